Background: an optimization exercise with open tools, aiming at small area, a short achievable clock period and few clock cycles per item. Do not read the settings as production practice.
RTL that was checked went through simulation tests only; none was proved equivalent to the original.
Order is by start time. A run may have started before the one above it ended, and the first run may already hold edits.
The series may have gaps, and a smaller design here may also do less where the tests do not look.
Function not checked in runs 4 to 9, 14, 15, 19 and 20: the RTL went through the layout flow alone.

--- flow/run.sh ---
#!/bin/bash
# synth_recipe.tcl (not shown) runs the flow's synth.tcl, then flattens the netlist and writes it again
# the make line also repeats each setting of config.mk as NAME=value (left out here)
make -C /OpenROAD-flow-scripts/flow DESIGN_CONFIG=/design/flow/config.mk WORK_HOME=/design/flow/orfs CLKGATE_MAP_FILE= SYNTH_SCRIPT=/design/flow/synth_recipe.tcl finish
--- flow/config.mk ---
export PLATFORM = sky130hd
export DESIGN_NAME = pn532_codec
export DESIGN_NICKNAME = pn532_codec
export VERILOG_FILES = /design/flow/design.v
export SDC_FILE = /design/flow/constraint.sdc
export NUM_CORES = 4
export LEC_CHECK = 0
export CAP_MARGIN = 20
export CORE_MARGIN = 2
export CORE_UTILIZATION = 40
export SLEW_MARGIN = 20
--- flow/constraint.sdc ---
create_clock -name core_clock -period 5.0 [get_ports {clk}]
set_input_delay 1.0000 -clock core_clock [delete_from_list [all_inputs] [get_ports {clk}]]
set_output_delay 1.0000 -clock core_clock [all_outputs]
set_load 0.01 [all_outputs]
--- flow/design.v ---
module pn532_codec (
    input  wire       clk,
    input  wire       rst,
    input  wire [7:0] in_data,
    input  wire       in_valid,
    output wire       in_ready,
    output wire [7:0] out_data,
    output wire       out_valid,
    output wire       out_last,
    output wire       out_fault,
    input  wire       out_ready
);
    localparam [7:0] OP_DCS    = 8'h01;
    localparam [7:0] OP_CRCA   = 8'h02;
    localparam [7:0] OP_CRC15  = 8'h03;
    localparam [7:0] OP_ENCODE = 8'h04;
    localparam [7:0] OP_DECODE = 8'h06;
    localparam [7:0] OP_STATUS = 8'h7E;
    localparam [7:0] OP_RESET  = 8'h7F;
    localparam [7:0] TFI_HOST = 8'hD4;
    localparam [7:0] DEC_OK         = 8'h00;
    localparam [7:0] DEC_MALFORMED  = 8'h01;
    localparam [7:0] DEC_CHECKSUM   = 8'h02;
    localparam [7:0] DEC_INCOMPLETE = 8'h03;
    localparam [3:0] S_OPC    = 4'd0;    
    localparam [3:0] S_CMD    = 4'd1;    
    localparam [3:0] S_LEN    = 4'd2;    
    localparam [3:0] S_DATA   = 4'd3;    
    localparam [3:0] S_SKIP   = 4'd4;    
    localparam [3:0] S_EHDR   = 4'd5;    
    localparam [3:0] S_EPAY   = 4'd6;    
    localparam [3:0] S_ETAIL  = 4'd7;    
    localparam [3:0] S_RESULT = 4'd8;    
    function [15:0] crc_byte;
        input [15:0] crc_in;
        input [7:0]  b;
        integer i;
        reg [15:0] c;
        begin
            c = crc_in ^ {8'h00, b};
            for (i = 0; i < 8; i = i + 1) begin
                if (c[0])
                    c = (c >> 1) ^ 16'h8408;
                else
                    c = c >> 1;
            end
            crc_byte = c;
        end
    endfunction
    reg [3:0]  state;
    reg [7:0]  opc;
    reg [7:0]  cmd;
    reg [7:0]  len;         
    reg [7:0]  cnt;         
    reg [2:0]  hidx;        
    reg [15:0] crc_a;
    reg [15:0] crc_b;
    reg [7:0]  sum;         
    reg [7:0]  dec_len;     
    reg        dec_pass;    
    reg [7:0]  dec_status;
    reg        refuse;
    reg [7:0]  fault_code;
    reg [4:0]  fault;       
    reg [7:0]  o_data;
    reg        o_valid;
    reg        o_last;
    reg        o_fault;
    wire ob_free = !o_valid || out_ready;
    wire       last_byte  = (cnt == len - 8'd1);
    wire [8:0] dec_need   = {1'b0, dec_len} + 9'd13;
    wire       dec_out_pos = dec_pass && (cnt >= 8'd12) &&
                             ({1'b0, cnt} <= {1'b0, dec_len} + 9'd10);
    wire [7:0] enc_l   = len + 8'd2;
    reg in_rdy;
    always @(*) begin
        case (state)
            S_OPC:  in_rdy = 1'b1;
            S_CMD:  in_rdy = 1'b1;
            S_LEN:  in_rdy = 1'b1;
            S_DATA: in_rdy = (opc == OP_DECODE && dec_out_pos) ? ob_free : 1'b1;
            S_SKIP: in_rdy = 1'b1;
            S_EPAY: in_rdy = ob_free;
            default: in_rdy = 1'b0;
        endcase
    end
    assign in_ready = in_rdy;
    wire in_fire = in_valid && in_rdy;
    reg [7:0] hdr_byte;
    always @(*) begin
        case (hidx)
            3'd0: hdr_byte = 8'h00;
            3'd1: hdr_byte = 8'h00;
            3'd2: hdr_byte = 8'hFF;
            3'd3: hdr_byte = enc_l;
            3'd4: hdr_byte = 8'h00 - enc_l;
            3'd5: hdr_byte = TFI_HOST;
            default: hdr_byte = cmd;
        endcase
    end
    reg [7:0] res_byte;
    reg       res_last;
    always @(*) begin
        res_byte = 8'h00;
        res_last = 1'b1;
        if (refuse) begin
            res_byte = fault_code;
        end else begin
            case (opc)
                OP_DCS:   res_byte = 8'h00 - sum;
                OP_CRCA: begin
                    res_byte = (hidx == 3'd0) ? crc_a[7:0] : crc_a[15:8];
                    res_last = (hidx != 3'd0);
                end
                OP_CRC15: begin
                    res_byte = (hidx == 3'd0) ? ~crc_b[7:0] : ~crc_b[15:8];
                    res_last = (hidx != 3'd0);
                end
                OP_DECODE: res_byte = dec_status;
                OP_STATUS: res_byte = {3'b000, fault};
                default:   res_byte = 8'h00;
            endcase
        end
    end
    always @(posedge clk) begin
        if (rst) begin
            state   <= S_OPC;
            o_valid <= 1'b0;
            o_last  <= 1'b0;
            o_fault <= 1'b0;
            o_data  <= 8'h00;
            fault   <= 5'd0;
            refuse  <= 1'b0;
            opc     <= 8'h00;
            cmd     <= 8'h00;
            len     <= 8'h00;
            cnt     <= 8'h00;
            hidx    <= 3'd0;
            crc_a   <= 16'h6363;
            crc_b   <= 16'hFFFF;
            sum     <= 8'h00;
            dec_len <= 8'h00;
            dec_pass <= 1'b0;
            dec_status <= DEC_INCOMPLETE;
            fault_code <= 8'h00;
        end else begin
            if (o_valid && out_ready)
                o_valid <= 1'b0;
            case (state)
                S_OPC: begin
                    if (in_fire) begin
                        opc    <= in_data;
                        refuse <= 1'b0;
                        hidx   <= 3'd0;
                        case (in_data)
                            OP_DCS, OP_CRCA, OP_CRC15, OP_DECODE:
                                state <= S_LEN;
                            OP_ENCODE:
                                state <= S_CMD;
                            OP_STATUS:
                                state <= S_RESULT;
                            OP_RESET: begin
                                fault <= 5'd0;
                                state <= S_OPC;
                            end
                            default: begin
                                refuse     <= 1'b1;
                                fault_code <= 8'h04;
                                fault[4]   <= 1'b1;
                                state      <= S_RESULT;
                            end
                        endcase
                    end
                end
                S_CMD: begin
                    if (in_fire) begin
                        cmd   <= in_data;
                        state <= S_LEN;
                    end
                end
                S_LEN: begin
                    if (in_fire) begin
                        len        <= in_data;
                        cnt        <= 8'h00;
                        crc_a      <= 16'h6363;
                        crc_b      <= 16'hFFFF;
                        dec_len    <= 8'h00;
                        dec_pass   <= 1'b0;
                        dec_status <= DEC_INCOMPLETE;
                        if (opc == OP_ENCODE) begin
                            sum <= TFI_HOST + cmd;
                            if (in_data > 8'd253) begin
                                refuse     <= 1'b1;
                                fault_code <= 8'h01;
                                fault[1]   <= 1'b1;
                                state      <= S_SKIP;
                            end else begin
                                state <= S_EHDR;
                            end
                        end else begin
                            sum <= 8'h00;
                            if (in_data == 8'h00)
                                state <= S_RESULT;
                            else
                                state <= S_DATA;
                        end
                    end
                end
                S_DATA: begin
                    if (in_fire) begin
                        cnt   <= cnt + 8'd1;
                        crc_a <= crc_byte(crc_a, in_data);
                        crc_b <= crc_byte(crc_b, in_data);
                        if (opc == OP_DECODE) begin
                            if (cnt == 8'd9)
                                dec_len <= in_data;
                            if (cnt == 8'd10) begin
                                if ({1'b0, len} < dec_need) begin
                                    dec_status <= DEC_INCOMPLETE;
                                end else if ((dec_len + in_data) != 8'h00 ||
                                             dec_len < 8'd2) begin
                                    dec_status <= DEC_MALFORMED;
                                end else begin
                                    dec_pass <= 1'b1;
                                end
                            end
                            if (dec_pass && ({1'b0, cnt} <= {1'b0, dec_len} + 9'd11))
                                sum <= sum + in_data;
                            if (dec_out_pos) begin
                                o_valid <= 1'b1;
                                o_last  <= 1'b0;
                                o_fault <= 1'b0;
                                o_data  <= (cnt == 8'd12) ? in_data - 8'd1 : in_data;
                            end
                        end else begin
                            sum <= sum + in_data;
                        end
                        if (last_byte)
                            state <= S_RESULT;
                    end
                end
                S_SKIP: begin
                    if (in_fire) begin
                        cnt <= cnt + 8'd1;
                        if (last_byte)
                            state <= S_RESULT;
                    end
                end
                S_EHDR: begin
                    if (ob_free) begin
                        o_valid <= 1'b1;
                        o_last  <= 1'b0;
                        o_fault <= 1'b0;
                        o_data  <= hdr_byte;
                        if (hidx == 3'd6) begin
                            hidx  <= 3'd0;
                            state <= (len == 8'h00) ? S_ETAIL : S_EPAY;
                        end else begin
                            hidx <= hidx + 3'd1;
                        end
                    end
                end
                S_EPAY: begin
                    if (in_fire) begin
                        o_valid <= 1'b1;
                        o_last  <= 1'b0;
                        o_fault <= 1'b0;
                        o_data  <= in_data;
                        sum     <= sum + in_data;
                        cnt     <= cnt + 8'd1;
                        if (last_byte)
                            state <= S_ETAIL;
                    end
                end
                S_ETAIL: begin
                    if (ob_free) begin
                        o_valid <= 1'b1;
                        o_fault <= 1'b0;
                        if (hidx == 3'd0) begin
                            o_data <= 8'h00 - sum;
                            o_last <= 1'b0;
                            hidx   <= 3'd1;
                        end else begin
                            o_data <= 8'h00;
                            o_last <= 1'b1;
                            hidx   <= 3'd0;
                            state  <= S_OPC;
                        end
                    end
                end
                S_RESULT: begin
                    if (opc == OP_DECODE && dec_pass && hidx == 3'd0) begin
                        dec_status <= (sum == 8'h00) ? DEC_OK : DEC_CHECKSUM;
                        dec_pass   <= 1'b0;
                    end else if (ob_free) begin
                        o_valid <= 1'b1;
                        o_data  <= res_byte;
                        o_last  <= res_last;
                        o_fault <= refuse;
                        if (res_last) begin
                            hidx  <= 3'd0;
                            state <= S_OPC;
                        end else begin
                            hidx <= hidx + 3'd1;
                        end
                    end
                end
                default: state <= S_OPC;
            endcase
        end
    end
    assign out_data  = o_data;
    assign out_valid = o_valid;
    assign out_last  = o_last;
    assign out_fault = o_fault;
endmodule
==> run notes, run 1 <==
- Worst EP arrival: 3430 ps
- Hold Path Class: reg2reg
- Overall Global Routing Usage: 0.2576
- Gr busiest metal: met2
- Largest net degree at the start of global routing: 74
- First drt pass iteration count: 5
- Clock latency at the later pin of the worst-skew pair: between 300 and 400 ps
- I/O Buffers: 23
- CTS Hold Buffers Added: 0
- Drt total wl: between 20000 and 30000 um
- # H-tree levels: 3
- Min Tclk post-route: 4430 ps
- WP data required: 4000 ps
- Gr ovfl total: 0
- Area contributors post-synth: dfxtp_1 25%, ha_1 9.1%, nor2_1 6.1%
- Initial antenna violation count: 0
- GPL Wtd Cong: roughly 1.0
- DRT antenna net count: 0
- Post-CTS Repair Setup Buffers: 0
- CTS Buf Count: 9
- DP HPWL: 20880 um
- # resized after CTS: 0
- CTS tree: built
- Max transition margin: 0.3375
- Setup repair after global routing missed its margin: false
- Crit. End Element: output port
- Area grow syn2layout: 8.401%
- Wire length per cell: 20.44 um
- Final Max Tran Viols: 0
- Reg-to-Reg Start: dec_len[1]
- Final Hold Viols: 0
- Grt met2 use: 0.4100
- Startpoint class of the critical path: register
- Worst setup path class: reg2out
- Max-cap viol count: 0
- Syn avg cell area: 7.558 sq um
- 1st-iter DRT viols: 765
- Detailed-route via count: 8387
- Boundary pin count: 24
- Outcome: complete, no violations
- Vias in the first global route: 7934
- Post-synth top cells: 139 x nor2_1, 106 x dfxtp_1, 104 x nand2_1
- Core area: 21090 sq um
- Share of layout cells above drive strength 1: 0.05487
- DRC: 0
- Max clock buf depth: 2
- Async SR Flop Fraction: 0
- Full die area: 22750 sq um
- Chip width: 150.8 um
- Met1 global-route usage: 0.3636
- Register-to-register setup slack: 910 ps
- Ys flop type: dfxtp_1
- Initial core utilization: 0.4089
- Clock root cell: clkbuf_16
- YS warnings: 1
- Clock sink count: 106
- Global-route wire length before repair: ~45000 um
- Die Ht: around 150 um
- Post-Syn Instances: 1141
- Seq cells post-synth: 106
- Cell variety after synth: 80
- Seq/Total Area, Yosys: 0.2461
- Post-Route Setup TNS: 0 ps
- Post-Syn Area: around 8600 sq um
- Num rows: 53
- Top cell type by total area after synthesis: dfxtp_1
- Met3 Resource Use GR: 0.03946
- Reg-to-reg endpoint: sum[3]
- Final period util: 0.8859
- Post-synth top area share: 0.2461
- Max Freq: 0.2258 GHz
- Worst-path maximum fanout: 10
- Number of synthesized flops with an enable pin: 0
- Vias per inst: 5.969
- Hold Crit Start: o_data[5]
- Fillers: 2180
- Final setup viols: 0
- Most common cell in the netlist: nor2_1
- R2R cell count: 14
- Syn nets: 1218
- Skew final: 9.513 ps
- CTS clk-pin slew, worst paths: 80 ps
- Worst Max-Slew Pin Slew: 968.7 ps
- Final Net Count: approximately 1.2k
- Hold EP: o_data[5]
- Antenna cells: 0
- Hold depth: 2
## logic make-up (layout without fill, tap and decap cells)
group / count (synthesis) / after routing / share of synthesized area
and+or+nand+nor: 462 / 462 / 0.2615
AOI/OAI and AO/OA: 276 / 276 / 0.2104
DFF: 106 / 106 / 0.2461
buffers and inverters: 105 / 94 / 0.04977
xor gates and xnor gates: 101 / 101 / 0.1026
adders and majority gates: 65 / 65 / 0.09605
muxes: 26 / 26 / 0.03366
## registers in the layout (all words and copies together) (netlist names), 3 cells and up
signal,count
crc_a,16
crc_b,16
cmd,8
cnt,8
dec_len,8
len,8
o_data,8
opc,8
sum,8
state,4
hidx,3
## per-layer routing
metal,wire length (um),vias to the layer above
met1,13460,4025
met5,0,-
li1,-,4060
met4,610,0
met2,12890,258
met3,1758,44
## placed cells by master (no fill, tap or decap), types with 10 or more instances in the layout
cell type          n
a21oi_1           77
inv_1             34
o211ai_1          10
mux2i_1           20
dfxtp_1          106
nand3_1           42
or3_1             13
nand2b_1          22
nand2_1          104
ha_1              63
a211oi_1          16
o21ai_0           65
nor3_1            56
buf_4             21
a31oi_1           10
xnor2_1           51
xor2_1            50
clkdlybuf4s50_1   22
nor2_1           138
nor2b_1           13
## worst max-delay path by stage
stage                           from        to  cells past startpoint
after floorplan           dec_len[1]    sum[3]                     15
after global placement    dec_len[2]  in_ready                     10
after detailed placement  dec_len[1]    sum[3]                     14
after CTS                 dec_len[2]  in_ready                     10
after global routing      dec_len[2]  in_ready                     10
final                     dec_len[2]  in_ready                     10
## cell type report
class                      instances  area [sq um]  share of cell area
clock inverter                     6         62.56            0.006693
sequential                       106          2122              0.2270
inverter                          35         131.4             0.01405
timing repair buffer              44         382.9             0.04096
multi-input combinational        930          6080              0.6504
clock buffer                       9         225.2             0.02409
tap                              275         344.1             0.03681
## worst max-delay path, cell delays in order (launching register included)
cell,delay [ps]
dfxtp_1,570
ha_1,310
o21ai_0,120
xor2_1,190
ha_1,220
a22oi_1,150
o211ai_1,120
o211ai_1,450
a31oi_1,150
o31a_1,310
clkdlybuf4s50_1,490
## through the flow
stage	hold slack, ps	utilization	worst slack (ps)	cell area (sq um)	instances
floorplan	435.8	-	1592	8623	1141
global placement	452.2	0.4296	1048	9060	1390
detailed placement	451.2	0.4296	1001	9060	1390
CTS	462.4	0.4433	605.1	9348	1405
global route	499.1	0.4433	356.6	9348	1405
finish	461.6	0.4433	570.3	9348	1405
Testbench counts, summed over its fixed seeds: cycles 81,264, items 1,920.
Power of run 1 is not shown: the default activity estimate is doubtful for this run.
==> run 2: changes to the inputs <==
==> flow/design.v (replaced) <==
module pn532_codec (
    input  wire       clk,
    input  wire       rst,
    input  wire [7:0] in_data,
    input  wire       in_valid,
    output wire       in_ready,
    output wire [7:0] out_data,
    output wire       out_valid,
    output wire       out_last,
    output wire       out_fault,
    input  wire       out_ready
);
    localparam [4:0] S_IDLE = 5'd0;    
    localparam [4:0] S_TAIL = 5'd1;    
    localparam [4:0] S_LEN  = 5'd2;    
    localparam [4:0] S_DATA = 5'd3;    
    localparam [4:0] S_SKIP = 5'd4;    
    localparam [4:0] S_DPRE = 5'd5;    
    localparam [4:0] S_DLCS = 5'd6;    
    localparam [4:0] S_DTFI = 5'd7;    
    localparam [4:0] S_DRC  = 5'd8;    
    localparam [4:0] S_DPAY = 5'd9;    
    localparam [4:0] S_DST  = 5'd10;   
    localparam [4:0] S_ECMD = 5'd11;   
    localparam [4:0] S_ELEN = 5'd12;   
    localparam [4:0] S_EPAY = 5'd13;   
    localparam [4:0] S_EH1  = 5'd16;   
    localparam [4:0] S_EH2  = 5'd17;   
    localparam [4:0] S_EH3  = 5'd18;   
    localparam [4:0] S_EH4  = 5'd19;   
    localparam [4:0] S_EH5  = 5'd20;   
    localparam [4:0] S_EH6  = 5'd21;   
    localparam [4:0] S_EDCS = 5'd22;   
    localparam [4:0] S_LO   = 5'd23;   
    localparam [4:0] S_STAT = 5'd24;   
    localparam [4:0] S_REF  = 5'd25;   
    localparam [1:0] M_DCS = 2'd0, M_CRCA = 2'd1, M_CRCB = 2'd2, M_DEC = 2'd3;
    reg [4:0]  st;
    reg [1:0]  mode;
    reg [7:0]  rem;
    reg [15:0] acc;
    reg        f1, f4;
    reg [7:0]  o_data;
    reg        o_valid, o_last, o_fault;
    wire ob_free = !o_valid || out_ready;
    assign in_ready = !st[4] && ob_free;
    wire fire = in_valid && in_ready;
    wire inv = (mode == M_CRCB);
    wire [7:0]  cx = acc[7:0] ^ in_data;
    wire [7:0]  ct = {cx[7:4] ^ cx[3:0], cx[3:0]};
    wire [15:0] crc_n = {ct[7:3], ct[2:0] ^ ct[7:5], acc[15:12] ^ ct[4:1],
                         acc[11] ^ ct[0] ^ ct[7], acc[10:8] ^ ct[6:4]};
    wire [7:0] diff   = acc[15:8] - in_data;      
    wire [7:0] rem_m1 = rem - 8'd1;
    wire [7:0] lo_m1  = acc[7:0] - 8'd1;
    wire [8:0] n_p2   = {1'b0, in_data} + 9'd2;
    wire       r_last = (rem == 8'd3);
    wire       hi_z   = (acc[15:8] == 8'h00);
    wire       lo_z   = (acc[7:0] == 8'h00);
    wire       n_z    = (in_data == 8'h00);
    wire is_idle = (st == S_IDLE) || (st == S_TAIL);
    wire d_inc = ({1'b0, rem} < {1'b0, acc[7:0]} + 9'd4);
    wire d_bad = !hi_z || (acc[7:1] == 7'd0);
    reg [4:0] st_n;
    always @(*) begin
        st_n = st;
        case (st)
            S_IDLE, S_TAIL: begin
                if (st == S_TAIL && ob_free)
                    st_n = S_IDLE;
                if (fire) begin
                    case (in_data)
                        8'h01, 8'h02, 8'h03, 8'h06: st_n = S_LEN;
                        8'h04: st_n = S_ECMD;
                        8'h7E: st_n = S_STAT;
                        8'h7F: st_n = S_IDLE;
                        default: st_n = S_REF;
                    endcase
                end
            end
            S_LEN: if (fire) begin
                case (mode)
                    M_DCS:   st_n = n_z ? S_TAIL : S_DATA;
                    M_DEC:   st_n = (in_data < 8'd13) ? (n_z ? S_IDLE : S_SKIP) : S_DPRE;
                    default: st_n = n_z ? S_LO : S_DATA;
                endcase
            end
            S_DATA: if (fire && r_last) st_n = (mode == M_DCS) ? S_TAIL : S_LO;
            S_SKIP: if (fire && r_last) st_n = S_IDLE;
            S_DPRE: if (fire && lo_z) st_n = S_DLCS;
            S_DLCS: if (fire) st_n = S_DTFI;
            S_DTFI: if (fire) st_n = (d_inc || d_bad) ? S_SKIP : S_DRC;
            S_DRC:  if (fire) st_n = S_DPAY;
            S_DPAY: if (fire && lo_z) st_n = S_DST;
            S_DST:  if (ob_free) st_n = (fire && r_last) ? S_IDLE : S_SKIP;
            S_ECMD: if (fire) st_n = S_ELEN;
            S_ELEN: if (fire) st_n = n_p2[8] ? S_SKIP : S_EH1;
            S_EPAY: if (fire && r_last) st_n = S_EDCS;
            S_EH6:  if (ob_free) st_n = (rem == 8'd2) ? S_EDCS : S_EPAY;
            S_EH1, S_EH2, S_EH3, S_EH4, S_EH5:
                    if (ob_free) st_n = st + 5'd1;
            S_EDCS: if (ob_free) st_n = S_TAIL;
            S_LO:   if (ob_free) st_n = S_TAIL;
            S_STAT, S_REF: if (ob_free) st_n = S_IDLE;
            default: st_n = S_IDLE;
        endcase
    end
    reg       emit;
    reg       e_last, e_fault;
    reg [7:0] e_const;       
    reg       s_acc, s_in, s_rem, s_lcs, s_dec;
    always @(*) begin
        emit = 1'b0; e_last = 1'b0; e_fault = 1'b0; e_const = 8'h00;
        s_acc = 1'b0; s_in = 1'b0; s_rem = 1'b0; s_lcs = 1'b0; s_dec = 1'b0;
        case (st)
            S_TAIL: begin emit = ob_free; e_last = 1'b1; s_acc = 1'b1; end
            S_LO, S_EH6, S_EDCS: begin emit = ob_free; s_acc = 1'b1; end
            S_STAT: begin emit = ob_free; e_last = 1'b1; e_const = {3'b000, f4, 2'b00, f1, 1'b0}; end
            S_REF:  begin emit = ob_free; e_last = 1'b1; e_fault = 1'b1; e_const = 8'h04; end
            S_LEN:  begin emit = fire && mode == M_DEC && in_data < 8'd13; e_last = 1'b1; e_const = 8'h03; end
            S_DTFI: begin emit = fire && (d_inc || d_bad); e_last = 1'b1; e_const = d_inc ? 8'h03 : 8'h01; end
            S_DRC:  begin emit = fire; s_in = 1'b1; s_dec = 1'b1; end
            S_DPAY: begin emit = fire && !lo_z; s_in = 1'b1; end
            S_EPAY: begin emit = fire; s_in = 1'b1; end
            S_DST:  begin emit = ob_free; e_last = 1'b1; e_const = hi_z ? 8'h00 : 8'h02; end
            S_ELEN: begin emit = fire; e_last = n_p2[8]; e_fault = n_p2[8]; e_const = n_p2[8] ? 8'h01 : 8'h00; end
            S_EH1:  begin emit = ob_free; end
            S_EH2:  begin emit = ob_free; e_const = 8'hFF; end
            S_EH3:  begin emit = ob_free; s_rem = 1'b1; end
            S_EH4:  begin emit = ob_free; s_lcs = 1'b1; end
            S_EH5:  begin emit = ob_free; e_const = 8'hD4; end
            default: ;
        endcase
    end
    wire       acc_hi_sel = (st == S_TAIL) || (st == S_EDCS);
    wire [7:0] acc_byte   = (acc_hi_sel ? acc[15:8] : acc[7:0]) ^ {8{inv}};
    wire [7:0] in_byte    = s_dec ? in_data - 8'd1 : in_data;
    wire [7:0] e_data = e_const
                      | ({8{s_acc}} & acc_byte)
                      | ({8{s_in}}  & in_byte)
                      | ({8{s_rem}} & rem)
                      | ({8{s_lcs}} & ~rem_m1);
    reg        hi_ld_c, hi_ld_d, hi_ld_crc;
    reg  [7:0] hi_c;
    reg        lo_ld_c, lo_ld_in, lo_ld_dec, lo_ld_crc;
    reg  [7:0] lo_c;
    reg        rem_ld, rem_dec;
    always @(*) begin
        hi_ld_c = 1'b0; hi_ld_d = 1'b0; hi_ld_crc = 1'b0; hi_c = 8'h00;
        lo_ld_c = 1'b0; lo_ld_in = 1'b0; lo_ld_dec = 1'b0; lo_ld_crc = 1'b0; lo_c = 8'h00;
        rem_ld = 1'b0; rem_dec = 1'b0;
        case (st)
            S_IDLE, S_TAIL: begin
                hi_ld_c = fire && in_data == 8'h04; hi_c = 8'h2C;    
            end
            S_LEN: begin
                rem_ld = fire;
                hi_ld_c = fire; lo_ld_c = fire;
                case (mode)
                    M_CRCA: begin hi_c = 8'h63; lo_c = 8'h63; end
                    M_CRCB: begin hi_c = 8'hFF; lo_c = 8'hFF; end
                    M_DEC:  begin hi_c = 8'h00; lo_c = 8'h09; end
                    default: begin hi_c = 8'h00; lo_c = 8'h00; end
                endcase
            end
            S_DATA: begin
                rem_dec = fire; lo_ld_crc = fire;
                hi_ld_d = fire && mode == M_DCS; hi_ld_crc = fire && mode != M_DCS;
            end
            S_SKIP: rem_dec = fire;
            S_DPRE: begin
                rem_dec = fire; hi_ld_d = fire && lo_z;
                lo_ld_in = fire && lo_z; lo_ld_dec = fire && !lo_z;
            end
            S_DLCS: begin rem_dec = fire; hi_ld_d = fire; end
            S_DTFI: begin
                rem_dec = fire;
                hi_ld_d = fire; lo_ld_dec = fire;
            end
            S_DRC, S_DPAY: begin rem_dec = fire; hi_ld_d = fire; lo_ld_dec = fire; end
            S_DST: rem_dec = fire;
            S_ECMD: begin hi_ld_d = fire; lo_ld_in = fire; end
            S_ELEN: rem_ld = fire;
            S_EPAY: begin rem_dec = fire; hi_ld_d = fire; end
            S_EDCS: begin hi_ld_c = ob_free; hi_c = 8'h00; end
            default: ;
        endcase
    end
    wire [7:0] hi_n = ({8{hi_ld_c}} & hi_c) | ({8{hi_ld_d}} & diff) | ({8{hi_ld_crc}} & crc_n[15:8]);
    wire [7:0] lo_n = ({8{lo_ld_c}} & lo_c) | ({8{lo_ld_in}} & in_data) |
                      ({8{lo_ld_dec}} & lo_m1) | ({8{lo_ld_crc}} & crc_n[7:0]);
    always @(posedge clk) begin
        if (hi_ld_c || hi_ld_d || hi_ld_crc)
            acc[15:8] <= hi_n;
        if (lo_ld_c || lo_ld_in || lo_ld_dec || lo_ld_crc)
            acc[7:0] <= lo_n;
        if (rem_ld)
            rem <= n_p2[7:0];
        else if (rem_dec)
            rem <= rem_m1;
        if (is_idle && fire)
            mode <= (in_data == 8'h02) ? M_CRCA :
                    (in_data == 8'h03) ? M_CRCB :
                    (in_data == 8'h06) ? M_DEC  : M_DCS;
        if (emit) begin
            o_data  <= e_data;
            o_last  <= e_last;
            o_fault <= e_fault;
        end
    end
    always @(posedge clk) begin
        if (rst) begin
            st      <= S_IDLE;
            o_valid <= 1'b0;
            f1      <= 1'b0;
            f4      <= 1'b0;
        end else begin
            st <= st_n;
            if (emit)
                o_valid <= 1'b1;
            else if (out_ready)
                o_valid <= 1'b0;
            if (is_idle && fire && in_data == 8'h7F) begin
                f1 <= 1'b0;
                f4 <= 1'b0;
            end else begin
                if (st == S_ELEN && fire && n_p2[8])
                    f1 <= 1'b1;
                if (is_idle && fire && st_n == S_REF)
                    f4 <= 1'b1;
            end
        end
    end
    assign out_data  = o_data;
    assign out_valid = o_valid;
    assign out_last  = o_last;
    assign out_fault = o_fault;
endmodule
==> run 2 against run 1 <==
Net effect:
- critical endpoint is now f4
- worst setup slack gained 720 ps
- wire length fell by 42%
- final area down 42%
- synthesized area fell by 43%
- clock-buffer cell count shrank 4
- register-to-register slack gained 410 ps
- critical path depth unchanged
- hold slack better by 37 ps
- final cell count decreased by 47%
==> run notes, run 2 <==
- Gr ovfl total: 0 (unchanged)
- Worst EP arrival: 3920 ps (was 3430 ps)
- Full die area: 13170 sq um (was 22750 sq um)
- Skew final: 14.08 ps (was 9.513 ps)
- Largest stage delay on the critical path: 600 ps (was 570 ps)
- CTS Buf Count: 5 (was 9)
- Async SR Flop Fraction: 0 (unchanged)
- CTS tree: built (unchanged)
- Final setup margin: 1295 ps (was 570.3 ps)
- CTS clk-pin slew, worst paths: 60 ps (was 80 ps)
- Detailed-route via count: 4760 (was 8387)
- Final setup viols: 0 (unchanged)
- Num rows: 40 (was 53)
- Commonest cells after routing, fill and taps aside: 52 x nand2_1, 48 x xnor2_1, 43 x nor2_1 (was 138 x nor2_1, 106 x dfxtp_1, 104 x nand2_1)
- Initial antenna violation count: 0 (unchanged)
- Final Max Tran Viols: 0 (unchanged)
- Max Freq: 0.2699 GHz (was 0.2258 GHz)
- Bufs and invs on worst path: 2 (was 1)
- Post-Syn Area: 4907 sq um (was 8623 sq um)
- Post-CTS Repair Setup Buffers: 0 (unchanged)
- Wire length per cell: 22.27 um (was 20.44 um)
- YS warnings: 1 (unchanged)
- Footprint of the multi-input gates: 3359 sq um (was 6080 sq um)
- Final Hold Viols: 0 (unchanged)
- CP max stage cell: clkdlybuf4s50_1 (was dfxtp_1)
- Clock root cell: clkbuf_16 (unchanged)
- Clock latency at the later pin of the worst-skew pair: 310 ps (was 370 ps)
- Die Ht: 114.8 um (was 150.8 um)
- GPL Wtd Cong: 0.9724 (was 1.012)
- Crit-path cells: clkdlybuf4s50_1 > inv_1 > ha_1 > nor3b_1 > nand2_1 > or4_1 > a41oi_1 > nand4_1 > a21o_1 > o31ai_1 (was ha_1 > o21ai_0 > xor2_1 > ha_1 > a22oi_1 > o211ai_1 > o211ai_1 > a31oi_1 > o31a_1 > clkdlybuf4s50_1)
- Ys flop type: edfxtp_1 (was dfxtp_1)
- Worst path top cell family by delay: simple AND/OR/NAND/NOR gates (was compound AO/OA/AOI/OAI gates)
- Clock sink count: 44 (was 106)
- Setup repair after global routing missed its margin: false (unchanged)
- Area grow syn2layout: 9.663% (was 8.401%)
- Register area: 1241 sq um (was 2122 sq um)
- I/O Buffers: 23 (unchanged)
- 1st-iter DRT viols: 585 (was 765)
- Global-route wire length before repair: 26460 um (was 45340 um)
- Startpoint class of the critical path: primary input (was register)
- Crit. End Element: register (was output port)
- Seq cells post-synth: 44 (was 106)
- Antenna cells: 0 (unchanged)
- Vias in the first global route: 4588 (was 7934)
- Post-Syn Instances: 597 (was 1141)
- Overall Global Routing Usage: 0.2602 (was 0.2576)
- Top cell type by total area after synthesis: edfxtp_1 (was dfxtp_1)
- First drt pass iteration count: 5 (unchanged)
- Worst setup path class: in2reg (was reg2out)
- Final Net Count: 647 (was 1203)
- DP Worst Slack: 1035 ps (was 1001 ps)
- Syn avg cell area: 8.220 sq um (was 7.558 sq um)
- Initial core utilization: 0.4085 (was 0.4089)
- Share of layout cells above drive strength 1: 0.06344 (was 0.05487)
- Number of synthesized flops with an enable pin: 36 (was 0)
- Number of flip-flops in the largest register: 16
- Most common cell in the netlist: nand2_1 (was nor2_1)
- Biggest register: acc
- DRT antenna net count: 0 (unchanged)
- Cell variety after synth: 76 (was 80)
- Drt total wl: 16620 um (was 28720 um)
- Syn nets: 646 (was 1218)
- Boundary pin count: 24 (unchanged)
- Final period util: 0.7409 (was 0.8859)
- Post-Route Setup TNS: 0 ps (unchanged)
- Core area: 12010 sq um (was 21090 sq um)
- Fillers: 1187 (was 2180)
- # resized after CTS: 0 (unchanged)
- WP data required: 5210 ps (was 4000 ps)
- Commonest non-fill, non-tap cell in the layout: nand2_1 (was nor2_1)
- Post-synth top cells: 52 x nand2_1, 48 x xnor2_1, 43 x nor2_1 (was 139 x nor2_1, 106 x dfxtp_1, 104 x nand2_1)
- DP HPWL: 12780 um (was 20880 um)
- Max-cap viol count: 0 (unchanged)
- Largest net degree at the start of global routing: 30 (was 74)
- Worst-path maximum fanout: 8 (was 10)
- Chip width: 114.8 um (was 150.8 um)
- # H-tree levels: 2 (was 3)
- DRC: 0 (unchanged)
- Seq/Total Area, Yosys: 0.2529 (was 0.2461)
- Vias per inst: 6.381 (was 5.969)
- Area contributors post-synth: edfxtp_1 22%, ha_1 9.2%, xnor2_1 8.6% (was dfxtp_1 25%, ha_1 9.1%, nor2_1 6.1%)
- Largest regs: acc (16), o_data (8), rem (8) (was crc_a (16), crc_b (16))
- CTS Hold Buffers Added: 0 (unchanged)
- Worst Max-Slew Pin Slew: 988.4 ps (was 968.7 ps)
- Hold Path Class: reg2reg (unchanged)
- Max clock buf depth: 2 (unchanged)
- Max transition margin: 0.3410 (was 0.3375)
- Min Tclk post-route: 3705 ps (was 4430 ps)
- Outcome: complete, no violations (unchanged)
- Post-synth top area share: 0.2203 (was 0.2461)
run 2: cell count changes in the layout (fill, tap and decap cells not counted), sizes merged, moves of 32 or more:
cell and change:
a21oi -40, dfxtp -98, edfxtp +36, nand2 -51, nor2 -96, nor3 -45, xor2 -32
run 2: worst paths after layout:
kind / end / cells after the start / startpoint / slack [ps]
setup / recovery: f4 / 10 / in_data[1] / 1300
hold / removal: f4 / 2 / f4 / 500
setup reg to reg: f4 / 9 / st[0] / 1320
hold reg to reg: f4 / 2 / f4 / 500
run 2: kinds of logic (layout without fill, tap and decap cells):
group	count (synthesis)	count (layout)	synth area share
and+or+nand+nor	204	204	0.2213
adders and majority gates	38	38	0.09791
muxes	8	8	0.01632
buffers and inverters	71	73	0.06247
DFF	44	44	0.2529
AOI/OAI and AO/OA	166	166	0.2313
xor gates and xnor gates	66	66	0.1178
run 2: tightest hold or removal path, cell delays in order (launching register included):
cell and delay, ps:
dfxtp_1 340, nand2_1 60, o31ai_1 60
run 2: through the flow:
| step | util | hold WS [ps] | instance area (sq um) | cells |
|---|---|---|---|---|
| CTS | 0.4474 | 494.3 | 5374 | 745 |
| global route | 0.4480 | 544.0 | 5381 | 746 |
| floorplan | - | 424.9 | 4907 | 597 |
| global placement | 0.4334 | 484.0 | 5206 | 737 |
| detailed placement | 0.4334 | 484.6 | 5206 | 737 |
| finish | 0.4480 | 498.7 | 5381 | 746 |
run 2: cell type report:
type / instances / share of cell area
clock buffers: 5 / 0.02325
clock inverters: 3 / 0.007905
inverters: 31 / 0.02162
multi-input cells: 482 / 0.6243
flip-flops and latches: 44 / 0.2306
well taps: 147 / 0.03418
repair buffers: 34 / 0.05813
run 2: layer usage:
| metal | share of wire | vias up | wire length [um] | track usage |
|---|---|---|---|---|
| li1 | - | 2202 | - | - |
| met1 | 0.44 | 2260 | 7313 | 0.3722 |
| met2 | 0.44 | 271 | 7317 | 0.3905 |
| met3 | 0.098 | 27 | 1635 | 0.06220 |
| met4 | 0.021 | 0 | 349 | 0.07791 |
| met5 | 0 | - | 0 | 0 |
Testbench counts for the RTL of run 2, summed over its fixed seeds: cycles 78,358, items 1,920.
Power of run 2 is not shown: the default activity estimate is doubtful for this run.
==> run 3: changes to the inputs <==
--- a/flow/config.mk
+++ b/flow/config.mk
@@ -8,4 +8,5 @@
 export CAP_MARGIN = 20
 export CORE_MARGIN = 2
 export CORE_UTILIZATION = 40
+export SETUP_SLACK_MARGIN = 2.5
 export SLEW_MARGIN = 20
==> run 3 against run 2 <==
Net effect:
- worst setup slack gained 800 ps
- wire length increased by 8.8%
- synthesized area unchanged
- via count is 9.6% higher
- critical endpoint unchanged
- sequential share of layout area decreased by 4.2 points
- first-iteration DRC count fell by 21%
- synthesized cell count unchanged
- global-route usage increased by 1.7 points
==> run notes, run 3 <==
- Outcome: complete, no violations (unchanged)
- Area contributors post-synth: edfxtp_1 22%, ha_1 9.2%, xnor2_1 8.6% (unchanged)
- CTS Buf Count: 5 (unchanged)
- Final period util: 0.5802 (was 0.7409)
- Bufs and invs on worst path: 1 (was 2)
- Post-synth top cells: 52 x nand2_1, 48 x xnor2_1, 43 x nor2_1 (unchanged)
- Post-Syn Instances: 597 (unchanged)
- Initial antenna violation count: 0 (unchanged)
- Overall Global Routing Usage: 0.2770 (was 0.2602)
- Commonest cells after routing, fill and taps aside: 60 x buf_4, 48 x nand2_1, 46 x xnor2_1 (was 52 x nand2_1, 48 x xnor2_1, 43 x nor2_1)
- Core area: 12010 sq um (unchanged)
- Syn nets: 646 (unchanged)
- DRC: 0 (unchanged)
- Post-Syn Area: 4907 sq um (unchanged)
- Chip width: 114.8 um (unchanged)
- Setup repair after global routing missed its margin: true (was false)
- Worst-path maximum fanout: 3 (was 8)
- Min Tclk post-route: 2901 ps (was 3705 ps)
- Max Freq: 0.3447 GHz (was 0.2699 GHz)
- Most common cell in the netlist: nand2_1 (unchanged)
- Worst setup path class: reg2reg (was in2reg)
- Max-cap viol count: 0 (unchanged)
- Final setup viols: 0 (unchanged)
- Syn avg cell area: 8.220 sq um (unchanged)
- Largest net degree at the start of global routing: 29 (was 30)
- Startpoint class of the critical path: register (was primary input)
- Max transition margin: 0.5179 (was 0.3410)
- I/O Buffers: 23 (unchanged)
- Commonest non-fill, non-tap cell in the layout: buf_4 (was nand2_1)
- Register-to-register setup slack: 2100 ps (was 1320 ps)
- 1st-iter DRT viols: 460 (was 585)
- Worst Max-Slew Pin Slew: 723.0 ps (was 988.4 ps)
- Drt total wl: 18080 um (was 16620 um)
- DP HPWL: 12620 um (was 12780 um)
- YS warnings: 1 (unchanged)
- Top cell type by total area after synthesis: edfxtp_1 (unchanged)
- CTS clk-pin slew, worst paths: 80 ps (was 60 ps)
- Skew final: 10.91 ps (was 14.08 ps)
- Final Net Count: 710 (was 647)
- Final setup margin: 2099 ps (was 1295 ps)
- Final Max Tran Viols: 0 (unchanged)
- Clock latency at the later pin of the worst-skew pair: 310 ps (about the same)
- Post-synth top area share: 0.2203 (unchanged)
- Clock root cell: clkbuf_16 (unchanged)
- Largest regs: acc (16), o_data (8), rem (8) (unchanged)
- CTS tree: built (unchanged)
- Biggest register: acc (unchanged)
- Initial core utilization: 0.4085 (unchanged)
- Seq/Total Area, Yosys: 0.2529 (unchanged)
- Wire length per cell: 22.35 um (was 22.27 um)
- Number of synthesized flops with an enable pin: 36 (unchanged)
- Crit-path cells: ha_2 > and3_4 > xnor2_2 > ha_1 > o21a_1 > o21ai_2 > a32oi_1 > nand4_1 > buf_6 > or4_4 > a21o_1 > o31ai_1 (was clkdlybuf4s50_1 > inv_1 > ha_1 > nor3b_1 > nand2_1 > or4_1 > a41oi_1 > nand4_1 > a21o_1 > o31ai_1)
- Gr ovfl total: 0 (unchanged)
- First drt pass iteration count: 5 (unchanged)
- Hold Path Class: reg2reg (unchanged)
- # H-tree levels: 2 (unchanged)
- Clock sink count: 44 (unchanged)
- DRT antenna net count: 0 (unchanged)
- Crit. End Element: register (unchanged)
- WP data required: 5220 ps (was 5210 ps)
- Num rows: 40 (unchanged)
- Post-Route Setup TNS: 0 ps (unchanged)
- Seq cells post-synth: 44 (unchanged)
- DP Cell Count: 733 (was 737)
- Final Hold Viols: 0 (unchanged)
- DP Worst Slack: 822.0 ps (was 1035 ps)
- Vias per inst: 6.451 (was 6.381)
- Antenna cells: 0 (unchanged)
- Async SR Flop Fraction: 0 (unchanged)
- Largest stage delay on the critical path: 490 ps (was 600 ps)
- Cell variety after synth: 76 (unchanged)
- Boundary pin count: 24 (unchanged)
- Max clock buf depth: 2 (unchanged)
- GPL Wtd Cong: 0.9815 (was 0.9724)
- Vias in the first global route: 5019 (was 4588)
- Finished Layout Cells: 809 (was 746)
- Detailed-route via count: 5219 (was 4760)
- Die Ht: 114.8 um (unchanged)
- Number of flip-flops in the largest register: 16 (unchanged)
- Share of layout cells above drive strength 1: 0.2900 (was 0.06344)
- CTS Hold Buffers Added: 0 (unchanged)
- Global-route wire length before repair: 28210 um (was 26460 um)
- Area grow syn2layout: 34.14% (was 9.663%)
- Worst path top cell family by delay: simple AND/OR/NAND/NOR gates (unchanged)
- Worst EP arrival: 3120 ps (was 3920 ps)
- Ys flop type: edfxtp_1 (unchanged)
- CP max stage cell: or4_4 (was clkdlybuf4s50_1)
- Full die area: 13170 sq um (unchanged)
## run 3: cell counts after synthesis
Identical to the previous run, type by type.
## run 3: cells by family after synthesis
logic type | count (synthesis) | synth area share
xor+xnor | 66 | 0.1178
simple gates | 204 | 0.2213
fa+ha+maj | 38 | 0.09791
mux | 8 | 0.01632
buf+inv | 71 | 0.06247
compound gates | 166 | 0.2313
flops | 44 | 0.2529
## run 3: stage by stage
step	hold slack (ps)	cell area, sq um	utilization
floorplan	424.9	5146	-
global placement	497.5	5359	0.4461
detailed placement	493.9	5359	0.4461
CTS	503.9	6272	0.5222
global route	529.8	6583	0.5480
finish	499.1	6583	0.5480
## run 3: path summary, 6_finish.rpt
check                            start  cells past startpoint  end
worst max-delay path            acc[2]                     12   f4
worst min-delay path                f4                      2   f4
worst max register to register  acc[2]                     12   f4
worst min register to register      f4                      2   f4
## run 3: routing by layer
| metal | up-vias | wire length, um | track usage |
|---|---|---|---|
| li1 | 2338 | - | - |
| met4 | 0 | 624 | 0.1052 |
| met1 | 2503 | 7633 | 0.3805 |
| met5 | - | 0 | 0 |
| met2 | 320 | 8124 | 0.4327 |
| met3 | 58 | 1696 | 0.05430 |
## run 3: timing repair
action,CTS,global route
setup buffers,54,12
cloned,1,1
pin swaps,33,26
resized for setup,143,42
endpoints found under the setup margin,78,73
## run 3: worst reg2reg max path, cell delays in order (launching register included)
cell      delay, ps
edfxtp_1        400
ha_2            210
and3_4          190
xnor2_2         120
ha_1            290
o21a_1          130
o21ai_2          60
a32oi_1         240
nand4_1         170
buf_6           170
or4_4           490
a21o_1          170
o31ai_1         180
## run 3: final cells by class
| class | instances | area [sq um] |
|---|---|---|
| repair inverters | 1 | 6.256 |
| multi-input cells | 482 | 3956 |
| fillers | 1054 | 5429 |
| clock buffers | 5 | 125.1 |
| well taps | 147 | 183.9 |
| inverters | 31 | 142.6 |
| clock inverters | 3 | 46.29 |
| flip-flops and latches | 44 | 1245 |
| repair buffers | 96 | 877.1 |
Power of run 3 is not shown: the default activity estimate is doubtful for this run.
==> run 4: changes to the inputs <==
==> flow/design.v (replaced) <==
module pn532_codec (
    input  wire       clk,
    input  wire       rst,
    input  wire [7:0] in_data,
    input  wire       in_valid,
    output wire       in_ready,
    output wire [7:0] out_data,
    output wire       out_valid,
    output wire       out_last,
    output wire       out_fault,
    input  wire       out_ready
);
    localparam [4:0] S_IDLE = 5'd0;    
    localparam [4:0] S_TAIL = 5'd1;    
    localparam [4:0] S_LEN  = 5'd2;    
    localparam [4:0] S_DATA = 5'd3;    
    localparam [4:0] S_SKIP = 5'd4;    
    localparam [4:0] S_DPRE = 5'd5;    
    localparam [4:0] S_DLCS = 5'd6;    
    localparam [4:0] S_DTFI = 5'd7;    
    localparam [4:0] S_DRC  = 5'd8;    
    localparam [4:0] S_DPAY = 5'd9;    
    localparam [4:0] S_DST  = 5'd10;   
    localparam [4:0] S_ECMD = 5'd11;   
    localparam [4:0] S_ELEN = 5'd12;   
    localparam [4:0] S_EPAY = 5'd13;   
    localparam [4:0] S_EH1  = 5'd16;   
    localparam [4:0] S_EH2  = 5'd17;   
    localparam [4:0] S_EH3  = 5'd18;   
    localparam [4:0] S_EH4  = 5'd19;   
    localparam [4:0] S_EH5  = 5'd20;   
    localparam [4:0] S_EH6  = 5'd21;   
    localparam [4:0] S_LO   = 5'd22;   
    localparam [4:0] S_RES  = 5'd23;   
    reg [4:0]  st;
    reg [1:0]  mode;
    reg [7:0]  rem;
    reg [15:0] acc;
    reg        f1, f4;
    reg [7:0]  o_data;
    reg        o_valid, o_last, o_fault;
    wire ob_free = !o_valid || out_ready;
    assign in_ready = !st[4] && ob_free;
    wire fire = in_valid && in_ready;
    wire m_dcs = (mode == 2'b00);
    wire m_dec = (mode == 2'b11);
    wire inv   = (mode == 2'b10);
    wire [7:0]  cx = acc[7:0] ^ in_data;
    wire [7:0]  ct = {cx[7:4] ^ cx[3:0], cx[3:0]};
    wire [15:0] crc_n = {ct[7:3], ct[2:0] ^ ct[7:5], acc[15:12] ^ ct[4:1],
                         acc[11] ^ ct[0] ^ ct[7], acc[10:8] ^ ct[6:4]};
    wire [7:0] fc     = acc[15:8];
    wire [7:0] diff   = acc[7:0] - in_data;       
    wire [7:0] rem_m1 = rem - 8'd1;
    wire [7:0] fc_m1  = fc - 8'd1;
    wire [8:0] n_p2   = {1'b0, in_data} + 9'd2;
    wire       r_last = (rem == 8'd3);
    wire       lo_z   = (acc[7:0] == 8'h00);
    wire       fc_1   = (fc == 8'h01);
    wire       n_z    = (in_data == 8'h00);
    wire op_dcs = (in_data == 8'h01);
    wire op_a   = (in_data == 8'h02);
    wire op_b   = (in_data == 8'h03);
    wire op_enc = (in_data == 8'h04);
    wire op_dec = (in_data == 8'h06);
    wire op_st  = (in_data == 8'h7E);
    wire op_rst = (in_data == 8'h7F);
    wire op_len = op_dcs || op_a || op_b || op_dec;
    wire op_ref = !(op_len || op_enc || op_st || op_rst);
    wire d_inc  = ({1'b0, rem} < {1'b0, fc} + 9'd4);
    wire d_bad  = !lo_z || (fc[7:1] == 7'd0);
    wire d_fail = d_inc || d_bad;
    wire n_lt13 = (in_data < 8'd13);
    wire is_op = (st == S_IDLE) || (st == S_TAIL);
    reg [4:0] st_n;
    always @(*) begin
        st_n = st;
        case (st)
            S_IDLE, S_TAIL: begin
                if (st == S_TAIL && ob_free)
                    st_n = S_IDLE;
                if (fire)
                    st_n = op_len ? S_LEN : op_enc ? S_ECMD :
                           op_rst ? S_IDLE : S_RES;
            end
            S_LEN: if (fire)
                st_n = m_dec ? ((n_lt13) ? (n_z ? S_IDLE : S_SKIP) : S_DPRE) :
                       n_z ? S_LO : S_DATA;
            S_DATA: if (fire && r_last) st_n = S_LO;
            S_SKIP: if (fire && r_last) st_n = S_IDLE;
            S_DPRE: if (fire && fc_1) st_n = S_DLCS;
            S_DLCS: if (fire) st_n = S_DTFI;
            S_DTFI: if (fire) st_n = d_fail ? S_SKIP : S_DRC;
            S_DRC:  if (fire) st_n = S_DPAY;
            S_DPAY: if (fire && fc_1) st_n = S_DST;
            S_DST:  if (ob_free) st_n = (fire && r_last) ? S_IDLE : S_SKIP;
            S_ECMD: if (fire) st_n = S_ELEN;
            S_ELEN: if (fire) st_n = n_p2[8] ? S_SKIP : S_EH1;
            S_EPAY: if (fire && r_last) st_n = S_LO;
            S_EH6:  if (ob_free) st_n = (rem == 8'd2) ? S_LO : S_EPAY;
            S_LO:   if (ob_free) st_n = m_dcs ? S_IDLE : S_TAIL;
            S_RES:  if (ob_free) st_n = S_IDLE;
            default: if (ob_free) st_n = st + 5'd1;    
        endcase
    end
    reg       emit, e_last, e_fault;
    reg [7:0] e_const;
    reg       s_hi, s_lo, s_in, s_dec, s_rem, s_lcs;
    wire [7:0] fbyte = {3'b000, f4, 2'b00, f1, 1'b0};
    always @(*) begin
        emit = 1'b0; e_last = 1'b0; e_fault = 1'b0; e_const = 8'h00;
        s_hi = 1'b0; s_lo = 1'b0; s_in = 1'b0; s_dec = 1'b0; s_rem = 1'b0; s_lcs = 1'b0;
        case (st)
            S_TAIL: begin emit = ob_free; e_last = 1'b1; s_hi = 1'b1; end
            S_LEN:  begin emit = fire && m_dec && n_lt13; e_last = 1'b1; e_const = 8'h03; end
            S_DTFI: begin emit = fire && d_fail; e_last = 1'b1; e_const = {6'd0, d_inc, 1'b1}; end
            S_DRC:  begin emit = fire; s_in = 1'b1; s_dec = 1'b1; end
            S_DPAY: begin emit = fire && !fc_1; s_in = 1'b1; end
            S_EPAY: begin emit = fire; s_in = 1'b1; end
            S_DST:  begin emit = ob_free; e_last = 1'b1; e_const = {6'd0, !lo_z, 1'b0}; end
            S_ELEN: begin emit = fire; e_last = n_p2[8]; e_fault = n_p2[8]; e_const = {7'd0, n_p2[8]}; end
            S_EH1:  begin emit = ob_free; end
            S_EH2:  begin emit = ob_free; e_const = 8'hFF; end
            S_EH3:  begin emit = ob_free; s_rem = 1'b1; end
            S_EH4:  begin emit = ob_free; s_lcs = 1'b1; end
            S_EH5:  begin emit = ob_free; e_const = 8'hD4; end
            S_EH6:  begin emit = ob_free; s_hi = 1'b1; end
            S_LO:   begin emit = ob_free; e_last = m_dcs; s_lo = 1'b1; end
            S_RES:  begin emit = ob_free; e_last = 1'b1; e_fault = mode[0];
                          e_const = mode[0] ? 8'h04 : fbyte; end
            default: ;
        endcase
    end
    wire [7:0] acc_byte = ((s_hi ? acc[15:8] : 8'h00) | (s_lo ? acc[7:0] : 8'h00)) ^ {8{inv}};
    wire [7:0] in_byte  = s_dec ? in_data - 8'd1 : in_data;
    wire [7:0] e_data = e_const | acc_byte | ({8{s_in}} & in_byte) |
                        ({8{s_rem}} & rem) | ({8{s_lcs}} & ~rem_m1);
    always @(posedge clk) begin
        case (st)
            S_IDLE, S_TAIL:
                if (fire && op_enc) acc[7:0] <= 8'h2C;    
            S_LEN:
                if (fire)
                    acc <= (mode == 2'b01) ? 16'h6363 :
                           (mode == 2'b10) ? 16'hFFFF :
                           (mode == 2'b11) ? 16'h0A00 : 16'h0000;
            S_DATA:
                if (fire) begin
                    acc[15:8] <= crc_n[15:8];
                    acc[7:0]  <= m_dcs ? diff : crc_n[7:0];
                end
            S_DPRE:
                if (fire) begin
                    if (fc_1) begin
                        acc[15:8] <= in_data;    
                        acc[7:0]  <= diff;       
                    end else
                        acc[15:8] <= fc_m1;
                end
            S_DLCS, S_DRC, S_EPAY:
                if (fire) acc[7:0] <= diff;
            S_DTFI, S_DPAY:
                if (fire) begin
                    acc[7:0]  <= diff;
                    acc[15:8] <= fc_m1;
                end
            S_ECMD:
                if (fire) begin
                    acc[15:8] <= in_data;
                    acc[7:0]  <= diff;
                end
            S_EH6:
                if (ob_free) acc[15:8] <= 8'h00;
            default: ;
        endcase
        if (fire) begin
            if (st == S_LEN || st == S_ELEN)
                rem <= n_p2[7:0];
            else
                rem <= rem_m1;
        end
        if (is_op && fire)
            mode <= {op_b || op_dec, !(op_dcs || op_b || op_st)};
        if (emit) begin
            o_data  <= e_data;
            o_last  <= e_last;
            o_fault <= e_fault;
        end
    end
    always @(posedge clk) begin
        if (rst) begin
            st      <= S_IDLE;
            o_valid <= 1'b0;
            f1      <= 1'b0;
            f4      <= 1'b0;
        end else begin
            st <= st_n;
            if (emit)
                o_valid <= 1'b1;
            else if (out_ready)
                o_valid <= 1'b0;
            if (is_op && fire && op_rst) begin
                f1 <= 1'b0;
                f4 <= 1'b0;
            end else begin
                if (st == S_ELEN && fire && n_p2[8])
                    f1 <= 1'b1;
                if (is_op && fire && op_ref)
                    f4 <= 1'b1;
            end
        end
    end
    assign out_data  = o_data;
    assign out_valid = o_valid;
    assign out_last  = o_last;
    assign out_fault = o_fault;
endmodule
--- a/flow/config.mk
+++ b/flow/config.mk
@@ -8,5 +8,4 @@
 export CAP_MARGIN = 20
 export CORE_MARGIN = 2
 export CORE_UTILIZATION = 40
-export SETUP_SLACK_MARGIN = 2.5
 export SLEW_MARGIN = 20
==> run 4 against run 3 <==
Net effect:
- synthesized area decreased by 2.3%
- maximum frequency decreased by 20%
- final area decreased by 20%
- first-iteration DRC count increased by 22%
- clock skew increased by 2.3 ps
==> run notes, run 4 <==
- Post-synth top area share: 0.2256 (was 0.2203)
- Footprint of the multi-input gates: 3286 sq um (was 3956 sq um)
- Max-cap viol count: 0 (unchanged)
- Final Hold Viols: 0 (unchanged)
- Cell variety after synth: 69 (was 76)
- Worst Max-Slew Pin Slew: 886.7 ps (was 723.0 ps)
- DRT antenna net count: 0 (unchanged)
- Boundary pin count: 24 (unchanged)
- Biggest register: acc (unchanged)
- Post-DP Area: 5105 sq um (was 5359 sq um)
- Full die area: 12870 sq um (was 13170 sq um)
- WP data required: 5070 ps (was 5220 ps)
- CP endpoint: acc[7] (was f4)
- CTS clk-pin slew, worst paths: 80 ps (about the same)
- Final setup margin: 1360 ps (was 2099 ps)
- Fillers: 1113 (was 1054)
- Commonest cells after routing, fill and taps aside: 54 x nand2_1, 39 x ha_1, 36 x edfxtp_1 (was 60 x buf_4, 48 x nand2_1, 46 x xnor2_1)
- Reg-to-reg endpoint: st[3] (was f4)
- Ys flop type: edfxtp_1 (unchanged)
- # H-tree levels: 2 (unchanged)
- Post-Syn Area: 4792 sq um (was 4907 sq um)
- Worst-path maximum fanout: 10 (was 3)
- Number of flip-flops in the largest register: 16 (unchanged)
- Final Max Tran Viols: 0 (unchanged)
- Number of synthesized flops with an enable pin: 36 (unchanged)
- Outcome: complete, no violations (unchanged)
- CTS Buf Count: 5 (unchanged)
- Seq cells post-synth: 44 (unchanged)
- Reg-to-Reg Start: acc[12] (was acc[2])
- CP Launch Point: in_data[1] (was acc[2])
- CTS Hold Buffers Added: 0 (unchanged)
- Crit. End Element: register (unchanged)
- Area contributors post-synth: edfxtp_1 23%, ha_1 10%, xor2_1 5.7% (was edfxtp_1 22%, ha_1 9.2%, xnor2_1 8.6%)
- Final Net Count: 634 (was 710)
- Worst EP arrival: 3710 ps (was 3120 ps)
- Clock latency at the later pin of the worst-skew pair: 310 ps (about the same)
- Post-Route Setup TNS: 0 ps (unchanged)
- Max transition margin: 0.4089 (was 0.5179)
- Antenna cells: 0 (unchanged)
- Chip width: 113.5 um (was 114.8 um)
- Final period util: 0.7280 (was 0.5802)
- Commonest non-fill, non-tap cell in the layout: nand2_1 (was buf_4)
- Die Ht: 113.5 um (was 114.8 um)
- DP Worst Slack: 1105 ps (was 822.0 ps)
- Cell area after layout: 5276 sq um (was 6583 sq um)
- Detailed-route via count: 4779 (was 5219)
- R2R cell count: 9 (was 12)
- Hold Path Class: reg2reg (unchanged)
- Largest regs: acc (16), o_data (8), rem (8) (unchanged)
- Global-route wire length before repair: 24850 um (was 28210 um)
- DRC: 0 (unchanged)
- Vias per inst: 6.583 (was 6.451)
- Mux share of post-synthesis cell area: 0.01488 (was 0.01632)
- Min Tclk post-route: 3640 ps (was 2901 ps)
- Worst setup path class: in2reg (was reg2reg)
- Adder-cell share of the synthesized area: 0.1060 (was 0.09791)
- Setup repair after global routing missed its margin: false (was true)
- Post-Syn Instances: 579 (was 597)
- Register area: 1241 sq um (was 1245 sq um)
- First drt pass iteration count: 5 (unchanged)
- Wire length per cell: 22.00 um (was 22.35 um)
- DP HPWL: 12110 um (was 12620 um)
- Max clock buf depth: 2 (unchanged)
- Clock sink count: 44 (unchanged)
- Core area: 11560 sq um (was 12010 sq um)
- Initial core utilization: 0.4144 (was 0.4085)
- Clock root cell: clkbuf_16 (unchanged)
- Initial antenna violation count: 1 (was 0)
- Share of layout cells above drive strength 1: 0.04803 (was 0.2900)
- 1st-iter DRT viols: 560 (was 460)
- Post-CTS Repair Setup Buffers: 0 (was 54)
- Vias in the first global route: 4441 (was 5019)
- # resized after CTS: 0 (was 143)
- Syn avg cell area: 8.277 sq um (was 8.220 sq um)
- Skew final: 13.24 ps (was 10.91 ps)
- XOR/XNOR Fraction of Synth Area: 0.1078 (was 0.1178)
- Post-synth top cells: 54 x nand2_1, 39 x ha_1, 36 x edfxtp_1 (was 52 x nand2_1, 48 x xnor2_1, 43 x nor2_1)
- Hold depth: 2 (unchanged)
- Startpoint class of the critical path: primary input (was register)
- Syn nets: 631 (was 646)
- Num rows: 39 (was 40)
- YS warnings: 1 (unchanged)
- I/O Buffers: 23 (unchanged)
- Gr ovfl total: 0 (unchanged)
- Area grow syn2layout: 10.10% (was 34.14%)
- Largest net degree at the start of global routing: 39 (was 29)
- Async SR Flop Fraction: 0 (unchanged)
- GPL Wtd Cong: 0.9760 (was 0.9815)
- Overall Global Routing Usage: 0.2508 (was 0.2770)
- Simple-gate area share of the yosys netlist: 0.2230 (was 0.2213)
- Top cell type by total area after synthesis: edfxtp_1 (unchanged)
- Most common cell in the netlist: nand2_1 (unchanged)
- Largest family of logic cells by synthesized area: compound AO/OA/AOI/OAI gates (unchanged)
- Final setup viols: 0 (unchanged)
- Register-to-register setup slack: 1640 ps (was 2100 ps)
- CTS tree: built (unchanged)
- Seq/Total Area, Yosys: 0.2590 (was 0.2529)
- Max Freq: 0.2747 GHz (was 0.3447 GHz)
- Drt total wl: 15970 um (was 18080 um)
- Post-synthesis compound-gate area fraction: 0.2339 (was 0.2313)
-- run 4: area by class of cell --
cell class / count / share of cell area
clock buffer: 5 / 0.02371
clock inverter: 3 / 0.008774
inverter: 31 / 0.02205
multi-input combinational: 470 / 0.6227
sequential: 44 / 0.2352
tap: 143 / 0.03391
timing repair buffer: 30 / 0.05359
-- run 4: metrics by stage --
step	std cells	utilization	hold slack (ps)
final	726	0.4562	563.8
after global routing	726	0.4562	609.7
after CTS	726	0.4562	555.7
after detailed placement	718	0.4414	540.4
after global placement	718	0.4414	522.4
after floorplan	579	-	437.6
-- run 4: worst min-delay path by stage --
stage / endpoint / slack, ps / startpoint
4_1_cts: f1 / 560 / f1
2_1_floorplan: f4 / 440 / f4
3_3_place_gp: f1 / 520 / f1
6_report: f1 / 560 / f1
3_5_place_dp: f4 / 540 / f4
5_1_grt: f4 / 610 / f4
-- run 4: logic make-up (layout without fill, tap and decap cells) --
group | Yosys count | count (layout)
and+or+nand+nor | 206 | 206
AOI/OAI and AO/OA | 158 | 158
buffers and inverters | 65 | 69
xor gates and xnor gates | 59 | 59
DFF | 44 | 44
adders and majority gates | 40 | 40
muxes | 7 | 7
-- run 4: routing by layer --
layer,share of wire,GRT usage
met4,0.037,0.1098
met3,0.11,0.07439
met1,0.42,0.3431
met5,0.00081,0
met2,0.43,0.3673
-- run 4: worst max-delay path, cell delays in order --
cell             delay, ps
clkdlybuf4s50_1        780
inv_1                  280
ha_1                   460
a21oi_1                110
o21bai_1               310
a311oi_1               160
or3_1                  360
a31o_2                 240
Power of run 4 is not shown: the default activity estimate is doubtful for this run.
==> run 5: changes to the inputs <==
--- a/flow/config.mk
+++ b/flow/config.mk
@@ -8,4 +8,5 @@
 export CAP_MARGIN = 20
 export CORE_MARGIN = 2
 export CORE_UTILIZATION = 40
+export SETUP_SLACK_MARGIN = 1.5
 export SLEW_MARGIN = 20
==> run 5 against run 4 <==
Net effect:
- non-clock buffer count unchanged
- still clean on timing, DRC and antenna
- final cell count unchanged
- synthesized area unchanged
- clock skew down 1.4 ps
- worst setup slack better by 290 ps
- core utilization up 0.087 points
==> run notes, run 5 <==
- Area contributors post-synth: edfxtp_1 23%, ha_1 10%, xor2_1 5.7% (unchanged)
- Post-Route Setup TNS: 0 ps (unchanged)
- Vias in the first global route: 4441 (unchanged)
- CTS Buf Count: 5 (unchanged)
- # H-tree levels: 2 (unchanged)
- Post-CTS Repair Setup Buffers: 0 (unchanged)
- Largest family of logic cells by synthesized area: compound AO/OA/AOI/OAI gates (unchanged)
- Num rows: 39 (unchanged)
- Commonest non-fill, non-tap cell in the layout: nand2_1 (unchanged)
- Ys flop type: edfxtp_1 (unchanged)
- Die Ht: 113.5 um (unchanged)
- Mux share of post-synthesis cell area: 0.01488 (unchanged)
- Crit. End Element: register (unchanged)
- Overall Global Routing Usage: 0.2508 (unchanged)
- Commonest cells after routing, fill and taps aside: 54 x nand2_1, 39 x ha_1, 36 x edfxtp_1 (unchanged)
- Min Tclk post-route: 3349 ps (was 3640 ps)
- Vias per inst: 6.591 (was 6.583)
- Clock latency at the later pin of the worst-skew pair: 310 ps (about the same)
- Largest regs: acc (16), o_data (8), rem (8) (unchanged)
- Full die area: 12870 sq um (unchanged)
- Adder-cell share of the synthesized area: 0.1060 (unchanged)
- Most common cell in the netlist: nand2_1 (unchanged)
- Post-synth top cells: 54 x nand2_1, 39 x ha_1, 36 x edfxtp_1 (unchanged)
- Worst setup path class: in2reg (unchanged)
- Simple-gate area share of the yosys netlist: 0.2230 (unchanged)
- Worst EP arrival: 3360 ps (was 3710 ps)
- Area grow syn2layout: 10.31% (was 10.10%)
- Biggest register: acc (unchanged)
- Reg-to-Reg Start: acc[10] (was acc[12])
- Clock root cell: clkbuf_16 (unchanged)
- Startpoint class of the critical path: primary input (unchanged)
- Syn nets: 631 (unchanged)
- Gr ovfl total: 0 (unchanged)
- Final Hold Viols: 0 (unchanged)
- Number of flip-flops in the largest register: 16 (unchanged)
- Final Max Tran Viols: 0 (unchanged)
- CTS clk-pin slew, worst paths: 70 ps (was 80 ps)
- Post-Syn Area: 4792 sq um (unchanged)
- Outcome: complete, no violations (unchanged)
- R2R cell count: 10 (was 9)
- Initial core utilization: 0.4144 (unchanged)
- Setup repair after global routing missed its margin: false (unchanged)
- Async SR Flop Fraction: 0 (unchanged)
- Final period util: 0.6698 (was 0.7280)
- CTS tree: built (unchanged)
- Detailed-route via count: 4785 (was 4779)
- Drt total wl: 16000 um (was 15970 um)
- Max transition margin: 0.4000 (was 0.4089)
- Antenna cells: 0 (unchanged)
- CP endpoint: acc[4] (was acc[7])
- Share of layout cells above drive strength 1: 0.04974 (was 0.04803)
- CTS Hold Buffers Added: 0 (unchanged)
- GPL Wtd Cong: 0.9760 (unchanged)
- CP Launch Point: in_data[7] (was in_data[1])
- DP HPWL: 12110 um (unchanged)
- WP data required: 5010 ps (was 5070 ps)
- Boundary pin count: 24 (unchanged)
- Largest net degree at the start of global routing: 39 (unchanged)
- Core area: 11560 sq um (unchanged)
- I/O Buffers: 23 (unchanged)
- DRC: 0 (unchanged)
- Chip width: 113.5 um (unchanged)
- Register-to-register setup slack: 1700 ps (was 1640 ps)
- Post-synth top area share: 0.2256 (unchanged)
- Syn avg cell area: 8.277 sq um (unchanged)
- First drt pass iteration count: 6 (was 5)
- Global-route wire length before repair: 24850 um (unchanged)
- XOR/XNOR Fraction of Synth Area: 0.1078 (unchanged)
- Skew final: 11.81 ps (was 13.24 ps)
- Initial antenna violation count: 1 (unchanged)
- Hold Path Class: reg2reg (unchanged)
- Wire length per cell: 22.04 um (was 22.00 um)
- Worst-path maximum fanout: 10 (unchanged)
- Worst Max-Slew Pin Slew: 900.0 ps (was 886.7 ps)
- Number of synthesized flops with an enable pin: 36 (unchanged)
- Max Freq: 0.2986 GHz (was 0.2747 GHz)
- YS warnings: 1 (unchanged)
- Clock sink count: 44 (unchanged)
- Final setup viols: 0 (unchanged)
- DRT antenna net count: 0 (unchanged)
- Reg-to-reg endpoint: o_data[3] (was st[3])
- Max-cap viol count: 0 (unchanged)
- 1st-iter DRT viols: 642 (was 560)
- Final Net Count: 634 (unchanged)
- Seq/Total Area, Yosys: 0.2590 (unchanged)
- Top cell type by total area after synthesis: edfxtp_1 (unchanged)
- Max clock buf depth: 2 (unchanged)
- Post-synthesis compound-gate area fraction: 0.2339 (unchanged)
- Cell variety after synth: 69 (unchanged)
- Post-Syn Instances: 579 (unchanged)
- Seq cells post-synth: 44 (unchanged)
run 5: cell counts after synthesis:
Identical to the previous run, type by type.
run 5: layout make-up:
class	instances	area, sq um
multi-input cells	470	3292
clock buffers	5	125.1
clock inverters	3	46.29
repair buffers	30	286.5
inverters	31	116.4
flip-flops and latches	44	1241
fillers	1112	6279
well taps	143	178.9
run 5: stage by stage:
step	setup WS, ps	util	cells	hold slack, ps	area, sq um
2_1_floorplan	1646	-	579	437.6	4792
3_3_place_gp	1233	0.4414	718	522.4	5105
3_5_place_dp	1105	0.4414	718	540.4	5105
4_1_cts	1561	0.4561	726	555.7	5275
5_1_grt	1515	0.4571	726	609.7	5286
6_report	1651	0.4571	726	569.1	5286
run 5: logic make-up after synthesis:
| logic type | count (synthesis) |
|---|---|
| compound gates | 158 |
| xor+xnor | 59 |
| fa+ha+maj | 40 |
| buf+inv | 65 |
| flops | 44 |
| mux | 7 |
| simple gates | 206 |
run 5: worst min path at each step:
stage	start	slack, ps	end	cells after the start
2_1_floorplan	f4	440	f4	2
3_3_place_gp	f1	520	f1	2
3_5_place_dp	f4	540	f4	2
4_1_cts	f1	560	f1	2
5_1_grt	f4	610	f4	2
6_report	f1	570	f1	2
run 5: repair_timing:
action	in CTS	in global routing
endpoints found under the setup margin	1	3
resized for setup	1	3
hold endpoints to repair	0	0
run 5: worst max-delay path, stage by stage:
cell             delay [ps]
clkdlybuf4s50_1         660
or4_1                   700
nor3_1                  320
nand2_1                  90
o21a_1                  120
a211oi_1                230
buf_4                   230
run 5: per-layer routing:
layer  GRT usage  vias up  part of all wire
li1            -     2168                 -
met1      0.3431     2241              0.41
met2      0.3673      322              0.43
met3     0.07439       52              0.12
met4      0.1098        2             0.039
met5           0        -           0.00081
Power of run 5 is not shown: the default activity estimate is doubtful for this run.
==> run 6: changes to the inputs <==
--- a/flow/config.mk
+++ b/flow/config.mk
@@ -8,5 +8,5 @@
 export CAP_MARGIN = 20
 export CORE_MARGIN = 2
 export CORE_UTILIZATION = 40
-export SETUP_SLACK_MARGIN = 1.5
+export SETUP_SLACK_MARGIN = 2.0
 export SLEW_MARGIN = 20
==> run 6 against run 5 <==
Net effect:
- non-clock buffer count up 13
- die area unchanged
- global-route usage up 0.55 points
- critical path type is now reg2reg
- synthesized area unchanged
- worst setup slack better by 410 ps
- register-to-register slack better by 360 ps
- synthesized cell count unchanged
- first-iteration DRC count down 4.5%
- wire length up 3.2%
- via count up 1.5%
- still clean
- final cell count up 1.8%
- final area up 3.7%
==> run notes, run 6 <==
- Final Net Count: 647 (was 634)
- Metal2 WL: 7165 um (was 6881 um)
- CTS clk-pin slew, worst paths: 60 ps (was 70 ps)
- Cell variety after synth: 69 (unchanged)
- Startpoint class of the critical path: register (was primary input)
- DRT antenna net count: 0 (unchanged)
- Largest regs: acc (16), o_data (8), rem (8) (unchanged)
- Async SR Flop Fraction: 0 (unchanged)
- Post-synth top cells: 54 x nand2_1, 39 x ha_1, 36 x edfxtp_1 (unchanged)
- Min Tclk post-route: 2942 ps (was 3349 ps)
- XOR/XNOR Fraction of Synth Area: 0.1078 (unchanged)
- Syn avg cell area: 8.277 sq um (unchanged)
- Adder-cell share of the synthesized area: 0.1060 (unchanged)
- Clock latency at the later pin of the worst-skew pair: 300 ps (was 310 ps)
- Chip width: 113.5 um (unchanged)
- Post-Syn Instances: 579 (unchanged)
- Wire length per cell: 22.35 um (was 22.04 um)
- Top Metal Used: met4 (was met5)
- Post-Route Setup TNS: 0 ps (unchanged)
- Num rows: 39 (unchanged)
- WP data required: 5000 ps (was 5010 ps)
- I/O Buffers: 23 (unchanged)
- R2R cell count: 7 (was 10)
- CTS Hold Buffers Added: 0 (unchanged)
- DP HPWL: 12500 um (was 12110 um)
- CTS Buf Count: 5 (unchanged)
- Clock root cell: clkbuf_16 (unchanged)
- Detailed-route via count: 4855 (was 4785)
- Boundary pin count: 24 (unchanged)
- Syn nets: 631 (unchanged)
- Hold Path Class: reg2reg (unchanged)
- Largest family of logic cells by synthesized area: compound AO/OA/AOI/OAI gates (unchanged)
- Share of layout cells above drive strength 1: 0.1091 (was 0.04974)
- Finished Layout Cells: 739 (was 726)
- Max-cap viol count: 0 (unchanged)
- GPL Wtd Cong: 0.9593 (was 0.9760)
- Number of synthesized flops with an enable pin: 36 (unchanged)
- Post-synthesis compound-gate area fraction: 0.2339 (unchanged)
- Crit-path cells: inv_1 > ha_1 > nand2b_1 > nor2_1 > a22oi_1 > xor2_1 > o2111ai_1 (was clkdlybuf4s50_1 > or4_1 > nor3_1 > nand2_1 > o21a_1 > a211oi_1 > buf_4)
- Core area: 11560 sq um (unchanged)
- Initial core utilization: 0.4144 (unchanged)
- Final period util: 0.5884 (was 0.6698)
- Mux share of post-synthesis cell area: 0.01488 (unchanged)
- Hold depth: 2 (unchanged)
- Met3 wire len: 1556 um (was 1845 um)
- Gr ovfl total: 0 (unchanged)
- Worst Max-Slew Pin Slew: 819.7 ps (was 900.0 ps)
- Cell area after layout: 5484 sq um (was 5286 sq um)
- First drt pass iteration count: 7 (was 6)
- Vias in the first global route: 4409 (was 4441)
- Largest stage delay on the critical path: 590 ps (was 700 ps)
- Worst setup path class: reg2reg (was in2reg)
- Crit. End Element: register (unchanged)
- YS warnings: 1 (unchanged)
- Largest net degree at the start of global routing: 39 (unchanged)
- Outcome: complete, no violations (unchanged)
- Most common cell in the netlist: nand2_1 (unchanged)
- # H-tree levels: 2 (unchanged)
- Max transition margin: 0.4524 (was 0.4000)
- Die Ht: 113.5 um (unchanged)
- Biggest register: acc (unchanged)
- Skew final: 6.711 ps (was 11.81 ps)
- Post-DP Area: 5117 sq um (was 5105 sq um)
- Simple-gate area share of the yosys netlist: 0.2230 (unchanged)
- Vias per inst: 6.570 (was 6.591)
- Final Max Tran Viols: 0 (unchanged)
- Antenna cells: 0 (unchanged)
- Setup repair after global routing missed its margin: false (unchanged)
- Seq cells post-synth: 44 (unchanged)
- Worst-path maximum fanout: 15 (was 10)
- Clock sink count: 44 (unchanged)
- Commonest cells after routing, fill and taps aside: 53 x nand2_1, 36 x edfxtp_1, 35 x ha_1 (was 54 x nand2_1, 39 x ha_1, 36 x edfxtp_1)
- DP Worst Slack: 1185 ps (was 1105 ps)
- DP Cell Count: 718 (unchanged)
- Area contributors post-synth: edfxtp_1 23%, ha_1 10%, xor2_1 5.7% (unchanged)
- Max Freq: 0.3399 GHz (was 0.2986 GHz)
- CTS tree: built (unchanged)
- Seq/Total Area, Yosys: 0.2590 (unchanged)
- Area grow syn2layout: 14.44% (was 10.31%)
- Worst EP arrival: 2940 ps (was 3360 ps)
- Drt total wl: 16520 um (was 16000 um)
- DRC: 0 (unchanged)
- 1st-iter DRT viols: 613 (was 642)
- Routed length on met1: 7300 um (was 6634 um)
- Post-Syn Area: 4792 sq um (unchanged)
- Top cell type by total area after synthesis: edfxtp_1 (unchanged)
- Full die area: 12870 sq um (unchanged)
- Global-route wire length before repair: 25550 um (was 24850 um)
- Final setup margin: 2058 ps (was 1651 ps)
- Overall Global Routing Usage: 0.2563 (was 0.2508)
- Final setup viols: 0 (unchanged)
- CP max stage cell: nor2_1 (was or4_1)
- Commonest non-fill, non-tap cell in the layout: nand2_1 (unchanged)
- Number of flip-flops in the largest register: 16 (unchanged)
- Initial antenna violation count: 0 (was 1)
- Max clock buf depth: 2 (unchanged)
- Ys flop type: edfxtp_1 (unchanged)
- Final Hold Viols: 0 (unchanged)
- Post-synth top area share: 0.2256 (unchanged)
==> run 6: cell counts after synthesis <==
Identical to the previous run, type by type.
==> run 6: logic make-up after synthesis <==
group,count (synthesis)
muxes,7
AOI/OAI and AO/OA,158
xor gates and xnor gates,59
and+or+nand+nor,206
DFF,44
adders and majority gates,40
buffers and inverters,65
==> run 6: worst max-delay path, delay by kind of cell, from the launching register on <==
family	cells	cell delay, ps
compound gates	2	440
xor+xnor	1	210
fa+ha+maj	1	560
buf+inv	1	130
flops	1	370
simple gates	2	910
==> run 6: cell type report <==
cell class                 instances  area [sq um]
clock inverter                     2         35.03
clock buffer                       6         128.9
tap                              143         178.9
inverter                          31         123.9
fill                            1111          6081
timing repair buffer              43         386.6
multi-input combinational        470          3390
sequential                        44          1241
==> run 6: final timing paths <==
check	startpoint	to	slack, ps
min	f1	f1	560
min reg2reg	f1	f1	560
max	st[0]	o_data[1]	2060
max reg2reg	st[0]	o_data[1]	2060
==> run 6: metal layers <==
metal  GRT usage  up-vias
li1            -     2189
met1      0.3832     2296
met2      0.3788      324
met3     0.03985       46
met4     0.08049        0
met5           0        -
==> run 6: what timing repair did <==
| action | 4_1_cts | 5_1_grt |
|---|---|---|
| setup buffers | 11 | 2 |
| resized for setup | 25 | 21 |
| endpoints found under the hold margin | 0 | 0 |
| pin swaps | 1 | 0 |
| endpoints found under the setup margin | 35 | 38 |
==> run 6: stage by stage <==
stage          utilization  hold slack (ps)
2_1_floorplan            -            437.6
3_3_place_gp        0.4425            531.5
3_5_place_dp        0.4425            539.9
4_1_cts             0.4693            553.8
5_1_grt             0.4742            590.3
6_report            0.4742            563.2
Power of run 6 is not shown: the default activity estimate is doubtful for this run.
==> run 7: changes to the inputs <==
--- a/flow/config.mk
+++ b/flow/config.mk
@@ -8,5 +8,5 @@
 export CAP_MARGIN = 20
 export CORE_MARGIN = 2
 export CORE_UTILIZATION = 40
-export SETUP_SLACK_MARGIN = 2.0
+export SETUP_SLACK_MARGIN = 2.5
 export SLEW_MARGIN = 20
==> run 7 against run 6 <==
Net effect:
- largest cell class unchanged
- sequential share of layout area down 2.0 points
- clock-buffer cell count fell by 1
- final cell count rose by 1.8%
- global-route usage up 1.7 points
- register-to-register slack better by 270 ps
- highest routed layer unchanged
- synthesized area is the same
- clock skew up 9.1 ps
==> run notes, run 7 <==
- Final period util: 0.5338 (was 0.5884)
- DRC: 0 (unchanged)
- Max transition margin: 0.5774 (was 0.4524)
- Largest regs: acc (16), o_data (8), rem (8) (unchanged)
- Startpoint class of the critical path: register (unchanged)
- Final Core Density: 0.5224 (was 0.4742)
- Die Ht: 113.5 um (unchanged)
- I/O Buffers: 23 (unchanged)
- Biggest register: acc (unchanged)
- Largest net degree at the start of global routing: 32 (was 39)
- Ys flop type: edfxtp_1 (unchanged)
- Crit. End Element: register (unchanged)
- Worst path top cell family by delay: simple AND/OR/NAND/NOR gates (unchanged)
- Detailed-route via count: 4878 (was 4855)
- DP HPWL: 12650 um (was 12500 um)
- Commonest cells after routing, fill and taps aside: 52 x nand2_1, 36 x edfxtp_1, 29 x xor2_1 (was 53 x nand2_1, 36 x edfxtp_1, 35 x ha_1)
- CTS Hold Buffers Added: 0 (unchanged)
- CTS tree: built (unchanged)
- Core area: 11560 sq um (unchanged)
- Final Hold Viols: 0 (unchanged)
- Post-Route Setup TNS: 0 ps (unchanged)
- WP data required: 5230 ps (was 5000 ps)
- GPL Wtd Cong: 0.9563 (was 0.9593)
- Full die area: 12870 sq um (unchanged)
- Num rows: 39 (unchanged)
- Outcome: complete, no violations (unchanged)
- Final Net Count: 660 (was 647)
- Footprint of the multi-input gates: 3804 sq um (was 3390 sq um)
- Crit-path cells: or4_1 > nor4b_2 > or3_1 > o311ai_2 > or3_1 > a221oi_2 (was inv_1 > ha_1 > nand2b_1 > nor2_1 > a22oi_1 > xor2_1 > o2111ai_1)
- Vias in the first global route: 4645 (was 4409)
- Register area: 1246 sq um (was 1241 sq um)
- Worst-path maximum fanout: 7 (was 15)
- Overall Global Routing Usage: 0.2730 (was 0.2563)
- DRT antenna net count: 0 (unchanged)
- Number of synthesized flops with an enable pin: 36 (unchanged)
- # H-tree levels: 2 (unchanged)
- Min Tclk post-route: 2669 ps (was 2942 ps)
- YS warnings: 1 (unchanged)
- Most common cell in the netlist: nand2_1 (unchanged)
- First drt pass iteration count: 5 (was 7)
- Hold Crit Start: f1 (unchanged)
- Top cell type by total area after synthesis: edfxtp_1 (unchanged)
- Worst EP arrival: 2900 ps (was 2940 ps)
- Antenna cells: 0 (unchanged)
- Number of flip-flops in the largest register: 16 (unchanged)
- Post-synth top cells: 54 x nand2_1, 39 x ha_1, 36 x edfxtp_1 (unchanged)
- Hold Path Class: reg2reg (unchanged)
- Cell mode on critical path: or3_1
- Clock sink count: 44 (unchanged)
- Area grow syn2layout: 26.08% (was 14.44%)
- Worst Max-Slew Pin Slew: 625.0 ps (was 819.7 ps)
- Clock root cell: clkbuf_16 (unchanged)
- Initial core utilization: 0.4144 (unchanged)
- Cell variety after synth: 69 (unchanged)
- Max-cap viol count: 0 (unchanged)
- Boundary pin count: 24 (unchanged)
- R2R cell count: 6 (was 7)
- CTS Buf Count: 5 (unchanged)
- Final Max Tran Viols: 0 (unchanged)
- Seq cells post-synth: 44 (unchanged)
- CTS clk-pin slew, worst paths: 80 ps (was 60 ps)
- Skew final: 15.78 ps (was 6.711 ps)
- Hold slack: 549.6 ps (was 563.2 ps)
- Hold EP: f1 (unchanged)
- Fillers: 1044 (was 1111)
- Drt total wl: 17370 um (was 16520 um)
- Share of layout cells above drive strength 1: 0.2332 (was 0.1091)
- Global-route wire length before repair: 26990 um (was 25550 um)
- Post-Syn Area: 4792 sq um (unchanged)
- Post-synth top area share: 0.2256 (unchanged)
- Register-to-register setup slack: 2330 ps (was 2060 ps)
- Chip width: 113.5 um (unchanged)
- Bufs and invs on worst path: 0 (was 1)
- Post-Syn Instances: 579 (unchanged)
- Commonest non-fill, non-tap cell in the layout: nand2_1 (unchanged)
- Reg-to-Reg Start: rem[2] (was st[0])
- 1st-iter DRT viols: 598 (was 613)
- Seq/Total Area, Yosys: 0.2590 (unchanged)
- Max clock buf depth: 2 (unchanged)
- Vias per inst: 6.487 (was 6.570)
- Initial antenna violation count: 0 (unchanged)
- Area contributors post-synth: edfxtp_1 23%, ha_1 10%, xor2_1 5.7% (unchanged)
- Reg-to-reg endpoint: st[3] (was o_data[1])
- Max Freq: 0.3747 GHz (was 0.3399 GHz)
- Hold depth: 2 (unchanged)
- Largest stage delay on the critical path: 630 ps (was 590 ps)
- Syn nets: 631 (unchanged)
- Syn avg cell area: 8.277 sq um (unchanged)
- Clock latency at the later pin of the worst-skew pair: 320 ps (was 300 ps)
- Worst setup path class: reg2reg (unchanged)
- Setup repair after global routing missed its margin: true (was false)
- Final setup viols: 0 (unchanged)
- Async SR Flop Fraction: 0 (unchanged)
- Wire length per cell: 23.09 um (was 22.35 um)
- CP max stage cell: or4_1 (was nor2_1)
- Gr ovfl total: 0 (unchanged)
run 7: worst max-delay path by stage:
stage	startpoint	to	slack [ps]	cells past startpoint
final	rem[2]	st[3]	2330	6
after global routing	acc[10]	st[3]	2260	9
after CTS	out_ready	in_ready	2360	4
after detailed placement	in_data[1]	o_data[4]	1250	8
after global placement	in_data[1]	o_data[7]	1320	8
after floorplan	in_data[7]	acc[0]	2240	6
run 7: worst register-to-register path: cells and delay by family (launching register included):
family / cells / cell delay (ps)
simple gates: 4 / 1670
compound gates: 2 / 390
flops: 1 / 530
run 7: repair_timing:
action,in CTS,in global routing
gates cloned,1,0
hold endpoints to repair,0,0
gates resized for setup,111,36
setup buffers,21,7
setup endpoints to repair,67,45
pin swaps,19,15
run 7: per-stage QoR:
stage               area (sq um)  setup slack [ps]  std cells
global placement            5249              1317        715
CTS                         5856              2361        745
finish                      6042              2331        752
global route                6042              2264        752
detailed placement          5249              1252        715
floorplan                   5042              2236        579
run 7: final cells by class:
| class | count | share of cell area |
|---|---|---|
| multi-input combinational | 471 | 0.6295 |
| clock buffer | 5 | 0.02071 |
| inverter | 31 | 0.02154 |
| sequential | 44 | 0.2063 |
| clock inverter | 3 | 0.007662 |
| timing repair buffer | 55 | 0.08470 |
| tap | 143 | 0.02961 |
run 7: metal layers:
layer,track usage,up-vias,wire length [um]
li1,-,2224,-
met1,0.3838,2324,7392
met2,0.4132,286,7788
met3,0.07014,44,1720
met4,0.08455,0,465
met5,0,-,0
run 7: kinds of logic after synthesis:
family / after synthesis / synth area share
AO/OA/AOI/OAI: 158 / 0.2339
XOR/XNOR: 59 / 0.1078
adder cells (fa/ha/maj): 40 / 0.1060
buffers and inverters: 65 / 0.05535
flip-flops: 44 / 0.2590
multiplexers: 7 / 0.01488
AND/OR/NAND/NOR: 206 / 0.2230
Power of run 7 is not shown: the default activity estimate is doubtful for this run.
==> run 8: changes to the inputs <==
==> flow/design.v (replaced) <==
module pn532_codec (
    input  wire       clk,
    input  wire       rst,
    input  wire [7:0] in_data,
    input  wire       in_valid,
    output wire       in_ready,
    output wire [7:0] out_data,
    output wire       out_valid,
    output wire       out_last,
    output wire       out_fault,
    input  wire       out_ready
);
    localparam I_IDLE = 0;    
    localparam I_TAIL = 1;    
    localparam I_LEN  = 2;    
    localparam I_DATA = 3;    
    localparam I_SKIP = 4;    
    localparam I_DPRE = 5;    
    localparam I_DLCS = 6;    
    localparam I_DTFI = 7;    
    localparam I_DRC  = 8;    
    localparam I_DPAY = 9;    
    localparam I_DST  = 10;   
    localparam I_ECMD = 11;   
    localparam I_ELEN = 12;   
    localparam I_EPAY = 13;   
    localparam I_EH1  = 14;   
    localparam I_EH2  = 15;   
    localparam I_EH3  = 16;   
    localparam I_EH4  = 17;   
    localparam I_EH5  = 18;   
    localparam I_EH6  = 19;   
    localparam I_LO   = 20;   
    localparam I_RES  = 21;   
    localparam NS     = 22;
    reg [NS-1:0] st;
    reg [1:0]  mode;
    reg [7:0]  rem;
    reg [15:0] acc;
    reg        f1, f4;
    reg [7:0]  o_data;
    reg        o_valid, o_last, o_fault;
    function [7:0] dec8;
        input [7:0] x;
        integer i;
        reg b;
        begin
            b = 1'b1;
            for (i = 0; i < 8; i = i + 1) begin
                dec8[i] = x[i] ^ b;
                b = b & ~x[i];
            end
        end
    endfunction
    function [8:0] inc2;
        input [7:0] x;
        integer i;
        reg c;
        begin
            inc2[0] = x[0];
            c = 1'b1;
            for (i = 1; i < 8; i = i + 1) begin
                inc2[i] = x[i] ^ c;
                c = c & x[i];
            end
            inc2[8] = c;
        end
    endfunction
    function [7:0] sub8;
        input [7:0] a;
        input [7:0] b;
        integer i;
        reg br;
        begin
            br = 1'b0;
            for (i = 0; i < 8; i = i + 1) begin
                sub8[i] = a[i] ^ b[i] ^ br;
                br = (~a[i] & b[i]) | (~(a[i] ^ b[i]) & br);
            end
        end
    endfunction
    function lt8;
        input [7:0] a;
        input [7:0] b;
        integer i;
        reg l;
        begin
            l = 1'b0;
            for (i = 0; i < 8; i = i + 1)
                l = (~a[i] & b[i]) | (~(a[i] ^ b[i]) & l);
            lt8 = l;
        end
    endfunction
    wire s_idle = st[I_IDLE], s_tail = st[I_TAIL], s_len = st[I_LEN], s_data = st[I_DATA];
    wire s_skip = st[I_SKIP], s_dpre = st[I_DPRE], s_dlcs = st[I_DLCS], s_dtfi = st[I_DTFI];
    wire s_drc = st[I_DRC], s_dpay = st[I_DPAY], s_dst = st[I_DST], s_ecmd = st[I_ECMD];
    wire s_elen = st[I_ELEN], s_epay = st[I_EPAY], s_eh1 = st[I_EH1], s_eh2 = st[I_EH2];
    wire s_eh3 = st[I_EH3], s_eh4 = st[I_EH4], s_eh5 = st[I_EH5], s_eh6 = st[I_EH6];
    wire s_lo = st[I_LO], s_res = st[I_RES];
    wire ob_free = !o_valid || out_ready;
    wire takes   = !(s_eh1 || s_eh2 || s_eh3 || s_eh4 || s_eh5 || s_eh6 || s_lo || s_res);
    assign in_ready = takes && ob_free;
    wire v    = in_valid;
    wire fire = v && in_ready;
    wire m_dcs = (mode == 2'b00);
    wire m_dec = (mode == 2'b11);
    wire inv   = (mode == 2'b10);
    wire [7:0]  cx = acc[7:0] ^ in_data;
    wire [7:0]  ct = {cx[7:4] ^ cx[3:0], cx[3:0]};
    wire [15:0] crc_n = {ct[7:3], ct[2:0] ^ ct[7:5], acc[15:12] ^ ct[4:1],
                         acc[11] ^ ct[0] ^ ct[7], acc[10:8] ^ ct[6:4]};
    wire [7:0] fc     = acc[15:8];
    wire [7:0] diff   = sub8(acc[7:0], in_data);     
    wire [7:0] rem_m1 = dec8(rem);
    wire [7:0] fc_m1  = dec8(fc);
    wire [8:0] n_p2   = inc2(in_data);
    wire       ovf    = n_p2[8];
    wire       r_last = (rem == 8'd3);
    wire       rem2   = (rem == 8'd2);
    wire       lo_z   = (acc[7:0] == 8'h00);
    wire       fc_1   = (fc == 8'h01);
    wire       n_z    = (in_data == 8'h00);
    wire       n_lt13 = (in_data < 8'd13);
    wire op_dcs = (in_data == 8'h01);
    wire op_a   = (in_data == 8'h02);
    wire op_b   = (in_data == 8'h03);
    wire op_enc = (in_data == 8'h04);
    wire op_dec = (in_data == 8'h06);
    wire op_st  = (in_data == 8'h7E);
    wire op_rst = (in_data == 8'h7F);
    wire op_len = op_dcs || op_a || op_b || op_dec;
    wire op_ref = !(op_len || op_enc || op_st || op_rst);
    wire [7:0] rem_q  = dec8({2'b00, rem[7:2]});
    wire [7:0] rem_m4 = {rem_q[5:0], rem[1:0]};
    wire d_inc  = lt8(rem_m4, fc);
    wire d_bad  = !lo_z || (fc[7:1] == 7'd0);
    wire d_fail = d_inc || d_bad;
    wire f_op  = fire && (s_idle || s_tail);
    wire f_len = fire && s_len;
    wire [NS-1:0] st_n;
    assign st_n[I_IDLE] = (s_idle && !fire) || (s_tail && ob_free && !fire) ||
                          (f_op && op_rst) || (f_len && m_dec && n_lt13 && n_z) ||
                          ((s_skip || s_dst) && fire && r_last) ||
                          (s_lo && ob_free && m_dcs) || (s_res && ob_free);
    assign st_n[I_TAIL] = (s_tail && !ob_free) || (s_lo && ob_free && !m_dcs);
    assign st_n[I_LEN]  = (s_len && !fire) || (f_op && op_len);
    assign st_n[I_DATA] = (s_data && !(fire && r_last)) || (f_len && !m_dec && !n_z);
    assign st_n[I_SKIP] = (s_skip && !(fire && r_last)) || (f_len && m_dec && n_lt13 && !n_z) ||
                          (s_dtfi && fire && d_fail) || (s_dst && ob_free && !(fire && r_last)) ||
                          (s_elen && fire && ovf);
    assign st_n[I_DPRE] = (s_dpre && !(fire && fc_1)) || (f_len && m_dec && !n_lt13);
    assign st_n[I_DLCS] = (s_dlcs && !fire) || (s_dpre && fire && fc_1);
    assign st_n[I_DTFI] = (s_dtfi && !fire) || (s_dlcs && fire);
    assign st_n[I_DRC]  = (s_drc && !fire) || (s_dtfi && fire && !d_fail);
    assign st_n[I_DPAY] = (s_dpay && !(fire && fc_1)) || (s_drc && fire);
    assign st_n[I_DST]  = (s_dst && !ob_free) || (s_dpay && fire && fc_1);
    assign st_n[I_ECMD] = (s_ecmd && !fire) || (f_op && op_enc);
    assign st_n[I_ELEN] = (s_elen && !fire) || (s_ecmd && fire);
    assign st_n[I_EPAY] = (s_epay && !(fire && r_last)) || (s_eh6 && ob_free && !rem2);
    assign st_n[I_EH1]  = (s_eh1 && !ob_free) || (s_elen && fire && !ovf);
    assign st_n[I_EH2]  = (s_eh2 && !ob_free) || (s_eh1 && ob_free);
    assign st_n[I_EH3]  = (s_eh3 && !ob_free) || (s_eh2 && ob_free);
    assign st_n[I_EH4]  = (s_eh4 && !ob_free) || (s_eh3 && ob_free);
    assign st_n[I_EH5]  = (s_eh5 && !ob_free) || (s_eh4 && ob_free);
    assign st_n[I_EH6]  = (s_eh6 && !ob_free) || (s_eh5 && ob_free);
    assign st_n[I_LO]   = (s_lo && !ob_free) || (s_data && fire && r_last) ||
                          (f_len && !m_dec && n_z) || (s_eh6 && ob_free && rem2) ||
                          (s_epay && fire && r_last);
    assign st_n[I_RES]  = (s_res && !ob_free) || (f_op && op_ref) || (f_op && op_st);
    wire emit = ob_free && (s_tail || s_dst || !takes ||
                            (v && (s_drc || s_epay || s_elen || (s_dpay && !fc_1) ||
                                   (s_len && m_dec && n_lt13) || (s_dtfi && d_fail))));
    wire e_last  = s_tail || s_len || s_dtfi || s_dst || s_res || (s_lo && m_dcs) || (s_elen && ovf);
    wire e_fault = (s_res && mode[0]) || (s_elen && ovf);
    wire [7:0] e_const;
    assign e_const[0] = s_len || s_dtfi || (s_elen && ovf) || s_eh2;
    assign e_const[1] = s_len || (s_dtfi && d_inc) || (s_dst && !lo_z) || (s_res && !mode[0] && f1) || s_eh2;
    assign e_const[2] = s_eh2 || s_eh5 || (s_res && mode[0]);
    assign e_const[3] = s_eh2;
    assign e_const[4] = s_eh2 || s_eh5 || (s_res && !mode[0] && f4);
    assign e_const[5] = s_eh2;
    assign e_const[6] = s_eh2 || s_eh5;
    assign e_const[7] = s_eh2 || s_eh5;
    wire       s_in  = s_drc || s_dpay || s_epay;
    wire [7:0] acc_byte = (({8{s_tail || s_eh6}} & acc[15:8]) | ({8{s_lo}} & acc[7:0])) ^ {8{inv}};
    wire [7:0] in_byte  = s_drc ? dec8(in_data) : in_data;
    wire [7:0] e_data = e_const | acc_byte | ({8{s_in}} & in_byte) |
                        ({8{s_eh3}} & rem) | ({8{s_eh4}} & ~rem_m1);
    wire lo_2c   = f_op && op_enc;
    wire lo_init = f_len;
    wire lo_crc  = fire && s_data && !m_dcs;
    wire lo_diff = fire && ((s_data && m_dcs) || (s_dpre && fc_1) || s_dlcs || s_dtfi ||
                            s_drc || s_dpay || s_ecmd || s_epay);
    wire [7:0] lo_iv = (mode == 2'b01) ? 8'h63 : (mode == 2'b10) ? 8'hFF : 8'h00;
    wire [7:0] lo_n = ({8{lo_2c}} & 8'h2C) | ({8{lo_init}} & lo_iv) |
                      ({8{lo_crc}} & crc_n[7:0]) | ({8{lo_diff}} & diff);
    wire hi_init = f_len;
    wire hi_crc  = fire && s_data;
    wire hi_in   = fire && ((s_dpre && fc_1) || s_ecmd);
    wire hi_dec  = fire && ((s_dpre && !fc_1) || s_dtfi || s_dpay);
    wire hi_z    = s_eh6 && ob_free;
    wire [7:0] hi_iv = (mode == 2'b01) ? 8'h63 : (mode == 2'b10) ? 8'hFF :
                       (mode == 2'b11) ? 8'h0A : 8'h00;
    wire [7:0] hi_n = ({8{hi_init}} & hi_iv) | ({8{hi_crc}} & crc_n[15:8]) |
                      ({8{hi_in}} & in_data) | ({8{hi_dec}} & fc_m1);
    always @(posedge clk) begin
        acc[7:0]  <= lo_n | ({8{!(lo_2c || lo_init || lo_crc || lo_diff)}} & acc[7:0]);
        acc[15:8] <= hi_n | ({8{!(hi_init || hi_crc || hi_in || hi_dec || hi_z)}} & acc[15:8]);
        if (fire)
            rem <= (s_len || s_elen) ? n_p2[7:0] : rem_m1;
        if (f_op)
            mode <= {op_b || op_dec, !(op_dcs || op_b || op_st)};
        if (emit) begin
            o_data  <= e_data;
            o_last  <= e_last;
            o_fault <= e_fault;
        end
    end
    always @(posedge clk) begin
        if (rst) begin
            st      <= {{(NS-1){1'b0}}, 1'b1};
            o_valid <= 1'b0;
            f1      <= 1'b0;
            f4      <= 1'b0;
        end else begin
            st <= st_n;
            if (emit)
                o_valid <= 1'b1;
            else if (out_ready)
                o_valid <= 1'b0;
            if (f_op && op_rst) begin
                f1 <= 1'b0;
                f4 <= 1'b0;
            end else begin
                if (s_elen && fire && ovf)
                    f1 <= 1'b1;
                if (f_op && op_ref)
                    f4 <= 1'b1;
            end
        end
    end
    assign out_data  = o_data;
    assign out_valid = o_valid;
    assign out_last  = o_last;
    assign out_fault = o_fault;
endmodule
==> run 8 against run 7 <==
Net effect:
- die area fell by 6.4%
- register-to-register slack lost 510 ps
- synthesized area decreased by 6.6%
- still clean
- clock skew decreased by 4.7 ps
- global-route usage down 1.7 points
- first-iteration DRC count shrank 50%
- final cell count is 6.5% lower
- worst setup slack lost 720 ps
- maximum frequency fell by 21%
- sequential share of layout area increased by 4.1 points
- final area shrank 4.3%
- hold slack got worse by 70 ps
- critical endpoint is now acc[7]
==> run notes, run 8 <==
- Crit-path cells: buf_8 > ha_4 > fa_2 > inv_2 > fa_2 > fa_2 > fa_2 > fa_2 > inv_2 > fa_2 > xnor2_1 > or2_4 > a211oi_2 > a211o_1 (was or4_1 > nor4b_2 > or3_1 > o311ai_2 > or3_1 > a221oi_2)
- 1st-iter DRT viols: 299 (was 598)
- Antenna cells: 0 (unchanged)
- Worst EP arrival: 3700 ps (was 2900 ps)
- Outcome: complete, no violations (unchanged)
- Max clock buf depth: 2 (unchanged)
- Final setup viols: 0 (unchanged)
- # H-tree levels: 3 (was 2)
- Vias per inst: 5.927 (was 6.487)
- Reg-to-reg endpoint: acc[7] (was st[3])
- Final Max Tran Viols: 0 (unchanged)
- CTS tree: built (unchanged)
- Seq/Total Area, Yosys: 0.3177 (was 0.2590)
- Seq cells post-synth: 61 (was 44)
- Worst-path maximum fanout: 2 (was 7)
- Largest stage delay on the critical path: 370 ps (was 630 ps)
- Core area: 10890 sq um (was 11560 sq um)
- Worst path top cell family by delay: adder cells (was simple AND/OR/NAND/NOR gates)
- Share of layout cells above drive strength 1: 0.2469 (was 0.2332)
- Setup repair after global routing missed its margin: true (unchanged)
- Final Net Count: 629 (was 660)
- First drt pass iteration count: 5 (unchanged)
- Post-Syn Instances: 509 (was 579)
- Fillers: 1014 (was 1044)
- Detailed-route via count: 4167 (was 4878)
- CP Depth: 14 (was 6)
- Clock root cell: clkbuf_8 (was clkbuf_16)
- Max-cap viol count: 0 (unchanged)
- Skew final: 11.09 ps (was 15.78 ps)
- Final period util: 0.6774 (was 0.5338)
- Hold Crit Start: st[6] (was f1)
- YS warnings: 1 (unchanged)
- Post-Syn Area: 4474 sq um (was 4792 sq um)
- Final Hold Viols: 0 (unchanged)
- Post-synth top cells: 66 x nand2_1, 53 x ha_1, 44 x inv_1 (was 54 x nand2_1, 39 x ha_1, 36 x edfxtp_1)
- I/O Buffers: 23 (unchanged)
- Max transition margin: 0.3775 (was 0.5774)
- CP max stage cell: fa_2 (was or4_1)
- CTS Buf Count: 9 (was 5)
- CTS Hold Buffers Added: 0 (unchanged)
- Bufs and invs on worst path: 3 (was 0)
- Commonest non-fill, non-tap cell in the layout: nand2_1 (unchanged)
- Post-Route Setup TNS: 0 ps (unchanged)
- DRC: 0 (unchanged)
- Top cell type by total area after synthesis: dfxtp_1 (was edfxtp_1)
- Global-route wire length before repair: 22740 um (was 26990 um)
- Full die area: 12050 sq um (was 12870 sq um)
- Cell mode on critical path: fa_2 (was or3_1)
- Chip width: 109.8 um (was 113.5 um)
- Register-to-register setup slack: 1820 ps (was 2330 ps)
- Finished Layout Cells: 703 (was 752)
- Clock sink count: 61 (was 44)
- Gr ovfl total: 0 (unchanged)
- Overall Global Routing Usage: 0.2564 (was 0.2730)
- Initial core utilization: 0.4109 (was 0.4144)
- Num rows: 38 (was 39)
- Number of synthesized flops with an enable pin: 20 (was 36)
- Async SR Flop Fraction: 0 (unchanged)
- Commonest cells after routing, fill and taps aside: 65 x nand2_1, 36 x dfxtp_1, 35 x inv_1 (was 52 x nand2_1, 36 x edfxtp_1, 29 x xor2_1)
- DRT antenna net count: 0 (unchanged)
- Die Ht: 109.8 um (was 113.5 um)
- Worst setup path class: in2reg (was reg2reg)
- Wire length per cell: 20.73 um (was 23.09 um)
- DP HPWL: 10510 um (was 12650 um)
- CP Launch Point: in_data[0] (was rem[2])
- Clock latency at the later pin of the worst-skew pair: 380 ps (was 320 ps)
- Syn avg cell area: 8.790 sq um (was 8.277 sq um)
- Reg-to-Reg Start: acc[0] (was rem[2])
- Ys flop type: dfxtp_1 (was edfxtp_1)
- Vias in the first global route: 4105 (was 4645)
- Boundary pin count: 24 (unchanged)
- Worst Max-Slew Pin Slew: 930.8 ps (was 625.0 ps)
- Hold slack: 479.3 ps (was 549.6 ps)
- Cell variety after synth: 63 (was 69)
- R2R cell count: 14 (was 6)
- WP data required: 5320 ps (was 5230 ps)
- Syn nets: 580 (was 631)
- DP Cell Count: 659 (was 715)
- Initial antenna violation count: 0 (unchanged)
- Area grow syn2layout: 29.17% (was 26.08%)
- Crit. End Element: register (unchanged)
- Most common cell in the netlist: nand2_1 (unchanged)
- Post-synth top area share: 0.1834 (was 0.2256)
- Area contributors post-synth: dfxtp_1 18%, ha_1 15%, edfxtp_1 13% (was edfxtp_1 23%, ha_1 10%, xor2_1 5.7%)
- Min Tclk post-route: 3387 ps (was 2669 ps)
- Drt total wl: 14570 um (was 17370 um)
- Hold Path Class: reg2reg (unchanged)
- CTS clk-pin slew, worst paths: 70 ps (was 80 ps)
- Max Freq: 0.2952 GHz (was 0.3747 GHz)
- CP endpoint: acc[7] (was st[3])
- Largest net degree at the start of global routing: 24 (was 32)
- Startpoint class of the critical path: primary input (was register)
- GPL Wtd Cong: 0.9110 (was 0.9563)
[run 8: worst min-delay path by stage]
stage	endpoint	depth (start not counted)
global route	f4	2
global placement	f4	2
CTS	f1	2
detailed placement	f1	2
floorplan	f4	2
finish	register	2
[run 8: cells by family (layout without fill, tap and decap cells)]
logic type,count (synthesis),count (layout),share of synthesized area
compound gates,129,130,0.1958
simple gates,163,163,0.1860
mux,2,2,0.004474
fa+ha+maj,59,59,0.1751
xor+xnor,29,29,0.05677
flops,61,61,0.3177
buf+inv,66,119,0.06432
[run 8: cell type report]
cell class	count	area, sq um	share of cell area
well taps	140	175.2	0.03031
inverters	45	192.7	0.03334
clock inverters	6	45.04	0.007794
clock buffers	10	148.9	0.02576
flip-flops and latches	61	1430	0.2475
multi-input cells	383	3198	0.5534
repair buffers	58	589.3	0.1020
[run 8: layer usage]
metal,GRT usage,wire length [um]
met1,0.3383,6158
met2,0.4008,6709
met3,0.06165,1274
met4,0.1067,429
met5,0,0
[run 8: stage by stage]
step / util / worst slack [ps] / instance area (sq um)
2_1_floorplan: - / 1416 / 4766
3_3_place_gp: 0.4686 / 760.5 / 5102
3_5_place_dp: 0.4686 / 701.0 / 5102
4_1_cts: 0.5126 / 1602 / 5582
5_1_grt: 0.5308 / 1463 / 5779
6_report: 0.5308 / 1613 / 5779
[run 8: tightest hold or removal path: stages, from the launching register on]
cell and delay (ps):
dfxtp_1 330, nand2_1 60, a21oi_1 50
[run 8: what timing repair did]
action | CTS | global route
setup buffers | 19 | 8
pin swaps | 26 | 20
setup endpoints to repair | 55 | 35
gates resized for setup | 89 | 35
cloned | 1 | 0
endpoints found under the hold margin | 0 | 0
Power of run 8 is not shown: the default activity estimate is doubtful for this run.
==> run 9: changes to the inputs <==
--- a/flow/design.v
+++ b/flow/design.v
@@ -204,8 +204,10 @@
     wire [7:0] hi_n = ({8{hi_init}} & hi_iv) | ({8{hi_crc}} & crc_n[15:8]) |
                       ({8{hi_in}} & in_data) | ({8{hi_dec}} & fc_m1);
     always @(posedge clk) begin
-        acc[7:0]  <= lo_n | ({8{!(lo_2c || lo_init || lo_crc || lo_diff)}} & acc[7:0]);
-        acc[15:8] <= hi_n | ({8{!(hi_init || hi_crc || hi_in || hi_dec || hi_z)}} & acc[15:8]);
+        if (lo_2c || lo_init || lo_crc || lo_diff)
+            acc[7:0] <= lo_n;
+        if (hi_init || hi_crc || hi_in || hi_dec || hi_z)
+            acc[15:8] <= hi_n;
         if (fire)
             rem <= (s_len || s_elen) ? n_p2[7:0] : rem_m1;
         if (f_op)
==> run 9 against run 8 <==
Net effect:
- still clean on timing, DRC and antenna
- global-route usage shrank 0.47 points
- clock skew fell by 2.9 ps
- worst setup slack better by 21 ps
- final cell count is 3.6% lower
- wire length up 6.0%
- via count down 2.9%
- largest cell class unchanged
==> run notes, run 9 <==
- Number of synthesized flops with an enable pin: 36 (was 20)
- Crit-path cells: buf_8 > ha_4 > fa_2 > inv_2 > fa_2 > fa_2 > fa_2 > fa_2 > inv_2 > fa_2 > o221ai_2 (was buf_8 > ha_4 > fa_2 > inv_2 > fa_2 > fa_2 > fa_2 > fa_2 > inv_2 > fa_2 > xnor2_1 > or2_4 > a211oi_2 > a211o_1)
- Gr ovfl total: 0 (unchanged)
- CP max stage cell: fa_2 (unchanged)
- Setup repair after global routing missed its margin: true (unchanged)
- Hold slack: 453.8 ps (was 479.3 ps)
- Chip width: 110.6 um (was 109.8 um)
- Commonest cells after routing, fill and taps aside: 49 x nand2_1, 36 x edfxtp_1, 35 x inv_1 (was 65 x nand2_1, 36 x dfxtp_1, 35 x inv_1)
- Vias per inst: 5.969 (was 5.927)
- Adder-cell share of the synthesized area: 0.1752 (was 0.1751)
- Max Freq: 0.2971 GHz (was 0.2952 GHz)
- R2R cell count: 11 (was 14)
- Worst EP arrival: 3540 ps (was 3700 ps)
- XOR/XNOR Fraction of Synth Area: 0.05591 (was 0.05677)
- Area grow syn2layout: 32.80% (was 29.17%)
- CTS clk-pin slew, worst paths: 60 ps (was 70 ps)
- Overall Global Routing Usage: 0.2517 (was 0.2564)
- Largest net degree at the start of global routing: 24 (unchanged)
- # H-tree levels: 3 (unchanged)
- Min Tclk post-route: 3366 ps (was 3387 ps)
- Async SR Flop Fraction: 0 (unchanged)
- Post-Syn Instances: 485 (was 509)
- I/O Buffers: 23 (unchanged)
- CP endpoint: acc[6] (was acc[7])
- Max transition margin: 0.3850 (was 0.3775)
- DRC: 0 (unchanged)
- Worst Max-Slew Pin Slew: 922.6 ps (was 930.8 ps)
- Die Ht: 110.6 um (was 109.8 um)
- Reg-to-reg endpoint: acc[6] (was acc[7])
- Post-synth top area share: 0.2380 (was 0.1834)
- Max clock buf depth: 2 (unchanged)
- Vias in the first global route: 4022 (was 4105)
- Seq cells post-synth: 61 (unchanged)
- Final Max Tran Viols: 0 (unchanged)
- Share of layout cells above drive strength 1: 0.2751 (was 0.2469)
- CTS tree: built (unchanged)
- Seq/Total Area, Yosys: 0.3481 (was 0.3177)
- Outcome: complete, no violations (unchanged)
- Post-synth top cells: 54 x ha_1, 52 x nand2_1, 44 x inv_1 (was 66 x nand2_1, 53 x ha_1, 44 x inv_1)
- Antenna cells: 0 (unchanged)
- Detailed-route via count: 4047 (was 4167)
- Post-synthesis compound-gate area fraction: 0.1853 (was 0.1957)
- Top cell type by total area after synthesis: edfxtp_1 (was dfxtp_1)
- Clock latency at the later pin of the worst-skew pair: 340 ps (was 380 ps)
- CP Depth: 11 (was 14)
- Mux share of post-synthesis cell area: 0.004406 (was 0.004474)
- Wire length per cell: 22.78 um (was 20.73 um)
- Final Hold Viols: 0 (unchanged)
- Final setup viols: 0 (unchanged)
- Global-route wire length before repair: 23540 um (was 22740 um)
- CP Launch Point: in_data[0] (unchanged)
- Post-Route Setup TNS: 0 ps (unchanged)
- Full die area: 12230 sq um (was 12050 sq um)
- CTS Hold Buffers Added: 0 (unchanged)
- Cell variety after synth: 67 (was 63)
- 1st-iter DRT viols: 444 (was 299)
- Reg-to-Reg Start: acc[0] (unchanged)
- Final Net Count: 605 (was 629)
- Core area: 10980 sq um (was 10890 sq um)
- Hold Path Class: reg2reg (unchanged)
- Boundary pin count: 24 (unchanged)
- Startpoint class of the critical path: primary input (unchanged)
- Register-to-register setup slack: 1820 ps (about the same)
- Max-cap viol count: 0 (unchanged)
- Ys flop type: edfxtp_1 (was dfxtp_1)
- Initial antenna violation count: 0 (unchanged)
- Worst path top cell family by delay: adder cells (unchanged)
- Cell mode on critical path: fa_2 (unchanged)
- First drt pass iteration count: 8 (was 5)
- Post-Syn Area: 4543 sq um (was 4474 sq um)
- Final period util: 0.6732 (was 0.6774)
- GPL Wtd Cong: 0.8945 (was 0.9110)
- Worst setup path class: in2reg (unchanged)
- Largest stage delay on the critical path: 430 ps (was 370 ps)
- Drt total wl: 15450 um (was 14570 um)
- WP data required: 5180 ps (was 5320 ps)
- Num rows: 38 (unchanged)
- Worst-path maximum fanout: 2 (unchanged)
- Commonest non-fill, non-tap cell in the layout: nand2_1 (unchanged)
- Crit. End Element: register (unchanged)
- DP HPWL: 10590 um (was 10510 um)
- YS warnings: 1 (unchanged)
- Simple-gate area share of the yosys netlist: 0.1680 (was 0.1860)
- Clock sink count: 61 (unchanged)
- Bufs and invs on worst path: 3 (unchanged)
- Initial core utilization: 0.4136 (was 0.4109)
- Clock root cell: clkbuf_16 (was clkbuf_8)
- Largest family of logic cells by synthesized area: compound AO/OA/AOI/OAI gates (unchanged)
- DRT antenna net count: 0 (unchanged)
- Skew final: 8.225 ps (was 11.09 ps)
- Most common cell in the netlist: ha_1 (was nand2_1)
- Syn nets: 557 (was 580)
- Area contributors post-synth: edfxtp_1 24%, ha_1 15%, dfxtp_1 11% (was dfxtp_1 18%, ha_1 15%, edfxtp_1 13%)
- CTS Buf Count: 9 (unchanged)
- Syn avg cell area: 9.367 sq um (was 8.790 sq um)
==> run 9: changes by cell type in the layout (fill, tap and decap cells not counted), moves of 5 or more <==
cell / previous run / this run
buf_4: 20 / 26
edfxtp_1: 20 / 36
clkbuf_8: 9 / 3
a211o_1: 6 / 1
dfxtp_1: 36 / 21
nand2_1: 65 / 49
buf_6: 18 / 11
nand2b_1: 1 / 9
o21ai_0: 24 / 10
a21oi_1: 28 / 34
clkbuf_16: 1 / 11
==> run 9: layout make-up <==
type	instances	area, sq um
Fill cell	980	4950
Multi-Input combinational cell	354	3166
Sequential cell	61	1589
Timing Repair Buffer	62	599.3
Clock buffer	14	295.3
Inverter	45	195.2
Tap cell	140	175.2
Clock inverter	2	13.76
==> run 9: layer usage <==
metal / vias to the layer above / global-route usage / share of wire
met1: 1953 / 0.3437 / 0.42
met5: - / 0 / 0
met4: 0 / 0.1042 / 0.026
met2: 182 / 0.3935 / 0.47
met3: 33 / 0.04501 / 0.081
li1: 1879 / - / -
==> run 9: worst min path at each step <==
stage          startpoint  end  slack (ps)  cells after the start
6_report               f4   f4         450                      2
5_1_grt                f4   f4         480                      2
4_1_cts                f4   f4         460                      2
3_5_place_dp           f4   f4         450                      2
2_1_floorplan          f4   f4         420                      2
3_3_place_gp           f4   f4         440                      2
==> run 9: stage by stage <==
stage                 util  worst slack [ps]  std cells  cell area [sq um]
global route        0.5493              1577        678               6033
global placement    0.4728             858.0        628               5192
CTS                 0.5262              1591        660               5779
detailed placement  0.4728             815.6        628               5192
floorplan                -              1542        485               4876
finish              0.5493              1634        678               6033
==> run 9: logic make-up (layout without fill, tap and decap cells) <==
kind of cell,after synthesis,after routing
compound gates,119,119
xor+xnor,29,29
fa+ha+maj,60,60
buf+inv,71,123
flops,61,61
mux,2,2
simple gates,143,144
==> run 9: repair_timing <==
| action | 4_1_cts | 5_1_grt |
|---|---|---|
| setup endpoints to repair | 85 | 51 |
| pin swaps | 25 | 14 |
| setup buffers | 15 | 17 |
| gates resized for setup | 82 | 19 |
| cloned | 1 | 1 |
==> run 9: worst register-to-register path: cells and delay by family (launching register included) <==
family,cells,cell delay (ps)
AO/OA/AOI/OAI,1,170
flip-flops,1,430
adder cells (fa/ha/maj),7,2210
buffers and inverters,3,230
Power of run 9 is not shown: the default activity estimate is doubtful for this run.
==> run 10: changes to the inputs <==
--- a/flow/design.v
+++ b/flow/design.v
@@ -110,15 +110,15 @@
     wire [15:0] crc_n = {ct[7:3], ct[2:0] ^ ct[7:5], acc[15:12] ^ ct[4:1],
                          acc[11] ^ ct[0] ^ ct[7], acc[10:8] ^ ct[6:4]};
     wire [7:0] fc     = acc[15:8];
-    wire [7:0] diff   = sub8(acc[7:0], in_data);     
+    wire [7:0] diff   = acc[7:0] - in_data;         
     wire [7:0] rem_m1 = dec8(rem);
     wire [7:0] fc_m1  = dec8(fc);
-    wire [8:0] n_p2   = inc2(in_data);
+    wire [8:0] n_p2   = {1'b0, in_data} + 9'd2;
     wire       ovf    = n_p2[8];
-    wire       r_last = (rem == 8'd3);
+    reg        r_last;                           
     wire       rem2   = (rem == 8'd2);
     wire       lo_z   = (acc[7:0] == 8'h00);
-    wire       fc_1   = (fc == 8'h01);
+    reg        fc_1;                             
     wire       n_z    = (in_data == 8'h00);
     wire       n_lt13 = (in_data < 8'd13);
     wire op_dcs = (in_data == 8'h01);
@@ -130,9 +130,9 @@
     wire op_rst = (in_data == 8'h7F);
     wire op_len = op_dcs || op_a || op_b || op_dec;
     wire op_ref = !(op_len || op_enc || op_st || op_rst);
-    wire [7:0] rem_q  = dec8({2'b00, rem[7:2]});
-    wire [7:0] rem_m4 = {rem_q[5:0], rem[1:0]};
-    wire d_inc  = lt8(rem_m4, fc);
+    wire [7:0] rem_q  = dec8({2'b00, rem_m1[7:2]});
+    wire [7:0] rem_m4 = {rem_q[5:0], rem_m1[1:0]};
+    reg  d_inc;
     wire d_bad  = !lo_z || (fc[7:1] == 7'd0);
     wire d_fail = d_inc || d_bad;
     wire f_op  = fire && (s_idle || s_tail);
@@ -183,7 +183,7 @@
     assign e_const[7] = s_eh2 || s_eh5;
     wire       s_in  = s_drc || s_dpay || s_epay;
     wire [7:0] acc_byte = (({8{s_tail || s_eh6}} & acc[15:8]) | ({8{s_lo}} & acc[7:0])) ^ {8{inv}};
-    wire [7:0] in_byte  = s_drc ? dec8(in_data) : in_data;
+    wire [7:0] in_byte  = s_drc ? in_data - 8'd1 : in_data;
     wire [7:0] e_data = e_const | acc_byte | ({8{s_in}} & in_byte) |
                         ({8{s_eh3}} & rem) | ({8{s_eh4}} & ~rem_m1);
     wire lo_2c   = f_op && op_enc;
@@ -208,8 +208,14 @@
             acc[7:0] <= lo_n;
         if (hi_init || hi_crc || hi_in || hi_dec || hi_z)
             acc[15:8] <= hi_n;
-        if (fire)
-            rem <= (s_len || s_elen) ? n_p2[7:0] : rem_m1;
+        if (fire) begin
+            rem    <= (s_len || s_elen) ? n_p2[7:0] : rem_m1;
+            r_last <= (s_len || s_elen) ? (in_data == 8'd1) : (rem == 8'd4);
+        end
+        if (hi_init || hi_in || hi_dec)
+            fc_1 <= hi_dec ? (fc == 8'd2) : hi_in ? (in_data == 8'd1) : 1'b0;
+        if (s_dlcs)
+            d_inc <= lt8(rem_m4, fc);
         if (f_op)
             mode <= {op_b || op_dec, !(op_dcs || op_b || op_st)};
         if (emit) begin
==> run 10 against run 9 <==
Net effect:
- still clean
- via count grew 6.8%
- global-route usage shrank 0.54 points
- critical path depth shrank 3
- wire length shrank 2.1%
- worst setup slack gained 730 ps
- clock skew grew 1.0 ps
- die area grew 1.7%
- final area grew 0.77%
- largest cell class unchanged
==> run notes, run 10 <==
- Wire length per cell: 21.18 um (was 22.78 um)
- Worst Max-Slew Pin Slew: 902.2 ps (was 922.6 ps)
- Register area: 1682 sq um (was 1589 sq um)
- Top cell type by total area after synthesis: edfxtp_1 (unchanged)
- Largest stage delay on the critical path: 510 ps (was 430 ps)
- Full die area: 12430 sq um (was 12230 sq um)
- Most common cell in the netlist: nand2_1 (was ha_1)
- Outcome: complete, no violations (unchanged)
- Share of layout cells above drive strength 1: 0.2347 (was 0.2751)
- I/O Buffers: 23 (unchanged)
- Global-route wire length before repair: 23690 um (was 23540 um)
- Skew final: 9.271 ps (was 8.225 ps)
- WP data required: 5060 ps (was 5180 ps)
- Ys flop type: edfxtp_1 (unchanged)
- GPL Wtd Cong: 0.9526 (was 0.8945)
- 1st-iter DRT viols: 384 (was 444)
- Gr ovfl total: 0 (unchanged)
- Simple-gate area share of the yosys netlist: 0.1797 (was 0.1680)
- CTS clk-pin slew, worst paths: 60 ps (about the same)
- Post-Route Setup TNS: 0 ps (unchanged)
- Adder-cell share of the synthesized area: 0.1207 (was 0.1752)
- Number of synthesized flops with an enable pin: 39 (was 36)
- Die Ht: 111.5 um (was 110.6 um)
- Final setup viols: 0 (unchanged)
- Post-Syn Area: 4623 sq um (was 4543 sq um)
- Worst EP arrival: 2700 ps (was 3540 ps)
- Startpoint class of the critical path: primary input (unchanged)
- Mux share of post-synthesis cell area: 0.004330 (was 0.004406)
- Bufs and invs on worst path: 3 (unchanged)
- CP max stage cell: or4_4 (was fa_2)
- Final period util: 0.5272 (was 0.6732)
- Final Max Tran Viols: 0 (unchanged)
- Seq/Total Area, Yosys: 0.3616 (was 0.3481)
- DRT antenna net count: 0 (unchanged)
- Footprint of the multi-input gates: 3144 sq um (was 3166 sq um)
- Crit. End Element: register (unchanged)
- Worst path top cell family by delay: simple AND/OR/NAND/NOR gates (was adder cells)
- Num rows: 39 (was 38)
- Hold Path Class: reg2reg (unchanged)
- XOR/XNOR Fraction of Synth Area: 0.07957 (was 0.05591)
- Worst-path maximum fanout: 5 (was 2)
- Final Hold Viols: 0 (unchanged)
- Commonest cells after routing, fill and taps aside: 56 x nand2_1, 44 x a21oi_1, 39 x edfxtp_1 (was 49 x nand2_1, 36 x edfxtp_1, 35 x inv_1)
- YS warnings: 1 (unchanged)
- Seq cells post-synth: 64 (was 61)
- DP HPWL: 10830 um (was 10590 um)
- DP Worst Slack: 1245 ps (was 815.6 ps)
- Clock root cell: clkbuf_16 (unchanged)
- Max Freq: 0.3794 GHz (was 0.2971 GHz)
- Fillers: 1008 (was 980)
- Max clock buf depth: 2 (unchanged)
- Initial antenna violation count: 0 (unchanged)
- Min Tclk post-route: 2636 ps (was 3366 ps)
- Post-Syn Instances: 518 (was 485)
- Detailed-route via count: 4322 (was 4047)
- Area grow syn2layout: 31.50% (was 32.80%)
- Core area: 11370 sq um (was 10980 sq um)
- Clock latency at the later pin of the worst-skew pair: 350 ps (was 340 ps)
- First drt pass iteration count: 5 (was 8)
- Boundary pin count: 24 (unchanged)
- Post-synth top cells: 57 x nand2_1, 46 x a21oi_1, 43 x ha_1 (was 54 x ha_1, 52 x nand2_1, 44 x inv_1)
- Async SR Flop Fraction: 0 (unchanged)
- Largest family of logic cells by synthesized area: compound AO/OA/AOI/OAI gates (unchanged)
- Vias per inst: 6.053 (was 5.969)
- Max-cap viol count: 0 (unchanged)
- Crit-path cells: buf_8 > or3_4 > or4_4 > o2111ai_4 > o32ai_4 > a21oi_4 > buf_6 > buf_12 (was buf_8 > ha_4 > fa_2 > inv_2 > fa_2 > fa_2 > fa_2 > fa_2 > inv_2 > fa_2 > o221ai_2)
- CTS tree: built (unchanged)
- CTS Hold Buffers Added: 0 (unchanged)
- Cell variety after synth: 63 (was 67)
- Syn avg cell area: 8.925 sq um (was 9.367 sq um)
- Post-synth top area share: 0.2533 (was 0.2380)
- DRC: 0 (unchanged)
- Drt total wl: 15120 um (was 15450 um)
- Final setup margin: 2364 ps (was 1634 ps)
- Clock sink count: 64 (was 61)
- Initial core utilization: 0.4066 (was 0.4136)
- Worst setup path class: in2reg (unchanged)
- Syn nets: 574 (was 557)
- Largest net degree at the start of global routing: 27 (was 24)
- Final Core Density: 0.5347 (was 0.5493)
- Max transition margin: 0.3967 (was 0.3850)
- Antenna cells: 0 (unchanged)
- Area contributors post-synth: edfxtp_1 25%, ha_1 12%, dfxtp_1 11% (was edfxtp_1 24%, ha_1 15%, dfxtp_1 11%)
- Commonest non-fill, non-tap cell in the layout: nand2_1 (unchanged)
- Final Net Count: 622 (was 605)
- Overall Global Routing Usage: 0.2463 (was 0.2517)
- # H-tree levels: 3 (unchanged)
- Post-synthesis compound-gate area fraction: 0.2038 (was 0.1853)
- Chip width: 111.5 um (was 110.6 um)
- CTS Buf Count: 9 (unchanged)
- Vias in the first global route: 4281 (was 4022)
- Setup repair after global routing missed its margin: true (unchanged)
run 10: cell count changes in the layout (fill, tap and decap cells not counted), sizes merged, moves of 7 or more:
cell	delta
a21o	+7
a21oi	+11
ha	-11
inv	-15
nand2b	-7
nor2	+10
xnor2	+8
run 10: worst min-delay path, stage by stage (launching register included):
cell     delay (ps)
dfxtp_1         340
a21oi_1          50
nor2_1           70
run 10: timing repair:
| action | in CTS | in global routing |
|---|---|---|
| endpoints found under the setup margin | 90 | 36 |
| pin swaps | 24 | 18 |
| resized for setup | 85 | 24 |
| gates cloned | 1 | 0 |
| setup buffers | 28 | 9 |
run 10: per-stage QoR:
stage | std cells | instance area (sq um) | hold WS, ps
finish | 714 | 6080 | 497.8
floorplan | 518 | 4957 | 432.6
detailed placement | 660 | 5226 | 479.8
global route | 714 | 6080 | 523.5
CTS | 705 | 5938 | 494.9
global placement | 660 | 5226 | 485.6
run 10: kinds of logic (layout without fill, tap and decap cells):
group	count (synthesis)	in the layout
DFF	64	64
xor gates and xnor gates	42	42
muxes	2	2
adders and majority gates	44	44
buffers and inverters	59	112
AOI/OAI and AO/OA	145	145
and+or+nand+nor	162	162
run 10: path summary, 6_finish.rpt:
path | startpoint | endpoint | slack [ps] | cells past startpoint
worst max-delay path | in_data[5] | o_data[6] | 2360 | 8
worst min-delay path | f1 | f1 | 500 | 2
worst max register to register | rem[0] | d_inc | 2390 | 12
worst min register to register | f1 | f1 | 500 | 2
run 10: area by class of cell:
cell class,instances,area share
Clock buffer,13,0.05001
Sequential cell,64,0.2766
Multi-Input combinational cell,395,0.5172
Tap cell,143,0.02943
Clock inverter,3,0.003087
Inverter,32,0.02243
Timing Repair Buffer,64,0.1013
run 10: routing by layer:
metal	vias to the layer above	global-route usage	wire, um
met5	-	0	0
met4	0	0.09547	280
met3	21	0.04899	1099
met2	188	0.3951	7195
met1	2117	0.3296	6549
li1	1996	-	-
Testbench counts for the RTL of run 10, summed over its fixed seeds: cycles 78,497, items 1,920.
Power of run 10 is not shown: the default activity estimate is doubtful for this run.
==> run 11: changes to the inputs <==
--- a/flow/config.mk
+++ b/flow/config.mk
@@ -8,5 +8,5 @@
 export CAP_MARGIN = 20
 export CORE_MARGIN = 2
 export CORE_UTILIZATION = 40
-export SETUP_SLACK_MARGIN = 2.5
+export SETUP_SLACK_MARGIN = 2.0
 export SLEW_MARGIN = 20
==> run 11 against run 10 <==
Net effect:
- still clean on timing, DRC and antenna
- synthesized cell count did not move
- via count fell by 3.6%
- first-iteration DRC count fell by 1.0%
==> run notes, run 11 <==
- Boundary pin count: 24 (unchanged)
- Syn nets: 574 (unchanged)
- Worst setup path class: reg2reg (was in2reg)
- Area contributors post-synth: edfxtp_1 25%, ha_1 12%, dfxtp_1 11% (unchanged)
- Max clock buf depth: 2 (unchanged)
- Largest net degree at the start of global routing: 26 (was 27)
- Wire length per cell: 20.66 um (was 21.18 um)
- Overall Global Routing Usage: 0.2367 (was 0.2463)
- Antenna cells: 0 (unchanged)
- Cell mode on critical path: ha_1
- CP max stage cell: edfxtp_1 (was or4_4)
- Area grow syn2layout: 19.35% (was 31.50%)
- Ys flop type: edfxtp_1 (unchanged)
- GPL Wtd Cong: 0.9712 (was 0.9526)
- Die Ht: 111.5 um (unchanged)
- Cell variety after synth: 63 (unchanged)
- Full die area: 12430 sq um (unchanged)
- Most common cell in the netlist: nand2_1 (unchanged)
- Min Tclk post-route: 2903 ps (was 2636 ps)
- Clock sink count: 64 (unchanged)
- WP data required: 5080 ps (was 5060 ps)
- Post-synth top area share: 0.2533 (unchanged)
- Hold Path Class: reg2reg (unchanged)
- Clock latency at the later pin of the worst-skew pair: 350 ps (about the same)
- Core area: 11370 sq um (unchanged)
- Hold depth: 2 (unchanged)
- Max transition margin: 0.3816 (was 0.3967)
- First drt pass iteration count: 7 (was 5)
- Initial antenna violation count: 0 (unchanged)
- Fillers: 1105 (was 1008)
- Startpoint class of the critical path: register (was primary input)
- DRT antenna net count: 0 (unchanged)
- Max Freq: 0.3444 GHz (was 0.3794 GHz)
- Hold Crit Start: f1 (unchanged)
- Crit-path cells: inv_2 > ha_1 > ha_2 > ha_4 > ha_4 > ha_1 > ha_1 > ha_1 > ha_2 > a211o_1 > a31oi_1 > o21bai_1 (was buf_8 > or3_4 > or4_4 > o2111ai_4 > o32ai_4 > a21oi_4 > buf_6 > buf_12)
- # H-tree levels: 3 (unchanged)
- Drt total wl: 14260 um (was 15120 um)
- DRC: 0 (unchanged)
- Final period util: 0.5807 (was 0.5272)
- Post-Route Setup TNS: 0 ps (unchanged)
- Async SR Flop Fraction: 0 (unchanged)
- Crit. End Element: register (unchanged)
- Register-to-register setup slack: 2100 ps (was 2390 ps)
- Footprint of the multi-input gates: 2858 sq um (was 3144 sq um)
- Post-Syn Instances: 518 (unchanged)
- Reg-to-Reg Start: rem[0] (unchanged)
- Worst-path maximum fanout: 3 (was 5)
- Commonest non-fill, non-tap cell in the layout: nand2_1 (unchanged)
- Share of layout cells above drive strength 1: 0.1261 (was 0.2347)
- Skew final: 9.908 ps (was 9.271 ps)
- Clock root cell: clkbuf_16 (unchanged)
- Max-cap viol count: 0 (unchanged)
- Reg-to-reg endpoint: d_inc (unchanged)
- Global-route wire length before repair: 22790 um (was 23690 um)
- Post-synth top cells: 57 x nand2_1, 46 x a21oi_1, 43 x ha_1 (unchanged)
- Top cell type by total area after synthesis: edfxtp_1 (unchanged)
- CTS tree: built (unchanged)
- Post-Syn Area: 4623 sq um (unchanged)
- Commonest cells after routing, fill and taps aside: 57 x nand2_1, 45 x a21oi_1, 39 x edfxtp_1 (was 56 x nand2_1, 44 x a21oi_1, 39 x edfxtp_1)
- Number of synthesized flops with an enable pin: 39 (unchanged)
- Setup repair after global routing missed its margin: false (was true)
- Hold EP: f1 (unchanged)
- Seq cells post-synth: 64 (unchanged)
- Worst Max-Slew Pin Slew: 924.7 ps (was 902.2 ps)
- Vias in the first global route: 4032 (was 4281)
- Register area: 1672 sq um (was 1682 sq um)
- Outcome: complete, no violations (unchanged)
- Num rows: 39 (unchanged)
- Final Max Tran Viols: 0 (unchanged)
- Final setup viols: 0 (unchanged)
- CTS Buf Count: 9 (unchanged)
- I/O Buffers: 23 (unchanged)
- Gr ovfl total: 0 (unchanged)
- Detailed-route via count: 4165 (was 4322)
- Seq/Total Area, Yosys: 0.3616 (unchanged)
- YS warnings: 1 (unchanged)
- Chip width: 111.5 um (unchanged)
- R2R cell count: 12 (unchanged)
- Final Net Count: 598 (was 622)
- Syn avg cell area: 8.925 sq um (unchanged)
- CTS clk-pin slew, worst paths: 60 ps (about the same)
- 1st-iter DRT viols: 380 (was 384)
- Final Hold Viols: 0 (unchanged)
- Largest stage delay on the critical path: 370 ps (was 510 ps)
- DP HPWL: 10830 um (about the same)
- Vias per inst: 6.036 (was 6.053)
- Initial core utilization: 0.4066 (unchanged)
- Worst EP arrival: 2990 ps (was 2700 ps)
==> run 11: cell counts after synthesis <==
No cell type changed its count.
==> run 11: final cells by class <==
cell class | count | area share
flip-flops and latches | 64 | 0.3029
repair buffers | 40 | 0.06644
inverters | 32 | 0.02245
multi-input cells | 395 | 0.5179
well taps | 143 | 0.03243
clock buffers | 11 | 0.04989
clock inverters | 5 | 0.007937
==> run 11: routing by layer <==
metal	global-route usage	share of wire	up-vias
met5	0	0	-
met4	0.1177	0.032	0
met3	0.04192	0.068	29
met2	0.3720	0.47	189
met1	0.3151	0.43	1992
li1	-	-	1955
==> run 11: worst max path at each step <==
stage	slack [ps]	cells past startpoint	to	from
3_3_place_gp	1040	8	o_data[5]	in_data[1]
5_1_grt	2000	9	acc[6]	in_data[3]
3_5_place_dp	930	8	o_data[6]	in_data[1]
2_1_floorplan	2020	7	o_data[0]	in_data[1]
4_1_cts	1950	5	acc[3]	in_data[5]
6_report	2100	12	d_inc	rem[0]
==> run 11: logic make-up after synthesis <==
kind of cell / count (synthesis) / share of synthesized area
flip-flops: 64 / 0.3616
adder cells (fa/ha/maj): 44 / 0.1207
AND/OR/NAND/NOR: 162 / 0.1797
AO/OA/AOI/OAI: 145 / 0.2038
multiplexers: 2 / 0.004330
buffers and inverters: 59 / 0.05034
XOR/XNOR: 42 / 0.07957
==> run 11: repair_timing <==
item                                    4_1_cts  5_1_grt
gates cloned                                  0        0
gates resized for setup                      22       23
setup buffers                                 9        2
endpoints found under the setup margin       48       28
hold buffers                                  0        0
pin swaps                                     2        1
==> run 11: stage by stage <==
stage	setup slack (ps)	hold slack [ps]	utilization	cell area, sq um	cells
floorplan	2020	432.6	-	4639	518
global placement	1037	474.0	0.4381	4981	663
detailed placement	927.8	496.1	0.4381	4981	663
CTS	1951	512.1	0.4784	5439	688
global route	2003	539.7	0.4853	5518	690
finish	2097	510.1	0.4853	5518	690
==> run 11: worst max-delay path, delay by kind of cell, from the launching register on <==
kind,cells,cell delay (ps)
compound gates,3,480
fa+ha+maj,8,1720
buf+inv,1,50
flops,1,370
Power of run 11 is not shown: the default activity estimate is doubtful for this run.
==> run 12: changes to the inputs <==
--- a/flow/design.v
+++ b/flow/design.v
@@ -52,45 +52,6 @@
             end
         end
     endfunction
-    function [8:0] inc2;
-        input [7:0] x;
-        integer i;
-        reg c;
-        begin
-            inc2[0] = x[0];
-            c = 1'b1;
-            for (i = 1; i < 8; i = i + 1) begin
-                inc2[i] = x[i] ^ c;
-                c = c & x[i];
-            end
-            inc2[8] = c;
-        end
-    endfunction
-    function [7:0] sub8;
-        input [7:0] a;
-        input [7:0] b;
-        integer i;
-        reg br;
-        begin
-            br = 1'b0;
-            for (i = 0; i < 8; i = i + 1) begin
-                sub8[i] = a[i] ^ b[i] ^ br;
-                br = (~a[i] & b[i]) | (~(a[i] ^ b[i]) & br);
-            end
-        end
-    endfunction
-    function lt8;
-        input [7:0] a;
-        input [7:0] b;
-        integer i;
-        reg l;
-        begin
-            l = 1'b0;
-            for (i = 0; i < 8; i = i + 1)
-                l = (~a[i] & b[i]) | (~(a[i] ^ b[i]) & l);
-            lt8 = l;
-        end
-    endfunction
     wire s_idle = st[I_IDLE], s_tail = st[I_TAIL], s_len = st[I_LEN], s_data = st[I_DATA];
     wire s_skip = st[I_SKIP], s_dpre = st[I_DPRE], s_dlcs = st[I_DLCS], s_dtfi = st[I_DTFI];
     wire s_drc = st[I_DRC], s_dpay = st[I_DPAY], s_dst = st[I_DST], s_ecmd = st[I_ECMD];
@@ -98,7 +59,7 @@
     wire s_eh3 = st[I_EH3], s_eh4 = st[I_EH4], s_eh5 = st[I_EH5], s_eh6 = st[I_EH6];
     wire s_lo = st[I_LO], s_res = st[I_RES];
     wire ob_free = !o_valid || out_ready;
-    wire takes   = !(s_eh1 || s_eh2 || s_eh3 || s_eh4 || s_eh5 || s_eh6 || s_lo || s_res);
+    reg  takes;                  
     assign in_ready = takes && ob_free;
     wire v    = in_valid;
     wire fire = v && in_ready;
@@ -130,8 +91,7 @@
     wire op_rst = (in_data == 8'h7F);
     wire op_len = op_dcs || op_a || op_b || op_dec;
     wire op_ref = !(op_len || op_enc || op_st || op_rst);
-    wire [7:0] rem_q  = dec8({2'b00, rem_m1[7:2]});
-    wire [7:0] rem_m4 = {rem_q[5:0], rem_m1[1:0]};
+    wire [8:0] inc_s = {1'b0, rem} + {1'b0, ~fc};
     reg  d_inc;
     wire d_bad  = !lo_z || (fc[7:1] == 7'd0);
     wire d_fail = d_inc || d_bad;
@@ -170,6 +130,8 @@
     wire emit = ob_free && (s_tail || s_dst || !takes ||
                             (v && (s_drc || s_epay || s_elen || (s_dpay && !fc_1) ||
                                    (s_len && m_dec && n_lt13) || (s_dtfi && d_fail))));
+    wire emit_ld = ob_free && (s_tail || s_dst || !takes ||
+                               (v && (s_drc || s_epay || s_elen || s_dpay || s_len || s_dtfi)));
     wire e_last  = s_tail || s_len || s_dtfi || s_dst || s_res || (s_lo && m_dcs) || (s_elen && ovf);
     wire e_fault = (s_res && mode[0]) || (s_elen && ovf);
     wire [7:0] e_const;
@@ -215,10 +177,10 @@
         if (hi_init || hi_in || hi_dec)
             fc_1 <= hi_dec ? (fc == 8'd2) : hi_in ? (in_data == 8'd1) : 1'b0;
         if (s_dlcs)
-            d_inc <= lt8(rem_m4, fc);
+            d_inc <= !(inc_s[8] && (inc_s[7:2] != 6'd0));
         if (f_op)
             mode <= {op_b || op_dec, !(op_dcs || op_b || op_st)};
-        if (emit) begin
+        if (emit_ld) begin
             o_data  <= e_data;
             o_last  <= e_last;
             o_fault <= e_fault;
@@ -227,11 +189,14 @@
     always @(posedge clk) begin
         if (rst) begin
             st      <= {{(NS-1){1'b0}}, 1'b1};
+            takes   <= 1'b1;
             o_valid <= 1'b0;
             f1      <= 1'b0;
             f4      <= 1'b0;
         end else begin
             st <= st_n;
+            takes <= !(st_n[I_EH1] || st_n[I_EH2] || st_n[I_EH3] || st_n[I_EH4] ||
+                       st_n[I_EH5] || st_n[I_EH6] || st_n[I_LO] || st_n[I_RES]);
             if (emit)
                 o_valid <= 1'b1;
             else if (out_ready)
==> flow/flow/run.sh (new file) <==
#!/bin/bash
set -euo pipefail
export BUFFER_PORTS_ARGS="-buffer_cell sky130_fd_sc_hd__buf_4"
bash standard.sh > standard_flow.log 2>&1
==> flow/standard.sh (new file) <==
#!/bin/bash
# synth_recipe.tcl (not shown) runs the flow's synth.tcl, then flattens the netlist and writes it again
# the make line also repeats each setting of config.mk as NAME=value (left out here)
make -C /OpenROAD-flow-scripts/flow DESIGN_CONFIG=/design/flow/config.mk WORK_HOME=/design/flow/orfs CLKGATE_MAP_FILE= SYNTH_SCRIPT=/design/flow/synth_recipe.tcl "${@:-finish}"
removed: flow/run.sh
==> run 12 against run 11 <==
Net effect:
- still clean on timing, DRC and antenna
- register-to-register slack improved by 260 ps
- flip-flop and latch count grew 1
- hold slack got worse by 20 ps
- synthesized area grew 0.78%
- final area decreased by 5.4%
- core utilization fell by 2.6 points
- first-iteration DRC count is 3.9% lower
- final cell count down 3.3%
- wire length fell by 5.1%
- clock skew is 2.7 ps lower
- sequential share of layout area up 2.1 points
==> run notes, run 12 <==
- Outcome: complete, no violations (unchanged)
- Largest regs: st (20), acc (16)
- Global-route wire length before repair: 21500 um (was 22790 um)
- Commonest cells after routing, fill and taps aside: 50 x nand2_1, 45 x nor2_1, 41 x ha_1 (was 57 x nand2_1, 45 x a21oi_1, 39 x edfxtp_1)
- Biggest register: st
- Final Net Count: 573 (was 598)
- Ys flop type: edfxtp_1 (unchanged)
- Gr ovfl total: 0 (unchanged)
- Max Freq: 0.3516 GHz (was 0.3444 GHz)
- Hold Crit Start: st[11] (was f1)
- Num rows: 39 (unchanged)
- Initial core utilization: 0.4098 (was 0.4066)
- Worst EP arrival: 2840 ps (was 2990 ps)
- Syn avg cell area: 9.118 sq um (was 8.925 sq um)
- Post-Route Setup TNS: 0 ps (unchanged)
- Startpoint class of the critical path: primary input (was register)
- Final Core Density: 0.4590 (was 0.4853)
- Post-synth top area share: 0.2513 (was 0.2533)
- Commonest non-fill, non-tap cell in the layout: nand2_1 (unchanged)
- Post-Syn Instances: 511 (was 518)
- Setup repair after global routing missed its margin: false (unchanged)
- Reg-to-Reg Start: rem[0] (unchanged)
- DP HPWL: 10370 um (was 10830 um)
- Largest net degree at the start of global routing: 29 (was 26)
- Seq/Total Area, Yosys: 0.3631 (was 0.3616)
- Worst-path maximum fanout: 28 (was 3)
- Vias per inst: 5.955 (was 6.036)
- Seq cells post-synth: 65 (was 64)
- Clock latency at the later pin of the worst-skew pair: 350 ps (about the same)
- Max transition margin: 0.3683 (was 0.3816)
- First drt pass iteration count: 5 (was 7)
- Max clock buf depth: 2 (unchanged)
- Final setup viols: 0 (unchanged)
- DP Cell Count: 650 (was 663)
- Syn nets: 565 (was 574)
- Detailed-route via count: 3972 (was 4165)
- Cell variety after synth: 69 (was 63)
- Fillers: 1098 (was 1105)
- Boundary pin count: 24 (unchanged)
- Share of layout cells above drive strength 1: 0.1107 (was 0.1261)
- Antenna cells: 0 (unchanged)
- YS warnings: 1 (unchanged)
- Min Tclk post-route: 2844 ps (was 2903 ps)
- Post-Syn Area: 4659 sq um (was 4623 sq um)
- Vias in the first global route: 3810 (was 4032)
- Full die area: 12530 sq um (was 12430 sq um)
- Max-cap viol count: 0 (unchanged)
- CTS Buf Count: 9 (unchanged)
- I/O Buffers: 23 (unchanged)
- 1st-iter DRT viols: 365 (was 380)
- Number of flip-flops in the largest register: 20
- Overall Global Routing Usage: 0.2218 (was 0.2367)
- Initial antenna violation count: 0 (unchanged)
- Core area: 11370 sq um (unchanged)
- Wire length per cell: 20.29 um (was 20.66 um)
- Chip width: 111.9 um (was 111.5 um)
- Final period util: 0.5688 (was 0.5807)
- Final Hold Viols: 0 (unchanged)
- Most common cell in the netlist: nand2_1 (unchanged)
- Area grow syn2layout: 12.00% (was 19.35%)
- Skew final: 7.236 ps (was 9.908 ps)
- GPL Wtd Cong: 0.9324 (was 0.9712)
- Number of synthesized flops with an enable pin: 39 (unchanged)
- Hold Path Class: reg2reg (unchanged)
- # H-tree levels: 3 (unchanged)
- Drt total wl: 13530 um (was 14260 um)
- Clock sink count: 65 (was 64)
- Top cell type by total area after synthesis: edfxtp_1 (unchanged)
- CTS clk-pin slew, worst paths: 60 ps (about the same)
- DRC: 0 (unchanged)
- Finished Layout Cells: 667 (was 690)
- Area contributors post-synth: edfxtp_1 25%, dfxtp_1 11%, ha_1 11% (was edfxtp_1 25%, ha_1 12%, dfxtp_1 11%)
- WP data required: 5000 ps (was 5080 ps)
- Clock root cell: clkbuf_16 (unchanged)
- Die Ht: 111.9 um (was 111.5 um)
- Worst setup path class: in2reg (was reg2reg)
- DRT antenna net count: 0 (unchanged)
- CTS tree: built (unchanged)
- Final Max Tran Viols: 0 (unchanged)
- Post-synth top cells: 50 x nand2_1, 47 x nor2_1, 41 x ha_1 (was 57 x nand2_1, 46 x a21oi_1, 43 x ha_1)
- CP Launch Point: out_ready (was rem[0])
- Worst Max-Slew Pin Slew: 945.6 ps (was 924.7 ps)
- Crit. End Element: register (unchanged)
- Async SR Flop Fraction: 0 (unchanged)
-- run 12: routing by layer --
metal  routed length [um]  track usage  share of wire  vias to the layer above
li1                     -            -              -                     1890
met1                 6058       0.3045           0.45                     1904
met2                 6153       0.3446           0.45                      155
met3                  989      0.05171          0.073                       23
met4                  329      0.07724          0.024                        0
met5                    0            0              0                        -
-- run 12: worst max-delay path, stage by stage --
cell and delay [ps]:
buf_4 80, nand2b_1 350, nand3_2 320, inv_6 310
nand2_1 250, nand3b_1 180, nand3b_1 340
-- run 12: logic make-up (layout without fill, tap and decap cells) --
family / count (synthesis) / count (layout) / synth area share
AND/OR/NAND/NOR: 170 / 170 / 0.1826
multiplexers: 2 / 2 / 0.004297
AO/OA/AOI/OAI: 128 / 128 / 0.1950
buffers and inverters: 58 / 71 / 0.05424
XOR/XNOR: 46 / 46 / 0.08646
adder cells (fa/ha/maj): 42 / 42 / 0.1144
flip-flops: 65 / 65 / 0.3630
-- run 12: repair_timing --
action                                  CTS  global route
hold buffers                              0             0
resized for setup                         1             3
endpoints found under the setup margin   16            17
setup buffers                             0             1
-- run 12: area by class of cell --
type	instances	area, sq um	area share
well taps	143	178.9	0.03428
repair buffers	24	192.7	0.03692
clock inverters	7	70.07	0.01343
flip-flops and latches	65	1692	0.3241
inverters	31	121.4	0.02326
multi-input cells	388	2739	0.5248
clock buffers	9	225.2	0.04316
-- run 12: path summary, 6_finish.rpt --
path / to / slack, ps / depth (start not counted)
max: acc[13] / 2160 / 7
min: register / 490 / 2
min reg2reg: register / 490 / 2
max reg2reg: o_data[7] / 2360 / 10
-- run 12: metrics by stage --
step           area, sq um  setup slack, ps  hold WS (ps)
2_1_floorplan         4659             2223         440.4
3_3_place_gp          4875             1620         469.6
3_5_place_dp          4875             1506         478.0
4_1_cts               5172             2039         491.9
5_1_grt               5219             2028         517.3
6_report              5219             2156         490.0
Testbench counts for the RTL of run 12, summed over its fixed seeds: cycles 78,497, items 1,920.
Power of run 12 is not shown: the default activity estimate is doubtful for this run.
==> run 13: changes to the inputs <==
==> flow/run.sh (new file) <==
#!/bin/bash
# synth_recipe.tcl (not shown) runs the flow's synth.tcl, then flattens the netlist and writes it again
# the make line also repeats each setting of config.mk as NAME=value (left out here)
make -C /OpenROAD-flow-scripts/flow DESIGN_CONFIG=/design/flow/config.mk WORK_HOME=/design/flow/orfs CLKGATE_MAP_FILE= SYNTH_SCRIPT=/design/flow/synth_recipe.tcl finish
removed: flow/flow/run.sh
removed: flow/standard.sh
==> run 13 against run 12 <==
Net effect:
- sequential share of layout area fell by 0.66 points
- global-route usage rose by 0.49 points
- final area rose by 2.1%
- critical path type unchanged
- highest routed layer unchanged
- synthesized area did not move
- final cell count rose by 1.2%
- wire length rose by 2.7%
- still clean
- largest cell class unchanged
==> run notes, run 13 <==
- Clock root cell: clkbuf_16 (unchanged)
- Setup repair after global routing missed its margin: true (was false)
- Post-Syn Area: 4659 sq um (unchanged)
- Biggest register: st (unchanged)
- Worst Max-Slew Pin Slew: 926.1 ps (was 945.6 ps)
- Max transition margin: 0.3813 (was 0.3683)
- Post-Route Setup TNS: 0 ps (unchanged)
- Vias in the first global route: 3868 (was 3810)
- DRC: 0 (unchanged)
- Antenna cells: 0 (unchanged)
- Bufs and invs on worst path: 4 (was 2)
- Post-synth top area share: 0.2513 (unchanged)
- Skew final: 6.845 ps (was 7.236 ps)
- Crit. End Element: register (unchanged)
- Seq/Total Area, Yosys: 0.3631 (unchanged)
- Detailed-route via count: 4046 (was 3972)
- I/O Buffers: 23 (unchanged)
- Largest net degree at the start of global routing: 25 (was 29)
- Hold Crit Start: st[11] (unchanged)
- Fillers: 1071 (was 1098)
- Overall Global Routing Usage: 0.2267 (was 0.2218)
- Worst-path maximum fanout: 14 (was 28)
- Num rows: 39 (unchanged)
- Chip width: 111.9 um (unchanged)
- Worst path top cell family by delay: simple AND/OR/NAND/NOR gates (unchanged)
- Initial core utilization: 0.4098 (unchanged)
- Number of synthesized flops with an enable pin: 39 (unchanged)
- Post-synth top cells: 50 x nand2_1, 47 x nor2_1, 41 x ha_1 (unchanged)
- CTS Buf Count: 9 (unchanged)
- CP max stage cell: clkdlybuf4s50_1 (was nand2b_1)
- Min Tclk post-route: 2910 ps (was 2844 ps)
- CTS tree: built (unchanged)
- Worst EP arrival: 2960 ps (was 2840 ps)
- Max Freq: 0.3437 GHz (was 0.3516 GHz)
- 1st-iter DRT viols: 406 (was 365)
- DP HPWL: 10540 um (was 10370 um)
- Global-route wire length before repair: 21820 um (was 21500 um)
- First drt pass iteration count: 6 (was 5)
- Final setup viols: 0 (unchanged)
- Hold Path Class: reg2reg (unchanged)
- Wire length per cell: 20.58 um (was 20.29 um)
- WP data required: 5050 ps (was 5000 ps)
- Die Ht: 111.9 um (unchanged)
- Most common cell in the netlist: nand2_1 (unchanged)
- Crit-path cells: clkdlybuf4s50_1 > nand2b_4 > buf_4 > nand3_4 > inv_8 > o21ai_2 > nor2_1 > nand3_1 > nand4_1 > buf_12 (was buf_4 > nand2b_1 > nand3_2 > inv_6 > nand2_1 > nand3b_1 > nand3b_1)
- Final Net Count: 581 (was 573)
- # H-tree levels: 3 (unchanged)
- Worst setup path class: in2reg (unchanged)
- Clock latency at the later pin of the worst-skew pair: 340 ps (was 350 ps)
- Area contributors post-synth: edfxtp_1 25%, dfxtp_1 11%, ha_1 11% (unchanged)
- Max clock buf depth: 2 (unchanged)
- Full die area: 12530 sq um (unchanged)
- Initial antenna violation count: 0 (unchanged)
- Top cell type by total area after synthesis: edfxtp_1 (unchanged)
- Startpoint class of the critical path: primary input (unchanged)
- Largest stage delay on the critical path: 470 ps (was 350 ps)
- Number of flip-flops in the largest register: 20 (unchanged)
- CTS clk-pin slew, worst paths: 60 ps (about the same)
- Syn nets: 565 (unchanged)
- Clock sink count: 65 (unchanged)
- Commonest non-fill, non-tap cell in the layout: nand2_1 (unchanged)
- R2R cell count: 10 (unchanged)
- Reg-to-Reg Start: rem[0] (unchanged)
- Boundary pin count: 24 (unchanged)
- Outcome: complete, no violations (unchanged)
- Final Hold Viols: 0 (unchanged)
- Final period util: 0.5819 (was 0.5688)
- Commonest cells after routing, fill and taps aside: 50 x nand2_1, 46 x nor2_1, 40 x a21oi_1, 40 x ha_1, 39 x edfxtp_1 (was 50 x nand2_1, 45 x nor2_1, 41 x ha_1)
- Drt total wl: 13890 um (was 13530 um)
- GPL Wtd Cong: 0.9329 (was 0.9324)
- YS warnings: 1 (unchanged)
- Async SR Flop Fraction: 0 (unchanged)
- Seq cells post-synth: 65 (unchanged)
- Hold depth: 2 (unchanged)
- Max-cap viol count: 0 (unchanged)
- Final Max Tran Viols: 0 (unchanged)
- Share of layout cells above drive strength 1: 0.09023 (was 0.1107)
- Vias per inst: 5.994 (was 5.955)
- DRT antenna net count: 0 (unchanged)
- Cell variety after synth: 69 (unchanged)
- Largest regs: st (20), acc (16) (unchanged)
- Gr ovfl total: 0 (unchanged)
- Syn avg cell area: 9.118 sq um (unchanged)
- Area grow syn2layout: 14.34% (was 12.00%)
- Post-Syn Instances: 511 (unchanged)
- CP Depth: 10 (was 7)
- Core area: 11370 sq um (unchanged)
- CP Launch Point: out_ready (unchanged)
- Ys flop type: edfxtp_1 (unchanged)
run 13: timing repair:
item | in CTS | in global routing
pin swaps | 0 | 1
gates resized for setup | 18 | 8
hold buffers | 0 | 0
gates cloned | 1 | 0
setup endpoints to repair | 44 | 15
setup buffers | 4 | 1
run 13: area by class of cell:
class | count | area (sq um) | area share
clock inverters | 7 | 70.07 | 0.01315
multi-input cells | 388 | 2744 | 0.5150
repair buffers | 31 | 287.8 | 0.05402
inverters | 31 | 123.9 | 0.02325
flip-flops and latches | 65 | 1692 | 0.3175
clock buffers | 9 | 225.2 | 0.04227
well taps | 143 | 178.9 | 0.03358
repair inverters | 1 | 6.256 | 0.001174
run 13: kinds of logic after synthesis:
family	count (synthesis)	share of synthesized area
adders and majority gates	42	0.1144
AOI/OAI and AO/OA	128	0.1950
muxes	2	0.004297
buffers and inverters	58	0.05424
and+or+nand+nor	170	0.1826
xor gates and xnor gates	46	0.08646
DFF	65	0.3630
run 13: stage by stage:
stage	hold WS [ps]	setup WS, ps	utilization	instance area (sq um)	instances
after floorplan	440.4	2223	-	4659	511
after global placement	478.3	1139	0.4358	4955	653
after detailed placement	479.3	970.5	0.4358	4955	653
after CTS	488.1	2002	0.4677	5318	674
after global routing	507.0	1937	0.4686	5328	675
final	485.8	2090	0.4686	5328	675
run 13: path summary, 6_finish.rpt:
check,to,slack (ps)
setup / recovery,acc[4],2090
hold reg to reg,register,490
hold / removal,register,490
setup reg to reg,o_data[7],2400
run 13: worst min-delay path, delay by kind of cell, from the launching register on:
kind / cells / cell delay, ps
AND/OR/NAND/NOR: 1 / 60
AO/OA/AOI/OAI: 1 / 50
flip-flops: 1 / 330
run 13: metal layers:
metal | share of wire | global-route usage | wire length (um) | vias up
li1 | - | - | - | 1900
met1 | 0.44 | 0.3135 | 6176 | 1939
met2 | 0.45 | 0.3483 | 6307 | 183
met3 | 0.074 | 0.04464 | 1024 | 24
met4 | 0.027 | 0.09431 | 382 | 0
met5 | 0 | 0 | 0 | -
Power of run 13 is not shown: the default activity estimate is doubtful for this run.
==> run 14: changes to the inputs <==
--- a/flow/design.v
+++ b/flow/design.v
@@ -40,6 +40,8 @@
     reg        f1, f4;
     reg [7:0]  o_data;
     reg        o_valid, o_last, o_fault;
+    reg [7:0]  k_data;
+    reg        k_valid, k_last, k_fault;
     function [7:0] dec8;
         input [7:0] x;
         integer i;
@@ -58,7 +60,8 @@
     wire s_elen = st[I_ELEN], s_epay = st[I_EPAY], s_eh1 = st[I_EH1], s_eh2 = st[I_EH2];
     wire s_eh3 = st[I_EH3], s_eh4 = st[I_EH4], s_eh5 = st[I_EH5], s_eh6 = st[I_EH6];
     wire s_lo = st[I_LO], s_res = st[I_RES];
-    wire ob_free = !o_valid || out_ready;
+    wire ob_free = !k_valid;                    
+    wire o_busy  = o_valid && !out_ready;       
     reg  takes;                  
     assign in_ready = takes && ob_free;
     wire v    = in_valid;
@@ -180,10 +183,15 @@
             d_inc <= !(inc_s[8] && (inc_s[7:2] != 6'd0));
         if (f_op)
             mode <= {op_b || op_dec, !(op_dcs || op_b || op_st)};
-        if (emit_ld) begin
-            o_data  <= e_data;
-            o_last  <= e_last;
-            o_fault <= e_fault;
+        if (!o_busy) begin
+            o_data  <= k_valid ? k_data  : e_data;
+            o_last  <= k_valid ? k_last  : e_last;
+            o_fault <= k_valid ? k_fault : e_fault;
+        end
+        if (emit_ld && o_busy) begin
+            k_data  <= e_data;
+            k_last  <= e_last;
+            k_fault <= e_fault;
         end
     end
     always @(posedge clk) begin
@@ -191,16 +199,16 @@
             st      <= {{(NS-1){1'b0}}, 1'b1};
             takes   <= 1'b1;
             o_valid <= 1'b0;
+            k_valid <= 1'b0;
             f1      <= 1'b0;
             f4      <= 1'b0;
         end else begin
             st <= st_n;
             takes <= !(st_n[I_EH1] || st_n[I_EH2] || st_n[I_EH3] || st_n[I_EH4] ||
                        st_n[I_EH5] || st_n[I_EH6] || st_n[I_LO] || st_n[I_RES]);
-            if (emit)
-                o_valid <= 1'b1;
-            else if (out_ready)
-                o_valid <= 1'b0;
+            if (!o_busy)
+                o_valid <= k_valid || emit;
+            k_valid <= o_busy && (k_valid || emit);
             if (f_op && op_rst) begin
                 f1 <= 1'b0;
                 f4 <= 1'b0;
==> flow/flow/run.sh (new file) <==
#!/bin/bash
set -euo pipefail
export BUFFER_PORTS_ARGS="-buffer_cell sky130_fd_sc_hd__buf_4"
bash standard.sh > standard_flow.log 2>&1
==> flow/standard.sh (new file) <==
#!/bin/bash
# synth_recipe.tcl (not shown) runs the flow's synth.tcl, then flattens the netlist and writes it again
# the make line also repeats each setting of config.mk as NAME=value (left out here)
make -C /OpenROAD-flow-scripts/flow DESIGN_CONFIG=/design/flow/config.mk WORK_HOME=/design/flow/orfs CLKGATE_MAP_FILE= SYNTH_SCRIPT=/design/flow/synth_recipe.tcl "${@:-finish}"
--- a/flow/config.mk
+++ b/flow/config.mk
@@ -8,5 +8,5 @@
 export CAP_MARGIN = 20
 export CORE_MARGIN = 2
 export CORE_UTILIZATION = 40
-export SETUP_SLACK_MARGIN = 2.0
+export SETUP_SLACK_MARGIN = 2.5
 export SLEW_MARGIN = 20
removed: flow/run.sh
==> run 14 against run 13 <==
Net effect:
- worst setup slack better by 290 ps
- via count is 8.2% higher
- die area is 9.8% higher
- critical path depth is 1 higher
- synthesized cell count is 5.7% higher
- sequential share of layout area is 0.10 points higher
- register-to-register slack better by 70 ps
- flip-flop and latch count is 11 higher
- final cell count is 11% higher
- non-clock buffer count is 17 higher
- first-iteration DRC count is 0.99% higher
- largest cell class unchanged
==> run notes, run 14 <==
- Antenna cells: 0 (unchanged)
- Wire length per cell: 19.99 um (was 20.58 um)
- Worst-path maximum fanout: 3 (was 14)
- GPL Wtd Cong: 0.9657 (was 0.9329)
- DRT antenna net count: 0 (unchanged)
- CP max stage cell: mux2_4 (was clkdlybuf4s50_1)
- Seq cells post-synth: 76 (was 65)
- Max Freq: 0.3819 GHz (was 0.3437 GHz)
- Worst Max-Slew Pin Slew: 867.2 ps (was 926.1 ps)
- Reg-to-reg endpoint: o_data[7] (unchanged)
- Post-Syn Instances: 540 (was 511)
- Global-route wire length before repair: 23190 um (was 21820 um)
- CTS tree: built (unchanged)
- Top cell type by total area after synthesis: edfxtp_1 (unchanged)
- CTS Buf Count: 9 (unchanged)
- Drt total wl: 14970 um (was 13890 um)
- Final Hold Viols: 0 (unchanged)
- Register-to-register setup slack: 2470 ps (was 2400 ps)
- First drt pass iteration count: 5 (was 6)
- Reg-to-Reg Start: rem[0] (unchanged)
- Max transition margin: 0.4174 (was 0.3813)
- Post-synth top area share: 0.2868 (was 0.2513)
- Share of layout cells above drive strength 1: 0.2340 (was 0.09023)
- Boundary pin count: 24 (unchanged)
- Number of flip-flops in the largest register: 20 (unchanged)
- Min Tclk post-route: 2619 ps (was 2910 ps)
- Syn avg cell area: 9.502 sq um (was 9.118 sq um)
- Detailed-route via count: 4376 (was 4046)
- Full die area: 13750 sq um (was 12530 sq um)
- Hold depth: 2 (unchanged)
- Worst EP arrival: 2720 ps (was 2960 ps)
- Final period util: 0.5237 (was 0.5819)
- Biggest register: st (unchanged)
- Largest net degree at the start of global routing: 29 (was 25)
- R2R cell count: 11 (was 10)
- Syn nets: 595 (was 565)
- Final setup margin: 2381 ps (was 2090 ps)
- Setup repair after global routing missed its margin: true (unchanged)
- Area contributors post-synth: edfxtp_1 29%, dfxtp_1 11%, ha_1 10% (was edfxtp_1 25%, dfxtp_1 11%, ha_1 11%)
- Core area: 12570 sq um (was 11370 sq um)
- Max-cap viol count: 0 (unchanged)
- DP Worst Slack: 1684 ps (was 970.5 ps)
- Ys flop type: edfxtp_1 (unchanged)
- CTS clk-pin slew, worst paths: 60 ps (about the same)
- Number of synthesized flops with an enable pin: 49 (was 39)
- Clock sink count: 76 (was 65)
- Initial antenna violation count: 0 (unchanged)
- DRC: 0 (unchanged)
- Vias in the first global route: 4124 (was 3868)
- 1st-iter DRT viols: 410 (was 406)
- Crit. End Element: register (unchanged)
- Crit-path cells: buf_12 > clkinvlp_4 > buf_4 > buf_6 > buf_4 > ha_2 > nand3_4 > nor4b_4 > xnor2_1 > o211ai_1 > mux2_4 (was clkdlybuf4s50_1 > nand2b_4 > buf_4 > nand3_4 > inv_8 > o21ai_2 > nor2_1 > nand3_1 > nand4_1 > buf_12)
- Post-Syn Area: 5131 sq um (was 4659 sq um)
- Num rows: 41 (was 39)
- Final Max Tran Viols: 0 (unchanged)
- Worst setup path class: in2reg (unchanged)
- Outcome: complete, no violations (unchanged)
- Largest regs: st (20), acc (16) (unchanged)
- Vias per inst: 5.842 (was 5.994)
- Gr ovfl total: 0 (unchanged)
- Die Ht: 117.3 um (was 111.9 um)
- WP data required: 5100 ps (was 5050 ps)
- Post-Route Setup TNS: 0 ps (unchanged)
- Cell mode on critical path: buf_4
- Commonest non-fill, non-tap cell in the layout: edfxtp_1 (was nand2_1)
- Area grow syn2layout: 23.09% (was 14.34%)
- Skew final: 5.242 ps (was 6.845 ps)
- Commonest cells after routing, fill and taps aside: 49 x edfxtp_1, 48 x nor2_1, 43 x a21oi_1 (was 50 x nand2_1, 46 x nor2_1, 40 x a21oi_1, 40 x ha_1, 39 x edfxtp_1)
- Most common cell in the netlist: nor2_1 (was nand2_1)
- Cell variety after synth: 71 (was 69)
- Final setup viols: 0 (unchanged)
- Chip width: 117.3 um (was 111.9 um)
- Final Net Count: 627 (was 581)
- Initial core utilization: 0.4083 (was 0.4098)
- Max clock buf depth: 2 (unchanged)
- Startpoint class of the critical path: primary input (unchanged)
- Async SR Flop Fraction: 0 (unchanged)
- YS warnings: 1 (unchanged)
- Largest stage delay on the critical path: 320 ps (was 470 ps)
- Overall Global Routing Usage: 0.2287 (was 0.2267)
- Clock root cell: clkbuf_16 (unchanged)
- Hold Path Class: reg2reg (unchanged)
- I/O Buffers: 23 (unchanged)
- DP HPWL: 11030 um (was 10540 um)
- Seq/Total Area, Yosys: 0.3921 (was 0.3631)
- # H-tree levels: 3 (unchanged)
- Clock latency at the later pin of the worst-skew pair: 350 ps (was 340 ps)
- Hold Crit Start: st[11] (unchanged)
- Post-synth top cells: 52 x nor2_1, 49 x edfxtp_1, 45 x a21oi_1 (was 50 x nand2_1, 47 x nor2_1, 41 x ha_1)
-- run 14: cell count changes after synthesis, moves of 5 or more --
cell | before | now
a21oi_1 | 40 | 45
edfxtp_1 | 39 | 49
mux2_2 | 0 | 9
mux2i_1 | 2 | 7
nand2_1 | 50 | 42
nor2_1 | 47 | 52
nor2b_1 | 6 | 11
o21ai_0 | 8 | 13
-- run 14: logic make-up (layout without fill, tap and decap cells) --
| logic type | count (synthesis) | count (layout) | synth area share |
|---|---|---|---|
| buffers and inverters | 58 | 95 | 0.04608 |
| adder cells (fa/ha/maj) | 43 | 43 | 0.1063 |
| AND/OR/NAND/NOR | 170 | 170 | 0.1626 |
| flip-flops | 76 | 76 | 0.3921 |
| XOR/XNOR | 42 | 42 | 0.07169 |
| multiplexers | 17 | 17 | 0.03560 |
| AO/OA/AOI/OAI | 134 | 134 | 0.1856 |
-- run 14: how the worst max path moves through the flow --
stage	startpoint	to	slack, ps
after CTS	in_data[1]	o_data[1]	2450
final	in_data[1]	o_data[7]	2380
after global routing	in_data[1]	acc[6]	2300
after global placement	in_valid	acc[10]	1780
after detailed placement	in_valid	acc[14]	1680
after floorplan	in_data[1]	acc[7]	2340
-- run 14: what timing repair did --
item,CTS,global route
endpoints found under the setup margin,54,22
setup buffers,16,8
pin swaps,20,17
hold buffers,0,0
gates resized for setup,48,22
-- run 14: critical path, delay by kind of cell --
family	cells	cell delay, ps
multiplexers	1	320
buffers and inverters	5	510
adder cells (fa/ha/maj)	1	190
AO/OA/AOI/OAI	1	140
AND/OR/NAND/NOR	2	410
XOR/XNOR	1	160
-- run 14: final cells by class --
| cell class | count | area [sq um] |
|---|---|---|
| clock buffers | 11 | 264.0 |
| multi-input cells | 406 | 3229 |
| inverters | 31 | 130.1 |
| flip-flops and latches | 76 | 2012 |
| well taps | 172 | 215.2 |
| clock inverters | 5 | 65.06 |
| repair buffers | 48 | 400.4 |
| fillers | 1142 | 6252 |
-- run 14: through the flow --
step	instances	cell area [sq um]	util	hold WS (ps)
after floorplan	540	5204	-	436.6
after global placement	709	5450	0.4336	463.1
after detailed placement	709	5450	0.4336	461.5
after CTS	741	6150	0.4893	484.2
after global routing	749	6316	0.5025	510.8
final	749	6316	0.5025	488.2
-- run 14: metal layers --
metal  global-route usage  wire length, um
met1               0.3033             6488
met2               0.3655             7081
met3              0.04428              963
met4              0.09569              436
met5                    0                0
Power of run 14 is not shown: the default activity estimate is doubtful for this run.
==> run 15: changes to the inputs <==
--- a/flow/config.mk
+++ b/flow/config.mk
@@ -8,5 +8,5 @@
 export CAP_MARGIN = 20
 export CORE_MARGIN = 2
 export CORE_UTILIZATION = 40
-export SETUP_SLACK_MARGIN = 2.5
+export SETUP_SLACK_MARGIN = 2.0
 export SLEW_MARGIN = 20
==> run 15 against run 14 <==
Net effect:
- global-route usage shrank 0.55 points
- sequential share of layout area up 3.1 points
- clock skew is 6.8 ps higher
- worst setup slack worse by 220 ps
- critical path depth down 1
- register-to-register slack got worse by 310 ps
- wire length shrank 1.0%
- final area decreased by 8.9%
- via count shrank 1.6%
- synthesized cell count unchanged
- clock-buffer cell count fell by 2
- maximum frequency down 7.9%
- critical endpoint is now o_data[6]
- highest routed layer unchanged
==> run notes, run 15 <==
- Outcome: complete, no violations (unchanged)
- Final setup viols: 0 (unchanged)
- Bufs and invs on worst path: 1 (was 5)
- Post-Syn Instances: 540 (unchanged)
- Final period util: 0.5687 (was 0.5237)
- Final Core Density: 0.4580 (was 0.5025)
- First drt pass iteration count: 7 (was 5)
- Final setup margin: 2157 ps (was 2381 ps)
- Initial core utilization: 0.4083 (unchanged)
- Ys flop type: edfxtp_1 (unchanged)
- Share of layout cells above drive strength 1: 0.1185 (was 0.2340)
- Worst-path maximum fanout: 4 (was 3)
- Gr ovfl total: 0 (unchanged)
- Wire length per cell: 20.32 um (was 19.99 um)
- CP max stage cell: edfxtp_1 (was mux2_4)
- Clock root cell: clkbuf_16 (unchanged)
- Chip width: 117.3 um (unchanged)
- Core area: 12570 sq um (unchanged)
- Global-route wire length before repair: 22870 um (was 23190 um)
- Worst EP arrival: 2940 ps (was 2720 ps)
- Commonest cells after routing, fill and taps aside: 51 x nor2_1, 49 x edfxtp_1, 45 x a21oi_1 (was 49 x edfxtp_1, 48 x nor2_1, 43 x a21oi_1)
- DP HPWL: 11330 um (was 11030 um)
- Full die area: 13750 sq um (unchanged)
- CTS Buf Count: 9 (unchanged)
- Crit. End Element: register (unchanged)
- Fillers: 1235 (was 1142)
- Syn nets: 595 (unchanged)
- Drt total wl: 14820 um (was 14970 um)
- Final Net Count: 607 (was 627)
- Overall Global Routing Usage: 0.2232 (was 0.2287)
- Hold Path Class: reg2reg (unchanged)
- GPL Wtd Cong: 0.9259 (was 0.9657)
- Worst Max-Slew Pin Slew: 786.1 ps (was 867.2 ps)
- Largest net degree at the start of global routing: 29 (unchanged)
- Antenna cells: 0 (unchanged)
- Seq cells post-synth: 76 (unchanged)
- Worst setup path class: reg2reg (was in2reg)
- Vias in the first global route: 3987 (was 4124)
- Worst path top cell family by delay: adder cells (was buffers and inverters)
- Clock sink count: 76 (unchanged)
- Register-to-register setup slack: 2160 ps (was 2470 ps)
- Setup repair after global routing missed its margin: false (was true)
- Top cell type by total area after synthesis: edfxtp_1 (unchanged)
- WP data required: 5100 ps (about the same)
- # H-tree levels: 3 (unchanged)
- Post-synth top area share: 0.2868 (unchanged)
- Startpoint class of the critical path: register (was primary input)
- CTS Hold Buffers Added: 0 (unchanged)
- R2R cell count: 10 (was 11)
- Post-synth top cells: 52 x nor2_1, 49 x edfxtp_1, 45 x a21oi_1 (unchanged)
- Post-Route Setup TNS: 0 ps (unchanged)
- Cell mode on critical path: ha_1 (was buf_4)
- Clock latency at the later pin of the worst-skew pair: 360 ps (was 350 ps)
- Initial antenna violation count: 0 (unchanged)
- Cell variety after synth: 71 (unchanged)
- Biggest register: st (unchanged)
- Max Freq: 0.3517 GHz (was 0.3819 GHz)
- CTS clk-pin slew, worst paths: 70 ps (was 60 ps)
- Number of synthesized flops with an enable pin: 49 (unchanged)
- Max-cap viol count: 0 (unchanged)
- Die Ht: 117.3 um (unchanged)
- DP Worst Slack: 1825 ps (was 1684 ps)
- Syn avg cell area: 9.502 sq um (unchanged)
- CTS tree: built (unchanged)
- Seq/Total Area, Yosys: 0.3921 (unchanged)
- Max transition margin: 0.4719 (was 0.4174)
- Crit-path cells: inv_1 > ha_1 > ha_1 > ha_1 > ha_1 > ha_1 > ha_1 > a221oi_1 > o211ai_1 > mux2_2 (was buf_12 > clkinvlp_4 > buf_4 > buf_6 > buf_4 > ha_2 > nand3_4 > nor4b_4 > xnor2_1 > o211ai_1 > mux2_4)
- Vias per inst: 5.908 (was 5.842)
- Area contributors post-synth: edfxtp_1 29%, dfxtp_1 11%, ha_1 10% (unchanged)
- 1st-iter DRT viols: 439 (was 410)
- YS warnings: 1 (unchanged)
- Most common cell in the netlist: nor2_1 (unchanged)
- I/O Buffers: 23 (unchanged)
- Hold slack: 476.6 ps (was 488.2 ps)
- Min Tclk post-route: 2843 ps (was 2619 ps)
- DRT antenna net count: 0 (unchanged)
- Area grow syn2layout: 12.19% (was 23.09%)
- Boundary pin count: 24 (unchanged)
- Max clock buf depth: 2 (unchanged)
- Largest regs: st (20), acc (16) (unchanged)
- Final Hold Viols: 0 (unchanged)
- Final Max Tran Viols: 0 (unchanged)
- Largest stage delay on the critical path: 440 ps (was 320 ps)
- Detailed-route via count: 4307 (was 4376)
- Number of flip-flops in the largest register: 20 (unchanged)
- Async SR Flop Fraction: 0 (unchanged)
- CP Depth: 10 (was 11)
- Post-Syn Area: 5131 sq um (unchanged)
- Commonest non-fill, non-tap cell in the layout: nor2_1 (was edfxtp_1)
- DRC: 0 (unchanged)
- Skew final: 12.00 ps (was 5.242 ps)
- Num rows: 41 (unchanged)
- Hold depth: 1 (was 2)
run 15: cell types whose count changed in the layout (fill, tap and decap cells not counted), moves of 4 or more:
cell	change
inv_1	+6
buf_4	-14
inv_2	-4
buf_6	-4
ha_4	-9
ha_2	-4
ha_1	+13
nand2_1	+4
run 15: cell families (layout without fill, tap and decap cells):
kind of cell | count (synthesis) | after routing | share of synthesized area
xor gates and xnor gates | 42 | 42 | 0.07169
and+or+nand+nor | 170 | 170 | 0.1626
muxes | 17 | 17 | 0.03560
AOI/OAI and AO/OA | 134 | 134 | 0.1856
adders and majority gates | 43 | 43 | 0.1063
buffers and inverters | 58 | 75 | 0.04608
DFF | 76 | 76 | 0.3921
run 15: worst paths after layout:
check	start	to
worst min-delay path	st[0]	st[0]
worst max register to register	rem[1]	o_data[6]
worst min register to register	st[0]	st[0]
worst max-delay path	rem[1]	o_data[6]
run 15: area by class of cell:
class	count	area (sq um)	area share
Tap cell	172	215.2	0.03738
Sequential cell	76	2012	0.3495
Clock buffer	9	225.2	0.03912
Clock inverter	7	82.58	0.01434
Timing Repair Buffer	28	210.2	0.03651
Inverter	31	118.9	0.02065
Multi-Input combinational cell	406	2893	0.5025
run 15: per-stage QoR:
step / instance area [sq um] / cells
finish: 5757 / 729
global route: 5757 / 729
CTS: 5729 / 727
detailed placement: 5421 / 711
global placement: 5421 / 711
floorplan: 5131 / 540
run 15: metal layers:
layer  part of all wire  wire [um]  vias up  track usage
met5                  0          0        -            0
met4              0.019        275        0      0.07608
met3              0.061        907       19      0.03399
met2               0.46       6800      163       0.3475
met1               0.46       6832     2118       0.3171
li1                   -          -     2007            -
run 15: repair_timing:
action                     in CTS  in global routing
setup buffers                   0                  2
setup endpoints to repair       0                 18
gates resized for setup         0                  3
Power of run 15 is not shown: the default activity estimate is doubtful for this run.
==> run 16: changes to the inputs <==
--- a/flow/design.v
+++ b/flow/design.v
@@ -40,8 +40,6 @@
     reg        f1, f4;
     reg [7:0]  o_data;
     reg        o_valid, o_last, o_fault;
-    reg [7:0]  k_data;
-    reg        k_valid, k_last, k_fault;
     function [7:0] dec8;
         input [7:0] x;
         integer i;
@@ -60,8 +58,7 @@
     wire s_elen = st[I_ELEN], s_epay = st[I_EPAY], s_eh1 = st[I_EH1], s_eh2 = st[I_EH2];
     wire s_eh3 = st[I_EH3], s_eh4 = st[I_EH4], s_eh5 = st[I_EH5], s_eh6 = st[I_EH6];
     wire s_lo = st[I_LO], s_res = st[I_RES];
-    wire ob_free = !k_valid;                    
-    wire o_busy  = o_valid && !out_ready;       
+    wire ob_free = !o_valid || out_ready;
     reg  takes;                  
     assign in_ready = takes && ob_free;
     wire v    = in_valid;
@@ -183,15 +180,10 @@
             d_inc <= !(inc_s[8] && (inc_s[7:2] != 6'd0));
         if (f_op)
             mode <= {op_b || op_dec, !(op_dcs || op_b || op_st)};
-        if (!o_busy) begin
-            o_data  <= k_valid ? k_data  : e_data;
-            o_last  <= k_valid ? k_last  : e_last;
-            o_fault <= k_valid ? k_fault : e_fault;
-        end
-        if (emit_ld && o_busy) begin
-            k_data  <= e_data;
-            k_last  <= e_last;
-            k_fault <= e_fault;
+        if (emit_ld) begin
+            o_data  <= e_data;
+            o_last  <= e_last;
+            o_fault <= e_fault;
         end
     end
     always @(posedge clk) begin
@@ -199,16 +191,16 @@
             st      <= {{(NS-1){1'b0}}, 1'b1};
             takes   <= 1'b1;
             o_valid <= 1'b0;
-            k_valid <= 1'b0;
             f1      <= 1'b0;
             f4      <= 1'b0;
         end else begin
             st <= st_n;
             takes <= !(st_n[I_EH1] || st_n[I_EH2] || st_n[I_EH3] || st_n[I_EH4] ||
                        st_n[I_EH5] || st_n[I_EH6] || st_n[I_LO] || st_n[I_RES]);
-            if (!o_busy)
-                o_valid <= k_valid || emit;
-            k_valid <= o_busy && (k_valid || emit);
+            if (emit)
+                o_valid <= 1'b1;
+            else if (out_ready)
+                o_valid <= 1'b0;
             if (f_op && op_rst) begin
                 f1 <= 1'b0;
                 f4 <= 1'b0;
--- a/flow/config.mk
+++ b/flow/config.mk
@@ -8,5 +8,5 @@
 export CAP_MARGIN = 20
 export CORE_MARGIN = 2
 export CORE_UTILIZATION = 40
-export SETUP_SLACK_MARGIN = 2.0
+export SETUP_SLACK_MARGIN = 3.0
 export SLEW_MARGIN = 20
==> run 16 against run 15 <==
Net effect:
- core utilization up 16 points
- clock skew about the same
- via count grew 9.0%
- synthesized cell count down 5.4%
- sequential share of layout area fell by 11 points
- non-clock buffer count increased by 92
- worst setup slack better by 350 ps
- synthesized area down 9.2%
- global-route usage increased by 3.0 points
- critical path type is now in2out
- critical endpoint is now in_ready
==> run notes, run 16 <==
- Hold depth: 2 (was 1)
- YS warnings: 1 (unchanged)
- First drt pass iteration count: 6 (was 7)
- DRC: 0 (unchanged)
- Max-cap viol count: 0 (unchanged)
- Hold EP: st[15] (was st[0])
- Cell variety after synth: 69 (was 71)
- Routed length on met1: 6620 um (was 6832 um)
- Crit-path cells: buf_6 > nand2b_4 > and2_4 > buf_6 (was inv_1 > ha_1 > ha_1 > ha_1 > ha_1 > ha_1 > ha_1 > a221oi_1 > o211ai_1 > mux2_2)
- Commonest cells after routing, fill and taps aside: 84 x buf_4, 43 x nand2_1, 40 x nor2_1 (was 51 x nor2_1, 49 x edfxtp_1, 45 x a21oi_1)
- Drt total wl: 16720 um (was 14820 um)
- Core area: 11370 sq um (was 12570 sq um)
- Outcome: complete, no violations (unchanged)
- Max Freq: 0.4017 GHz (was 0.3517 GHz)
- Area grow syn2layout: 50.21% (was 12.19%)
- Syn avg cell area: 9.118 sq um (was 9.502 sq um)
- Post-synth top area share: 0.2513 (was 0.2868)
- CTS Hold Buffers Added: 0 (unchanged)
- Worst EP arrival: 1490 ps (was 2940 ps)
- Final Max Tran Viols: 0 (unchanged)
- Detailed-route via count: 4693 (was 4307)
- Max transition margin: 0.2710 (was 0.4719)
- Boundary pin count: 24 (unchanged)
- Met3 wire len: 1355 um (was 907 um)
- Num rows: 39 (was 41)
- Post-synth top cells: 50 x nand2_1, 47 x nor2_1, 41 x ha_1 (was 52 x nor2_1, 49 x edfxtp_1, 45 x a21oi_1)
- Seq cells post-synth: 65 (was 76)
- Cell area after layout: 6999 sq um (was 5757 sq um)
- I/O Buffers: 23 (unchanged)
- Clock sink count: 65 (was 76)
- Area contributors post-synth: edfxtp_1 25%, dfxtp_1 11%, ha_1 11% (was edfxtp_1 29%, dfxtp_1 11%, ha_1 10%)
- Vias per inst: 6.143 (was 5.908)
- DRT antenna net count: 0 (unchanged)
- Share of layout cells above drive strength 1: 0.4316 (was 0.1185)
- Final Net Count: 670 (was 607)
- 1st-iter DRT viols: 530 (was 439)
- Clock root cell: clkbuf_16 (unchanged)
- Largest stage delay on the critical path: 160 ps (was 440 ps)
- Final Core Density: 0.6156 (was 0.4580)
- CTS tree: built (unchanged)
- Startpoint class of the critical path: primary input (was register)
- Post-Route Setup TNS: 0 ps (unchanged)
- Reg-to-Reg Start: mode[1] (was rem[1])
- Full die area: 12530 sq um (was 13750 sq um)
- Final Hold Viols: 0 (unchanged)
- Worst setup path class: in2out (was reg2reg)
- Metal2 WL: 7850 um (was 6800 um)
- Cell mode on critical path: buf_6 (was ha_1)
- Gr ovfl total: 0 (unchanged)
- Vias in the first global route: 4349 (was 3987)
- Post-DP Area: 5185 sq um (was 5421 sq um)
- Syn nets: 565 (was 595)
- Die Ht: 111.9 um (was 117.3 um)
- Initial antenna violation count: 0 (unchanged)
- Chip width: 111.9 um (was 117.3 um)
- Clock latency at the later pin of the worst-skew pair: 350 ps (was 360 ps)
- WP data required: 4000 ps (was 5100 ps)
- Overall Global Routing Usage: 0.2531 (was 0.2232)
- Hold Crit Start: st[14] (was st[0])
- Global-route wire length before repair: 24360 um (was 22870 um)
- Min Tclk post-route: 2490 ps (was 2843 ps)
- Final setup viols: 0 (unchanged)
- Antenna cells: 0 (unchanged)
- CTS Buf Count: 9 (unchanged)
- Initial core utilization: 0.4098 (was 0.4083)
- Most common cell in the netlist: nand2_1 (was nor2_1)
- Worst Max-Slew Pin Slew: 1091 ps (was 786.1 ps)
- DP HPWL: 10770 um (was 11330 um)
- Ys flop type: edfxtp_1 (unchanged)
- Commonest non-fill, non-tap cell in the layout: buf_4 (was nor2_1)
- CP max stage cell: and2_4 (was edfxtp_1)
- CTS clk-pin slew, worst paths: 60 ps (was 70 ps)
- Number of synthesized flops with an enable pin: 39 (was 49)
- Register-to-register setup slack: 2740 ps (was 2160 ps)
- Max clock buf depth: 2 (unchanged)
- Top Metal Used: met4 (unchanged)
- GPL Wtd Cong: 0.9093 (was 0.9259)
- Hold Path Class: reg2reg (unchanged)
- Worst-path maximum fanout: 2 (was 4)
- Wire length per cell: 21.88 um (was 20.32 um)
- Async SR Flop Fraction: 0 (unchanged)
- Largest net degree at the start of global routing: 25 (was 29)
- Top cell type by total area after synthesis: edfxtp_1 (unchanged)
- R2R cell count: 8 (was 10)
- Final period util: 0.4979 (was 0.5687)
- Skew final: 12.01 ps (was 12.00 ps)
- Reg-to-reg endpoint: acc[2] (was o_data[6])
- Setup repair after global routing missed its margin: true (was false)
- Crit. End Element: output port (was register)
- # H-tree levels: 3 (unchanged)
- Post-Syn Instances: 511 (was 540)
- Post-Syn Area: 4659 sq um (was 5131 sq um)
- Seq/Total Area, Yosys: 0.3631 (was 0.3921)
- Biggest register: st (unchanged)
- Largest regs: st (20), acc (16) (unchanged)
- Number of flip-flops in the largest register: 20 (unchanged)
-- run 16: cell type report --
cell class                      instances  area, sq um
Fill cell                             880         4370
Clock buffer                           10        250.2
Sequential cell                        65         1692
Tap cell                              143        178.9
Clock inverter                          6        63.81
Inverter                               31        150.1
Timing Repair inverter                  1        8.758
Multi-Input combinational cell        388         3555
Timing Repair Buffer                  120         1101
-- run 16: how the worst max path moves through the flow --
stage | startpoint | to | slack, ps | cells past startpoint
floorplan | in_data[1] | acc[7] | 2450 | 8
detailed placement | out_ready | acc[0] | 1830 | 8
global placement | out_ready | acc[10] | 1880 | 7
global route | out_ready | in_ready | 2490 | 4
finish | out_ready | in_ready | 2510 | 4
CTS | out_ready | in_ready | 2510 | 4
-- run 16: cell families after synthesis --
logic type,after synthesis,synth area share
buffers and inverters,58,0.05424
DFF,65,0.3630
adders and majority gates,42,0.1144
xor gates and xnor gates,46,0.08646
muxes,2,0.004297
and+or+nand+nor,170,0.1826
AOI/OAI and AO/OA,128,0.1950
-- run 16: layer usage --
metal / up-vias / global-route usage
li1: 2081 / -
met1: 2223 / 0.3228
met2: 306 / 0.4077
met3: 83 / 0.05988
met4: 0 / 0.1179
met5: - / 0
-- run 16: through the flow --
stage,worst slack [ps],hold WS (ps),std cells
2_1_floorplan,2447,440.4,511
3_3_place_gp,1876,480.1,650
6_report,2510,475.4,764
3_5_place_dp,1829,466.1,650
5_1_grt,2490,502.5,764
4_1_cts,2511,475.6,725
-- run 16: critical path, delay by kind of cell --
| family | cells | cell delay, ps |
|---|---|---|
| and+or+nand+nor | 2 | 290 |
| buffers and inverters | 2 | 200 |
-- run 16: timing repair --
item / CTS / global route
setup endpoints to repair: 74 / 72
setup buffers: 58 / 38
gates resized for setup: 96 / 57
pin swaps: 60 / 47
cloned: 1 / 1
Testbench counts for the RTL of run 16, summed over its fixed seeds: cycles 78,497, items 1,920.
Power of run 16 is not shown: the default activity estimate is doubtful for this run.
==> run 17: changes to the inputs <==
--- a/flow/config.mk
+++ b/flow/config.mk
@@ -8,5 +8,5 @@
 export CAP_MARGIN = 20
 export CORE_MARGIN = 2
 export CORE_UTILIZATION = 40
-export SETUP_SLACK_MARGIN = 3.0
+export SETUP_SLACK_MARGIN = 2.8
 export SLEW_MARGIN = 20
==> run 17 against run 16 <==
Net effect:
- core utilization down 2.9 points
- clock-buffer cell count unchanged
- register-to-register slack worse by 80 ps
- first-iteration DRC count down 1.9%
- critical path type unchanged
- hold slack better by 12 ps
- sequential share of layout area up 1.2 points
- highest routed layer unchanged
- synthesized area unchanged
- still clean
- critical path depth unchanged
- global-route usage down 1.1 points
==> run notes, run 17 <==
- Wire length per cell: 21.34 um (was 21.88 um)
- Worst Max-Slew Pin Slew: 993.4 ps (was 1091 ps)
- 1st-iter DRT viols: 520 (was 530)
- Hold EP: st[11] (was st[15])
- Number of flip-flops in the largest register: 20 (unchanged)
- Register area: 1692 sq um (unchanged)
- Most common cell in the netlist: nand2_1 (unchanged)
- I/O Buffers: 23 (unchanged)
- Num rows: 39 (unchanged)
- Hold Crit Start: st[11] (was st[14])
- Largest stage delay on the critical path: 160 ps (about the same)
- Number of synthesized flops with an enable pin: 39 (unchanged)
- DRT antenna net count: 0 (unchanged)
- Hold Path Class: reg2reg (unchanged)
- Syn avg cell area: 9.118 sq um (unchanged)
- Final setup margin: 2512 ps (was 2510 ps)
- Reg-to-reg endpoint: o_data[7] (was acc[2])
- Footprint of the multi-input gates: 3386 sq um (was 3555 sq um)
- Global-route wire length before repair: 23440 um (was 24360 um)
- Skew final: 8.537 ps (was 12.01 ps)
- Core area: 11370 sq um (unchanged)
- Vias in the first global route: 4274 (was 4349)
- Hold depth: 2 (unchanged)
- Commonest cells after routing, fill and taps aside: 68 x buf_4, 41 x nand2_1, 39 x edfxtp_1 (was 84 x buf_4, 43 x nand2_1, 40 x nor2_1)
- R2R cell count: 10 (was 8)
- Clock latency at the later pin of the worst-skew pair: 340 ps (was 350 ps)
- Metal2 WL: 7552 um (was 7850 um)
- Bufs and invs on worst path: 2 (unchanged)
- Routed length on met1: 6509 um (was 6620 um)
- Met3 wire len: 1273 um (was 1355 um)
- WP data required: 4000 ps (about the same)
- Commonest non-fill, non-tap cell in the layout: buf_4 (unchanged)
- Clock root cell: clkbuf_16 (unchanged)
- Drt total wl: 15940 um (was 16720 um)
- Crit. End Element: output port (unchanged)
- Syn nets: 565 (unchanged)
- Cell variety after synth: 69 (unchanged)
- Startpoint class of the critical path: primary input (unchanged)
- CTS Hold Buffers Added: 0 (unchanged)
- Worst setup path class: in2out (unchanged)
- Die Ht: 111.9 um (unchanged)
- Overall Global Routing Usage: 0.2420 (was 0.2531)
- Largest net degree at the start of global routing: 25 (unchanged)
- CTS tree: built (unchanged)
- Final Max Tran Viols: 0 (unchanged)
- Crit-path cells: buf_6 > nand2b_4 > and2_4 > buf_6 (unchanged)
- Post-synth top cells: 50 x nand2_1, 47 x nor2_1, 41 x ha_1 (unchanged)
- Outcome: complete, no violations (unchanged)
- Area contributors post-synth: edfxtp_1 25%, dfxtp_1 11%, ha_1 11% (unchanged)
- Worst path top cell family by delay: simple AND/OR/NAND/NOR gates (unchanged)
- CP Launch Point: out_ready (unchanged)
- Largest regs: st (20), acc (16) (unchanged)
- DP HPWL: 10710 um (was 10770 um)
- Initial core utilization: 0.4098 (unchanged)
- Worst-path maximum fanout: 2 (unchanged)
- Gr ovfl total: 0 (unchanged)
- Max transition margin: 0.3364 (was 0.2710)
- First drt pass iteration count: 5 (was 6)
- Max-cap viol count: 0 (unchanged)
- Seq cells post-synth: 65 (unchanged)
- Detailed-route via count: 4551 (was 4693)
- Reg-to-Reg Start: rem[0] (was mode[1])
- Post-synth top area share: 0.2513 (unchanged)
- Post-Syn Area: 4659 sq um (unchanged)
- Antenna cells: 0 (unchanged)
- Biggest register: st (unchanged)
- Final setup viols: 0 (unchanged)
- Cell mode on critical path: buf_6 (unchanged)
- Worst EP arrival: 1490 ps (about the same)
- DRC: 0 (unchanged)
- Initial antenna violation count: 0 (unchanged)
- Max Freq: 0.4019 GHz (was 0.4017 GHz)
- CP max stage cell: and2_4 (unchanged)
- Clock sink count: 65 (unchanged)
- Top Metal Used: met4 (unchanged)
- Top cell type by total area after synthesis: edfxtp_1 (unchanged)
- Post-Syn Instances: 511 (unchanged)
- Register-to-register setup slack: 2660 ps (was 2740 ps)
- DP Worst Slack: 1720 ps (was 1829 ps)
- Vias per inst: 6.092 (was 6.143)
- CTS clk-pin slew, worst paths: 60 ps (about the same)
- Final Net Count: 653 (was 670)
- Max clock buf depth: 2 (unchanged)
- GPL Wtd Cong: 0.9501 (was 0.9093)
- Async SR Flop Fraction: 0 (unchanged)
- Seq/Total Area, Yosys: 0.3631 (unchanged)
- Post-Route Setup TNS: 0 ps (unchanged)
- YS warnings: 1 (unchanged)
- Setup repair after global routing missed its margin: true (unchanged)
- Full die area: 12530 sq um (unchanged)
- Chip width: 111.9 um (unchanged)
- # H-tree levels: 3 (unchanged)
- Share of layout cells above drive strength 1: 0.3891 (was 0.4316)
- Final period util: 0.4976 (was 0.4979)
- Min Tclk post-route: 2488 ps (was 2490 ps)
- Boundary pin count: 24 (unchanged)
- CTS Buf Count: 9 (unchanged)
- Area grow syn2layout: 43.10% (was 50.21%)
- CP Depth: 4 (unchanged)
- Final Hold Viols: 0 (unchanged)
- Fillers: 869 (was 880)
- Ys flop type: edfxtp_1 (unchanged)
run 17: cell type report:
class	count	area share
flip-flops and latches	65	0.2537
repair buffers	103	0.1421
repair inverters	1	0.001314
clock buffers	10	0.03753
clock inverters	6	0.009383
well taps	143	0.02683
inverters	31	0.02139
multi-input cells	388	0.5078
run 17: metrics by stage:
stage | hold WS (ps) | util | instance area, sq um | instances
after global placement | 472.6 | 0.4482 | 5096 | 650
after CTS | 485.2 | 0.5259 | 5979 | 709
after global routing | 502.9 | 0.5864 | 6668 | 747
final | 487.7 | 0.5864 | 6668 | 747
after floorplan | 440.4 | - | 4970 | 511
after detailed placement | 473.7 | 0.4482 | 5096 | 650
run 17: repair_timing:
item / CTS / global route
hold endpoints to repair: 0 / 0
setup buffers: 42 / 38
gates cloned: 1 / 0
endpoints found under the setup margin: 54 / 59
resized for setup: 55 / 81
pin swaps: 33 / 49
run 17: worst max-delay path by stage:
stage                to  slack [ps]
4_1_cts        in_ready        2510
5_1_grt        in_ready        2500
6_report       in_ready        2510
3_5_place_dp     acc[4]        1720
2_1_floorplan    acc[7]        2440
3_3_place_gp     acc[7]        1860
run 17: kinds of logic (layout without fill, tap and decap cells):
| family | after synthesis | count (layout) | synth area share |
|---|---|---|---|
| mux | 2 | 2 | 0.004297 |
| flops | 65 | 65 | 0.3630 |
| fa+ha+maj | 42 | 42 | 0.1144 |
| compound gates | 128 | 128 | 0.1950 |
| simple gates | 170 | 170 | 0.1826 |
| xor+xnor | 46 | 46 | 0.08646 |
| buf+inv | 58 | 151 | 0.05424 |
run 17: layer usage:
metal | vias to the layer above | track usage
met5 | - | 0
met3 | 53 | 0.05444
met4 | 0 | 0.09024
met1 | 2200 | 0.3168
met2 | 252 | 0.3931
li1 | 2046 | -
run 17: tightest hold or removal path, stage by stage, from the launching register on:
cell and delay [ps]:
dfxtp_1 320, nand2_1 60, a21oi_1 60
Power of run 17 is not shown: the default activity estimate is doubtful for this run.
==> run 18: changes to the inputs <==
--- a/flow/config.mk
+++ b/flow/config.mk
@@ -8,5 +8,5 @@
 export CAP_MARGIN = 20
 export CORE_MARGIN = 2
 export CORE_UTILIZATION = 40
-export SETUP_SLACK_MARGIN = 2.8
+export SETUP_SLACK_MARGIN = 2.5
 export SLEW_MARGIN = 20
==> run 18 against run 17 <==
Net effect:
- core utilization down 10 points
- hold slack better by 4.3 ps
- synthesized cell count unchanged
- critical path depth unchanged
- final cell count down 7.8%
- clock-buffer cell count unchanged
- global-route usage down 0.68 points
- clock skew down 2.9 ps
- final area down 17%
- maximum frequency down 1.5%
- flip-flop and latch count unchanged
- sequential share of layout area up 5.4 points
- critical path type unchanged
- critical endpoint unchanged
==> run notes, run 18 <==
- Overall Global Routing Usage: 0.2352 (was 0.2420)
- CTS tree: built (unchanged)
- Simple-gate area share of the yosys netlist: 0.1826 (unchanged)
- Worst setup path class: in2out (unchanged)
- XOR/XNOR Fraction of Synth Area: 0.08647 (unchanged)
- Clock sink count: 65 (unchanged)
- Min Tclk post-route: 2526 ps (was 2488 ps)
- CTS Buf Count: 9 (unchanged)
- Clock root cell: clkbuf_16 (unchanged)
- Gr ovfl total: 0 (unchanged)
- Chip width: 111.9 um (unchanged)
- YS warnings: 1 (unchanged)
- Final Max Tran Viols: 0 (unchanged)
- Biggest register: st (unchanged)
- Final period util: 0.5052 (was 0.4976)
- Max Freq: 0.3959 GHz (was 0.4019 GHz)
- Most common cell in the netlist: nand2_1 (unchanged)
- Boundary pin count: 24 (unchanged)
- # H-tree levels: 3 (unchanged)
- Commonest non-fill, non-tap cell in the layout: nand2_1 (was buf_4)
- Max clock buf depth: 2 (unchanged)
- WP data required: 4000 ps (about the same)
- Share of layout cells above drive strength 1: 0.1832 (was 0.3891)
- First drt pass iteration count: 5 (unchanged)
- Post-synthesis compound-gate area fraction: 0.1950 (unchanged)
- Syn avg cell area: 9.118 sq um (unchanged)
- Adder-cell share of the synthesized area: 0.1144 (unchanged)
- Core area: 11370 sq um (unchanged)
- Worst EP arrival: 1530 ps (was 1490 ps)
- Seq/Total Area, Yosys: 0.3631 (unchanged)
- Vias per inst: 5.996 (was 6.092)
- Area grow syn2layout: 18.15% (was 43.10%)
- Max transition margin: 0.3571 (was 0.3364)
- Drt total wl: 14360 um (was 15940 um)
- Final Hold Viols: 0 (unchanged)
- Syn nets: 565 (unchanged)
- Seq cells post-synth: 65 (unchanged)
- Area contributors post-synth: edfxtp_1 25%, dfxtp_1 11%, ha_1 11% (unchanged)
- Post-Syn Area: 4659 sq um (unchanged)
- CTS Hold Buffers Added: 0 (unchanged)
- I/O Buffers: 23 (unchanged)
- Async SR Flop Fraction: 0 (unchanged)
- Cell area after layout: 5505 sq um (was 6668 sq um)
- CTS clk-pin slew, worst paths: 60 ps (about the same)
- DRC: 0 (unchanged)
- Finished Layout Cells: 689 (was 747)
- Largest regs: st (20), acc (16) (unchanged)
- Vias in the first global route: 4015 (was 4274)
- Post-Syn Instances: 511 (unchanged)
- Initial antenna violation count: 0 (unchanged)
- DRT antenna net count: 0 (unchanged)
- 1st-iter DRT viols: 452 (was 520)
- Worst Max-Slew Pin Slew: 962.4 ps (was 993.4 ps)
- Worst-path maximum fanout: 4 (was 2)
- Die Ht: 111.9 um (unchanged)
- Post-synth top area share: 0.2513 (unchanged)
- Top cell type by total area after synthesis: edfxtp_1 (unchanged)
- Outcome: complete, no violations (unchanged)
- Crit. End Element: output port (unchanged)
- Final Net Count: 595 (was 653)
- Commonest cells after routing, fill and taps aside: 50 x nand2_1, 45 x nor2_1, 40 x buf_4 (was 68 x buf_4, 41 x nand2_1, 39 x edfxtp_1)
- Post-DP Area: 4951 sq um (was 5096 sq um)
- Hold Path Class: reg2reg (unchanged)
- Number of synthesized flops with an enable pin: 39 (unchanged)
- Post-synth top cells: 50 x nand2_1, 47 x nor2_1, 41 x ha_1 (unchanged)
- Largest family of logic cells by synthesized area: compound AO/OA/AOI/OAI gates (unchanged)
- Mux share of post-synthesis cell area: 0.004296 (unchanged)
- Cell variety after synth: 69 (unchanged)
- DP Cell Count: 651 (was 650)
- Setup repair after global routing missed its margin: true (unchanged)
- Max-cap viol count: 0 (unchanged)
- Final setup viols: 0 (unchanged)
- Initial core utilization: 0.4098 (unchanged)
- Largest net degree at the start of global routing: 29 (was 25)
- Full die area: 12530 sq um (unchanged)
- DP HPWL: 10810 um (was 10710 um)
- Detailed-route via count: 4131 (was 4551)
- Skew final: 5.672 ps (was 8.537 ps)
- Antenna cells: 0 (unchanged)
- Clock latency at the later pin of the worst-skew pair: 340 ps (about the same)
- GPL Wtd Cong: 0.9463 (was 0.9501)
- Ys flop type: edfxtp_1 (unchanged)
- Startpoint class of the critical path: primary input (unchanged)
- Post-Route Setup TNS: 0 ps (unchanged)
- Number of flip-flops in the largest register: 20 (unchanged)
- Num rows: 39 (unchanged)
- Global-route wire length before repair: 22830 um (was 23440 um)
- Wire length per cell: 20.84 um (was 21.34 um)
[run 18: per-layer routing]
layer / track usage / vias to the layer above / part of all wire
met2: 0.3790 / 204 / 0.47
met4: 0.07561 / 0 / 0.022
li1: - / 1935 / -
met5: 0 / - / 0
met1: 0.3179 / 1965 / 0.43
met3: 0.04899 / 27 / 0.078
[run 18: critical path, stage by stage]
cell and delay (ps):
buf_6 90, nand2b_4 150, and2_4 170, buf_6 110
[run 18: area by class of cell]
type	instances	area (sq um)
Fill cell	1047	5864
Multi-Input combinational cell	388	2839
Sequential cell	65	1692
Timing Repair Buffer	46	379.1
Clock buffer	10	250.2
Tap cell	143	178.9
Inverter	31	127.6
Clock inverter	6	38.79
[run 18: cell families after synthesis]
logic type | count (synthesis)
DFF | 65
xor gates and xnor gates | 46
and+or+nand+nor | 170
muxes | 2
buffers and inverters | 58
adders and majority gates | 42
AOI/OAI and AO/OA | 128
[run 18: final timing paths]
| path | startpoint | endpoint | slack, ps | depth (start not counted) |
|---|---|---|---|---|
| setup / recovery | out_ready | in_ready | 2470 | 4 |
| hold / removal | st[11] | st[11] | 490 | 2 |
| setup reg to reg | acc[10] | d_inc | 2560 | 8 |
| hold reg to reg | st[11] | st[11] | 490 | 2 |
[run 18: through the flow]
step | utilization | setup WS, ps | hold WS, ps
detailed placement | 0.4355 | 1782 | 480.4
CTS | 0.4718 | 2475 | 490.2
global route | 0.4842 | 2428 | 520.0
finish | 0.4842 | 2474 | 492.0
floorplan | - | 2424 | 440.4
global placement | 0.4350 | 1840 | 480.1
[run 18: timing repair]
action / 4_1_cts / 5_1_grt
pin swaps: 5 / 7
resized for setup: 8 / 12
endpoints found under the hold margin: 0 / 0
setup endpoints to repair: 28 / 28
setup buffers: 11 / 11
Power of run 18 is not shown: the default activity estimate is doubtful for this run.
==> run 19: changes to the inputs <==
--- a/flow/design.v
+++ b/flow/design.v
@@ -39,7 +39,8 @@
     reg [15:0] acc;
     reg        f1, f4;
     reg [7:0]  o_data;
-    reg        o_valid, o_last, o_fault;
+    reg        o_idle, o_last, o_fault;      
+    wire       o_valid = !o_idle;
     function [7:0] dec8;
         input [7:0] x;
         integer i;
@@ -58,7 +59,7 @@
     wire s_elen = st[I_ELEN], s_epay = st[I_EPAY], s_eh1 = st[I_EH1], s_eh2 = st[I_EH2];
     wire s_eh3 = st[I_EH3], s_eh4 = st[I_EH4], s_eh5 = st[I_EH5], s_eh6 = st[I_EH6];
     wire s_lo = st[I_LO], s_res = st[I_RES];
-    wire ob_free = !o_valid || out_ready;
+    wire ob_free = o_idle || out_ready;
     reg  takes;                  
     assign in_ready = takes && ob_free;
     wire v    = in_valid;
@@ -190,7 +191,7 @@
         if (rst) begin
             st      <= {{(NS-1){1'b0}}, 1'b1};
             takes   <= 1'b1;
-            o_valid <= 1'b0;
+            o_idle  <= 1'b1;
             f1      <= 1'b0;
             f4      <= 1'b0;
         end else begin
@@ -198,9 +199,9 @@
             takes <= !(st_n[I_EH1] || st_n[I_EH2] || st_n[I_EH3] || st_n[I_EH4] ||
                        st_n[I_EH5] || st_n[I_EH6] || st_n[I_LO] || st_n[I_RES]);
             if (emit)
-                o_valid <= 1'b1;
+                o_idle  <= 1'b0;
             else if (out_ready)
-                o_valid <= 1'b0;
+                o_idle  <= 1'b1;
             if (f_op && op_rst) begin
                 f1 <= 1'b0;
                 f4 <= 1'b0;
--- a/flow/config.mk
+++ b/flow/config.mk
@@ -8,5 +8,5 @@
 export CAP_MARGIN = 20
 export CORE_MARGIN = 2
 export CORE_UTILIZATION = 40
-export SETUP_SLACK_MARGIN = 2.5
+export SETUP_SLACK_MARGIN = 2.7
 export SLEW_MARGIN = 20
==> run 19 against run 18 <==
Net effect:
- still clean on timing, DRC and antenna
- critical path depth unchanged
- register-to-register slack improved by 70 ps
- die area decreased by 1.3%
- synthesized cell count grew 0.78%
- first-iteration DRC count increased by 10%
- hold slack got worse by 14 ps
- core utilization is 7.6 points higher
- wire length up 6.2%
- critical path type unchanged
==> run notes, run 19 <==
- Outcome: complete, no violations (unchanged)
- Gr ovfl total: 0 (unchanged)
- Initial antenna violation count: 0 (unchanged)
- Post-DP Area: 5049 sq um (was 4951 sq um)
- Final Hold Viols: 0 (unchanged)
- Most common cell in the netlist: nand2_1 (unchanged)
- Final Max Tran Viols: 0 (unchanged)
- Vias in the first global route: 4067 (was 4015)
- Syn nets: 569 (was 565)
- CTS Buf Count: 9 (unchanged)
- Cell variety after synth: 62 (was 69)
- Min Tclk post-route: 2566 ps (was 2526 ps)
- Fillers: 977 (was 1047)
- Number of flip-flops in the largest register: 20 (unchanged)
- Final setup margin: 2434 ps (was 2474 ps)
- Core area: 11320 sq um (was 11370 sq um)
- Seq/Total Area, Yosys: 0.3679 (was 0.3631)
- Num rows: 39 (unchanged)
- Top cell type by total area after synthesis: edfxtp_1 (unchanged)
- Max clock buf depth: 2 (unchanged)
- Global-route wire length before repair: 23150 um (was 22830 um)
- WP data required: 4000 ps (about the same)
- Async SR Flop Fraction: 0 (unchanged)
- Ys flop type: edfxtp_1 (unchanged)
- Post-Route Setup TNS: 0 ps (unchanged)
- Max-cap viol count: 0 (unchanged)
- Area contributors post-synth: edfxtp_1 25%, dfxtp_1 11%, ha_1 11% (unchanged)
- Share of layout cells above drive strength 1: 0.3311 (was 0.1832)
- DP HPWL: 10580 um (was 10810 um)
- Commonest non-fill, non-tap cell in the layout: buf_4 (was nand2_1)
- Biggest register: st (unchanged)
- Initial core utilization: 0.4062 (was 0.4098)
- Seq cells post-synth: 65 (unchanged)
- Worst setup path class: in2out (unchanged)
- Setup repair after global routing missed its margin: true (unchanged)
- Final period util: 0.5132 (was 0.5052)
- Largest net degree at the start of global routing: 23 (was 29)
- Skew final: 6.988 ps (was 5.672 ps)
- CTS clk-pin slew, worst paths: 60 ps (about the same)
- Final setup viols: 0 (unchanged)
- Detailed-route via count: 4419 (was 4131)
- Commonest cells after routing, fill and taps aside: 67 x buf_4, 51 x nand2_1, 39 x edfxtp_1 (was 50 x nand2_1, 45 x nor2_1, 40 x buf_4)
- CTS tree: built (unchanged)
- Max Freq: 0.3897 GHz (was 0.3959 GHz)
- Area grow syn2layout: 37.88% (was 18.15%)
- Chip width: 111.2 um (was 111.9 um)
- Clock root cell: clkbuf_16 (unchanged)
- Worst EP arrival: 1570 ps (was 1530 ps)
- Antenna cells: 0 (unchanged)
- Largest regs: st (20), acc (16) (unchanged)
- DRC: 0 (unchanged)
- GPL Wtd Cong: 0.9223 (was 0.9463)
- Boundary pin count: 24 (unchanged)
- DRT antenna net count: 0 (unchanged)
- First drt pass iteration count: 7 (was 5)
- Syn avg cell area: 8.928 sq um (was 9.118 sq um)
- I/O Buffers: 23 (unchanged)
- Vias per inst: 5.964 (was 5.996)
- # H-tree levels: 3 (unchanged)
- Die Ht: 111.2 um (was 111.9 um)
- Post-synth top cells: 59 x nand2_1, 44 x nor2_1, 41 x ha_1 (was 50 x nand2_1, 47 x nor2_1, 41 x ha_1)
- Startpoint class of the critical path: primary input (unchanged)
- Worst Max-Slew Pin Slew: 953.8 ps (was 962.4 ps)
- Max transition margin: 0.3618 (was 0.3571)
- Number of synthesized flops with an enable pin: 39 (unchanged)
- Final Core Density: 0.5600 (was 0.4842)
- Overall Global Routing Usage: 0.2411 (was 0.2352)
- Full die area: 12370 sq um (was 12530 sq um)
- Hold Path Class: reg2reg (unchanged)
- Post-synth top area share: 0.2547 (was 0.2513)
- YS warnings: 1 (unchanged)
- Cell area after layout: 6340 sq um (was 5505 sq um)
- Wire length per cell: 20.58 um (was 20.84 um)
- DP Worst Slack: 981.7 ps (was 1782 ps)
- Clock sink count: 65 (unchanged)
- Post-Syn Area: 4598 sq um (was 4659 sq um)
- Drt total wl: 15250 um (was 14360 um)
- Final Net Count: 647 (was 595)
- Clock latency at the later pin of the worst-skew pair: 340 ps (about the same)
- 1st-iter DRT viols: 497 (was 452)
- CTS Hold Buffers Added: 0 (unchanged)
- Post-Syn Instances: 515 (was 511)
- Crit. End Element: output port (unchanged)
- Worst-path maximum fanout: 2 (was 4)
==> run 19: cell types whose count changed in the layout (fill, tap and decap cells not counted), moves of 4 or more <==
| cell | delta |
|---|---|
| ha_2 | +4 |
| and2_4 | +4 |
| a21oi_1 | -4 |
| buf_4 | +27 |
| clkinvlp_4 | +4 |
| xnor2_1 | -6 |
| buf_6 | +18 |
| nor2_1 | -8 |
| ha_4 | +8 |
| ha_1 | -12 |
==> run 19: metrics by stage <==
step	cells	hold slack, ps
after floorplan	515	440.2
after global placement	657	460.0
after detailed placement	657	464.3
after CTS	718	472.2
after global routing	741	499.8
final	741	477.8
==> run 19: final cells by class <==
| class | instances | area [sq um] | area share |
|---|---|---|---|
| multi-input combinational | 393 | 3221 | 0.5080 |
| clock inverter | 6 | 62.56 | 0.009868 |
| inverter | 32 | 141.4 | 0.02230 |
| timing repair buffer | 90 | 779.5 | 0.1230 |
| sequential | 65 | 1692 | 0.2668 |
| timing repair inverter | 2 | 15.01 | 0.002368 |
| tap | 143 | 178.9 | 0.02822 |
| clock buffer | 10 | 250.2 | 0.03947 |
==> run 19: logic make-up (layout without fill, tap and decap cells) <==
family	count (synthesis)	count (layout)	share of synthesized area
AOI/OAI and AO/OA	126	126	0.1902
DFF	65	65	0.3679
adders and majority gates	42	42	0.1159
and+or+nand+nor	177	177	0.1845
buffers and inverters	57	140	0.04952
xor gates and xnor gates	46	46	0.08762
muxes	2	2	0.004354
==> run 19: per-layer routing <==
metal / vias to the layer above / share of wire / wire, um / GRT usage
met1: 2087 / 0.43 / 6531 / 0.3334
met5: - / 0 / 0 / 0
met3: 47 / 0.070 / 1074 / 0.03335
li1: 2039 / - / - / -
met2: 246 / 0.47 / 7129 / 0.3911
met4: 0 / 0.034 / 516 / 0.07654
==> run 19: timing repair <==
item	4_1_cts	5_1_grt
setup buffers	43	23
gates cloned	2	0
pin swaps	31	23
endpoints found under the setup margin	67	40
resized for setup	54	48
==> run 19: worst paths after layout <==
path / cells after the start / slack [ps] / start / end
worst min-delay path: 2 / 480 / st[11] / st[11]
worst max register to register: 10 / 2630 / rem[0] / o_data[7]
worst min register to register: 2 / 480 / st[11] / st[11]
worst max-delay path: 4 / 2430 / out_ready / in_ready
==> run 19: worst max-delay path, cell delays in order <==
cell    delay [ps]
buf_6           90
or2_4          220
and2_4         140
buf_6          110
Power of run 19 is not shown: the default activity estimate is doubtful for this run.
==> run 20: changes to the inputs <==
--- a/flow/config.mk
+++ b/flow/config.mk
@@ -8,5 +8,5 @@
 export CAP_MARGIN = 20
 export CORE_MARGIN = 2
 export CORE_UTILIZATION = 40
-export SETUP_SLACK_MARGIN = 2.7
+export SETUP_SLACK_MARGIN = 2.5
 export SLEW_MARGIN = 20
==> run 20 against run 19 <==
Net effect:
- still clean on timing, DRC and antenna
- global-route usage fell by 1.3 points
- clock skew is 1.5 ps lower
- core utilization is 7.0 points lower
- non-clock buffer count down 50
- final area fell by 13%
- final cell count down 6.9%
- wire length is 7.7% lower
- clock-buffer cell count rose by 4
- hold slack improved by 3.9 ps
- maximum frequency is 1.5% lower
- via count decreased by 7.0%
- highest routed layer unchanged
==> run notes, run 20 <==
- Max clock buf depth: 2 (unchanged)
- DP Cell Count: 657 (unchanged)
- Most common cell in the netlist: nand2_1 (unchanged)
- Vias in the first global route: 3980 (was 4067)
- WP data required: 4000 ps (about the same)
- Clock latency at the later pin of the worst-skew pair: 340 ps (about the same)
- DRC: 0 (unchanged)
- Cell area after layout: 5543 sq um (was 6340 sq um)
- Detailed-route via count: 4108 (was 4419)
- Gr ovfl total: 0 (unchanged)
- Largest net degree at the start of global routing: 23 (unchanged)
- Clock sink count: 65 (unchanged)
- CTS clk-pin slew, worst paths: 50 ps (was 60 ps)
- Footprint of the multi-input gates: 2899 sq um (was 3221 sq um)
- Area contributors post-synth: edfxtp_1 25%, dfxtp_1 11%, ha_1 11% (unchanged)
- Overall Global Routing Usage: 0.2282 (was 0.2411)
- Max Freq: 0.3839 GHz (was 0.3897 GHz)
- Number of flip-flops in the largest register: 20 (unchanged)
- Boundary pin count: 24 (unchanged)
- Share of layout cells above drive strength 1: 0.1920 (was 0.3311)
- First drt pass iteration count: 5 (was 7)
- Fillers: 1075 (was 977)
- Startpoint class of the critical path: primary input (unchanged)
- Syn nets: 569 (unchanged)
- Post-Syn Instances: 515 (unchanged)
- YS warnings: 1 (unchanged)
- Global-route wire length before repair: 22020 um (was 23150 um)
- Post-synth top area share: 0.2547 (unchanged)
- Final Hold Viols: 0 (unchanged)
- Outcome: complete, no violations (unchanged)
- CTS Buf Count: 9 (unchanged)
- Crit. End Element: output port (unchanged)
- Post-synth top cells: 59 x nand2_1, 44 x nor2_1, 41 x ha_1 (unchanged)
- Final Net Count: 596 (was 647)
- Biggest register: st (unchanged)
- Register area: 1692 sq um (unchanged)
- Worst Max-Slew Pin Slew: 853.0 ps (was 953.8 ps)
- Chip width: 111.2 um (unchanged)
- Syn avg cell area: 8.928 sq um (unchanged)
- Die Ht: 111.2 um (unchanged)
- Worst EP arrival: 1600 ps (was 1570 ps)
- Largest regs: st (20), acc (16) (unchanged)
- DP HPWL: 10710 um (was 10580 um)
- Hold depth: 2 (unchanged)
- Max transition margin: 0.4293 (was 0.3618)
- Ys flop type: edfxtp_1 (unchanged)
- Antenna cells: 0 (unchanged)
- Commonest non-fill, non-tap cell in the layout: nand2_1 (was buf_4)
- Area grow syn2layout: 20.54% (was 37.88%)
- Wire length per cell: 20.40 um (was 20.58 um)
- R2R cell count: 8 (was 10)
- # H-tree levels: 3 (unchanged)
- Initial antenna violation count: 0 (unchanged)
- Hold Path Class: reg2reg (unchanged)
- Final Max Tran Viols: 0 (unchanged)
- Seq/Total Area, Yosys: 0.3679 (unchanged)
- Finished Layout Cells: 690 (was 741)
- Min Tclk post-route: 2605 ps (was 2566 ps)
- Worst-path maximum fanout: 4 (was 2)
- Async SR Flop Fraction: 0 (unchanged)
- Post-Route Setup TNS: 0 ps (unchanged)
- Setup repair after global routing missed its margin: true (unchanged)
- I/O Buffers: 23 (unchanged)
- Full die area: 12370 sq um (unchanged)
- GPL Wtd Cong: 0.9009 (was 0.9223)
- Post-DP Area: 4938 sq um (was 5049 sq um)
- Hold slack: 481.7 ps (was 477.8 ps)
- Num rows: 39 (unchanged)
- Drt total wl: 14080 um (was 15250 um)
- Number of synthesized flops with an enable pin: 39 (unchanged)
- Post-Syn Area: 4598 sq um (unchanged)
- Cell variety after synth: 62 (unchanged)
- Skew final: 5.471 ps (was 6.988 ps)
- Seq cells post-synth: 65 (unchanged)
- Worst setup path class: in2out (unchanged)
- Max-cap viol count: 0 (unchanged)
- Commonest cells after routing, fill and taps aside: 56 x nand2_1, 42 x nor2_1, 39 x edfxtp_1 (was 67 x buf_4, 51 x nand2_1, 39 x edfxtp_1)
- Final period util: 0.5209 (was 0.5132)
- Vias per inst: 5.954 (was 5.964)
- Core area: 11320 sq um (unchanged)
- CTS tree: built (unchanged)
- Clock root cell: clkbuf_16 (unchanged)
- Top cell type by total area after synthesis: edfxtp_1 (unchanged)
- Final setup viols: 0 (unchanged)
- 1st-iter DRT viols: 462 (was 497)
- DRT antenna net count: 0 (unchanged)
- Initial core utilization: 0.4062 (unchanged)
- Register-to-register setup slack: 2580 ps (was 2630 ps)
-- run 20: through the flow --
step                        util  worst slack, ps
final                     0.4896             2395
after global routing      0.4896             2382
after CTS                 0.4770             2383
after detailed placement  0.4362             1442
after global placement    0.4362             1488
after floorplan                -             2431
-- run 20: metal layers --
metal,vias up,track usage,routed length [um]
met2,146,0.3793,6750
met3,16,0.04046,807
li1,1933,-,-
met4,0,0.06420,214
met5,-,0,0
met1,2013,0.3056,6304
-- run 20: path summary, 6_finish.rpt --
check             startpoint        to
setup / recovery   out_ready  in_ready
hold / removal        st[18]    st[19]
setup reg to reg     acc[10]     d_inc
hold reg to reg       st[18]    st[19]
-- run 20: repair_timing --
action,CTS,global route
cloned,1,0
gates resized for setup,14,17
endpoints found under the setup margin,58,29
hold buffers,0,0
setup buffers,9,7
endpoints found under the hold margin,0,0
pin swaps,4,6
-- run 20: critical path: stages --
cell,delay (ps)
buf_6,90
or2_4,250
and2_4,150
buf_6,110
-- run 20: kinds of logic after synthesis --
kind of cell               synth area share
adders and majority gates            0.1159
buffers and inverters               0.04952
muxes                              0.004354
xor gates and xnor gates            0.08762
DFF                                  0.3679
and+or+nand+nor                      0.1845
AOI/OAI and AO/OA                    0.1902
-- run 20: area by class of cell --
type	count	area share
Clock buffer	14	0.05530
Clock inverter	2	0.002257
Inverter	32	0.02302
Multi-Input combinational cell	393	0.5230
Sequential cell	65	0.3052
Tap cell	143	0.03228
Timing Repair Buffer	40	0.05756
Timing Repair inverter	1	0.001354
Power of run 20 is not shown: the default activity estimate is doubtful for this run.
==> run 21: changes to the inputs <==
--- a/flow/design.v
+++ b/flow/design.v
@@ -39,8 +39,7 @@
     reg [15:0] acc;
     reg        f1, f4;
     reg [7:0]  o_data;
-    reg        o_idle, o_last, o_fault;      
-    wire       o_valid = !o_idle;
+    reg        o_valid, o_last, o_fault;
     function [7:0] dec8;
         input [7:0] x;
         integer i;
@@ -59,7 +58,7 @@
     wire s_elen = st[I_ELEN], s_epay = st[I_EPAY], s_eh1 = st[I_EH1], s_eh2 = st[I_EH2];
     wire s_eh3 = st[I_EH3], s_eh4 = st[I_EH4], s_eh5 = st[I_EH5], s_eh6 = st[I_EH6];
     wire s_lo = st[I_LO], s_res = st[I_RES];
-    wire ob_free = o_idle || out_ready;
+    wire ob_free = !o_valid || out_ready;
     reg  takes;                  
     assign in_ready = takes && ob_free;
     wire v    = in_valid;
@@ -191,7 +190,7 @@
         if (rst) begin
             st      <= {{(NS-1){1'b0}}, 1'b1};
             takes   <= 1'b1;
-            o_idle  <= 1'b1;
+            o_valid <= 1'b0;
             f1      <= 1'b0;
             f4      <= 1'b0;
         end else begin
@@ -199,9 +198,9 @@
             takes <= !(st_n[I_EH1] || st_n[I_EH2] || st_n[I_EH3] || st_n[I_EH4] ||
                        st_n[I_EH5] || st_n[I_EH6] || st_n[I_LO] || st_n[I_RES]);
             if (emit)
-                o_idle  <= 1'b0;
+                o_valid <= 1'b1;
             else if (out_ready)
-                o_idle  <= 1'b1;
+                o_valid <= 1'b0;
             if (f_op && op_rst) begin
                 f1 <= 1'b0;
                 f4 <= 1'b0;
--- a/flow/config.mk
+++ b/flow/config.mk
@@ -7,6 +7,6 @@
 export LEC_CHECK = 0
 export CAP_MARGIN = 20
 export CORE_MARGIN = 2
-export CORE_UTILIZATION = 40
+export CORE_UTILIZATION = 55
 export SETUP_SLACK_MARGIN = 2.5
 export SLEW_MARGIN = 20
==> run 21 against run 20 <==
Net effect:
- via count rose by 1.8%
- global-route usage rose by 9.2 points
- wire length decreased by 2.2%
- hold slack better by 13 ps
- flip-flop and latch count unchanged
- die area is 25% lower
- still clean on timing, DRC and antenna
==> run notes, run 21 <==
- Drt total wl: 13770 um (was 14080 um)
- Max-cap viol count: 0 (unchanged)
- Routed length on met1: 5982 um (was 6304 um)
- Ys flop type: edfxtp_1 (unchanged)
- Die Ht: 96.04 um (was 111.2 um)
- Final Max Tran Viols: 0 (unchanged)
- Antenna cells: 0 (unchanged)
- Worst Max-Slew Pin Slew: 933.6 ps (was 853.0 ps)
- Outcome: complete, no violations (unchanged)
- Worst-path maximum fanout: 5 (was 4)
- CTS clk-pin slew, worst paths: 70 ps (was 50 ps)
- Post-Route Setup TNS: 0 ps (unchanged)
- Min Tclk post-route: 2529 ps (was 2605 ps)
- Post-synth top cells: 50 x nand2_1, 47 x nor2_1, 41 x ha_1 (was 59 x nand2_1, 44 x nor2_1, 41 x ha_1)
- Async SR Flop Fraction: 0 (unchanged)
- Max transition margin: 0.3763 (was 0.4293)
- Clock root cell: clkbuf_8 (was clkbuf_16)
- Top Metal Used: met4 (unchanged)
- DP Worst Slack: 1847 ps (was 1442 ps)
- Area contributors post-synth: edfxtp_1 25%, dfxtp_1 11%, ha_1 11% (unchanged)
- 1st-iter DRT viols: 318 (was 462)
- Top cell type by total area after synthesis: edfxtp_1 (unchanged)
- Seq cells post-synth: 65 (unchanged)
- CTS Buf Count: 9 (unchanged)
- Commonest non-fill, non-tap cell in the layout: nand2_1 (unchanged)
- Post-Syn Area: 4659 sq um (was 4598 sq um)
- DRT antenna net count: 0 (unchanged)
- Cell variety after synth: 69 (was 62)
- Initial core utilization: 0.5671 (was 0.4062)
- Metal2 WL: 6211 um (was 6750 um)
- Met3 wire len: 1279 um (was 807 um)
- I/O Buffers: 23 (unchanged)
- Max Freq: 0.3954 GHz (was 0.3839 GHz)
- R2R cell count: 10 (was 8)
- Syn nets: 565 (was 569)
- Overall Global Routing Usage: 0.3206 (was 0.2282)
- CTS tree: built (unchanged)
- Syn avg cell area: 9.118 sq um (was 8.928 sq um)
- Fillers: 691 (was 1075)
- Final Net Count: 593 (was 596)
- DRC: 0 (unchanged)
- Biggest register: st (unchanged)
- Share of layout cells above drive strength 1: 0.1893 (was 0.1920)
- WP data required: 4000 ps (about the same)
- Largest regs: st (20), acc (16) (unchanged)
- Commonest cells after routing, fill and taps aside: 50 x nand2_1, 46 x nor2_1, 39 x edfxtp_1, 39 x buf_4, 38 x a21oi_1 (was 56 x nand2_1, 42 x nor2_1, 39 x edfxtp_1)
- Largest net degree at the start of global routing: 29 (was 23)
- Hold Path Class: reg2reg (unchanged)
- Clock sink count: 65 (unchanged)
- Startpoint class of the critical path: primary input (unchanged)
- Final setup margin: 2471 ps (was 2395 ps)
- Crit. End Element: output port (unchanged)
- Initial antenna violation count: 0 (unchanged)
- Hold depth: 2 (unchanged)
- Worst EP arrival: 1530 ps (was 1600 ps)
- Global-route wire length before repair: 21720 um (was 22020 um)
- Final period util: 0.5058 (was 0.5209)
- Boundary pin count: 24 (unchanged)
- Number of flip-flops in the largest register: 20 (unchanged)
- DP HPWL: 10430 um (was 10710 um)
- Final setup viols: 0 (unchanged)
- First drt pass iteration count: 5 (unchanged)
- Skew final: 9.043 ps (was 5.471 ps)
- Worst setup path class: in2out (unchanged)
- Area grow syn2layout: 16.25% (was 20.54%)
- # H-tree levels: 3 (unchanged)
- Detailed-route via count: 4183 (was 4108)
- Core area: 8217 sq um (was 11320 sq um)
- Vias in the first global route: 3892 (was 3980)
- Seq/Total Area, Yosys: 0.3631 (was 0.3679)
- Wire length per cell: 21.21 um (was 20.40 um)
- Post-synth top area share: 0.2513 (was 0.2547)
- CTS Hold Buffers Added: 0 (unchanged)
- Num rows: 33 (was 39)
- Chip width: 96.04 um (was 111.2 um)
- Number of synthesized flops with an enable pin: 39 (unchanged)
- Max clock buf depth: 2 (unchanged)
- Setup repair after global routing missed its margin: true (unchanged)
- Vias per inst: 6.445 (was 5.954)
- Gr ovfl total: 0 (unchanged)
- Most common cell in the netlist: nand2_1 (unchanged)
- Post-Syn Instances: 511 (was 515)
- GPL Wtd Cong: 0.9683 (was 0.9009)
- YS warnings: 1 (unchanged)
- Final Hold Viols: 0 (unchanged)
- Clock latency at the later pin of the worst-skew pair: 360 ps (was 340 ps)
- Full die area: 9224 sq um (was 12370 sq um)
run 21: path summary, 6_finish.rpt:
path              slack [ps]  startpoint   endpoint
hold / removal           490      st[11]   register
setup / recovery        2470   out_ready   in_ready
setup reg to reg        2600      rem[1]  o_data[7]
hold reg to reg          490      st[11]   register
run 21: critical path, cell delays in order:
cell and delay [ps]:
buf_6 90, nand2b_4 160, and2_4 170, buf_6 110
run 21: metal layers:
metal / track usage / up-vias
li1: - / 1928
met1: 0.4644 / 2022
met2: 0.4919 / 205
met3: 0.06735 / 28
met4: 0.07143 / 0
met5: 0 / -
run 21: repair_timing:
action	4_1_cts	5_1_grt
resized for setup	5	21
setup buffers	9	12
gates cloned	0	0
setup endpoints to repair	23	21
pin swaps	2	12
run 21: cell families (layout without fill, tap and decap cells):
| group | count (synthesis) | after routing | share of synthesized area |
|---|---|---|---|
| flops | 65 | 65 | 0.3630 |
| fa+ha+maj | 42 | 42 | 0.1144 |
| mux | 2 | 2 | 0.004297 |
| compound gates | 128 | 128 | 0.1950 |
| simple gates | 170 | 170 | 0.1826 |
| buf+inv | 58 | 91 | 0.05424 |
| xor+xnor | 46 | 46 | 0.08646 |
run 21: through the flow:
stage	hold slack [ps]	std cells	cell area (sq um)	utilization
4_1_cts	472.6	637	5202	0.6332
5_1_grt	502.7	649	5416	0.6592
6_report	494.4	649	5416	0.6592
3_3_place_gp	457.2	612	4898	0.5962
2_1_floorplan	440.4	511	4766	-
3_5_place_dp	461.6	612	4898	0.5962
run 21: final cells by class:
type	count	area (sq um)	share of cell area
inverters	31	127.6	0.02356
clock buffers	11	152.6	0.02818
well taps	105	131.4	0.02426
multi-input cells	388	2879	0.5315
flip-flops and latches	65	1692	0.3123
clock inverters	5	58.81	0.01086
repair buffers	44	375.4	0.06930
Testbench counts for the RTL of run 21, summed over its fixed seeds: cycles 78,497, items 1,920.
Power of run 21 is not shown: the default activity estimate is doubtful for this run.
==> run 22: changes to the inputs <==
--- a/flow/config.mk
+++ b/flow/config.mk
@@ -7,6 +7,6 @@
 export LEC_CHECK = 0
 export CAP_MARGIN = 20
 export CORE_MARGIN = 2
-export CORE_UTILIZATION = 55
-export SETUP_SLACK_MARGIN = 2.5
+export CORE_UTILIZATION = 40
+export SETUP_SLACK_MARGIN = 2.4
 export SLEW_MARGIN = 20
==> run 22 against run 21 <==
Net effect:
- critical path type unchanged
- non-clock buffer count fell by 9
- maximum frequency decreased by 2.4%
- worst setup slack lost 63 ps
- highest routed layer unchanged
- sequential share of layout area up 0.31 points
- clock-buffer cell count up 1
- global-route usage is 9.6 points lower
- wire length decreased by 0.28%
- critical path depth unchanged
- clock skew is 3.5 ps lower
- flip-flop and latch count unchanged
- final cell count up 4.6%
==> run notes, run 22 <==
- Max clock buf depth: 2 (unchanged)
- Final Core Density: 0.4718 (was 0.6592)
- First drt pass iteration count: 5 (unchanged)
- WP data required: 4000 ps (about the same)
- Final Max Tran Viols: 0 (unchanged)
- CP max stage cell: and2_1 (was and2_4)
- Worst path top cell family by delay: simple AND/OR/NAND/NOR gates (unchanged)
- XOR/XNOR Fraction of Synth Area: 0.08647 (unchanged)
- Simple-gate area share of the yosys netlist: 0.1826 (unchanged)
- Global-route wire length before repair: 21840 um (was 21720 um)
- Boundary pin count: 24 (unchanged)
- Final period util: 0.5185 (was 0.5058)
- Area grow syn2layout: 15.12% (was 16.25%)
- Skew final: 5.506 ps (was 9.043 ps)
- Clock sink count: 65 (unchanged)
- Hold slack: 488.6 ps (was 494.4 ps)
- Final setup viols: 0 (unchanged)
- 1st-iter DRT viols: 401 (was 318)
- Post-synthesis compound-gate area fraction: 0.1950 (unchanged)
- # H-tree levels: 3 (unchanged)
- CTS clk-pin slew, worst paths: 60 ps (was 70 ps)
- DRT antenna net count: 0 (unchanged)
- Startpoint class of the critical path: primary input (unchanged)
- Number of synthesized flops with an enable pin: 39 (unchanged)
- Syn nets: 565 (unchanged)
- Biggest register: st (unchanged)
- Chip width: 111.9 um (was 96.04 um)
- Gr ovfl total: 0 (unchanged)
- Final Hold Viols: 0 (unchanged)
- Adder-cell share of the synthesized area: 0.1144 (unchanged)
- Crit. End Element: output port (unchanged)
- Drt total wl: 13730 um (was 13770 um)
- Commonest cells after routing, fill and taps aside: 50 x nand2_1, 46 x nor2_1, 39 x edfxtp_1 (was 50 x nand2_1, 46 x nor2_1, 39 x edfxtp_1, 39 x buf_4, 38 x a21oi_1)
- Clock latency at the later pin of the worst-skew pair: 340 ps (was 360 ps)
- Worst setup path class: in2out (unchanged)
- Post-Syn Instances: 511 (unchanged)
- Wire length per cell: 20.22 um (was 21.21 um)
- Worst Max-Slew Pin Slew: 953.9 ps (was 933.6 ps)
- Crit-path cells: buf_4 > nand2b_4 > and2_1 > buf_4 (was buf_6 > nand2b_4 > and2_4 > buf_6)
- Seq cells post-synth: 65 (unchanged)
- Vias in the first global route: 3881 (was 3892)
- GPL Wtd Cong: 0.9078 (was 0.9683)
- Async SR Flop Fraction: 0 (unchanged)
- DP Worst Slack: 1501 ps (was 1847 ps)
- Post-synth top area share: 0.2513 (unchanged)
- Core area: 11370 sq um (was 8217 sq um)
- Post-Route Setup TNS: 0 ps (unchanged)
- Top cell type by total area after synthesis: edfxtp_1 (unchanged)
- Die Ht: 111.9 um (was 96.04 um)
- DRC: 0 (unchanged)
- Mux share of post-synthesis cell area: 0.004296 (unchanged)
- DP HPWL: 10500 um (was 10430 um)
- Syn avg cell area: 9.118 sq um (unchanged)
- Initial antenna violation count: 0 (unchanged)
- Largest family of logic cells by synthesized area: compound AO/OA/AOI/OAI gates (unchanged)
- Number of flip-flops in the largest register: 20 (unchanged)
- Largest net degree at the start of global routing: 29 (unchanged)
- Largest regs: st (20), acc (16) (unchanged)
- Worst-path maximum fanout: 5 (unchanged)
- Share of layout cells above drive strength 1: 0.1530 (was 0.1893)
- Hold Path Class: reg2reg (unchanged)
- Post-synth top cells: 50 x nand2_1, 47 x nor2_1, 41 x ha_1 (unchanged)
- Max transition margin: 0.3627 (was 0.3763)
- Clock root cell: clkbuf_16 (was clkbuf_8)
- Final Net Count: 585 (was 593)
- Area contributors post-synth: edfxtp_1 25%, dfxtp_1 11%, ha_1 11% (unchanged)
- Vias per inst: 6.044 (was 6.445)
- Num rows: 39 (was 33)
- Largest stage delay on the critical path: 180 ps (was 170 ps)
- I/O Buffers: 23 (unchanged)
- Outcome: complete, no violations (unchanged)
- Max Freq: 0.3858 GHz (was 0.3954 GHz)
- Cell mode on critical path: buf_4 (was buf_6)
- CTS tree: built (unchanged)
- Most common cell in the netlist: nand2_1 (unchanged)
- Max-cap viol count: 0 (unchanged)
- Bufs and invs on worst path: 2 (unchanged)
- Full die area: 12530 sq um (was 9224 sq um)
- Cell variety after synth: 69 (unchanged)
- Detailed-route via count: 4104 (was 4183)
- Setup repair after global routing missed its margin: true (unchanged)
- CTS Buf Count: 9 (unchanged)
- Antenna cells: 0 (unchanged)
- YS warnings: 1 (unchanged)
- Ys flop type: edfxtp_1 (unchanged)
- Final setup margin: 2408 ps (was 2471 ps)
- Overall Global Routing Usage: 0.2246 (was 0.3206)
- Commonest non-fill, non-tap cell in the layout: nand2_1 (unchanged)
- Worst EP arrival: 1590 ps (was 1530 ps)
- Post-Syn Area: 4659 sq um (unchanged)
- Seq/Total Area, Yosys: 0.3631 (unchanged)
- Initial core utilization: 0.4098 (was 0.5671)
- Min Tclk post-route: 2592 ps (was 2529 ps)
## run 22: cell counts after synthesis
Identical to the previous run, type by type.
## run 22: worst min-delay path: stages, from the launching register on
cell     delay, ps
dfxtp_1        330
nand2_1         60
a21oi_1         50
## run 22: through the flow
step                      cell area (sq um)  std cells
after floorplan                        4697        511
after global placement                 4902        650
after global routing                   5364        679
after CTS                              5268        674
final                                  5364        679
after detailed placement               4902        650
## run 22: kinds of logic after synthesis
family | Yosys count
adder cells (fa/ha/maj) | 42
flip-flops | 65
buffers and inverters | 58
multiplexers | 2
XOR/XNOR | 46
AO/OA/AOI/OAI | 128
AND/OR/NAND/NOR | 170
## run 22: worst paths after layout
| kind | endpoint | slack, ps | from | cells after the start |
|---|---|---|---|---|
| max | in_ready | 2410 | out_ready | 4 |
| min | register | 490 | st[11] | 2 |
| max reg2reg | d_inc | 2530 | acc[10] | 8 |
| min reg2reg | register | 490 | st[11] | 2 |
## run 22: per-layer routing
| metal | track usage | up-vias | part of all wire |
|---|---|---|---|
| met4 | 0.08862 | 0 | 0.032 |
| met2 | 0.3410 | 186 | 0.45 |
| met1 | 0.3154 | 1982 | 0.45 |
| met5 | 0 | - | 0 |
| li1 | - | 1906 | - |
| met3 | 0.04518 | 30 | 0.071 |
## run 22: layout make-up
type                    count  area, sq um
well taps                 143        178.9
repair buffers             35        279.0
flip-flops and latches     65         1692
inverters                  31        132.6
clock buffers              12        246.5
multi-input cells         388         2800
fillers                  1066         6006
clock inverters             4        26.28
repair inverters            1        8.758
## run 22: timing repair
action                                  CTS  global route
gates cloned                              0             1
setup buffers                             8             4
hold buffers                              0             0
hold endpoints to repair                  0             0
endpoints found under the setup margin   40            24
pin swaps                                 1             1
gates resized for setup                   6            12
Power of run 22 is not shown: the default activity estimate is doubtful for this run.
==> run 23: changes to the inputs <==
==> flow/flow/run.sh (replaced) <==
#!/bin/bash
set -euo pipefail
export BUFFER_PORTS_ARGS="-buffer_cell sky130_fd_sc_hd__buf_2"
bash standard.sh > standard_flow.log 2>&1
--- a/flow/config.mk
+++ b/flow/config.mk
@@ -8,5 +8,5 @@
 export CAP_MARGIN = 20
 export CORE_MARGIN = 2
 export CORE_UTILIZATION = 40
-export SETUP_SLACK_MARGIN = 2.4
+export SETUP_SLACK_MARGIN = 2.5
 export SLEW_MARGIN = 20
==> run 23 against run 22 <==
Net effect:
- still clean
- via count rose by 0.97%
- sequential share of layout area fell by 0.68 points
- die area did not move
- final cell count grew 1.3%
- core utilization up 1.0 points
- flip-flop and latch count stayed put
- register-to-register slack gained 80 ps
- synthesized area stayed put
- largest cell class unchanged
==> run notes, run 23 <==
- Most common cell in the netlist: nand2_1 (unchanged)
- Drt total wl: 13840 um (was 13730 um)
- Number of flip-flops in the largest register: 20 (unchanged)
- Async SR Flop Fraction: 0 (unchanged)
- 1st-iter DRT viols: 327 (was 401)
- I/O Buffers: 23 (unchanged)
- Skew final: 10.48 ps (was 5.506 ps)
- Hold Path Class: reg2reg (unchanged)
- Worst setup path class: in2out (unchanged)
- Max Freq: 0.3954 GHz (was 0.3858 GHz)
- Final Hold Viols: 0 (unchanged)
- CP max stage cell: and2_4 (was and2_1)
- Share of layout cells above drive strength 1: 0.1835 (was 0.1530)
- Top cell type by total area after synthesis: edfxtp_1 (unchanged)
- DP HPWL: 10560 um (was 10500 um)
- Footprint of the multi-input gates: 2858 sq um (was 2800 sq um)
- CTS Hold Buffers Added: 0 (unchanged)
- Full die area: 12530 sq um (unchanged)
- Ys flop type: edfxtp_1 (unchanged)
- Cell mode on critical path: buf_6 (was buf_4)
- Initial antenna violation count: 0 (unchanged)
- Largest net degree at the start of global routing: 29 (unchanged)
- Vias in the first global route: 3926 (was 3881)
- Num rows: 39 (unchanged)
- Final setup viols: 0 (unchanged)
- # H-tree levels: 3 (unchanged)
- Post-Syn Area: 4659 sq um (unchanged)
- Crit. End Element: output port (unchanged)
- Cell area after layout: 5482 sq um (was 5364 sq um)
- CTS clk-pin slew, worst paths: 60 ps (about the same)
- Post-DP Area: 4893 sq um (was 4902 sq um)
- Antenna cells: 0 (unchanged)
- Syn avg cell area: 9.118 sq um (unchanged)
- Outcome: complete, no violations (unchanged)
- Max clock buf depth: 2 (unchanged)
- Biggest register: st (unchanged)
- Commonest cells after routing, fill and taps aside: 50 x nand2_1, 46 x nor2_1, 39 x edfxtp_1 (unchanged)
- First drt pass iteration count: 5 (unchanged)
- Largest stage delay on the critical path: 170 ps (was 180 ps)
- Max-cap viol count: 0 (unchanged)
- Worst Max-Slew Pin Slew: 968.5 ps (was 953.9 ps)
- Chip width: 111.9 um (unchanged)
- Worst path top cell family by delay: simple AND/OR/NAND/NOR gates (unchanged)
- Cell variety after synth: 69 (unchanged)
- Clock latency at the later pin of the worst-skew pair: 330 ps (was 340 ps)
- Max transition margin: 0.3530 (was 0.3627)
- Overall Global Routing Usage: 0.2204 (was 0.2246)
- Clock sink count: 65 (unchanged)
- Setup repair after global routing missed its margin: true (unchanged)
- Syn nets: 565 (unchanged)
- Startpoint class of the critical path: primary input (unchanged)
- Crit-path cells: buf_6 > nand2b_4 > and2_4 > buf_6 (was buf_4 > nand2b_4 > and2_1 > buf_4)
- Core area: 11370 sq um (unchanged)
- Initial core utilization: 0.4098 (unchanged)
- Min Tclk post-route: 2529 ps (was 2592 ps)
- Final period util: 0.5058 (was 0.5185)
- Area contributors post-synth: edfxtp_1 25%, dfxtp_1 11%, ha_1 11% (unchanged)
- Die Ht: 111.9 um (unchanged)
- Area grow syn2layout: 17.64% (was 15.12%)
- Worst-path maximum fanout: 5 (unchanged)
- Seq cells post-synth: 65 (unchanged)
- DRT antenna net count: 0 (unchanged)
- Post-synth top cells: 50 x nand2_1, 47 x nor2_1, 41 x ha_1 (unchanged)
- GPL Wtd Cong: 0.9258 (was 0.9078)
- Finished Layout Cells: 688 (was 679)
- Vias per inst: 6.023 (was 6.044)
- Final Net Count: 594 (was 585)
- Wire length per cell: 20.11 um (was 20.22 um)
- Bufs and invs on worst path: 2 (unchanged)
- CTS tree: built (unchanged)
- Fillers: 1061 (was 1066)
- Post-synth top area share: 0.2513 (unchanged)
- Final Max Tran Viols: 0 (unchanged)
- Commonest non-fill, non-tap cell in the layout: nand2_1 (unchanged)
- DRC: 0 (unchanged)
- Post-Syn Instances: 511 (unchanged)
- Detailed-route via count: 4144 (was 4104)
- Gr ovfl total: 0 (unchanged)
- CTS Buf Count: 9 (unchanged)
- Post-Route Setup TNS: 0 ps (unchanged)
- DP Cell Count: 651 (was 650)
- Largest regs: st (20), acc (16) (unchanged)
- Worst EP arrival: 1530 ps (was 1590 ps)
- YS warnings: 1 (unchanged)
- Global-route wire length before repair: 21610 um (was 21840 um)
- Clock root cell: clkbuf_16 (unchanged)
- Register area: 1692 sq um (unchanged)
- Number of synthesized flops with an enable pin: 39 (unchanged)
- Boundary pin count: 24 (unchanged)
- WP data required: 4000 ps (about the same)
- Seq/Total Area, Yosys: 0.3631 (unchanged)
run 23: cell counts after synthesis:
No cell type changed its count.
run 23: final timing paths:
check | startpoint | end | slack (ps) | cells past startpoint
min reg2reg | st[11] | register | 480 | 2
min | st[11] | register | 480 | 2
max | out_ready | in_ready | 2470 | 4
max reg2reg | rem[1] | o_data[7] | 2610 | 10
run 23: routing by layer:
metal | global-route usage | vias to the layer above | part of all wire
met4 | 0.09756 | 0 | 0.036
met5 | 0 | - | 0
met2 | 0.3414 | 202 | 0.46
met1 | 0.2957 | 1977 | 0.43
li1 | - | 1934 | -
met3 | 0.05008 | 31 | 0.073
run 23: timing repair:
action / 4_1_cts / 5_1_grt
setup endpoints to repair: 27 / 20
gates resized for setup: 11 / 16
setup buffers: 9 / 12
pin swaps: 3 / 12
run 23: logic make-up after synthesis:
kind of cell / after synthesis / synth area share
xor gates and xnor gates: 46 / 0.08646
adders and majority gates: 42 / 0.1144
buffers and inverters: 58 / 0.05424
AOI/OAI and AO/OA: 128 / 0.1950
muxes: 2 / 0.004297
DFF: 65 / 0.3630
and+or+nand+nor: 170 / 0.1826
run 23: tightest hold or removal path, delay by kind of cell (launching register included):
kind | cells | cell delay (ps)
flops | 1 | 330
simple gates | 1 | 60
compound gates | 1 | 50
run 23: area by class of cell:
| cell class | count | share of cell area |
|---|---|---|
| well taps | 143 | 0.03264 |
| clock inverters | 7 | 0.01278 |
| clock buffers | 9 | 0.04109 |
| inverters | 31 | 0.02328 |
| flip-flops and latches | 65 | 0.3086 |
| multi-input cells | 388 | 0.5213 |
| repair buffers | 45 | 0.06026 |
run 23: per-stage QoR:
step | worst slack, ps | utilization | hold WS [ps]
finish | 2471 | 0.4821 | 480.8
global route | 2459 | 0.4821 | 508.9
CTS | 2470 | 0.4670 | 475.7
detailed placement | 1790 | 0.4304 | 471.3
global placement | 1847 | 0.4300 | 467.9
floorplan | 2424 | - | 440.4
Power of run 23 is not shown: the default activity estimate is doubtful for this run.
==> run 24: changes to the inputs <==
==> flow/flow/run.sh (replaced) <==
#!/bin/bash
set -euo pipefail
export BUFFER_PORTS_ARGS="-buffer_cell sky130_fd_sc_hd__buf_4"
bash standard.sh > standard_flow.log 2>&1
--- a/flow/config.mk
+++ b/flow/config.mk
@@ -8,5 +8,5 @@
 export CAP_MARGIN = 20
 export CORE_MARGIN = 2
 export CORE_UTILIZATION = 40
-export SETUP_SLACK_MARGIN = 2.5
+export SETUP_SLACK_MARGIN = 2.45
 export SLEW_MARGIN = 20
==> run 24 against run 23 <==
Net effect:
- via count decreased by 2.3%
- maximum frequency down 0.16%
- final cell count shrank 0.29%
- sequential share of layout area down 0.28 points
- critical path depth is the same
- clock-buffer cell count increased by 3
- wire length about the same
- register-to-register slack got worse by 50 ps
- hold slack is essentially flat
- worst setup slack worse by 4.0 ps
- clock skew shrank 2.3 ps
==> run notes, run 24 <==
- Gr ovfl total: 0 (unchanged)
- 1st-iter DRT viols: 414 (was 327)
- Area contributors post-synth: edfxtp_1 25%, dfxtp_1 11%, ha_1 11% (unchanged)
- # H-tree levels: 3 (unchanged)
- Hold Path Class: reg2reg (unchanged)
- Cell variety after synth: 69 (unchanged)
- DRC: 0 (unchanged)
- Initial antenna violation count: 0 (unchanged)
- Area grow syn2layout: 18.72% (was 17.64%)
- Overall Global Routing Usage: 0.2245 (was 0.2204)
- Setup repair after global routing missed its margin: true (unchanged)
- Max Freq: 0.3948 GHz (was 0.3954 GHz)
- YS warnings: 1 (unchanged)
- Ys flop type: edfxtp_1 (unchanged)
- CTS Hold Buffers Added: 0 (unchanged)
- Worst setup path class: in2out (unchanged)
- Syn avg cell area: 9.118 sq um (unchanged)
- Num rows: 39 (unchanged)
- Met1 global-route usage: 0.3071 (was 0.2957)
- Register-to-register setup slack: 2560 ps (was 2610 ps)
- First drt pass iteration count: 5 (unchanged)
- Commonest cells after routing, fill and taps aside: 49 x nand2_1, 45 x nor2_1, 39 x edfxtp_1 (was 50 x nand2_1, 46 x nor2_1, 39 x edfxtp_1)
- Final Core Density: 0.4865 (was 0.4821)
- Largest regs: st (20), acc (16) (unchanged)
- Commonest non-fill, non-tap cell in the layout: nand2_1 (unchanged)
- CP endpoint: in_ready (unchanged)
- Most common cell in the netlist: nand2_1 (unchanged)
- Final Max Tran Viols: 0 (unchanged)
- Reg-to-reg endpoint: d_inc (was o_data[7])
- R2R cell count: 8 (was 10)
- Worst Max-Slew Pin Slew: 937.5 ps (was 968.5 ps)
- Gr busiest metal: met2 (unchanged)
- Biggest register: st (unchanged)
- Wire length per cell: 20.15 um (was 20.11 um)
- CTS tree: built (unchanged)
- Detailed-route via count: 4049 (was 4144)
- Die Ht: 111.9 um (unchanged)
- Drt total wl: 13820 um (was 13840 um)
- Number of synthesized flops with an enable pin: 39 (unchanged)
- Post-synth top cells: 50 x nand2_1, 47 x nor2_1, 41 x ha_1 (unchanged)
- Startpoint class of the critical path: primary input (unchanged)
- Async SR Flop Fraction: 0 (unchanged)
- CTS clk-pin slew, worst paths: 60 ps (about the same)
- Vias in the first global route: 3923 (was 3926)
- Vias per inst: 5.902 (was 6.023)
- DP HPWL: 10450 um (was 10560 um)
- Boundary pin count: 24 (unchanged)
- Post-Syn Instances: 511 (unchanged)
- Final setup viols: 0 (unchanged)
- Post-Syn Area: 4659 sq um (unchanged)
- WP data required: 4000 ps (about the same)
- Final period util: 0.5066 (was 0.5058)
- Post-synth top area share: 0.2513 (unchanged)
- Top cell type by total area after synthesis: edfxtp_1 (unchanged)
- Max clock buf depth: 2 (unchanged)
- Syn nets: 565 (unchanged)
- CTS Buf Count: 9 (unchanged)
- Max transition margin: 0.3737 (was 0.3530)
- Number of flip-flops in the largest register: 20 (unchanged)
- Met3 Resource Use GR: 0.02994 (was 0.05008)
- Worst EP arrival: 1530 ps (about the same)
- Chip width: 111.9 um (unchanged)
- GPL Wtd Cong: 0.9395 (was 0.9258)
- Full die area: 12530 sq um (unchanged)
- Max-cap viol count: 0 (unchanged)
- Crit. End Element: output port (unchanged)
- Seq cells post-synth: 65 (unchanged)
- Skew final: 8.150 ps (was 10.48 ps)
- Final Net Count: 592 (was 594)
- CP Launch Point: out_ready (unchanged)
- Min Tclk post-route: 2533 ps (was 2529 ps)
- DRT antenna net count: 0 (unchanged)
- Global-route wire length before repair: 21860 um (was 21610 um)
- Grt met2 use: 0.3628 (was 0.3414)
- I/O Buffers: 23 (unchanged)
- Final Hold Viols: 0 (unchanged)
- Antenna cells: 0 (unchanged)
- Clock root cell: clkbuf_16 (unchanged)
- Post-Route Setup TNS: 0 ps (unchanged)
- Initial core utilization: 0.4098 (unchanged)
- Seq/Total Area, Yosys: 0.3631 (unchanged)
- Reg-to-Reg Start: acc[10] (was rem[1])
- Largest net degree at the start of global routing: 29 (unchanged)
- Clock sink count: 65 (unchanged)
- Clock latency at the later pin of the worst-skew pair: 340 ps (was 330 ps)
- Worst-path maximum fanout: 4 (was 5)
- Core area: 11370 sq um (unchanged)
- Outcome: complete, no violations (unchanged)
- Share of layout cells above drive strength 1: 0.1842 (was 0.1835)
-- run 24: final cells by class --
cell class	count	area, sq um
clock buffers	12	267.8
clock inverters	4	23.77
fillers	1062	5838
inverters	31	132.6
multi-input cells	388	2861
flip-flops and latches	65	1692
well taps	143	178.9
repair buffers	43	375.4
-- run 24: timing repair --
action                     4_1_cts  5_1_grt
setup buffers                    8       12
pin swaps                        2       16
gates resized for setup         10       21
cloned                           0        0
setup endpoints to repair       42       25
-- run 24: stage by stage --
| stage | hold slack, ps | cells | cell area [sq um] | worst slack [ps] |
|---|---|---|---|---|
| after floorplan | 440.4 | 511 | 4743 | 2424 |
| after global placement | 465.8 | 650 | 4926 | 1623 |
| after detailed placement | 469.7 | 650 | 4926 | 1499 |
| after CTS | 477.5 | 674 | 5323 | 2458 |
| after global routing | 518.1 | 686 | 5532 | 2398 |
| final | 480.8 | 686 | 5532 | 2467 |
-- run 24: logic make-up (layout without fill, tap and decap cells) --
logic type	count (synthesis)	count (layout)	share of synthesized area
buffers and inverters	58	90	0.05424
muxes	2	2	0.004297
adders and majority gates	42	42	0.1144
AOI/OAI and AO/OA	128	128	0.1950
DFF	65	65	0.3630
and+or+nand+nor	170	170	0.1826
xor gates and xnor gates	46	46	0.08646
-- run 24: worst max-delay path, cell delays in order --
cell,delay (ps)
buf_6,90
nand2b_4,160
and2_4,170
buf_6,110
-- run 24: layer usage --
metal | up-vias | share of wire
met2 | 171 | 0.47
li1 | 1920 | -
met3 | 20 | 0.066
met1 | 1938 | 0.44
met4 | 0 | 0.019
met5 | - | 0
-- run 24: worst min-delay path by stage --
stage	startpoint	to	slack, ps	cells past startpoint
2_1_floorplan	f1	f1	440	1
3_3_place_gp	st[11]	register	470	2
3_5_place_dp	st[11]	st[11]	470	2
4_1_cts	st[11]	st[11]	480	2
5_1_grt	st[18]	st[18]	520	2
6_report	st[11]	register	480	2
Power of run 24 is not shown: the default activity estimate is doubtful for this run.
==> run 25: changes to the inputs <==
==> flow/config.mk (replaced) <==
export PLATFORM = sky130hd
export DESIGN_NAME = pn532_codec
export DESIGN_NICKNAME = pn532_codec
export VERILOG_FILES = /design/flow/design.v
export SDC_FILE = /design/flow/constraint.sdc
export NUM_CORES = 4
export LEC_CHECK = 0
export CAP_MARGIN = 0
export CORE_MARGIN = 2
export CORE_UTILIZATION = 40
export SETUP_SLACK_MARGIN = 2.5
export SLEW_MARGIN = 0
==> run 25 against run 24 <==
Net effect:
- core utilization down 0.077 points
- first-iteration DRC count decreased by 11%
- hold slack barely moved
- maximum frequency grew 0.30%
- worst setup slack improved by 7.6 ps
- die area did not move
- critical path depth stayed put
- register-to-register slack better by 40 ps
- clock skew shrank 4.0 ps
==> run notes, run 25 <==
- Post-Syn Instances: 511 (unchanged)
- Register area: 1692 sq um (unchanged)
- Footprint of the multi-input gates: 2836 sq um (was 2861 sq um)
- Detailed-route via count: 4157 (was 4049)
- Hold depth: 2 (unchanged)
- Seq cells post-synth: 65 (unchanged)
- Worst-path maximum fanout: 4 (unchanged)
- Worst path top cell family by delay: simple AND/OR/NAND/NOR gates (unchanged)
- Seq/Total Area, Yosys: 0.3631 (unchanged)
- Overall Global Routing Usage: 0.2305 (was 0.2245)
- Worst setup path class: in2out (unchanged)
- CTS tree: built (unchanged)
- Hold Path Class: reg2reg (unchanged)
- DRT antenna net count: 0 (unchanged)
- Setup repair after global routing missed its margin: true (unchanged)
- Post-synth top cells: 50 x nand2_1, 47 x nor2_1, 41 x ha_1 (unchanged)
- Clock root cell: clkbuf_16 (unchanged)
- GPL Wtd Cong: 0.9463 (was 0.9395)
- Max-cap viol count: 0 (unchanged)
- Largest stage delay on the critical path: 170 ps (about the same)
- Clock latency at the later pin of the worst-skew pair: 340 ps (about the same)
- Hold EP: st[15]
- Post-Route Setup TNS: 0 ps (unchanged)
- Worst Max-Slew Pin Slew: 1264 ps (was 937.5 ps)
- Reg-to-Reg Start: rem[0] (was acc[10])
- Syn nets: 565 (unchanged)
- WP data required: 4000 ps (about the same)
- Commonest cells after routing, fill and taps aside: 50 x nand2_1, 45 x nor2_1, 41 x buf_4 (was 49 x nand2_1, 45 x nor2_1, 39 x edfxtp_1)
- Max clock buf depth: 2 (unchanged)
- Antenna cells: 0 (unchanged)
- Register-to-register setup slack: 2600 ps (was 2560 ps)
- R2R cell count: 10 (was 8)
- Cell variety after synth: 69 (unchanged)
- # H-tree levels: 3 (unchanged)
- CTS Hold Buffers Added: 0 (unchanged)
- Final Hold Viols: 0 (unchanged)
- Post-synth top area share: 0.2513 (unchanged)
- Largest regs: st (20), acc (16) (unchanged)
- CP max stage cell: and2_4 (unchanged)
- I/O Buffers: 23 (unchanged)
- Final Max Tran Viols: 0 (unchanged)
- Min Tclk post-route: 2525 ps (was 2533 ps)
- Largest net degree at the start of global routing: 29 (unchanged)
- CTS clk-pin slew, worst paths: 60 ps (about the same)
- Post-Syn Area: 4659 sq um (unchanged)
- Commonest non-fill, non-tap cell in the layout: nand2_1 (unchanged)
- Async SR Flop Fraction: 0 (unchanged)
- Boundary pin count: 24 (unchanged)
- Top cell type by total area after synthesis: edfxtp_1 (unchanged)
- Bufs and invs on worst path: 2 (unchanged)
- YS warnings: 1 (unchanged)
- Syn avg cell area: 9.118 sq um (unchanged)
- Startpoint class of the critical path: primary input (unchanged)
- Initial antenna violation count: 0 (unchanged)
- 1st-iter DRT viols: 369 (was 414)
- Number of synthesized flops with an enable pin: 39 (unchanged)
- Chip width: 111.9 um (unchanged)
- Final Net Count: 594 (was 592)
- CP Depth: 4 (unchanged)
- DP HPWL: 10680 um (was 10450 um)
- Number of flip-flops in the largest register: 20 (unchanged)
- Vias in the first global route: 3991 (was 3923)
- Area contributors post-synth: edfxtp_1 25%, dfxtp_1 11%, ha_1 11% (unchanged)
- Initial core utilization: 0.4098 (unchanged)
- Wire length per cell: 20.66 um (was 20.15 um)
- Core area: 11370 sq um (unchanged)
- Clock sink count: 65 (unchanged)
- CTS Buf Count: 9 (unchanged)
- Gr ovfl total: 0 (unchanged)
- Die Ht: 111.9 um (unchanged)
- Worst EP arrival: 1530 ps (about the same)
- Global-route wire length before repair: 22500 um (was 21860 um)
- Vias per inst: 6.042 (was 5.902)
- Reg-to-reg endpoint: o_data[7] (was d_inc)
- Max Freq: 0.3960 GHz (was 0.3948 GHz)
- Cell mode on critical path: buf_6 (unchanged)
- First drt pass iteration count: 5 (unchanged)
- Num rows: 39 (unchanged)
- Outcome: complete, no violations (unchanged)
- Most common cell in the netlist: nand2_1 (unchanged)
- Ys flop type: edfxtp_1 (unchanged)
- Skew final: 4.110 ps (was 8.150 ps)
- Crit. End Element: output port (unchanged)
- DRC: 0 (unchanged)
- Share of layout cells above drive strength 1: 0.1817 (was 0.1842)
- Full die area: 12530 sq um (unchanged)
- Biggest register: st (unchanged)
- Hold Crit Start: st[14] (was st[11])
- Max transition margin: 0.1531 (was 0.3737)
- Area grow syn2layout: 18.53% (was 18.72%)
- Fillers: 1023 (was 1062)
- Drt total wl: 14210 um (was 13820 um)
- CP Launch Point: out_ready (unchanged)
- Final setup viols: 0 (unchanged)
- Crit-path cells: buf_6 > nand2b_4 > and2_4 > buf_6 (unchanged)
- Final period util: 0.5051 (was 0.5066)
==> run 25: cell count changes in the layout (fill, tap and decap cells not counted), moves of 2 or more <==
cell    before  now
ha_2         5    1
buf_6        4    2
buf_4       36   41
nor3_2       0    2
ha_1        33   38
==> run 25: logic make-up (layout without fill, tap and decap cells) <==
group	Yosys count	in the layout	synth area share
AND/OR/NAND/NOR	170	170	0.1826
AO/OA/AOI/OAI	128	128	0.1950
flip-flops	65	65	0.3630
buffers and inverters	58	92	0.05424
XOR/XNOR	46	46	0.08646
adder cells (fa/ha/maj)	42	42	0.1144
multiplexers	2	2	0.004297
==> run 25: layout make-up <==
cell class,count,share of cell area
timing repair buffer,45,0.06706
clock inverter,6,0.01133
inverter,31,0.02401
tap,143,0.03240
clock buffer,10,0.04531
sequential,65,0.3063
multi-input combinational,388,0.5136
==> run 25: stage by stage <==
stage / setup WS, ps / cells / util / hold WS (ps) / instance area, sq um
3_5_place_dp: 1790 / 650 / 0.4350 / 473.5 / 4946
2_1_floorplan: 2424 / 511 / - / 440.4 / 4766
5_1_grt: 2383 / 688 / 0.4857 / 519.4 / 5523
4_1_cts: 2480 / 677 / 0.4732 / 481.7 / 5380
3_3_place_gp: 1840 / 650 / 0.4350 / 480.1 / 4946
6_report: 2475 / 688 / 0.4857 / 480.5 / 5523
==> run 25: per-layer routing <==
layer,up-vias,global-route usage,share of wire
li1,1930,-,-
met1,1990,0.3145,0.43
met2,212,0.3749,0.48
met4,0,0.08537,0.023
met5,-,0,0
met3,25,0.03157,0.068
==> run 25: worst max-delay path by stage <==
stage                     slack, ps        to
final                          2470  in_ready
after global routing           2380    acc[7]
after CTS                      2480  in_ready
after floorplan                2420    acc[7]
after detailed placement       1790    acc[0]
after global placement         1840   acc[15]
==> run 25: timing repair <==
| action | in CTS | in global routing |
|---|---|---|
| setup buffers | 11 | 11 |
| resized for setup | 8 | 15 |
| setup endpoints to repair | 26 | 38 |
| pin swaps | 3 | 6 |
==> run 25: tightest hold or removal path: cells and delay by family, from the launching register on <==
family	cells	cell delay, ps
flops	1	310
simple gates	1	70
compound gates	1	60
Power of run 25 is not shown: the default activity estimate is doubtful for this run.
==> run 26: changes to the inputs <==
--- a/flow/config.mk
+++ b/flow/config.mk
@@ -5,8 +5,9 @@
 export SDC_FILE = /design/flow/constraint.sdc
 export NUM_CORES = 4
 export LEC_CHECK = 0
-export CAP_MARGIN = 0
+export CAP_MARGIN = 20
 export CORE_MARGIN = 2
 export CORE_UTILIZATION = 40
 export SETUP_SLACK_MARGIN = 2.5
-export SLEW_MARGIN = 0
+export SLEW_MARGIN = 20
+export TNS_END_PERCENT = 30
==> run 26 against run 25 <==
Net effect:
- clock skew is 3.9 ps higher
- synthesized cell count did not move
- synthesized area unchanged
- flip-flop and latch count is the same
- highest routed layer unchanged
==> run notes, run 26 <==
- Largest net degree at the start of global routing: 29 (unchanged)
- Startpoint class of the critical path: primary input (unchanged)
- Die Ht: 111.9 um (unchanged)
- CTS tree: built (unchanged)
- Crit. End Element: output port (unchanged)
- Syn avg cell area: 9.118 sq um (unchanged)
- Max-cap viol count: 0 (unchanged)
- CTS Hold Buffers Added: 0 (unchanged)
- DRT antenna net count: 0 (unchanged)
- Cell variety after synth: 69 (unchanged)
- Worst setup path class: in2out (unchanged)
- Gr ovfl total: 0 (unchanged)
- Clock sink count: 65 (unchanged)
- Global-route wire length before repair: 21960 um (was 22500 um)
- Detailed-route via count: 4106 (was 4157)
- I/O Buffers: 23 (unchanged)
- Skew final: 8.056 ps (was 4.110 ps)
- Post-Route Setup TNS: 0 ps (unchanged)
- Share of layout cells above drive strength 1: 0.1639 (was 0.1817)
- Cell area after layout: 5461 sq um (was 5523 sq um)
- Setup repair after global routing missed its margin: true (unchanged)
- Hold depth: 2 (unchanged)
- Worst EP arrival: 1530 ps (about the same)
- YS warnings: 1 (unchanged)
- Vias per inst: 6.038 (was 6.042)
- Commonest non-fill, non-tap cell in the layout: nand2_1 (unchanged)
- Post-synth top area share: 0.2513 (unchanged)
- Largest stage delay on the critical path: 170 ps (about the same)
- CTS clk-pin slew, worst paths: 60 ps (about the same)
- CP Launch Point: out_ready (unchanged)
- Drt total wl: 13930 um (was 14210 um)
- First drt pass iteration count: 5 (unchanged)
- Crit-path cells: buf_6 > nand2b_4 > and2_4 > buf_6 (unchanged)
- Overall Global Routing Usage: 0.2268 (was 0.2305)
- Final period util: 0.5057 (was 0.5051)
- Post-DP Area: 4931 sq um (was 4946 sq um)
- Final Max Tran Viols: 0 (unchanged)
- Register-to-register setup slack: 2500 ps (was 2600 ps)
- Boundary pin count: 24 (unchanged)
- Antenna cells: 0 (unchanged)
- Number of flip-flops in the largest register: 20 (unchanged)
- Post-Syn Area: 4659 sq um (unchanged)
- Vias in the first global route: 3996 (was 3991)
- Async SR Flop Fraction: 0 (unchanged)
- Post-Syn Instances: 511 (unchanged)
- GPL Wtd Cong: 0.9464 (was 0.9463)
- Wire length per cell: 20.48 um (was 20.66 um)
- Clock latency at the later pin of the worst-skew pair: 340 ps (about the same)
- Initial antenna violation count: 0 (unchanged)
- Final Net Count: 586 (was 594)
- Reg-to-Reg Start: rem[1] (was rem[0])
- Worst Max-Slew Pin Slew: 915.2 ps (was 1264 ps)
- CTS Buf Count: 9 (unchanged)
- Worst path top cell family by delay: simple AND/OR/NAND/NOR gates (unchanged)
- Commonest cells after routing, fill and taps aside: 50 x nand2_1, 45 x nor2_1, 39 x edfxtp_1 (was 50 x nand2_1, 45 x nor2_1, 41 x buf_4)
- Hold Crit Start: st[11] (was st[14])
- CP max stage cell: and2_4 (unchanged)
- Initial core utilization: 0.4098 (unchanged)
- Final Core Density: 0.4804 (was 0.4857)
- Largest regs: st (20), acc (16) (unchanged)
- Syn nets: 565 (unchanged)
- Register area: 1692 sq um (unchanged)
- Max clock buf depth: 2 (unchanged)
- Hold Path Class: reg2reg (unchanged)
- Worst-path maximum fanout: 5 (was 4)
- Max Freq: 0.3955 GHz (was 0.3960 GHz)
- Area grow syn2layout: 17.21% (was 18.53%)
- Core area: 11370 sq um (unchanged)
- Most common cell in the netlist: nand2_1 (unchanged)
- 1st-iter DRT viols: 392 (was 369)
- Footprint of the multi-input gates: 2835 sq um (was 2836 sq um)
- Post-synth top cells: 50 x nand2_1, 47 x nor2_1, 41 x ha_1 (unchanged)
- DP Cell Count: 650 (unchanged)
- Min Tclk post-route: 2529 ps (was 2525 ps)
- Clock root cell: clkbuf_16 (unchanged)
- Outcome: complete, no violations (unchanged)
- Ys flop type: edfxtp_1 (unchanged)
- # H-tree levels: 3 (unchanged)
- Biggest register: st (unchanged)
- Num rows: 39 (unchanged)
- Number of synthesized flops with an enable pin: 39 (unchanged)
- Final Hold Viols: 0 (unchanged)
- Full die area: 12530 sq um (unchanged)
- R2R cell count: 10 (unchanged)
- Seq/Total Area, Yosys: 0.3631 (unchanged)
- Cell mode on critical path: buf_6 (unchanged)
- DP HPWL: 10560 um (was 10680 um)
- Chip width: 111.9 um (unchanged)
- Hold EP: st[11] (was st[15])
- Max transition margin: 0.3886 (was 0.1531)
- WP data required: 4000 ps (about the same)
- Fillers: 1050 (was 1023)
- Bufs and invs on worst path: 2 (unchanged)
- Seq cells post-synth: 65 (unchanged)
- Final setup viols: 0 (unchanged)
- Top cell type by total area after synthesis: edfxtp_1 (unchanged)
- Reg-to-reg endpoint: o_data[7] (unchanged)
- Area contributors post-synth: edfxtp_1 25%, dfxtp_1 11%, ha_1 11% (unchanged)
- DRC: 0 (unchanged)
- Finished Layout Cells: 680 (was 688)
## run 26: cell counts after synthesis
No cell type changed its count.
## run 26: cells by family after synthesis
family | share of synthesized area
compound gates | 0.1950
xor+xnor | 0.08646
fa+ha+maj | 0.1144
buf+inv | 0.05424
flops | 0.3630
mux | 0.004297
simple gates | 0.1826
## run 26: area by class of cell
class	count	share of cell area
multi-input combinational	388	0.5191
inverter	31	0.02428
sequential	65	0.3097
timing repair buffer	37	0.05750
clock inverter	3	0.002978
clock buffer	13	0.05361
tap	143	0.03276
## run 26: how the worst max path moves through the flow
stage / end / slack [ps] / cells after the start
finish: in_ready / 2470 / 4
global route: o_data[7] / 2390 / 10
CTS: in_ready / 2480 / 4
detailed placement: acc[13] / 1500 / 7
global placement: acc[10] / 1600 / 7
floorplan: acc[7] / 2420 / 8
## run 26: routing by layer
layer	track usage	up-vias	part of all wire
met3	0.03375	22	0.065
met2	0.3762	197	0.48
met1	0.3006	1982	0.43
met4	0.08537	0	0.025
li1	-	1905	-
met5	0	-	0
## run 26: timing repair
action,in CTS,in global routing
endpoints found under the hold margin,0,0
pin swaps,1,5
endpoints found under the setup margin,47,29
resized for setup,11,11
setup buffers,10,4
## run 26: worst reg2reg max path, cell delays in order, from the launching register on
cell      delay [ps]
edfxtp_1         450
inv_1             70
ha_1             200
ha_1             190
ha_1             190
ha_1             190
ha_1             180
ha_1             190
xnor2_1          140
a221oi_1         300
o211ai_1         130
## run 26: through the flow
step	hold WS [ps]	setup WS (ps)
detailed placement	476.2	1503
global route	506.8	2391
finish	485.2	2471
floorplan	440.4	2424
global placement	468.3	1599
CTS	484.0	2483
Power of run 26 is not shown: the default activity estimate is doubtful for this run.
==> run 27: changes to the inputs <==
--- a/flow/design.v
+++ b/flow/design.v
@@ -11,7 +11,6 @@
     input  wire       out_ready
 );
     localparam I_IDLE = 0;    
-    localparam I_TAIL = 1;    
     localparam I_LEN  = 2;    
     localparam I_DATA = 3;    
     localparam I_SKIP = 4;    
@@ -30,9 +29,8 @@
     localparam I_EH4  = 17;   
     localparam I_EH5  = 18;   
     localparam I_EH6  = 19;   
-    localparam I_LO   = 20;   
-    localparam I_RES  = 21;   
-    localparam NS     = 22;
+    localparam I_RES  = 1;    
+    localparam NS     = 20;
     reg [NS-1:0] st;
     reg [1:0]  mode;
     reg [7:0]  rem;
@@ -52,14 +50,15 @@
             end
         end
     endfunction
-    wire s_idle = st[I_IDLE], s_tail = st[I_TAIL], s_len = st[I_LEN], s_data = st[I_DATA];
+    wire s_idle = st[I_IDLE], s_len = st[I_LEN], s_data = st[I_DATA];
     wire s_skip = st[I_SKIP], s_dpre = st[I_DPRE], s_dlcs = st[I_DLCS], s_dtfi = st[I_DTFI];
     wire s_drc = st[I_DRC], s_dpay = st[I_DPAY], s_dst = st[I_DST], s_ecmd = st[I_ECMD];
     wire s_elen = st[I_ELEN], s_epay = st[I_EPAY], s_eh1 = st[I_EH1], s_eh2 = st[I_EH2];
     wire s_eh3 = st[I_EH3], s_eh4 = st[I_EH4], s_eh5 = st[I_EH5], s_eh6 = st[I_EH6];
-    wire s_lo = st[I_LO], s_res = st[I_RES];
+    wire s_res = st[I_RES];
+    reg  p1, p2, inv2;
     wire ob_free = !o_valid || out_ready;
-    reg  takes;                  
+    reg  takes;
     assign in_ready = takes && ob_free;
     wire v    = in_valid;
     wire fire = v && in_ready;
@@ -95,14 +94,17 @@
     reg  d_inc;
     wire d_bad  = !lo_z || (fc[7:1] == 7'd0);
     wire d_fail = d_inc || d_bad;
-    wire f_op  = fire && (s_idle || s_tail);
+    wire f_op  = fire && s_idle;
     wire f_len = fire && s_len;
     wire [NS-1:0] st_n;
-    assign st_n[I_IDLE] = (s_idle && !fire) || (s_tail && ob_free && !fire) ||
+    wire p2_n   = (ob_free && p1) ? !m_dcs : (p2 && !ob_free);
+    wire dec_n  = f_op ? op_dec : m_dec;
+    wire res_go = s_res && ob_free && !p2;
+    wire t_set  = ((s_data || s_epay) && fire && r_last) || (s_eh6 && ob_free && rem2) ||
+                  (f_len && !m_dec && n_z);
+    assign st_n[I_IDLE] = (s_idle && !fire) ||
                           (f_op && op_rst) || (f_len && m_dec && n_lt13 && n_z) ||
-                          ((s_skip || s_dst) && fire && r_last) ||
-                          (s_lo && ob_free && m_dcs) || (s_res && ob_free);
-    assign st_n[I_TAIL] = (s_tail && !ob_free) || (s_lo && ob_free && !m_dcs);
+                          ((s_skip || s_dst) && fire && r_last) || res_go || t_set;
     assign st_n[I_LEN]  = (s_len && !fire) || (f_op && op_len);
     assign st_n[I_DATA] = (s_data && !(fire && r_last)) || (f_len && !m_dec && !n_z);
     assign st_n[I_SKIP] = (s_skip && !(fire && r_last)) || (f_len && m_dec && n_lt13 && !n_z) ||
@@ -123,28 +125,29 @@
     assign st_n[I_EH4]  = (s_eh4 && !ob_free) || (s_eh3 && ob_free);
     assign st_n[I_EH5]  = (s_eh5 && !ob_free) || (s_eh4 && ob_free);
     assign st_n[I_EH6]  = (s_eh6 && !ob_free) || (s_eh5 && ob_free);
-    assign st_n[I_LO]   = (s_lo && !ob_free) || (s_data && fire && r_last) ||
-                          (f_len && !m_dec && n_z) || (s_eh6 && ob_free && rem2) ||
-                          (s_epay && fire && r_last);
-    assign st_n[I_RES]  = (s_res && !ob_free) || (f_op && op_ref) || (f_op && op_st);
-    wire emit = ob_free && (s_tail || s_dst || !takes ||
+    assign st_n[I_RES]  = (s_res && !res_go) || (f_op && op_ref) || (f_op && op_st);
+    wire tail = p1 || p2;
+    wire emit = ob_free && (tail || s_dst || (!takes && !(s_res && p2)) ||
                             (v && (s_drc || s_epay || s_elen || (s_dpay && !fc_1) ||
                                    (s_len && m_dec && n_lt13) || (s_dtfi && d_fail))));
-    wire emit_ld = ob_free && (s_tail || s_dst || !takes ||
+    wire emit_ld = ob_free && (tail || s_dst || !takes ||
                                (v && (s_drc || s_epay || s_elen || s_dpay || s_len || s_dtfi)));
-    wire e_last  = s_tail || s_len || s_dtfi || s_dst || s_res || (s_lo && m_dcs) || (s_elen && ovf);
-    wire e_fault = (s_res && mode[0]) || (s_elen && ovf);
+    wire s_len_e = s_len && !p2;
+    wire s_res_e = s_res && !p2;
+    wire e_last  = p2 || (p1 && m_dcs) || s_len_e || s_dtfi || s_dst || s_res_e || (s_elen && ovf);
+    wire e_fault = (s_res_e && mode[0]) || (s_elen && ovf);
     wire [7:0] e_const;
-    assign e_const[0] = s_len || s_dtfi || (s_elen && ovf) || s_eh2;
-    assign e_const[1] = s_len || (s_dtfi && d_inc) || (s_dst && !lo_z) || (s_res && !mode[0] && f1) || s_eh2;
-    assign e_const[2] = s_eh2 || s_eh5 || (s_res && mode[0]);
+    assign e_const[0] = s_len_e || s_dtfi || (s_elen && ovf) || s_eh2;
+    assign e_const[1] = s_len_e || (s_dtfi && d_inc) || (s_dst && !lo_z) || (s_res_e && !mode[0] && f1) || s_eh2;
+    assign e_const[2] = s_eh2 || s_eh5 || (s_res_e && mode[0]);
     assign e_const[3] = s_eh2;
-    assign e_const[4] = s_eh2 || s_eh5 || (s_res && !mode[0] && f4);
+    assign e_const[4] = s_eh2 || s_eh5 || (s_res_e && !mode[0] && f4);
     assign e_const[5] = s_eh2;
     assign e_const[6] = s_eh2 || s_eh5;
     assign e_const[7] = s_eh2 || s_eh5;
     wire       s_in  = s_drc || s_dpay || s_epay;
-    wire [7:0] acc_byte = (({8{s_tail || s_eh6}} & acc[15:8]) | ({8{s_lo}} & acc[7:0])) ^ {8{inv}};
+    wire [7:0] acc_byte = (({8{p2 || s_eh6}} & acc[15:8]) | ({8{p1}} & acc[7:0])) ^
+                          {8{p2 ? inv2 : inv}};
     wire [7:0] in_byte  = s_drc ? in_data - 8'd1 : in_data;
     wire [7:0] e_data = e_const | acc_byte | ({8{s_in}} & in_byte) |
                         ({8{s_eh3}} & rem) | ({8{s_eh4}} & ~rem_m1);
@@ -190,13 +193,24 @@
         if (rst) begin
             st      <= {{(NS-1){1'b0}}, 1'b1};
             takes   <= 1'b1;
+            p1      <= 1'b0;
+            p2      <= 1'b0;
             o_valid <= 1'b0;
             f1      <= 1'b0;
             f4      <= 1'b0;
         end else begin
             st <= st_n;
             takes <= !(st_n[I_EH1] || st_n[I_EH2] || st_n[I_EH3] || st_n[I_EH4] ||
-                       st_n[I_EH5] || st_n[I_EH6] || st_n[I_LO] || st_n[I_RES]);
+                       st_n[I_EH5] || st_n[I_EH6] || st_n[I_RES]) &&
+                     !(st_n[I_LEN] && p2_n && dec_n);
+            if (ob_free && p1) begin
+                p1   <= 1'b0;
+                p2   <= !m_dcs;
+                inv2 <= inv;
+            end else if (ob_free && p2)
+                p2 <= 1'b0;
+            if (t_set)
+                p1 <= 1'b1;
             if (emit)
                 o_valid <= 1'b1;
             else if (out_ready)
--- a/flow/config.mk
+++ b/flow/config.mk
@@ -10,4 +10,3 @@
 export CORE_UTILIZATION = 40
 export SETUP_SLACK_MARGIN = 2.5
 export SLEW_MARGIN = 20
-export TNS_END_PERCENT = 30
==> run 27 against run 26 <==
Net effect:
- still clean
- global-route usage increased by 0.22 points
- synthesized area increased by 1.9%
- critical path depth up 5
- clock skew decreased by 2.5 ps
- first-iteration DRC count up 24%
- maximum frequency up 0.24%
- worst setup slack better by 5.9 ps
- critical endpoint is now acc[4]
- largest cell class unchanged
==> run notes, run 27 <==
- Drt total wl: 14490 um (was 13930 um)
- Number of synthesized flops with an enable pin: 40 (was 39)
- Fillers: 1114 (was 1050)
- Crit. End Element: register (was output port)
- Num rows: 39 (unchanged)
- CP endpoint: acc[4] (was in_ready)
- Most common cell in the netlist: nand2_1 (unchanged)
- Boundary pin count: 24 (unchanged)
- Biggest register: st (unchanged)
- # H-tree levels: 3 (unchanged)
- CTS Hold Buffers Added: 0 (unchanged)
- Seq/Total Area, Yosys: 0.3627 (was 0.3631)
- CP Launch Point: in_data[0] (was out_ready)
- Largest stage delay on the critical path: 400 ps (was 170 ps)
- Min Tclk post-route: 2523 ps (was 2529 ps)
- Ys flop type: edfxtp_1 (unchanged)
- Cell area after layout: 5608 sq um (was 5461 sq um)
- WP data required: 5050 ps (was 4000 ps)
- Commonest cells after routing, fill and taps aside: 52 x nand2_1, 45 x a21oi_1, 40 x edfxtp_1 (was 50 x nand2_1, 45 x nor2_1, 39 x edfxtp_1)
- Hold Path Class: reg2reg (unchanged)
- Core area: 11520 sq um (was 11370 sq um)
- Global-route wire length before repair: 22380 um (was 21960 um)
- Outcome: complete, no violations (unchanged)
- Commonest non-fill, non-tap cell in the layout: nand2_1 (unchanged)
- Overall Global Routing Usage: 0.2290 (was 0.2268)
- Largest net degree at the start of global routing: 26 (was 29)
- Startpoint class of the critical path: primary input (unchanged)
- Max clock buf depth: 2 (unchanged)
- Post-Syn Instances: 520 (was 511)
- DP HPWL: 10900 um (was 10560 um)
- Final Net Count: 601 (was 586)
- Max Freq: 0.3964 GHz (was 0.3955 GHz)
- Number of flip-flops in the largest register: 18 (was 20)
- Worst EP arrival: 2570 ps (was 1530 ps)
- Antenna cells: 0 (unchanged)
- Vias in the first global route: 4027 (was 3996)
- Syn nets: 572 (was 565)
- Reg-to-reg endpoint: o_data[7] (unchanged)
- Post-DP Area: 5039 sq um (was 4931 sq um)
- First drt pass iteration count: 16 (was 5)
- CP max stage cell: fa_2 (was and2_4)
- Top cell type by total area after synthesis: edfxtp_1 (unchanged)
- Final Hold Viols: 0 (unchanged)
- GPL Wtd Cong: 0.9036 (was 0.9464)
- Area contributors post-synth: edfxtp_1 25%, dfxtp_1 11%, ha_1 10% (was edfxtp_1 25%, dfxtp_1 11%, ha_1 11%)
- Post-synth top cells: 54 x nand2_1, 48 x a21oi_1, 40 x edfxtp_1, 40 x nor2_1, 39 x ha_1 (was 50 x nand2_1, 47 x nor2_1, 41 x ha_1)
- Clock sink count: 66 (was 65)
- Async SR Flop Fraction: 0 (unchanged)
- Reg-to-Reg Start: rem[0] (was rem[1])
- CTS clk-pin slew, worst paths: 60 ps (about the same)
- Skew final: 5.589 ps (was 8.056 ps)
- 1st-iter DRT viols: 488 (was 392)
- Share of layout cells above drive strength 1: 0.1881 (was 0.1639)
- Crit-path cells: buf_8 > ha_4 > inv_1 > fa_2 > a21o_1 > a21oi_2 > buf_4 > xor2_1 > o221ai_1 (was buf_6 > nand2b_4 > and2_4 > buf_6)
- Initial antenna violation count: 0 (unchanged)
- Vias per inst: 6.095 (was 6.038)
- Detailed-route via count: 4242 (was 4106)
- CTS tree: built (unchanged)
- Syn avg cell area: 9.129 sq um (was 9.118 sq um)
- Post-Syn Area: 4747 sq um (was 4659 sq um)
- Clock latency at the later pin of the worst-skew pair: 330 ps (was 340 ps)
- Wire length per cell: 20.82 um (was 20.48 um)
- Max transition margin: 0.4268 (was 0.3886)
- DRT antenna net count: 0 (unchanged)
- Full die area: 12760 sq um (was 12530 sq um)
- R2R cell count: 10 (unchanged)
- YS warnings: 1 (unchanged)
- Final setup viols: 0 (unchanged)
- Hold depth: 2 (unchanged)
- Largest regs: st (18), acc (16) (was st (20), acc (16))
- Post-Route Setup TNS: 0 ps (unchanged)
- Worst Max-Slew Pin Slew: 843.1 ps (was 915.2 ps)
- Cell variety after synth: 66 (was 69)
- Finished Layout Cells: 696 (was 680)
- Worst setup path class: in2reg (was in2out)
- Register-to-register setup slack: 2600 ps (was 2500 ps)
- Worst-path maximum fanout: 8 (was 5)
- Final Max Tran Viols: 0 (unchanged)
- Chip width: 112.9 um (was 111.9 um)
- DP Cell Count: 662 (was 650)
- I/O Buffers: 23 (unchanged)
- Clock root cell: clkbuf_16 (unchanged)
- Hold slack: 470.6 ps (was 485.2 ps)
- Seq cells post-synth: 66 (was 65)
- Max-cap viol count: 0 (unchanged)
- Setup repair after global routing missed its margin: true (unchanged)
- Initial core utilization: 0.4122 (was 0.4098)
- DRC: 0 (unchanged)
- Area grow syn2layout: 18.13% (was 17.21%)
- Post-synth top area share: 0.2530 (was 0.2513)
- Die Ht: 112.9 um (was 111.9 um)
- CTS Buf Count: 9 (unchanged)
- Final period util: 0.5045 (was 0.5057)
- Gr ovfl total: 0 (unchanged)
[run 27: cell types whose count changed after synthesis, sizes merged, moves of 4 or more]
cell    delta
a21oi      +8
o21ai      +4
xnor2      +5
a211oi     -4
xor2       -9
nor2       -8
buf        -9
a221oi     +4
clkbuf     +5
[run 27: worst min path at each step]
stage / start / end / slack [ps]
final: st[18] / st[18] / 470
after global routing: st[14] / st[14] / 500
after CTS: st[14] / st[14] / 470
after detailed placement: st[14] / st[14] / 460
after global placement: st[18] / st[18] / 460
after floorplan: f4 / f4 / 440
[run 27: cells by family after synthesis]
| kind of cell | share of synthesized area |
|---|---|
| AND/OR/NAND/NOR | 0.1879 |
| AO/OA/AOI/OAI | 0.1935 |
| flip-flops | 0.3627 |
| buffers and inverters | 0.06194 |
| XOR/XNOR | 0.07749 |
| adder cells (fa/ha/maj) | 0.1070 |
| multiplexers | 0.009488 |
[run 27: what timing repair did]
action | 4_1_cts | 5_1_grt
endpoints found under the setup margin | 44 | 27
setup buffers | 9 | 10
gates resized for setup | 15 | 15
pin swaps | 6 | 15
[run 27: metrics by stage]
stage	setup slack, ps	utilization
2_1_floorplan	2450	-
3_3_place_gp	1335	0.4375
3_5_place_dp	1287	0.4375
4_1_cts	2508	0.4725
5_1_grt	2448	0.4870
6_report	2477	0.4870
[run 27: worst max-delay path: cells and delay by family]
kind	cells	cell delay [ps]
buf+inv	3	330
fa+ha+maj	2	560
xor+xnor	1	140
compound gates	3	540
[run 27: cell type report]
cell class,count,area (sq um),share of cell area
clock inverters,4,28.78,0.005132
well taps,143,178.9,0.03191
repair buffers,43,379.1,0.06760
clock buffers,11,232.7,0.04150
flip-flops and latches,66,1722,0.3070
inverters,31,141.4,0.02521
multi-input cells,398,2925,0.5216
[run 27: routing by layer]
| metal | GRT usage | vias to the layer above | share of wire |
|---|---|---|---|
| li1 | - | 1978 | - |
| met1 | 0.3168 | 2030 | 0.44 |
| met2 | 0.3631 | 205 | 0.46 |
| met3 | 0.04231 | 29 | 0.075 |
| met4 | 0.07642 | 0 | 0.025 |
| met5 | 0 | - | 0 |
Power of run 27 is not shown: the default activity estimate is doubtful for this run.

==> separate check: timing with driven ports <==
The flow's constraints put no driver on any port. The routed layouts listed below were extracted and timed again, unchanged, in two steps.
Step 1 (the two cells are an assumption about what drives the block):
set clk [get_ports {clk}]
set_driving_cell -lib_cell sky130_fd_sc_hd__clkbuf_16 $clk
set_driving_cell -lib_cell sky130_fd_sc_hd__buf_2 [delete_from_list [all_inputs] $clk]
Step 2 adds t to the input delays and takes it off the output delays; t is the mean of the earliest and latest rising clock arrival at the registers after step 1. Input paths then give back, and output paths get back, about the clock's delay inside the block.
Slacks: ideal / step 1 / step 2; pairs: ideal / step 1.
| run | t (ns) | setup slack, ns | worst setup path after step 2 | worst register clock-pin slew, ns | worst data-port slew with drivers (ns) |
|---|---|---|---|---|---|
| run 1 | 0.404 | 0.570 / 0.528 / 0.914 | register to register | 0.08 / 0.08 | 0.03 |
| run 2 | 0.340 | 1.295 / 1.309 / 0.970 | input to register | 0.08 / 0.08 | 0.03 |
| run 3 | 0.343 | 2.099 / 2.099 / 1.904 | input to register | 0.08 / 0.08 | 0.06 |
| run 4 | 0.343 | 1.360 / 1.374 / 1.031 | input to register | 0.08 / 0.08 | 0.03 |
| run 5 | 0.341 | 1.651 / 1.634 / 1.327 | input to register | 0.07 / 0.07 | 0.03 |
| run 6 | 0.336 | 2.058 / 2.058 / 1.755 | input to register | 0.07 / 0.07 | 0.03 |
| run 7 | 0.350 | 2.331 / 2.331 / 2.096 | input to register | 0.08 / 0.08 | 0.06 |
| run 8 | 0.407 | 1.613 / 1.596 / 1.188 | input to register | 0.08 / 0.08 | 0.05 |
| run 9 | 0.370 | 1.634 / 1.611 / 1.241 | input to register | 0.06 / 0.06 | 0.06 |
| run 10 | 0.381 | 2.364 / 2.358 / 1.977 | input to register | 0.06 / 0.06 | 0.06 |
| run 11 | 0.391 | 2.097 / 2.097 / 1.759 | input to register | 0.06 / 0.06 | 0.03 |
| run 12 | 0.384 | 2.156 / 2.141 / 1.787 | input to register | 0.06 / 0.06 | 0.03 |
| run 13 | 0.378 | 2.090 / 2.081 / 1.732 | input to register | 0.06 / 0.06 | 0.03 |
| run 14 | 0.385 | 2.381 / 2.376 / 1.991 | input to register | 0.06 / 0.06 | 0.06 |
| run 15 | 0.389 | 2.157 / 2.157 / 1.858 | input to register | 0.07 / 0.07 | 0.03 |
| run 16 | 0.379 | 2.510 / 2.479 / 2.163 | input to register | 0.06 / 0.06 | 0.07 |
| run 17 | 0.373 | 2.512 / 2.480 / 2.125 | input to register | 0.06 / 0.06 | 0.06 |
| run 18 | 0.380 | 2.474 / 2.443 / 2.120 | input to register | 0.06 / 0.06 | 0.06 |
| run 19 | 0.376 | 2.434 / 2.403 / 2.110 | input to register | 0.06 / 0.06 | 0.06 |
| run 20 | 0.374 | 2.395 / 2.363 / 2.174 | input to register | 0.06 / 0.06 | 0.05 |
| run 21 | 0.389 | 2.471 / 2.440 / 2.127 | input to register | 0.08 / 0.08 | 0.06 |
| run 22 | 0.377 | 2.408 / 2.384 / 2.140 | input to register | 0.06 / 0.06 | 0.04 |
| run 23 | 0.372 | 2.471 / 2.440 / 2.141 | input to register | 0.06 / 0.06 | 0.06 |
| run 24 | 0.380 | 2.467 / 2.428 / 2.111 | input to register | 0.06 / 0.06 | 0.06 |
| run 25 | 0.380 | 2.475 / 2.443 / 2.104 | input to register | 0.06 / 0.06 | 0.06 |
| run 26 | 0.374 | 2.471 / 2.440 / 2.130 | input to register | 0.06 / 0.06 | 0.06 |
| run 27 | 0.367 | 2.477 / 2.462 / 2.095 | input to register | 0.06 / 0.06 | 0.06 |
After both steps every run listed still meets setup and hold. The setup slack of run 8, which loses most, moves by -0.017 ns with the drivers and by -0.425 ns with both steps.
